What follows belongs to an exercise in optimizing a design on an open flow for small area, a short achievable clock period and few clock cycles per item; a production flow would make more cautious choices.
RTL that was checked went through simulation tests only; none was proved equivalent to the original.
The runs stand in the order in which they began. Some may have run side by side, so a run need not build on the results above it, and the first need not be the original design.
The series may have gaps, and a smaller design here may also do less where the tests do not look.
Function not checked in runs 2 to 8 and 10 to 17: the RTL went through the layout flow alone.

==> design/flow/run.sh <==
#!/bin/bash
# synth_recipe.tcl (not shown) runs the flow's synth.tcl, then flattens the netlist and writes it again
# the make line also repeats each setting of config.mk as NAME=value (left out here)
make -C /OpenROAD-flow-scripts/flow DESIGN_CONFIG=/design/flow/config.mk WORK_HOME=/design/flow/orfs CLKGATE_MAP_FILE= SYNTH_SCRIPT=/design/flow/synth_recipe.tcl finish
==> design/flow/config.mk <==
export PLATFORM = sky130hd
export DESIGN_NAME = flanger_sweep_state_machine
export DESIGN_NICKNAME = flanger_sweep_state_machine
export VERILOG_FILES = /design/flow/design.v
export SDC_FILE = /design/flow/constraint.sdc
export NUM_CORES = 4
export LEC_CHECK = 0
export CAP_MARGIN = 20
export CORE_MARGIN = 2
export CORE_UTILIZATION = 40
export SLEW_MARGIN = 20
==> design/flow/constraint.sdc <==
create_clock -name core_clock -period 8.0 [get_ports {clk}]
set_input_delay 1.6000 -clock core_clock [delete_from_list [all_inputs] [get_ports {clk}]]
set_output_delay 1.6000 -clock core_clock [all_outputs]
set_load 0.01 [all_outputs]
==> design/flow/design.v <==
module fx_flanger #(
    parameter L = 24
) (
    input  wire        clk,
    input  wire        rst,
    input  wire        shift_en,    
    input  wire        blk_end,     
    input  wire [15:0] x,           
    output wire [31:0] y            
);
    localparam TAPMAX = L - 2;
    reg  [15:0] hist [0:TAPMAX-1];
    reg  [4:0]  tap;
    reg         dir_up;
    wire [15:0] sel = (tap == 5'd0) ? x : hist[tap - 5'd1];
    assign y = {{5{sel[15]}}, sel, 11'd0};
    integer i;
    always @(posedge clk) begin
        if (rst) begin
            for (i = 0; i < TAPMAX; i = i + 1)
                hist[i] <= 16'd0;
        end else if (shift_en) begin
            hist[0] <= x;
            for (i = 1; i < TAPMAX; i = i + 1)
                hist[i] <= hist[i-1];
        end
    end
    always @(posedge clk) begin
        if (rst) begin
            tap    <= TAPMAX[4:0];
            dir_up <= 1'b0;
        end else if (blk_end) begin
            if (!dir_up) begin
                if (tap == 5'd0) begin
                    dir_up <= 1'b1;
                    tap    <= 5'd1;
                end else begin
                    tap    <= tap - 5'd1;
                end
            end else begin
                if (tap == TAPMAX[4:0]) begin
                    dir_up <= 1'b0;
                    tap    <= TAPMAX[4:0] - 5'd1;
                end else begin
                    tap    <= tap + 5'd1;
                end
            end
        end
    end
endmodule
module fx_ringmod #(
    parameter [15:0] RM_LO    = 16'd600,
    parameter [15:0] RM_HI    = 16'd1400,
    parameter [15:0] RM_DELTA = 16'd48
) (
    input  wire        clk,
    input  wire        rst,
    input  wire        blk_end,     
    input  wire [15:0] mic,
    input  wire [15:0] gen,
    output wire [31:0] y,
    output reg  [15:0] freq
);
    reg dir_up;
    assign y = $signed(mic) * $signed(gen);
    wire [16:0] up   = {1'b0, freq} + {1'b0, RM_DELTA};
    wire [16:0] down = {1'b0, freq} - {1'b0, RM_DELTA};
    always @(posedge clk) begin
        if (rst) begin
            freq   <= RM_LO;
            dir_up <= 1'b1;
        end else if (blk_end) begin
            if (dir_up) begin
                if (up > {1'b0, RM_HI}) begin
                    freq   <= RM_HI;
                    dir_up <= 1'b0;
                end else begin
                    freq   <= up[15:0];
                end
            end else begin
                if (down[16] || down[15:0] < RM_LO) begin
                    freq   <= RM_LO;
                    dir_up <= 1'b1;
                end else begin
                    freq   <= down[15:0];
                end
            end
        end
    end
endmodule
module fx_bitcrush (
    input  wire [15:0] x,
    input  wire [2:0]  depth,       
    output wire [31:0] y
);
    wire [3:0]  sh   = 4'd13 - {1'b0, depth};
    wire signed [17:0] xs   = {{2{x[15]}}, x};
    wire signed [17:0] half = 18'sd1 <<< (sh - 4'd1);
    wire signed [17:0] biased = xs + half - {17'd0, x[15]};
    wire signed [17:0] q      = biased >>> sh;
    wire signed [17:0] r      = q <<< sh;
    assign y = {{2{r[17]}}, r[17:0], 12'd0};
endmodule
module flanger_sweep_state_machine #(
    parameter N = 32,              
    parameter L = 24               
) (
    input  wire        clk,
    input  wire        rst,
    input  wire        key_valid,
    input  wire [7:0]  key_char,
    input  wire        btn,
    input  wire        in_valid,
    output wire        in_ready,
    input  wire [15:0] mic,
    input  wire [15:0] gen,
    output reg         out_valid,
    input  wire        out_ready,
    output reg  [31:0] out_data,
    output reg         out_last,
    output reg         out_ev_valid,
    output reg         out_ev_kind,    
    output reg  [7:0]  out_ev_arg,
    output wire [15:0] gen_freq
);
    localparam [2:0] MIN_DEPTH = 3'd1;
    localparam [2:0] MAX_DEPTH = 3'd5;
    localparam [1:0] M_NONE  = 2'd0;
    localparam [1:0] M_FLAN  = 2'd1;
    localparam [1:0] M_RING  = 2'd2;
    localparam [1:0] M_CRUSH = 2'd3;
    reg  [1:0] mode;
    reg        src_sel;
    reg  [2:0] depth;
    reg        key_pend;
    reg  [7:0] key_q;
    reg        btn_pend;
    localparam CW = $clog2(N);
    localparam [CW-1:0] LAST_BEAT = N - 1;
    reg  [CW-1:0] cnt;               
    assign in_ready = !out_valid || out_ready;
    wire acc   = in_valid && in_ready;
    wire first = (cnt == 0);
    wire last  = (cnt == LAST_BEAT);
    wire k_n     = (key_q == 8'h6E);
    wire k_f     = (key_q == 8'h66);
    wire k_r     = (key_q == 8'h72);
    wire k_b     = (key_q == 8'h62);
    wire k_plus  = (key_q == 8'h2B);
    wire k_minus = (key_q == 8'h2D);
    wire k_mode  = k_n | k_f | k_r | k_b;
    wire k_unrec = !(k_mode | k_plus | k_minus);
    reg [1:0] key_mode;
    always @(*) begin
        case (1'b1)
            k_f:     key_mode = M_FLAN;
            k_r:     key_mode = M_RING;
            k_b:     key_mode = M_CRUSH;
            default: key_mode = M_NONE;
        endcase
    end
    reg [2:0] new_depth;
    always @(*) begin
        new_depth = depth;
        if (key_pend && k_plus && depth < MAX_DEPTH)
            new_depth = depth + 3'd1;
        if (key_pend && k_minus && depth > MIN_DEPTH)
            new_depth = depth - 3'd1;
    end
    wire [1:0] new_mode = (key_pend && k_mode) ? key_mode : mode;
    wire       new_src  = src_sel ^ btn_pend;
    wire [1:0] cur_mode  = first ? new_mode  : mode;
    wire       cur_src   = first ? new_src   : src_sel;
    wire [2:0] cur_depth = first ? new_depth : depth;
    always @(posedge clk) begin
        if (rst) begin
            mode     <= M_NONE;
            src_sel  <= 1'b0;
            depth    <= MIN_DEPTH;
            key_pend <= 1'b0;
            key_q    <= 8'd0;
            btn_pend <= 1'b0;
            cnt      <= 0;
        end else begin
            if (acc) begin
                cnt <= last ? 0 : cnt + 1'b1;
                if (first) begin
                    mode    <= new_mode;
                    src_sel <= new_src;
                    depth   <= new_depth;
                end
            end
            if (key_valid) begin
                key_pend <= 1'b1;
                key_q    <= key_char;
            end else if (acc && first) begin
                key_pend <= 1'b0;
            end
            if (btn)
                btn_pend <= 1'b1;
            else if (acc && first)
                btn_pend <= 1'b0;
        end
    end
    wire [15:0] sel = cur_src ? gen : mic;
    wire [31:0] y_flan, y_ring, y_crush;
    fx_flanger #(.L(L)) u_flan (
        .clk      (clk),
        .rst      (rst),
        .shift_en (acc && cur_mode == M_FLAN),
        .blk_end  (acc && last && cur_mode == M_FLAN),
        .x        (sel),
        .y        (y_flan)
    );
    fx_ringmod u_ring (
        .clk      (clk),
        .rst      (rst),
        .blk_end  (acc && last && cur_mode == M_RING),
        .mic      (mic),
        .gen      (gen),
        .y        (y_ring),
        .freq     (gen_freq)
    );
    fx_bitcrush u_crush (
        .x        (sel),
        .depth    (cur_depth),
        .y        (y_crush)
    );
    reg [31:0] y;
    always @(*) begin
        case (cur_mode)
            M_FLAN:  y = y_flan;
            M_RING:  y = y_ring;
            M_CRUSH: y = y_crush;
            default: y = {{4{sel[15]}}, sel, 12'd0};
        endcase
    end
    always @(posedge clk) begin
        if (rst) begin
            out_valid    <= 1'b0;
            out_data     <= 32'd0;
            out_last     <= 1'b0;
            out_ev_valid <= 1'b0;
            out_ev_kind  <= 1'b0;
            out_ev_arg   <= 8'd0;
        end else if (in_ready) begin
            out_valid <= in_valid;
            if (in_valid) begin
                out_data     <= y;
                out_last     <= last;
                out_ev_valid <= first && key_pend && !(k_plus || k_minus);
                out_ev_kind  <= k_unrec;
                out_ev_arg   <= k_unrec ? key_q : {6'd0, key_mode};
            end
        end
    end
endmodule
==> impl_metrics.csv, run 1 <==
group,metric,value,unit
outcome,status,"finished clean",
route,routed_wl,106000,µm
timing,setup_viol,0,
logic_synthesis,ys.flop_type,"dfxtp_1",
die,fp.dieW,289,µm
job,max_cap_viol_count,0,
clock_tree,cts-root-buf,"clkbuf_16",
die,initial_core_util,40.3,%
die,coreArea,80300,µm²
critical_path,r2r_setup_slack,0.22,ns
route,vias_per_cell,5.61,
placed_design,gp_congestion,0.956,
critical_path,startpoint,"cnt[0]",
route,ant_nets,0,
global_route,grt_max_degree,210,
logic_synthesis,ys_seq_area_share,27.0,%
placed_design,io_buffer_count,103,
critical_path,r2r_end,"out_data[27]",
placed_design,dpl-instance-area,35500,µm²
global_route,gr-total-overflow,0,
logic_synthesis,synth_top_cell_by_area,"dfxtp_1",
die,rows,104,
timing,slew_headroom,18.5,%
critical_path,cp-start-kind,"flop",
clock_tree,cts_buffer_depth,3,
global_route,grt_usage,25.2,%
timing,skew,0.0442,ns
logic_synthesis,synthTopCellsByArea,"dfxtp_1, fa_1, nand2_1",
logic_synthesis,ys_ff_latch,437,
critical_path,path_class,"flop to flop",
logic_synthesis,synth_area_per_cell,7.86,µm²
logic_synthesis,synth_top_area_share,27.0,%
critical_path,reg2reg_from,"cnt[0]",
global_route,grt_pass1_vias,28600,
timing,worstMarginPinSlew,1.19,ns
global_route,antenna_found_initial,3,
critical_path,path_max_fanout,8,
timing,rsz0062_at_grt,"yes",
critical_path,endpoint,"out_data[27]",
route,vias,29900,
hold_path,hold_class,"flop to flop",
logic_synthesis,ys_warn_count,4,
logic_synthesis,syn-cell-area,32400,µm²
die,io_pins,107,
clock_tree,cts_max_level,2,
clock_tree,cts.sink_count,437,
clock_tree,cts_hold_buf,0,
logic_synthesis,synth-edff-count,0,
clock_tree,insertion_delay,0.61,ns
layout,fin_util,46.6,%
clock_tree,cts_made_buffers,47,
critical_path,required,8.47,ns
critical_path,setup.worst_path.end_class,"flop",
critical_path,critPathArrivalTime,8.25,ns
timing,finalHoldViolCount,0,
route,first_pass_iters,6,
layout,final_cell_area,37400,µm²
logic_synthesis,async_flop_share,0,%
layout,num-nets-final,4666,
clock_tree,cts_tree,"done",
timing,min_period,7.78,ns
timing,fin_setup_tns,0,ns
timing,period_share,97.2,%
logic_synthesis,synthTopCellsByCount,"nand2_1, a21oi_1, dfxtp_1",
clock_tree,clk_pin_slew,0.07,ns
die,fp.dieH,289,µm
timing,slew_violations,0,
layout,area_delta_synth_final,15.5,%
route,wl_per_cell,19.9,µm
timing,fmax,0.129,GHz
die,dieArea,83200,µm²
critical_path,r2r.worst_path.cells,26,
logic_synthesis,synth_most_common_cell,"nand2_1",
placed_design,dpl.hpwl,74600,µm
route,drt-initial-drc-count,3093,
route,drcViolationCount,0,
layout,layout-drive-gt1-share,9.36,%
logic_synthesis,yosysUniqueCellTypes,104,
global_route,grt_pass1_wl,166000,µm
logic_synthesis,postSynthCellCount,4118,
[flip-flops by register name (all words and copies together), names as in the netlist]
| signal | flops |
|---|---|
| u_ring.freq | 13 |
| mode | 2 |
| key_pend | 1 |
| depth | 3 |
| u_ring.dir_up | 1 |
| u_flan.hist | 352 |
| cnt | 5 |
| out_ev_kind | 1 |
| out_ev_valid | 1 |
| out_ev_arg | 8 |
| btn_pend | 1 |
| u_flan.dir_up | 1 |
| out_last | 1 |
| u_flan.tap | 5 |
| key_q | 8 |
| out_valid | 1 |
| out_data | 32 |
| src_sel | 1 |
[worst min path at each step]
| stage | start | to | slack, ns | depth (start not counted) |
|---|---|---|---|---|
| after floorplan | u_flan.hist[21][1] | u_flan.hist[21][1] | 0.44 | 2 |
| after global placement | out_ev_arg[1] | out_ev_arg[1] | 0.44 | 2 |
| after detailed placement | u_flan.hist[21][5] | u_flan.hist[21][5] | 0.45 | 2 |
| after CTS | u_flan.hist[18][1] | u_flan.hist[19][1] | 0.43 | 2 |
| after global routing | u_flan.hist[18][1] | u_flan.hist[19][1] | 0.46 | 2 |
| final | u_flan.hist[18][1] | u_flan.hist[19][1] | 0.44 | 2 |
[cells in the final DEF (no fill, tap or decap), drive strengths merged, types with 93 or more instances in the layout]
master / count
a21oi: 475
a22oi: 114
and2: 117
buf: 242
dfxtp: 437
fa: 264
ha: 128
inv: 364
nand2: 962
nor2: 180
o21ai: 93
[critical path: stages (launching register included)]
cell and delay (ns):
dfxtp_1 0.35, inv_1 0.07, ha_1 0.17, or4b_4 0.51
nor3_4 0.34, o21ai_2 0.12, a221oi_4 0.41, inv_4 0.05
ha_2 0.22, nand3b_1 0.13, a32oi_1 0.11, nor3_4 0.29
and3_4 0.35, nand3_1 0.11, ha_1 0.29, fa_1 0.56
or4_1 0.65, a2111oi_0 0.39, o21ai_0 0.21, o22a_1 0.34
nand4_1 0.24, a22oi_1 0.18, a32o_1 0.29, a311oi_2 0.45
o221ai_1 0.28, a311o_1 0.37, a22o_1 0.19
[logic make-up after synthesis]
family / Yosys count / synth area share [%]
multiplexers: 47 / 1.63
flip-flops: 437 / 27.0
XOR/XNOR: 65 / 1.76
AND/OR/NAND/NOR: 1516 / 20.4
buffers and inverters: 650 / 7.77
other: 1 / 0.0116
adder cells (fa/ha/maj): 393 / 21.3
AO/OA/AOI/OAI: 1009 / 20.1
[layout make-up]
class	count	area [µm²]
Clock inverter	18	253
Tap cell	1060	1330
Sequential cell	437	8750
Antenna cell	3	7.51
Multi-Input combinational cell	3034	21300
Inverter	364	1370
Fill cell	7957	42900
Timing Repair Buffer	344	2980
Clock buffer	67	1360
[metrics by stage]
step	hold slack (ns)	setup slack [ns]	cells
final	0.440	0.223	5327
after global routing	0.459	-0.0747	5325
after CTS	0.433	0.00920	5313
after detailed placement	0.447	-1.04	5227
after global placement	0.439	-1.06	5227
after floorplan	0.436	-0.000316	4120
[per-layer routing]
metal | wire length, µm | track usage [%] | vias to the layer above
met5 | 13 | 0 | -
met4 | 2780 | 6.80 | 2
met3 | 7350 | 3.72 | 170
met2 | 47800 | 39.8 | 957
met1 | 48100 | 36.0 | 14700
li1 | - | - | 14100
[repair_timing]
action / CTS / global route
pin swaps: 3 / 10
gates resized for setup: 21 / 40
setup buffers: 1 / 10
endpoints found under the setup margin: 8 / 15
hold endpoints to repair: 0 / 0
cloned: 0 / 1
Testbench counts, summed over its fixed seeds: cycles 16,392, items 16,384.
Power of run 1 is not shown: the default activity estimate is doubtful for this run.
==> run 2, diff against run 1 <==
==> design/flow/design.v (replaced) <==
module fx_flanger (
    input  wire        clk,
    input  wire        rst,
    input  wire        shift_en,    
    input  wire        blk_end,     
    input  wire [15:0] x,           
    output wire [15:0] h            
);
    localparam TAPMAX = 22;
    reg  [15:0] hist [0:TAPMAX-1];
    reg  [4:0]  tap;
    reg         dir_up;
    reg  [4:0]  fill;               
    wire [15:0] hsel = hist[tap - 5'd1];
    wire        hvalid = (tap <= fill);
    assign h = (tap == 5'd0) ? x : (hvalid ? hsel : 16'd0);
    integer i;
    always @(posedge clk) begin
        if (shift_en) begin
            hist[0] <= x;
            for (i = 1; i < TAPMAX; i = i + 1)
                hist[i] <= hist[i-1];
        end
    end
    always @(posedge clk) begin
        if (rst) begin
            tap    <= TAPMAX[4:0];
            dir_up <= 1'b0;
            fill   <= 5'd0;
        end else begin
            if (shift_en && fill != 5'd31)
                fill <= fill + 5'd1;
            if (blk_end) begin
                if (!dir_up) begin
                    if (tap == 5'd0) begin
                        dir_up <= 1'b1;
                        tap    <= 5'd1;
                    end else begin
                        tap    <= tap - 5'd1;
                    end
                end else begin
                    if (tap == TAPMAX[4:0]) begin
                        dir_up <= 1'b0;
                        tap    <= TAPMAX[4:0] - 5'd1;
                    end else begin
                        tap    <= tap + 5'd1;
                    end
                end
            end
        end
    end
endmodule
module fx_mul (
    input  wire [15:0] A,
    input  wire [7:0]  one,
    input  wire [7:0]  two,
    input  wire [7:0]  neg,
    input  wire [11:0] inj,
    output wire [31:0] S,
    output wire [31:0] C
);
    wire r0_0 = ((one[0] & A[0]) ^ neg[0]);
    wire r0_1 = (((one[0] & A[1]) | (two[0] & A[0])) ^ neg[0]);
    wire r0_2 = (((one[0] & A[2]) | (two[0] & A[1])) ^ neg[0]);
    wire r0_3 = (((one[0] & A[3]) | (two[0] & A[2])) ^ neg[0]);
    wire r0_4 = (((one[0] & A[4]) | (two[0] & A[3])) ^ neg[0]);
    wire r0_5 = (((one[0] & A[5]) | (two[0] & A[4])) ^ neg[0]);
    wire r0_6 = (((one[0] & A[6]) | (two[0] & A[5])) ^ neg[0]);
    wire r0_7 = (((one[0] & A[7]) | (two[0] & A[6])) ^ neg[0]);
    wire r0_8 = (((one[0] & A[8]) | (two[0] & A[7])) ^ neg[0]);
    wire r0_9 = (((one[0] & A[9]) | (two[0] & A[8])) ^ neg[0]);
    wire r0_10 = (((one[0] & A[10]) | (two[0] & A[9])) ^ neg[0]);
    wire r0_11 = (((one[0] & A[11]) | (two[0] & A[10])) ^ neg[0]);
    wire r0_12 = (((one[0] & A[12]) | (two[0] & A[11])) ^ neg[0]);
    wire r0_13 = (((one[0] & A[13]) | (two[0] & A[12])) ^ neg[0]);
    wire r0_14 = (((one[0] & A[14]) | (two[0] & A[13])) ^ neg[0]);
    wire r0_15 = (((one[0] & A[15]) | (two[0] & A[14])) ^ neg[0]);
    wire r0_16 = (((one[0] & A[15]) | (two[0] & A[15])) ^ neg[0]);
    wire r1_0 = ((one[1] & A[0]) ^ neg[1]);
    wire r1_1 = (((one[1] & A[1]) | (two[1] & A[0])) ^ neg[1]);
    wire r1_2 = (((one[1] & A[2]) | (two[1] & A[1])) ^ neg[1]);
    wire r1_3 = (((one[1] & A[3]) | (two[1] & A[2])) ^ neg[1]);
    wire r1_4 = (((one[1] & A[4]) | (two[1] & A[3])) ^ neg[1]);
    wire r1_5 = (((one[1] & A[5]) | (two[1] & A[4])) ^ neg[1]);
    wire r1_6 = (((one[1] & A[6]) | (two[1] & A[5])) ^ neg[1]);
    wire r1_7 = (((one[1] & A[7]) | (two[1] & A[6])) ^ neg[1]);
    wire r1_8 = (((one[1] & A[8]) | (two[1] & A[7])) ^ neg[1]);
    wire r1_9 = (((one[1] & A[9]) | (two[1] & A[8])) ^ neg[1]);
    wire r1_10 = (((one[1] & A[10]) | (two[1] & A[9])) ^ neg[1]);
    wire r1_11 = (((one[1] & A[11]) | (two[1] & A[10])) ^ neg[1]);
    wire r1_12 = (((one[1] & A[12]) | (two[1] & A[11])) ^ neg[1]);
    wire r1_13 = (((one[1] & A[13]) | (two[1] & A[12])) ^ neg[1]);
    wire r1_14 = (((one[1] & A[14]) | (two[1] & A[13])) ^ neg[1]);
    wire r1_15 = (((one[1] & A[15]) | (two[1] & A[14])) ^ neg[1]);
    wire r1_16 = (((one[1] & A[15]) | (two[1] & A[15])) ^ neg[1]);
    wire r2_0 = ((one[2] & A[0]) ^ neg[2]);
    wire r2_1 = (((one[2] & A[1]) | (two[2] & A[0])) ^ neg[2]);
    wire r2_2 = (((one[2] & A[2]) | (two[2] & A[1])) ^ neg[2]);
    wire r2_3 = (((one[2] & A[3]) | (two[2] & A[2])) ^ neg[2]);
    wire r2_4 = (((one[2] & A[4]) | (two[2] & A[3])) ^ neg[2]);
    wire r2_5 = (((one[2] & A[5]) | (two[2] & A[4])) ^ neg[2]);
    wire r2_6 = (((one[2] & A[6]) | (two[2] & A[5])) ^ neg[2]);
    wire r2_7 = (((one[2] & A[7]) | (two[2] & A[6])) ^ neg[2]);
    wire r2_8 = (((one[2] & A[8]) | (two[2] & A[7])) ^ neg[2]);
    wire r2_9 = (((one[2] & A[9]) | (two[2] & A[8])) ^ neg[2]);
    wire r2_10 = (((one[2] & A[10]) | (two[2] & A[9])) ^ neg[2]);
    wire r2_11 = (((one[2] & A[11]) | (two[2] & A[10])) ^ neg[2]);
    wire r2_12 = (((one[2] & A[12]) | (two[2] & A[11])) ^ neg[2]);
    wire r2_13 = (((one[2] & A[13]) | (two[2] & A[12])) ^ neg[2]);
    wire r2_14 = (((one[2] & A[14]) | (two[2] & A[13])) ^ neg[2]);
    wire r2_15 = (((one[2] & A[15]) | (two[2] & A[14])) ^ neg[2]);
    wire r2_16 = (((one[2] & A[15]) | (two[2] & A[15])) ^ neg[2]);
    wire r3_0 = ((one[3] & A[0]) ^ neg[3]);
    wire r3_1 = (((one[3] & A[1]) | (two[3] & A[0])) ^ neg[3]);
    wire r3_2 = (((one[3] & A[2]) | (two[3] & A[1])) ^ neg[3]);
    wire r3_3 = (((one[3] & A[3]) | (two[3] & A[2])) ^ neg[3]);
    wire r3_4 = (((one[3] & A[4]) | (two[3] & A[3])) ^ neg[3]);
    wire r3_5 = (((one[3] & A[5]) | (two[3] & A[4])) ^ neg[3]);
    wire r3_6 = (((one[3] & A[6]) | (two[3] & A[5])) ^ neg[3]);
    wire r3_7 = (((one[3] & A[7]) | (two[3] & A[6])) ^ neg[3]);
    wire r3_8 = (((one[3] & A[8]) | (two[3] & A[7])) ^ neg[3]);
    wire r3_9 = (((one[3] & A[9]) | (two[3] & A[8])) ^ neg[3]);
    wire r3_10 = (((one[3] & A[10]) | (two[3] & A[9])) ^ neg[3]);
    wire r3_11 = (((one[3] & A[11]) | (two[3] & A[10])) ^ neg[3]);
    wire r3_12 = (((one[3] & A[12]) | (two[3] & A[11])) ^ neg[3]);
    wire r3_13 = (((one[3] & A[13]) | (two[3] & A[12])) ^ neg[3]);
    wire r3_14 = (((one[3] & A[14]) | (two[3] & A[13])) ^ neg[3]);
    wire r3_15 = (((one[3] & A[15]) | (two[3] & A[14])) ^ neg[3]);
    wire r3_16 = (((one[3] & A[15]) | (two[3] & A[15])) ^ neg[3]);
    wire r4_0 = ((one[4] & A[0]) ^ neg[4]);
    wire r4_1 = (((one[4] & A[1]) | (two[4] & A[0])) ^ neg[4]);
    wire r4_2 = (((one[4] & A[2]) | (two[4] & A[1])) ^ neg[4]);
    wire r4_3 = (((one[4] & A[3]) | (two[4] & A[2])) ^ neg[4]);
    wire r4_4 = (((one[4] & A[4]) | (two[4] & A[3])) ^ neg[4]);
    wire r4_5 = (((one[4] & A[5]) | (two[4] & A[4])) ^ neg[4]);
    wire r4_6 = (((one[4] & A[6]) | (two[4] & A[5])) ^ neg[4]);
    wire r4_7 = (((one[4] & A[7]) | (two[4] & A[6])) ^ neg[4]);
    wire r4_8 = (((one[4] & A[8]) | (two[4] & A[7])) ^ neg[4]);
    wire r4_9 = (((one[4] & A[9]) | (two[4] & A[8])) ^ neg[4]);
    wire r4_10 = (((one[4] & A[10]) | (two[4] & A[9])) ^ neg[4]);
    wire r4_11 = (((one[4] & A[11]) | (two[4] & A[10])) ^ neg[4]);
    wire r4_12 = (((one[4] & A[12]) | (two[4] & A[11])) ^ neg[4]);
    wire r4_13 = (((one[4] & A[13]) | (two[4] & A[12])) ^ neg[4]);
    wire r4_14 = (((one[4] & A[14]) | (two[4] & A[13])) ^ neg[4]);
    wire r4_15 = (((one[4] & A[15]) | (two[4] & A[14])) ^ neg[4]);
    wire r4_16 = (((one[4] & A[15]) | (two[4] & A[15])) ^ neg[4]);
    wire r5_0 = ((one[5] & A[0]) ^ neg[5]);
    wire r5_1 = (((one[5] & A[1]) | (two[5] & A[0])) ^ neg[5]);
    wire r5_2 = ((((one[5] & A[2]) | (two[5] & A[1])) ^ neg[5]) | inj[0]);
    wire r5_3 = ((((one[5] & A[3]) | (two[5] & A[2])) ^ neg[5]) | inj[1]);
    wire r5_4 = ((((one[5] & A[4]) | (two[5] & A[3])) ^ neg[5]) | inj[2]);
    wire r5_5 = ((((one[5] & A[5]) | (two[5] & A[4])) ^ neg[5]) | inj[3]);
    wire r5_6 = ((((one[5] & A[6]) | (two[5] & A[5])) ^ neg[5]) | inj[4]);
    wire r5_7 = ((((one[5] & A[7]) | (two[5] & A[6])) ^ neg[5]) | inj[5]);
    wire r5_8 = ((((one[5] & A[8]) | (two[5] & A[7])) ^ neg[5]) | inj[6]);
    wire r5_9 = ((((one[5] & A[9]) | (two[5] & A[8])) ^ neg[5]) | inj[7]);
    wire r5_10 = ((((one[5] & A[10]) | (two[5] & A[9])) ^ neg[5]) | inj[8]);
    wire r5_11 = ((((one[5] & A[11]) | (two[5] & A[10])) ^ neg[5]) | inj[9]);
    wire r5_12 = ((((one[5] & A[12]) | (two[5] & A[11])) ^ neg[5]) | inj[10]);
    wire r5_13 = ((((one[5] & A[13]) | (two[5] & A[12])) ^ neg[5]) | inj[11]);
    wire r5_14 = (((one[5] & A[14]) | (two[5] & A[13])) ^ neg[5]);
    wire r5_15 = (((one[5] & A[15]) | (two[5] & A[14])) ^ neg[5]);
    wire r5_16 = (((one[5] & A[15]) | (two[5] & A[15])) ^ neg[5]);
    wire r6_0 = ((one[6] & A[0]) ^ neg[6]);
    wire r6_1 = (((one[6] & A[1]) | (two[6] & A[0])) ^ neg[6]);
    wire r6_2 = (((one[6] & A[2]) | (two[6] & A[1])) ^ neg[6]);
    wire r6_3 = (((one[6] & A[3]) | (two[6] & A[2])) ^ neg[6]);
    wire r6_4 = (((one[6] & A[4]) | (two[6] & A[3])) ^ neg[6]);
    wire r6_5 = (((one[6] & A[5]) | (two[6] & A[4])) ^ neg[6]);
    wire r6_6 = (((one[6] & A[6]) | (two[6] & A[5])) ^ neg[6]);
    wire r6_7 = (((one[6] & A[7]) | (two[6] & A[6])) ^ neg[6]);
    wire r6_8 = (((one[6] & A[8]) | (two[6] & A[7])) ^ neg[6]);
    wire r6_9 = (((one[6] & A[9]) | (two[6] & A[8])) ^ neg[6]);
    wire r6_10 = (((one[6] & A[10]) | (two[6] & A[9])) ^ neg[6]);
    wire r6_11 = (((one[6] & A[11]) | (two[6] & A[10])) ^ neg[6]);
    wire r6_12 = (((one[6] & A[12]) | (two[6] & A[11])) ^ neg[6]);
    wire r6_13 = (((one[6] & A[13]) | (two[6] & A[12])) ^ neg[6]);
    wire r6_14 = (((one[6] & A[14]) | (two[6] & A[13])) ^ neg[6]);
    wire r6_15 = (((one[6] & A[15]) | (two[6] & A[14])) ^ neg[6]);
    wire r6_16 = (((one[6] & A[15]) | (two[6] & A[15])) ^ neg[6]);
    wire r7_0 = ((one[7] & A[0]) ^ neg[7]);
    wire r7_1 = (((one[7] & A[1]) | (two[7] & A[0])) ^ neg[7]);
    wire r7_2 = (((one[7] & A[2]) | (two[7] & A[1])) ^ neg[7]);
    wire r7_3 = (((one[7] & A[3]) | (two[7] & A[2])) ^ neg[7]);
    wire r7_4 = (((one[7] & A[4]) | (two[7] & A[3])) ^ neg[7]);
    wire r7_5 = (((one[7] & A[5]) | (two[7] & A[4])) ^ neg[7]);
    wire r7_6 = (((one[7] & A[6]) | (two[7] & A[5])) ^ neg[7]);
    wire r7_7 = (((one[7] & A[7]) | (two[7] & A[6])) ^ neg[7]);
    wire r7_8 = (((one[7] & A[8]) | (two[7] & A[7])) ^ neg[7]);
    wire r7_9 = (((one[7] & A[9]) | (two[7] & A[8])) ^ neg[7]);
    wire r7_10 = (((one[7] & A[10]) | (two[7] & A[9])) ^ neg[7]);
    wire r7_11 = (((one[7] & A[11]) | (two[7] & A[10])) ^ neg[7]);
    wire r7_12 = (((one[7] & A[12]) | (two[7] & A[11])) ^ neg[7]);
    wire r7_13 = (((one[7] & A[13]) | (two[7] & A[12])) ^ neg[7]);
    wire r7_14 = (((one[7] & A[14]) | (two[7] & A[13])) ^ neg[7]);
    wire r7_15 = (((one[7] & A[15]) | (two[7] & A[14])) ^ neg[7]);
    wire r7_16 = (((one[7] & A[15]) | (two[7] & A[15])) ^ neg[7]);
    wire s1 = r0_10 ^ r1_8;
    wire c2 = r0_10 & r1_8;
    wire s3 = r0_11 ^ r1_9;
    wire c4 = r0_11 & r1_9;
    wire s5 = r0_12 ^ r1_10 ^ r2_8;
    wire c6 = (r0_12 & r1_10) | (r0_12 & r2_8) | (r1_10 & r2_8);
    wire s7 = r3_6 ^ r4_4;
    wire c8 = r3_6 & r4_4;
    wire s9 = r0_13 ^ r1_11 ^ r2_9;
    wire c10 = (r0_13 & r1_11) | (r0_13 & r2_9) | (r1_11 & r2_9);
    wire s11 = r3_7 ^ r4_5;
    wire c12 = r3_7 & r4_5;
    wire s13 = r0_14 ^ r1_12 ^ r2_10;
    wire c14 = (r0_14 & r1_12) | (r0_14 & r2_10) | (r1_12 & r2_10);
    wire s15 = r3_8 ^ r4_6 ^ r5_4;
    wire c16 = (r3_8 & r4_6) | (r3_8 & r5_4) | (r4_6 & r5_4);
    wire s17 = r6_2 ^ r7_0;
    wire c18 = r6_2 & r7_0;
    wire s19 = r0_15 ^ r1_13 ^ r2_11;
    wire c20 = (r0_15 & r1_13) | (r0_15 & r2_11) | (r1_13 & r2_11);
    wire s21 = r3_9 ^ r4_7 ^ r5_5;
    wire c22 = (r3_9 & r4_7) | (r3_9 & r5_5) | (r4_7 & r5_5);
    wire s23 = r6_3 ^ r7_1;
    wire c24 = r6_3 & r7_1;
    wire s25 = ~r0_16 ^ r1_14 ^ r2_12;
    wire c26 = (~r0_16 & r1_14) | (~r0_16 & r2_12) | (r1_14 & r2_12);
    wire s27 = r3_10 ^ r4_8 ^ r5_6;
    wire c28 = (r3_10 & r4_8) | (r3_10 & r5_6) | (r4_8 & r5_6);
    wire s29 = r6_4 ^ r7_2 ^ 1'b1;
    wire c30 = (r6_4 & r7_2) | (r6_4 & 1'b1) | (r7_2 & 1'b1);
    wire s31 = r1_15 ^ r2_13 ^ r3_11;
    wire c32 = (r1_15 & r2_13) | (r1_15 & r3_11) | (r2_13 & r3_11);
    wire s33 = r4_9 ^ r5_7 ^ r6_5;
    wire c34 = (r4_9 & r5_7) | (r4_9 & r6_5) | (r5_7 & r6_5);
    wire s35 = r7_3 ^ 1'b1;
    wire c36 = r7_3 & 1'b1;
    wire s37 = ~r1_16 ^ r2_14 ^ r3_12;
    wire c38 = (~r1_16 & r2_14) | (~r1_16 & r3_12) | (r2_14 & r3_12);
    wire s39 = r4_10 ^ r5_8 ^ r6_6;
    wire c40 = (r4_10 & r5_8) | (r4_10 & r6_6) | (r5_8 & r6_6);
    wire s41 = r2_15 ^ r3_13 ^ r4_11;
    wire c42 = (r2_15 & r3_13) | (r2_15 & r4_11) | (r3_13 & r4_11);
    wire s43 = r5_9 ^ r6_7;
    wire c44 = r5_9 & r6_7;
    wire s45 = ~r2_16 ^ r3_14 ^ r4_12;
    wire c46 = (~r2_16 & r3_14) | (~r2_16 & r4_12) | (r3_14 & r4_12);
    wire s47 = r3_15 ^ r4_13;
    wire c48 = r3_15 & r4_13;
    wire s49 = r0_6 ^ r1_4;
    wire c50 = r0_6 & r1_4;
    wire s51 = r0_7 ^ r1_5;
    wire c52 = r0_7 & r1_5;
    wire s53 = r0_8 ^ r1_6 ^ r2_4;
    wire c54 = (r0_8 & r1_6) | (r0_8 & r2_4) | (r1_6 & r2_4);
    wire s55 = r3_2 ^ r4_0;
    wire c56 = r3_2 & r4_0;
    wire s57 = r0_9 ^ r1_7 ^ r2_5;
    wire c58 = (r0_9 & r1_7) | (r0_9 & r2_5) | (r1_7 & r2_5);
    wire s59 = r3_3 ^ r4_1;
    wire c60 = r3_3 & r4_1;
    wire s61 = s1 ^ r2_6 ^ r3_4;
    wire c62 = (s1 & r2_6) | (s1 & r3_4) | (r2_6 & r3_4);
    wire s63 = r4_2 ^ r5_0 ^ neg[5];
    wire c64 = (r4_2 & r5_0) | (r4_2 & neg[5]) | (r5_0 & neg[5]);
    wire s65 = s3 ^ r2_7 ^ r3_5;
    wire c66 = (s3 & r2_7) | (s3 & r3_5) | (r2_7 & r3_5);
    wire s67 = r4_3 ^ r5_1 ^ c2;
    wire c68 = (r4_3 & r5_1) | (r4_3 & c2) | (r5_1 & c2);
    wire s69 = s5 ^ s7 ^ r5_2;
    wire c70 = (s5 & s7) | (s5 & r5_2) | (s7 & r5_2);
    wire s71 = r6_0 ^ neg[6] ^ c4;
    wire c72 = (r6_0 & neg[6]) | (r6_0 & c4) | (neg[6] & c4);
    wire s73 = s9 ^ s11 ^ r5_3;
    wire c74 = (s9 & s11) | (s9 & r5_3) | (s11 & r5_3);
    wire s75 = r6_1 ^ c6 ^ c8;
    wire c76 = (r6_1 & c6) | (r6_1 & c8) | (c6 & c8);
    wire s77 = s13 ^ s15 ^ s17;
    wire c78 = (s13 & s15) | (s13 & s17) | (s15 & s17);
    wire s79 = neg[7] ^ c10 ^ c12;
    wire c80 = (neg[7] & c10) | (neg[7] & c12) | (c10 & c12);
    wire s81 = s19 ^ s21 ^ s23;
    wire c82 = (s19 & s21) | (s19 & s23) | (s21 & s23);
    wire s83 = c14 ^ c16 ^ c18;
    wire c84 = (c14 & c16) | (c14 & c18) | (c16 & c18);
    wire s85 = s25 ^ s27 ^ s29;
    wire c86 = (s25 & s27) | (s25 & s29) | (s27 & s29);
    wire s87 = c20 ^ c22 ^ c24;
    wire c88 = (c20 & c22) | (c20 & c24) | (c22 & c24);
    wire s89 = s31 ^ s33 ^ s35;
    wire c90 = (s31 & s33) | (s31 & s35) | (s33 & s35);
    wire s91 = c26 ^ c28 ^ c30;
    wire c92 = (c26 & c28) | (c26 & c30) | (c28 & c30);
    wire s93 = s37 ^ s39 ^ r7_4;
    wire c94 = (s37 & s39) | (s37 & r7_4) | (s39 & r7_4);
    wire s95 = c32 ^ c34 ^ c36;
    wire c96 = (c32 & c34) | (c32 & c36) | (c34 & c36);
    wire s97 = s41 ^ s43 ^ r7_5;
    wire c98 = (s41 & s43) | (s41 & r7_5) | (s43 & r7_5);
    wire s99 = 1'b1 ^ c38 ^ c40;
    wire c100 = (1'b1 & c38) | (1'b1 & c40) | (c38 & c40);
    wire s101 = s45 ^ r5_10 ^ r6_8;
    wire c102 = (s45 & r5_10) | (s45 & r6_8) | (r5_10 & r6_8);
    wire s103 = r7_6 ^ c42 ^ c44;
    wire c104 = (r7_6 & c42) | (r7_6 & c44) | (c42 & c44);
    wire s105 = s47 ^ r5_11 ^ r6_9;
    wire c106 = (s47 & r5_11) | (s47 & r6_9) | (r5_11 & r6_9);
    wire s107 = r7_7 ^ 1'b1 ^ c46;
    wire c108 = (r7_7 & 1'b1) | (r7_7 & c46) | (1'b1 & c46);
    wire s109 = ~r3_16 ^ r4_14 ^ r5_12;
    wire c110 = (~r3_16 & r4_14) | (~r3_16 & r5_12) | (r4_14 & r5_12);
    wire s111 = r6_10 ^ r7_8 ^ c48;
    wire c112 = (r6_10 & r7_8) | (r6_10 & c48) | (r7_8 & c48);
    wire s113 = r4_15 ^ r5_13 ^ r6_11;
    wire c114 = (r4_15 & r5_13) | (r4_15 & r6_11) | (r5_13 & r6_11);
    wire s115 = r7_9 ^ 1'b1;
    wire c116 = r7_9 & 1'b1;
    wire s117 = ~r4_16 ^ r5_14 ^ r6_12;
    wire c118 = (~r4_16 & r5_14) | (~r4_16 & r6_12) | (r5_14 & r6_12);
    wire s119 = r5_15 ^ r6_13;
    wire c120 = r5_15 & r6_13;
    wire s121 = r0_4 ^ r1_2;
    wire c122 = r0_4 & r1_2;
    wire s123 = r0_5 ^ r1_3;
    wire c124 = r0_5 & r1_3;
    wire s125 = s49 ^ r2_2 ^ r3_0;
    wire c126 = (s49 & r2_2) | (s49 & r3_0) | (r2_2 & r3_0);
    wire s127 = s51 ^ r2_3 ^ r3_1;
    wire c128 = (s51 & r2_3) | (s51 & r3_1) | (r2_3 & r3_1);
    wire s129 = s53 ^ s55 ^ neg[4];
    wire c130 = (s53 & s55) | (s53 & neg[4]) | (s55 & neg[4]);
    wire s131 = s57 ^ s59 ^ c54;
    wire c132 = (s57 & s59) | (s57 & c54) | (s59 & c54);
    wire s133 = s61 ^ s63 ^ c58;
    wire c134 = (s61 & s63) | (s61 & c58) | (s63 & c58);
    wire s135 = s65 ^ s67 ^ c62;
    wire c136 = (s65 & s67) | (s65 & c62) | (s67 & c62);
    wire s137 = s69 ^ s71 ^ c66;
    wire c138 = (s69 & s71) | (s69 & c66) | (s71 & c66);
    wire s139 = s73 ^ s75 ^ c70;
    wire c140 = (s73 & s75) | (s73 & c70) | (s75 & c70);
    wire s141 = s77 ^ s79 ^ c74;
    wire c142 = (s77 & s79) | (s77 & c74) | (s79 & c74);
    wire s143 = s81 ^ s83 ^ c78;
    wire c144 = (s81 & s83) | (s81 & c78) | (s83 & c78);
    wire s145 = s85 ^ s87 ^ c82;
    wire c146 = (s85 & s87) | (s85 & c82) | (s87 & c82);
    wire s147 = s89 ^ s91 ^ c86;
    wire c148 = (s89 & s91) | (s89 & c86) | (s91 & c86);
    wire s149 = s93 ^ s95 ^ c90;
    wire c150 = (s93 & s95) | (s93 & c90) | (s95 & c90);
    wire s151 = s97 ^ s99 ^ c94;
    wire c152 = (s97 & s99) | (s97 & c94) | (s99 & c94);
    wire s153 = s101 ^ s103 ^ c98;
    wire c154 = (s101 & s103) | (s101 & c98) | (s103 & c98);
    wire s155 = s105 ^ s107 ^ c102;
    wire c156 = (s105 & s107) | (s105 & c102) | (s107 & c102);
    wire s157 = s109 ^ s111 ^ c106;
    wire c158 = (s109 & s111) | (s109 & c106) | (s111 & c106);
    wire s159 = s113 ^ s115 ^ c110;
    wire c160 = (s113 & s115) | (s113 & c110) | (s115 & c110);
    wire s161 = s117 ^ r7_10 ^ c114;
    wire c162 = (s117 & r7_10) | (s117 & c114) | (r7_10 & c114);
    wire s163 = s119 ^ r7_11 ^ 1'b1;
    wire c164 = (s119 & r7_11) | (s119 & 1'b1) | (r7_11 & 1'b1);
    wire s165 = ~r5_16 ^ r6_14 ^ r7_12;
    wire c166 = (~r5_16 & r6_14) | (~r5_16 & r7_12) | (r6_14 & r7_12);
    wire s167 = r6_15 ^ r7_13;
    wire c168 = r6_15 & r7_13;
    wire s169 = r0_2 ^ r1_0;
    wire c170 = r0_2 & r1_0;
    wire s171 = r0_3 ^ r1_1;
    wire c172 = r0_3 & r1_1;
    wire s173 = s121 ^ r2_0 ^ neg[2];
    wire c174 = (s121 & r2_0) | (s121 & neg[2]) | (r2_0 & neg[2]);
    wire s175 = s123 ^ r2_1 ^ c122;
    wire c176 = (s123 & r2_1) | (s123 & c122) | (r2_1 & c122);
    wire s177 = s125 ^ neg[3] ^ c124;
    wire c178 = (s125 & neg[3]) | (s125 & c124) | (neg[3] & c124);
    wire s179 = s127 ^ c50 ^ c126;
    wire c180 = (s127 & c50) | (s127 & c126) | (c50 & c126);
    wire s181 = s129 ^ c52 ^ c128;
    wire c182 = (s129 & c52) | (s129 & c128) | (c52 & c128);
    wire s183 = s131 ^ c56 ^ c130;
    wire c184 = (s131 & c56) | (s131 & c130) | (c56 & c130);
    wire s185 = s133 ^ c60 ^ c132;
    wire c186 = (s133 & c60) | (s133 & c132) | (c60 & c132);
    wire s187 = s135 ^ c64 ^ c134;
    wire c188 = (s135 & c64) | (s135 & c134) | (c64 & c134);
    wire s189 = s137 ^ c68 ^ c136;
    wire c190 = (s137 & c68) | (s137 & c136) | (c68 & c136);
    wire s191 = s139 ^ c72 ^ c138;
    wire c192 = (s139 & c72) | (s139 & c138) | (c72 & c138);
    wire s193 = s141 ^ c76 ^ c140;
    wire c194 = (s141 & c76) | (s141 & c140) | (c76 & c140);
    wire s195 = s143 ^ c80 ^ c142;
    wire c196 = (s143 & c80) | (s143 & c142) | (c80 & c142);
    wire s197 = s145 ^ c84 ^ c144;
    wire c198 = (s145 & c84) | (s145 & c144) | (c84 & c144);
    wire s199 = s147 ^ c88 ^ c146;
    wire c200 = (s147 & c88) | (s147 & c146) | (c88 & c146);
    wire s201 = s149 ^ c92 ^ c148;
    wire c202 = (s149 & c92) | (s149 & c148) | (c92 & c148);
    wire s203 = s151 ^ c96 ^ c150;
    wire c204 = (s151 & c96) | (s151 & c150) | (c96 & c150);
    wire s205 = s153 ^ c100 ^ c152;
    wire c206 = (s153 & c100) | (s153 & c152) | (c100 & c152);
    wire s207 = s155 ^ c104 ^ c154;
    wire c208 = (s155 & c104) | (s155 & c154) | (c104 & c154);
    wire s209 = s157 ^ c108 ^ c156;
    wire c210 = (s157 & c108) | (s157 & c156) | (c108 & c156);
    wire s211 = s159 ^ c112 ^ c158;
    wire c212 = (s159 & c112) | (s159 & c158) | (c112 & c158);
    wire s213 = s161 ^ c116 ^ c160;
    wire c214 = (s161 & c116) | (s161 & c160) | (c116 & c160);
    wire s215 = s163 ^ c118 ^ c162;
    wire c216 = (s163 & c118) | (s163 & c162) | (c118 & c162);
    wire s217 = s165 ^ c120 ^ c164;
    wire c218 = (s165 & c120) | (s165 & c164) | (c120 & c164);
    wire s219 = s167 ^ 1'b1 ^ c166;
    wire c220 = (s167 & 1'b1) | (s167 & c166) | (1'b1 & c166);
    wire s221 = ~r6_16 ^ r7_14 ^ c168;
    wire c222 = (~r6_16 & r7_14) | (~r6_16 & c168) | (r7_14 & c168);
    wire s223 = r7_15 ^ 1'b1;
    wire c224 = r7_15 & 1'b1;
    assign S = {1'b1, ~r7_16, s223, s221, s219, s217, s215, s213, s211, s209, s207, s205, s203, s201, s199, s197, s195, s193, s191, s189, s187, s185, s183, s181, s179, s177, s175, s173, s171, s169, r0_1, r0_0};
    assign C = {1'b0, c224, c222, c220, c218, c216, c214, c212, c210, c208, c206, c204, c202, c200, c198, c196, c194, c192, c190, c188, c186, c184, c182, c180, c178, c176, c174, c172, c170, neg[1], 1'b0, neg[0]};
endmodule
module fx_crush_bias (
    input  wire        en,
    input  wire        sign,
    input  wire [2:0]  depth,       
    output reg  [11:0] inj
);
    integer p;
    always @(*) begin
        for (p = 12; p < 24; p = p + 1)
            inj[p-12] = en && (sign ? (p < 24 - depth) : (p == 24 - depth));
    end
endmodule
module fx_crush_mask (
    input  wire        en,
    input  wire [2:0]  depth,
    input  wire [31:0] p,
    output reg  [31:0] y
);
    integer i;
    always @(*) begin
        for (i = 0; i < 32; i = i + 1)
            y[i] = p[i] & !(en && (i < 25 - depth));
    end
endmodule
module flanger_sweep_state_machine #(
    parameter N = 32,              
    parameter L = 24               
) (
    input  wire        clk,
    input  wire        rst,
    input  wire        key_valid,
    input  wire [7:0]  key_char,
    input  wire        btn,
    input  wire        in_valid,
    output wire        in_ready,
    input  wire [15:0] mic,
    input  wire [15:0] gen,
    output reg         out_valid,
    input  wire        out_ready,
    output reg  [31:0] out_data,
    output reg         out_last,
    output reg         out_ev_valid,
    output reg         out_ev_kind,    
    output reg  [7:0]  out_ev_arg,
    output wire [15:0] gen_freq
);
    localparam [2:0] MIN_DEPTH = 3'd1;
    localparam [2:0] MAX_DEPTH = 3'd5;
    localparam [1:0] M_NONE  = 2'd0;
    localparam [1:0] M_FLAN  = 2'd1;
    localparam [1:0] M_RING  = 2'd2;
    localparam [1:0] M_CRUSH = 2'd3;
    reg  [1:0] mode;
    reg        src_sel;
    reg  [2:0] depth;
    reg        key_pend;
    reg  [7:0] key_q;
    reg        btn_pend;
    localparam CW = $clog2(N);
    localparam [CW-1:0] LAST_BEAT = N - 1;
    reg  [CW-1:0] cnt;               
    reg        sk_valid;             
    wire       rdy = !sk_valid;      
    assign in_ready = rdy;
    wire acc   = in_valid && rdy;
    wire first = (cnt == 0);
    wire last  = (cnt == LAST_BEAT);
    wire k_n     = (key_q == 8'h6E);
    wire k_f     = (key_q == 8'h66);
    wire k_r     = (key_q == 8'h72);
    wire k_b     = (key_q == 8'h62);
    wire k_plus  = (key_q == 8'h2B);
    wire k_minus = (key_q == 8'h2D);
    wire k_mode  = k_n | k_f | k_r | k_b;
    wire k_unrec = !(k_mode | k_plus | k_minus);
    reg [1:0] key_mode;
    always @(*) begin
        case (1'b1)
            k_f:     key_mode = M_FLAN;
            k_r:     key_mode = M_RING;
            k_b:     key_mode = M_CRUSH;
            default: key_mode = M_NONE;
        endcase
    end
    reg [2:0] new_depth;
    always @(*) begin
        new_depth = depth;
        if (key_pend && k_plus && depth < MAX_DEPTH)
            new_depth = depth + 3'd1;
        if (key_pend && k_minus && depth > MIN_DEPTH)
            new_depth = depth - 3'd1;
    end
    wire [1:0] new_mode = (key_pend && k_mode) ? key_mode : mode;
    wire       new_src  = src_sel ^ btn_pend;
    wire [1:0] cur_mode  = first ? new_mode  : mode;
    wire       cur_src   = first ? new_src   : src_sel;
    wire [2:0] cur_depth = first ? new_depth : depth;
    always @(posedge clk) begin
        if (rst) begin
            mode     <= M_NONE;
            src_sel  <= 1'b0;
            depth    <= MIN_DEPTH;
            key_pend <= 1'b0;
            btn_pend <= 1'b0;
            cnt      <= 0;
        end else begin
            if (acc) begin
                cnt <= last ? 0 : cnt + 1'b1;
                if (first) begin
                    mode    <= new_mode;
                    src_sel <= new_src;
                    depth   <= new_depth;
                end
            end
            if (key_valid)
                key_pend <= 1'b1;
            else if (acc && first)
                key_pend <= 1'b0;
            if (btn)
                btn_pend <= 1'b1;
            else if (acc && first)
                btn_pend <= 1'b0;
        end
    end
    always @(posedge clk) begin
        if (key_valid)
            key_q <= key_char;
    end
    always @(posedge clk) begin
        if (acc && first) begin
            out_ev_valid <= key_pend && !(k_plus || k_minus);
            out_ev_kind  <= k_unrec;
            out_ev_arg   <= k_unrec ? key_q : {6'd0, key_mode};
        end
    end
    wire [15:0] s = cur_src ? gen : mic;
    wire is_flan  = (cur_mode == M_FLAN);
    wire is_ring  = (cur_mode == M_RING);
    wire is_crush = (cur_mode == M_CRUSH);
    wire [15:0] h;
    fx_flanger u_flan (
        .clk      (clk),
        .rst      (rst),
        .shift_en (acc && is_flan),
        .blk_end  (acc && last && is_flan),
        .x        (s),
        .h        (h)
    );
    localparam [7:0] F_LO = 8'd75, F_HI = 8'd175, F_D = 8'd6;
    reg  [7:0] f8;
    reg        f_up;
    wire [7:0] f_upv = f8 + F_D;
    wire [7:0] f_dnv = f8 - F_D;
    always @(posedge clk) begin
        if (rst) begin
            f8   <= F_LO;
            f_up <= 1'b1;
        end else if (acc && last && is_ring) begin
            if (f_up) begin
                if (f_upv > F_HI) begin
                    f8   <= F_HI;
                    f_up <= 1'b0;
                end else begin
                    f8   <= f_upv;
                end
            end else begin
                if (f8 < F_LO + F_D) begin
                    f8   <= F_LO;
                    f_up <= 1'b1;
                end else begin
                    f8   <= f_dnv;
                end
            end
        end
    end
    assign gen_freq = {5'd0, f8, 3'd0};
    wire [15:0] a_in = is_ring ? mic : (is_flan ? h : s);
    reg  [7:0]  one_in, two_in, neg_in;
    wire [16:0] ge = {gen, 1'b0};
    integer j;
    always @(*) begin
        for (j = 0; j < 8; j = j + 1) begin
            if (is_ring) begin
                one_in[j] = ge[2*j+1] ^ ge[2*j];
                two_in[j] = (ge[2*j+2] & ~ge[2*j+1] & ~ge[2*j]) |
                            (~ge[2*j+2] & ge[2*j+1] & ge[2*j]);
                neg_in[j] = ge[2*j+2] & ~(ge[2*j+1] & ge[2*j]);
            end else begin
                one_in[j] = (j == 6);
                two_in[j] = (j == 5) && is_flan;
                neg_in[j] = (j == 5) && is_flan;
            end
        end
    end
    reg        v1, l1, c1;
    reg [2:0]  d1;
    reg [15:0] a1;
    reg [7:0]  one1, two1, neg1;
    always @(posedge clk) begin
        if (rst)
            v1 <= 1'b0;
        else if (rdy)
            v1 <= in_valid;
        if (rdy) begin
            l1   <= last;
            c1   <= is_crush;
            d1   <= cur_depth;
            a1   <= a_in;
            one1 <= one_in;
            two1 <= two_in;
            neg1 <= neg_in;
        end
    end
    wire [11:0] inj;
    fx_crush_bias u_bias (.en(c1), .sign(a1[15]), .depth(d1), .inj(inj));
    wire [31:0] ps, pc;
    fx_mul u_mul (
        .A(a1), .one(one1), .two(two1), .neg(neg1), .inj(inj),
        .S(ps), .C(pc)
    );
    reg        v2, l2, c2;
    reg [2:0]  d2;
    reg [31:0] s2, k2;
    always @(posedge clk) begin
        if (rst)
            v2 <= 1'b0;
        else if (rdy)
            v2 <= v1;
        if (rdy) begin
            l2 <= l1;
            c2 <= c1;
            d2 <= d1;
            s2 <= ps;
            k2 <= pc;
        end
    end
    wire [31:0] prod = s2 + k2;
    wire [31:0] y;
    fx_crush_mask u_mask (.en(c2), .depth(d2), .p(prod), .y(y));
    reg [31:0] sk_data;
    reg        sk_last;
    always @(posedge clk) begin
        if (rst) begin
            out_valid <= 1'b0;
            sk_valid  <= 1'b0;
        end else if (!out_valid || out_ready) begin
            out_valid <= sk_valid || v2;
            sk_valid  <= 1'b0;
        end else if (v2 && !sk_valid) begin
            sk_valid  <= 1'b1;
        end
    end
    always @(posedge clk) begin
        if (!out_valid || out_ready) begin
            out_data <= sk_valid ? sk_data : y;
            out_last <= sk_valid ? sk_last : l2;
        end
        if (!sk_valid) begin
            sk_data <= y;
            sk_last <= l2;
        end
    end
endmodule
==> impl_metrics.csv, run 2 <==
group,metric,value,unit
timing,setup_viol,0,
critical_path,setup.worst_path.end_class,"flop",
logic_synthesis,synth-edff-count,514,
placed_design,io_buffer_count,98,
global_route,gr-total-overflow,0,
critical_path,r2r_end,"a1[3]",
route,wl_per_cell,22.6,µm
global_route,grt_max_degree,205,
logic_synthesis,synth_most_common_cell,"edfxtp_1",
logic_synthesis,yosysUniqueCellTypes,79,
timing,slew_headroom,25.8,%
hold_path,hold_path_end,"u_flan.hist[12][3]",
placed_design,dpl.hpwl,51000,µm
timing,fmax,0.216,GHz
die,initial_core_util,40.5,%
clock_tree,cts_hold_buf,0,
logic_synthesis,synthTopCellsByArea,"edfxtp_1, fa_1, a22oi_1",
die,dieArea,74800,µm²
layout,area_delta_synth_final,13.7,%
layout,layout_common_cells,"edfxtp_1, a22oi_1, nand2_1",
hold_path,worstHoldPathCells,0,
die,coreArea,71700,µm²
die,rows,98,
layout,largestRegisters,"u_flan.hist: 352 flops, out_data: 32 flops, sk_data: 32 flops",
layout,largest_reg_flops,352,
critical_path,path_class,"flop to flop",
route,first_pass_iters,6,
clock_tree,cts_made_buffers,60,
layout,multiInputGateArea,11200,µm²
critical_path,r2r.worst_path.cells,10,
hold_path,min-delay-start,"u_flan.hist[11][3]",
global_route,grt_usage,19.8,%
critical_path,required,8.37,ns
logic_synthesis,ys_warn_count,5,
timing,period_share,57.9,%
layout,fillers,6324,
clock_tree,cts_max_level,2,
logic_synthesis,synth_top_area_share,53.1,%
global_route,met2_usage,32.2,%
critical_path,cp-start-kind,"flop",
clock_tree,cts_tree,"done",
global_route,met1_usage,26.8,%
clock_tree,clk_pin_slew,0.07,ns
die,fp.dieH,274,µm
critical_path,reg2reg_from,"u_flan.tap[1]",
die,io_pins,107,
timing,slew_violations,0,
layout,final_common_cell,"edfxtp_1",
job,max_cap_viol_count,0,
timing,worstMarginPinSlew,1.11,ns
global_route,grt_pass1_wl,114000,µm
logic_synthesis,synth_top_cell_by_area,"edfxtp_1",
critical_path,r2r_setup_slack,3.37,ns
timing,fin_setup_tns,0,ns
layout,regArea,16800,µm²
logic_synthesis,ys_seq_area_share,57.9,%
global_route,use_met3,3.56,%
clock_tree,cts_setup_buffers,0,
layout,regMostFlops,"u_flan.hist",
logic_synthesis,postSynthCellCount,2276,
placed_design,gp_congestion,0.923,
route,drcViolationCount,0,
logic_synthesis,ys_ff_latch,584,
route,vias,19300,
clock_tree,cts_buffer_depth,3,
logic_synthesis,synthTopCellsByCount,"edfxtp_1, a22oi_1, nand2_1",
timing,skew,0.0752,ns
clock_tree,cts-root-buf,"clkbuf_16",
route,vias_per_cell,5.80,
clock_tree,insertion_delay,0.67,ns
clock_tree,cts_resized,0,
layout,layout-drive-gt1-share,7.68,%
clock_tree,cts.sink_count,584,
logic_synthesis,ys.flop_type,"edfxtp_1",
critical_path,path_max_fanout,19,
timing,min_period,4.63,ns
hold_path,hold_class,"flop to flop",
outcome,status,"finished clean",
logic_synthesis,async_flop_share,0,%
route,routed_wl,75100,µm
global_route,busiest_layer,"met2",
die,fp.dieW,274,µm
global_route,antenna_found_initial,3,
logic_synthesis,synth_area_per_cell,12.8,µm²
critical_path,critPathArrivalTime,5.00,ns
timing,finalHoldViolCount,0,
route,drt-initial-drc-count,2701,
logic_synthesis,syn-cell-area,29100,µm²
timing,rsz0062_at_grt,"no",
route,ant_nets,0,
layout,num-nets-final,2540,
global_route,grt_pass1_vias,19100,
-- run 2: cell count changes in the layout (fill, tap and decap cells not counted), moves of 71 or more --
cell      before  now
and2_1       116   16
nor2_1       177   69
a21oi_1      471   96
dfxtp_1      436   69
buf_4        228   34
a22oi_1      114  205
xnor2_1       35  106
fa_1         264   83
edfxtp_1       0  514
nand2_1      959  146
inv_1        362  132
-- run 2: through the flow --
step	cells	worst slack [ns]	util [%]	hold slack [ns]	instance area, µm²
global placement	3208	3.32	43.2	0.407	31000
detailed placement	3209	3.35	43.2	0.406	31000
CTS	3321	3.42	46.0	0.400	33000
global route	3322	3.18	46.1	0.416	33000
floorplan	2283	0.0177	-	0.400	29100
finish	3322	3.37	46.1	0.410	33000
-- run 2: critical path, cell delays in order (launching register included) --
cell and delay (ns):
dfxtp_1 0.42, inv_1 0.21, ha_1 0.63, nor3b_1 0.55
nand2_1 0.23, o22ai_1 0.59, and2_1 0.85, or4_1 0.28
nor4_4 0.10, buf_6 0.17, a221o_1 0.35
-- run 2: per-layer routing --
metal / part of all wire (%) / up-vias
li1: - / 8640
met1: 41 / 9589
met2: 48 / 854
met3: 8.2 / 167
met4: 3.0 / 4
met5: 0.033 / -
-- run 2: area by class of cell --
class | instances | share of cell area (%)
multi-input combinational | 1405 | 33.9
timing repair buffer | 135 | 3.90
tap | 950 | 3.60
clock buffer | 77 | 4.86
inverter | 135 | 1.55
antenna | 1 | 0.00757
sequential | 584 | 51.0
clock inverter | 35 | 1.20
-- run 2: worst max-delay path by stage --
stage | from | to | slack [ns] | depth (start not counted)
finish | u_flan.tap[1] | a1[3] | 3.37 | 10
global route | u_flan.tap[1] | a1[12] | 3.18 | 10
CTS | u_flan.tap[0] | a1[11] | 3.42 | 9
detailed placement | in_valid | u_flan.hist[8][1] | 3.35 | 5
global placement | u_flan.tap[0] | a1[13] | 3.32 | 9
floorplan | sk_valid | u_flan.tap[0] | 0.02 | 5
-- run 2: cell families (layout without fill, tap and decap cells) --
group / Yosys count / in the layout / share of synthesized area (%)
XOR/XNOR: 175 / 175 / 5.27
flip-flops: 584 / 584 / 57.9
AND/OR/NAND/NOR: 421 / 421 / 7.31
buffers and inverters: 294 / 382 / 3.95
AO/OA/AOI/OAI: 598 / 598 / 14.8
multiplexers: 30 / 30 / 1.12
other: 1 / 9 / 0.0129
adder cells (fa/ha/maj): 173 / 173 / 9.59
Power of run 2 is not shown: the default activity estimate is doubtful for this run.
==> run 3, diff against run 2 <==
--- a/design/flow/config.mk
+++ b/design/flow/config.mk
@@ -6,4 +6,5 @@
 export NUM_CORES = 4
 export LEC_CHECK = 0
+export ABC_CLOCK_PERIOD_IN_PS = 2500
 export CAP_MARGIN = 20
 export CORE_MARGIN = 2
==> impl_metrics.csv, run 3 <==
group,metric,value,unit
outcome,status,"finished clean",
layout,fillers,6324,
timing,fin_setup_tns,0,ns
placed_design,io_buffer_count,98,
die,fp.dieH,274,µm
global_route,grt_usage,19.8,%
route,wl_per_cell,22.6,µm
logic_synthesis,synthTopCellsByCount,"edfxtp_1, a22oi_1, nand2_1",
logic_synthesis,synth_top_cell_by_area,"edfxtp_1",
layout,num-nets-final,2540,
layout,area_delta_synth_final,13.7,%
clock_tree,cts_setup_buffers,0,
logic_synthesis,syn-cell-area,29100,µm²
die,io_pins,107,
route,vias,19300,
layout,layout-drive-gt1-share,7.68,%
global_route,grt_max_degree,205,
job,max_cap_viol_count,0,
timing,holdWs,0.410,ns
critical_path,cp-start-kind,"flop",
layout,fin_util,46.1,%
logic_synthesis,synth-edff-count,514,
critical_path,path_class,"flop to flop",
clock_tree,insertion_delay,0.67,ns
die,initial_core_util,40.5,%
timing,slew_violations,0,
layout,largestRegisters,"u_flan.hist: 352 flops, out_data: 32 flops, sk_data: 32 flops",
logic_synthesis,synth_top_area_share,53.1,%
logic_synthesis,ys_warn_count,5,
route,routed_wl,75100,µm
logic_synthesis,synth_most_common_cell,"edfxtp_1",
clock_tree,cts_tree,"done",
route,first_pass_iters,6,
timing,skew,0.0752,ns
timing,setup_viol,0,
logic_synthesis,ys_ff_latch,584,
critical_path,path_max_fanout,19,
layout,regMostFlops,"u_flan.hist",
clock_tree,cts_hold_buf,0,
route,drcViolationCount,0,
timing,rsz0062_at_grt,"no",
critical_path,setup.worst_path.end_class,"flop",
timing,period_share,57.9,%
route,vias_per_cell,5.80,
timing,fmax,0.216,GHz
clock_tree,cts.sink_count,584,
die,dieArea,74800,µm²
clock_tree,cts_max_level,2,
layout,final_common_cell,"edfxtp_1",
layout,layout_common_cells,"edfxtp_1, a22oi_1, nand2_1",
die,fp.dieW,274,µm
clock_tree,cts_made_buffers,60,
placed_design,pre_cts_ws,3.35,ns
logic_synthesis,synthTopCellsByArea,"edfxtp_1, fa_1, a22oi_1",
logic_synthesis,async_flop_share,0,%
placed_design,gp_congestion,0.923,
global_route,grt_pass1_vias,19100,
clock_tree,cts_buffer_depth,3,
timing,slew_headroom,25.8,%
critical_path,critPathArrivalTime,5.00,ns
clock_tree,cts-root-buf,"clkbuf_16",
logic_synthesis,yosysUniqueCellTypes,79,
critical_path,required,8.37,ns
timing,worstMarginPinSlew,1.11,ns
timing,min_period,4.63,ns
clock_tree,clk_pin_slew,0.07,ns
logic_synthesis,postSynthCellCount,2276,
global_route,grt_pass1_wl,114000,µm
route,ant_nets,0,
logic_synthesis,ys.flop_type,"edfxtp_1",
die,coreArea,71700,µm²
timing,finalHoldViolCount,0,
placed_design,dpl.hpwl,51000,µm
logic_synthesis,synth_area_per_cell,12.8,µm²
clock_tree,cts_resized,0,
logic_synthesis,ys_seq_area_share,57.9,%
global_route,gr-total-overflow,0,
global_route,antenna_found_initial,3,
timing,setup_slack,3.37,ns
hold_path,hold_class,"flop to flop",
layout,largest_reg_flops,352,
die,rows,98,
route,drt-initial-drc-count,2701,
==> run 3: final timing paths <==
check | startpoint | end | slack [ns] | cells after the start
max | u_flan.tap[1] | a1[3] | 3.37 | 10
min reg2reg | u_flan.hist[11][3] | u_flan.hist[12][3] | 0.41 | 0
min | u_flan.hist[11][3] | u_flan.hist[12][3] | 0.41 | 0
max reg2reg | u_flan.tap[1] | a1[3] | 3.37 | 10
==> run 3: cells by family (layout without fill, tap and decap cells) <==
group                    after synthesis  in the layout  share of synthesized area [%]
AO/OA/AOI/OAI                        598            598                           14.8
adder cells (fa/ha/maj)              173            173                           9.59
XOR/XNOR                             175            175                           5.27
AND/OR/NAND/NOR                      421            421                           7.31
flip-flops                           584            584                           57.9
multiplexers                          30             30                           1.12
buffers and inverters                294            382                           3.95
other                                  1              9                         0.0129
==> run 3: metrics by stage <==
stage,area (µm²),instances
floorplan,29100,2283
global placement,31000,3208
detailed placement,31000,3209
CTS,33000,3321
global route,33000,3322
finish,33000,3322
==> run 3: critical path, stage by stage (launching register included) <==
cell     delay [ns]
dfxtp_1        0.42
inv_1          0.21
ha_1           0.63
nor3b_1        0.55
nand2_1        0.23
o22ai_1        0.59
and2_1         0.85
or4_1          0.28
nor4_4         0.10
buf_6          0.17
a221o_1        0.35
==> run 3: metal layers <==
layer	part of all wire (%)	routed length (µm)	global-route usage, %
met1	41	30800	26.8
met2	48	35800	32.2
met3	8.2	6150	3.56
met4	3.0	2230	6.72
met5	0.033	25	0
==> run 3: cell type report <==
class / count / area (µm²) / area share, %
antenna: 1 / 2.50 / 0.00757
clock buffer: 77 / 1610 / 4.86
clock inverter: 35 / 398 / 1.20
inverter: 135 / 510 / 1.55
multi-input combinational: 1405 / 11200 / 33.9
sequential: 584 / 16800 / 51.0
tap: 950 / 1190 / 3.60
timing repair buffer: 135 / 1290 / 3.90
Power of run 3 is not shown: the default activity estimate is doubtful for this run.
==> run 4, diff against run 3 <==
--- a/design/flow/config.mk
+++ b/design/flow/config.mk
@@ -6,7 +6,7 @@
 export NUM_CORES = 4
 export LEC_CHECK = 0
-export ABC_CLOCK_PERIOD_IN_PS = 2500
 export CAP_MARGIN = 20
 export CORE_MARGIN = 2
 export CORE_UTILIZATION = 40
+export SETUP_SLACK_MARGIN = 4.5
 export SLEW_MARGIN = 20
==> impl_metrics.csv, run 4 <==
group,metric,value,unit
timing,slew_headroom,31.0,%
timing,fin_setup_tns,0,ns
timing,worstMarginPinSlew,1.04,ns
die,fp.dieH,274,µm
critical_path,path_class,"flop to flop",
logic_synthesis,synth_area_per_cell,12.8,µm²
logic_synthesis,ys_ff_latch,584,
layout,largest_reg_flops,352,
hold_path,hold_class,"flop to flop",
die,rows,98,
critical_path,critPathArrivalTime,4.06,ns
layout,final_common_cell,"edfxtp_1",
timing,slew_violations,0,
logic_synthesis,ys_seq_area_share,57.9,%
timing,min_period,3.71,ns
die,io_pins,107,
timing,rsz0062_at_grt,"yes",
logic_synthesis,synth_top_area_share,53.1,%
logic_synthesis,synth_most_common_cell,"edfxtp_1",
logic_synthesis,async_flop_share,0,%
placed_design,dpl.hpwl,50600,µm
hold_path,hold_path_end,"l2",
route,ant_nets,0,
critical_path,crit_buf_inv,2,
placed_design,io_buffer_count,98,
clock_tree,insertion_delay,0.65,ns
layout,regMostFlops,"u_flan.hist",
logic_synthesis,synth_top_cell_by_area,"edfxtp_1",
logic_synthesis,postSynthCellCount,2276,
critical_path,cpMostUsedCell,"fa_1",
die,coreArea,71700,µm²
route,routed_wl,75800,µm
logic_synthesis,synthTopCellsByArea,"edfxtp_1, fa_1, a22oi_1",
global_route,grt_max_degree,111,
logic_synthesis,ys.flop_type,"edfxtp_1",
critical_path,r2r_end,"s2[18]",
job,max_cap_viol_count,0,
clock_tree,cts.sink_count,584,
hold_path,worstHoldPathCells,0,
route,vias_per_cell,5.70,
logic_synthesis,syn-cell-area,29100,µm²
die,initial_core_util,40.5,%
critical_path,r2r_setup_slack,4.29,ns
route,vias,19600,
global_route,gr-total-overflow,0,
timing,period_share,46.4,%
layout,layout_common_cells,"edfxtp_1, a22oi_1, nand2_1",
clock_tree,cts_made_buffers,66,
global_route,grt_pass1_vias,19400,
hold_path,min-delay-start,"l1",
clock_tree,cts_buffer_depth,3,
logic_synthesis,synth-edff-count,514,
outcome,status,"finished clean",
timing,setup_viol,0,
clock_tree,cts-root-buf,"clkbuf_16",
global_route,grt_usage,20.0,%
critical_path,max_stage_delay,0.53,ns
route,wl_per_cell,22.0,µm
layout,fillers,6270,
die,fp.dieW,274,µm
route,drcViolationCount,0,
clock_tree,clk_pin_slew,0.06,ns
critical_path,cp_slowest_cell,"fa_1",
clock_tree,cts_hold_buf,0,
layout,area_delta_synth_final,18.8,%
placed_design,gp_congestion,0.932,
logic_synthesis,yosysUniqueCellTypes,79,
clock_tree,cts_tree,"done",
global_route,grt_pass1_wl,115000,µm
clock_tree,cts_max_level,3,
layout,layout-drive-gt1-share,14.4,%
critical_path,path_max_fanout,6,
critical_path,r2r.worst_path.cells,12,
logic_synthesis,synthTopCellsByCount,"edfxtp_1, a22oi_1, nand2_1",
layout,largestRegisters,"u_flan.hist: 352 flops, out_data: 32 flops, sk_data: 32 flops",
critical_path,cp-start-kind,"flop",
critical_path,cp_cell_sequence,"inv_2 > ha_4 > o21ai_4 > mux2i_4 > buf_6 > a21oi_2 > a311o_1 > nand2_2 > fa_1 > fa_1 > fa_1 > fa_2",
timing,finalHoldViolCount,0,
global_route,antenna_found_initial,0,
critical_path,setup.worst_path.end_class,"flop",
timing,skew,0.0524,ns
layout,num-nets-final,2657,
logic_synthesis,ys_warn_count,5,
route,first_pass_iters,6,
route,drt-initial-drc-count,2136,
critical_path,required,8.35,ns
die,dieArea,74800,µm²
timing,fmax,0.269,GHz
critical_path,reg2reg_from,"d1[1]",
critical_path,cpLargestDelayFamily,"adder cells",
## run 4: how the worst max path moves through the flow
stage	from	to	slack, ns	cells after the start
floorplan	sk_valid	u_flan.hist[0][0]	0.24	3
global placement	u_flan.tap[0]	a1[5]	3.50	9
detailed placement	u_flan.tap[0]	a1[0]	3.28	9
CTS	d1[1]	s2[18]	4.29	12
global route	d1[1]	s2[18]	4.17	12
finish	d1[1]	s2[18]	4.29	12
## run 4: metal layers
metal	global-route usage [%]	up-vias	share of wire (%)
li1	-	8860	-
met1	26.2	9707	42
met2	32.7	859	47
met3	4.08	173	7.9
met4	7.28	0	3.2
met5	0	-	0
## run 4: layout make-up
| class | instances | area (µm²) | area share (%) |
|---|---|---|---|
| multi-input cells | 1405 | 11400 | 33.1 |
| inverters | 135 | 512 | 1.48 |
| well taps | 950 | 1190 | 3.44 |
| repair buffers | 246 | 2340 | 6.79 |
| flip-flops and latches | 584 | 16800 | 48.8 |
| clock inverters | 36 | 469 | 1.36 |
| diodes | 1 | 2.50 | 0.00725 |
| clock buffers | 81 | 1720 | 4.98 |
## run 4: timing repair
action,in CTS,in global routing
setup buffers,92,15
pin swaps,10,23
gates cloned,1,0
resized for setup,34,38
endpoints found under the setup margin,324,46
hold endpoints to repair,0,0
## run 4: kinds of logic after synthesis
group | share of synthesized area, %
other | 0.0129
xor gates and xnor gates | 5.27
DFF | 57.9
and+or+nand+nor | 7.31
AOI/OAI and AO/OA | 14.8
adders and majority gates | 9.59
buffers and inverters | 3.95
muxes | 1.12
## run 4: worst reg2reg max path, delay by kind of cell (launching register included)
family,cells,cell delay [ns]
muxes,1,0.16
buffers and inverters,2,0.27
AOI/OAI and AO/OA,3,0.43
DFF,1,0.42
and+or+nand+nor,1,0.08
adders and majority gates,5,2.09
## run 4: metrics by stage
stage	std cells	area [µm²]	utilization [%]	worst slack [ns]	hold WS (ns)
floorplan	2283	29100	-	0.239	0.400
global placement	3212	31000	43.3	3.50	0.406
detailed placement	3212	31000	43.3	3.28	0.417
CTS	3422	34200	47.7	4.29	0.430
global route	3437	34500	48.1	4.17	0.438
finish	3438	34500	48.1	4.29	0.427
Power of run 4 is not shown: the default activity estimate is doubtful for this run.
==> run 5, diff against run 4 <==
--- a/design/flow/design.v
+++ b/design/flow/design.v
@@ -4,4 +4,5 @@
     input  wire        shift_en,    
     input  wire        blk_end,     
+    input  wire        early,       
     input  wire [15:0] x,           
     output wire [15:0] h            
@@ -11,9 +12,13 @@
     reg  [4:0]  tap;
     reg         dir_up;
-    reg  [4:0]  fill;               
-    wire [15:0] hsel = hist[tap - 5'd1];
-    wire        hvalid = (tap <= fill);
-    assign h = (tap == 5'd0) ? x : (hvalid ? hsel : 16'd0);
+    reg  [15:0] hsel;
     integer i;
+    always @(*) begin
+        hsel = 16'd0;
+        for (i = 0; i < TAPMAX; i = i + 1)
+            hsel = hsel | ({16{tap == i + 1}} & hist[i]);
+    end
+    wire fresh = (tap == TAPMAX[4:0]) && !dir_up && early;
+    assign h = (tap == 5'd0) ? x : (fresh ? 16'd0 : hsel);
     always @(posedge clk) begin
         if (shift_en) begin
@@ -27,23 +32,18 @@
             tap    <= TAPMAX[4:0];
             dir_up <= 1'b0;
-            fill   <= 5'd0;
-        end else begin
-            if (shift_en && fill != 5'd31)
-                fill <= fill + 5'd1;
-            if (blk_end) begin
-                if (!dir_up) begin
-                    if (tap == 5'd0) begin
-                        dir_up <= 1'b1;
-                        tap    <= 5'd1;
-                    end else begin
-                        tap    <= tap - 5'd1;
-                    end
+        end else if (blk_end) begin
+            if (!dir_up) begin
+                if (tap == 5'd0) begin
+                    dir_up <= 1'b1;
+                    tap    <= 5'd1;
+                end else begin
+                    tap    <= tap - 5'd1;
+                end
+            end else begin
+                if (tap == TAPMAX[4:0]) begin
+                    dir_up <= 1'b0;
+                    tap    <= TAPMAX[4:0] - 5'd1;
                 end else begin
-                    if (tap == TAPMAX[4:0]) begin
-                        dir_up <= 1'b0;
-                        tap    <= TAPMAX[4:0] - 5'd1;
-                    end else begin
-                        tap    <= tap + 5'd1;
-                    end
+                    tap    <= tap + 5'd1;
                 end
             end
@@ -426,24 +426,28 @@
     input  wire        en,
     input  wire        sign,
-    input  wire [2:0]  depth,       
-    output reg  [11:0] inj
+    input  wire [3:0]  le,
+    output wire [11:0] inj
 );
-    integer p;
-    always @(*) begin
-        for (p = 12; p < 24; p = p + 1)
-            inj[p-12] = en && (sign ? (p < 24 - depth) : (p == 24 - depth));
-    end
+    wire [4:0] ge = {1'b1, le};               
+    wire [4:0] eq = ge & ~{ge[3:0], 1'b0};    
+    assign inj[11] = en & (sign ? 1'b0  : eq[0]);
+    assign inj[10] = en & (sign ? ge[0] : eq[1]);
+    assign inj[9]  = en & (sign ? ge[1] : eq[2]);
+    assign inj[8]  = en & (sign ? ge[2] : eq[3]);
+    assign inj[7]  = en & (sign ? ge[3] : eq[4]);
+    assign inj[6:0] = {7{en & sign}};
 endmodule
 module fx_crush_mask (
     input  wire        en,
-    input  wire [2:0]  depth,
+    input  wire [3:0]  le,
     input  wire [31:0] p,
-    output reg  [31:0] y
+    output wire [31:0] y
 );
-    integer i;
-    always @(*) begin
-        for (i = 0; i < 32; i = i + 1)
-            y[i] = p[i] & !(en && (i < 25 - depth));
-    end
+    assign y[19:0]  = p[19:0] & {20{!en}};
+    assign y[20]    = p[20] & !(en & le[3]);     
+    assign y[21]    = p[21] & !(en & le[2]);
+    assign y[22]    = p[22] & !(en & le[1]);
+    assign y[23]    = p[23] & !(en & le[0]);
+    assign y[31:24] = p[31:24];
 endmodule
 module flanger_sweep_state_machine #(
@@ -486,5 +490,6 @@
     reg        sk_valid;             
     wire       rdy = !sk_valid;      
-    assign in_ready = rdy;
+    reg        in_ready_q;           
+    assign in_ready = in_ready_q;
     wire acc   = in_valid && rdy;
     wire first = (cnt == 0);
@@ -568,4 +573,5 @@
         .shift_en (acc && is_flan),
         .blk_end  (acc && last && is_flan),
+        .early    (cnt < 5'd22),
         .x        (s),
         .h        (h)
@@ -618,5 +624,5 @@
     end
     reg        v1, l1, c1;
-    reg [2:0]  d1;
+    reg [3:0]  d1;                   
     reg [15:0] a1;
     reg [7:0]  one1, two1, neg1;
@@ -629,5 +635,6 @@
             l1   <= last;
             c1   <= is_crush;
-            d1   <= cur_depth;
+            d1   <= {cur_depth <= 3'd4, cur_depth <= 3'd3,
+                     cur_depth <= 3'd2, cur_depth <= 3'd1};
             a1   <= a_in;
             one1 <= one_in;
@@ -637,5 +644,5 @@
     end
     wire [11:0] inj;
-    fx_crush_bias u_bias (.en(c1), .sign(a1[15]), .depth(d1), .inj(inj));
+    fx_crush_bias u_bias (.en(c1), .sign(a1[15]), .le(d1), .inj(inj));
     wire [31:0] ps, pc;
     fx_mul u_mul (
@@ -644,5 +651,5 @@
     );
     reg        v2, l2, c2;
-    reg [2:0]  d2;
+    reg [3:0]  d2;
     reg [31:0] s2, k2;
     always @(posedge clk) begin
@@ -661,16 +668,19 @@
     wire [31:0] prod = s2 + k2;
     wire [31:0] y;
-    fx_crush_mask u_mask (.en(c2), .depth(d2), .p(prod), .y(y));
+    fx_crush_mask u_mask (.en(c2), .le(d2), .p(prod), .y(y));
     reg [31:0] sk_data;
     reg        sk_last;
     always @(posedge clk) begin
         if (rst) begin
-            out_valid <= 1'b0;
-            sk_valid  <= 1'b0;
+            out_valid  <= 1'b0;
+            sk_valid   <= 1'b0;
+            in_ready_q <= 1'b1;
         end else if (!out_valid || out_ready) begin
-            out_valid <= sk_valid || v2;
-            sk_valid  <= 1'b0;
+            out_valid  <= sk_valid || v2;
+            sk_valid   <= 1'b0;
+            in_ready_q <= 1'b1;
         end else if (v2 && !sk_valid) begin
-            sk_valid  <= 1'b1;
+            sk_valid   <= 1'b1;
+            in_ready_q <= 1'b0;
         end
     end
--- a/design/flow/config.mk
+++ b/design/flow/config.mk
@@ -9,4 +9,3 @@
 export CORE_MARGIN = 2
 export CORE_UTILIZATION = 40
-export SETUP_SLACK_MARGIN = 4.5
 export SLEW_MARGIN = 20
==> impl_metrics.csv, run 5 <==
group,metric,value,unit
outcome,status,"finished clean",
die,dieArea,72700,µm²
critical_path,r2r_setup_slack,3.92,ns
global_route,grt_usage,18.2,%
global_route,grt_pass1_wl,105000,µm
global_route,grt_max_degree,139,
clock_tree,cts.sink_count,582,
critical_path,cpMostUsedCell,"fa_1",
logic_synthesis,synth_top_area_share,54.9,%
logic_synthesis,synth_top_cell_by_area,"edfxtp_1",
route,drcViolationCount,0,
timing,fmax,0.245,GHz
route,first_pass_iters,5,
clock_tree,cts_hold_buf,0,
layout,fillers,6272,
logic_synthesis,synth_area_per_cell,13.2,µm²
layout,area_delta_synth_final,14.0,%
logic_synthesis,synthTopCellsByCount,"edfxtp_1, a22oi_1, clkbuf_1",
logic_synthesis,ys.flop_type,"edfxtp_1",
critical_path,setup.worst_path.end_class,"flop",
logic_synthesis,ys_ff_latch,582,
placed_design,dpl.cell_count,3047,
global_route,gr-total-overflow,0,
die,io_pins,107,
clock_tree,cts_tree,"done",
logic_synthesis,ys_seq_area_share,59.6,%
clock_tree,cts_buffer_depth,3,
clock_tree,cts_setup_buffers,0,
logic_synthesis,syn-cell-area,28200,µm²
route,wl_per_cell,21.3,µm
logic_synthesis,postSynthCellCount,2139,
clock_tree,cts_resized,0,
layout,multiInputGateArea,10400,µm²
critical_path,required,8.34,ns
critical_path,cp-start-kind,"flop",
logic_synthesis,synth_most_common_cell,"edfxtp_1",
logic_synthesis,synth-edff-count,516,
timing,skew,0.0353,ns
route,drt-initial-drc-count,1877,
timing,worstMarginPinSlew,1.20,ns
logic_synthesis,async_flop_share,0,%
die,fp.dieH,270,µm
timing,slew_headroom,19.6,%
timing,fin_setup_tns,0,ns
timing,setup_viol,0,
die,coreArea,69900,µm²
critical_path,path_max_fanout,23,
route,vias_per_cell,5.66,
timing,finalHoldViolCount,0,
placed_design,gp_congestion,0.879,
critical_path,critPathArrivalTime,4.43,ns
clock_tree,cts_made_buffers,66,
global_route,antenna_found_initial,4,
global_route,use_met3,3.87,%
clock_tree,clk_pin_slew,0.06,ns
clock_tree,cts-root-buf,"clkbuf_16",
logic_synthesis,synthTopCellsByArea,"edfxtp_1, a22oi_1, fa_1",
route,routed_wl,67500,µm
layout,num-nets-final,2380,
die,fp.dieW,270,µm
logic_synthesis,ys_warn_count,3,
clock_tree,insertion_delay,0.62,ns
clock_tree,cts_max_level,3,
global_route,met2_usage,29.3,%
critical_path,path_class,"flop to flop",
timing,min_period,4.08,ns
placed_design,pre_cts_ws,3.71,ns
job,max_cap_viol_count,0,
layout,regMostFlops,"u_flan.hist",
timing,rsz0062_at_grt,"no",
timing,slew_violations,0,
layout,largestRegisters,"u_flan.hist: 352 flops, out_data: 32 flops, sk_data: 32 flops",
placed_design,dpl.hpwl,42400,µm
layout,regArea,16800,µm²
layout,fin_cells,3166,
critical_path,cp_slowest_cell,"edfxtp_1",
global_route,busiest_layer,"met2",
timing,setup_slack,3.92,ns
critical_path,max_stage_delay,0.83,ns
layout,layout-drive-gt1-share,8.09,%
logic_synthesis,yosysUniqueCellTypes,79,
global_route,grt_pass1_vias,17700,
layout,largest_reg_flops,352,
hold_path,hold_class,"flop to flop",
route,vias,17900,
placed_design,io_buffer_count,98,
critical_path,cp_cell_sequence,"inv_1 > nor2_1 > nor2_1 > fa_1 > inv_1 > fa_1 > fa_1 > fa_1",
die,initial_core_util,40.4,%
timing,period_share,51.0,%
die,rows,97,
route,ant_nets,0,
global_route,met1_usage,24.4,%
layout,final_common_cell,"edfxtp_1",
layout,layout_common_cells,"edfxtp_1, a22oi_1, inv_1",
run 5: final cells by class:
cell class                      count  area share (%)
Multi-Input combinational cell   1275            32.2
Clock inverter                     35            1.19
Sequential cell                   582            52.2
Timing Repair Buffer              127            3.82
Inverter                          124            1.46
Antenna cell                        1         0.00777
Tap cell                          940            3.65
Clock buffer                       82            5.44
run 5: logic make-up after synthesis:
logic type      Yosys count  share of synthesized area [%]
xor+xnor                166                           5.15
fa+ha+maj               158                           9.21
other cells               1                         0.0133
compound gates          536                           13.8
mux                      22                          0.869
flops                   582                           59.6
buf+inv                 289                           4.05
simple gates            385                           7.38
run 5: metrics by stage:
| stage | hold WS [ns] | utilization (%) | area (µm²) |
|---|---|---|---|
| after floorplan | 0.400 | - | 28300 |
| after global placement | 0.402 | 42.9 | 30000 |
| after detailed placement | 0.407 | 43.0 | 30000 |
| after CTS | 0.420 | 46.0 | 32200 |
| after global routing | 0.427 | 46.1 | 32200 |
| final | 0.420 | 46.1 | 32200 |
run 5: worst paths after layout:
kind / startpoint / endpoint / depth (start not counted)
min reg2reg: l1 / l2 / 0
max: a1[15] / s2[17] / 8
min: l1 / l2 / 0
max reg2reg: a1[15] / s2[17] / 8
run 5: critical path: cells and delay by family (launching register included):
family | cells | cell delay (ns)
fa+ha+maj | 4 | 2.01
buf+inv | 2 | 0.25
flops | 1 | 0.83
simple gates | 2 | 0.72
run 5: metal layers:
metal / wire length, µm / vias to the layer above / share of wire, %
met5: 11 / - / 0.016
met1: 28600 / 8905 / 42
li1: - / 8140 / -
met2: 31900 / 738 / 47
met3: 4970 / 139 / 7.4
met4: 2050 / 2 / 3.0
Power of run 5 is not shown: the default activity estimate is doubtful for this run.
==> run 6, diff against run 5 <==
--- a/design/flow/config.mk
+++ b/design/flow/config.mk
@@ -9,3 +9,4 @@
 export CORE_MARGIN = 2
 export CORE_UTILIZATION = 40
+export SETUP_SLACK_MARGIN = 5
 export SLEW_MARGIN = 20
==> impl_metrics.csv, run 6 <==
group,metric,value,unit
outcome,status,"finished clean",
clock_tree,cts-root-buf,"clkbuf_16",
critical_path,crit_buf_inv,3,
critical_path,cp-start-kind,"flop",
timing,slew_violations,0,
layout,layout-drive-gt1-share,19.3,%
layout,area_delta_synth_final,21.7,%
logic_synthesis,ys_seq_area_share,59.6,%
logic_synthesis,ys_ff_latch,582,
timing,skew,0.0252,ns
logic_synthesis,synth_top_cell_by_area,"edfxtp_1",
route,first_pass_iters,8,
die,fp.dieH,270,µm
placed_design,gp_congestion,0.879,
route,drt-initial-drc-count,2071,
layout,num-nets-final,2514,
clock_tree,cts_hold_buf,0,
critical_path,critPathArrivalTime,3.70,ns
global_route,grt_pass1_wl,111000,µm
route,routed_wl,72800,µm
clock_tree,clk_pin_slew,0.07,ns
logic_synthesis,synthTopCellsByCount,"edfxtp_1, a22oi_1, clkbuf_1",
logic_synthesis,synth_compound_area_share,13.8,%
layout,largestRegisters,"u_flan.hist: 352 flops, out_data: 32 flops, sk_data: 32 flops",
global_route,gr-total-overflow,0,
global_route,grt_max_degree,111,
critical_path,cp_slowest_cell,"fa_2",
critical_path,max_stage_delay,0.53,ns
layout,largest_reg_flops,352,
logic_synthesis,ys_warn_count,3,
logic_synthesis,synth_area_per_cell,13.2,µm²
placed_design,dpl.hpwl,43200,µm
clock_tree,cts_made_buffers,66,
clock_tree,cts_buffer_depth,3,
critical_path,path_max_fanout,10,
timing,fmax,0.298,GHz
timing,fin_setup_tns,0,ns
timing,holdWs,0.439,ns
timing,rsz0062_at_grt,"yes",
timing,min_period,3.35,ns
clock_tree,cts_max_level,3,
route,vias_per_cell,5.69,
die,dieArea,72700,µm²
die,coreArea,69900,µm²
critical_path,cp_cell_sequence,"buf_12 > a22oi_2 > xor2_1 > o21ai_2 > fa_1 > inv_1 > fa_1 > inv_1 > fa_2 > fa_2",
timing,period_share,41.9,%
logic_synthesis,postSynthCellCount,2139,
die,initial_core_util,40.4,%
critical_path,setup.worst_path.end_class,"flop",
critical_path,cpLargestDelayFamily,"adder cells",
route,drcViolationCount,0,
timing,worstMarginPinSlew,1.16,ns
placed_design,io_buffer_count,98,
layout,final_common_cell,"edfxtp_1",
logic_synthesis,synth-edff-count,516,
clock_tree,cts.sink_count,582,
logic_synthesis,synthTopCellsByArea,"edfxtp_1, a22oi_1, fa_1",
critical_path,path_class,"flop to flop",
job,max_cap_viol_count,0,
logic_synthesis,synth-simple-area-share,7.38,%
clock_tree,insertion_delay,0.62,ns
logic_synthesis,synthMuxAreaShare,0.869,%
global_route,grt_usage,19.6,%
logic_synthesis,synth_most_common_cell,"edfxtp_1",
layout,layout_common_cells,"edfxtp_1, a22oi_1, buf_4",
die,fp.dieW,270,µm
global_route,antenna_found_initial,3,
logic_synthesis,synthXorXnorAreaFrac,5.15,%
timing,finalHoldViolCount,0,
critical_path,required,8.34,ns
route,ant_nets,0,
global_route,grt_pass1_vias,18700,
route,vias,18800,
layout,regMostFlops,"u_flan.hist",
logic_synthesis,synth_comb_area_leader,"compound AO/OA/AOI/OAI gates",
route,wl_per_cell,22.0,µm
die,io_pins,107,
die,rows,97,
logic_synthesis,async_flop_share,0,%
logic_synthesis,synth_top_area_share,54.9,%
logic_synthesis,yosysUniqueCellTypes,79,
logic_synthesis,ys.flop_type,"edfxtp_1",
clock_tree,cts_tree,"done",
timing,slew_headroom,22.3,%
logic_synthesis,syn-cell-area,28200,µm²
timing,setup_viol,0,
logic_synthesis,synth_fa_ha_area_share,9.21,%
hold_path,hold_class,"flop to flop",
[run 6: routing by layer]
layer	up-vias	part of all wire (%)	track usage [%]	routed length [µm]
met5	-	0	0	0
met4	0	4.0	8.19	2900
met3	191	6.9	3.62	5010
met2	849	48	32.5	35100
met1	9337	41	25.3	29700
li1	8427	-	-	-
[run 6: final timing paths]
kind	from	to	slack (ns)	cells past startpoint
setup / recovery	a1[7]	s2[18]	4.65	10
setup reg to reg	a1[7]	s2[18]	4.65	10
hold / removal	u_flan.hist[4][11]	u_flan.hist[5][11]	0.44	0
hold reg to reg	u_flan.hist[4][11]	u_flan.hist[5][11]	0.44	0
[run 6: stage by stage]
step / util (%) / area (µm²) / setup WS (ns) / instances
2_1_floorplan: - / 29000 / 0.246 / 2146
4_1_cts: 48.6 / 34000 / 4.66 / 3286
6_report: 49.1 / 34400 / 4.65 / 3305
3_5_place_dp: 43.3 / 30300 / 3.44 / 3051
3_3_place_gp: 43.3 / 30300 / 3.58 / 3051
5_1_grt: 49.1 / 34400 / 4.56 / 3303
[run 6: worst reg2reg max path, delay by kind of cell, from the launching register on]
family	cells	cell delay, ns
adder cells (fa/ha/maj)	4	1.94
XOR/XNOR	1	0.18
buffers and inverters	3	0.28
flip-flops	1	0.42
AO/OA/AOI/OAI	2	0.26
[run 6: repair_timing]
| action | CTS | global route |
|---|---|---|
| gates cloned | 3 | 1 |
| gates resized for setup | 126 | 57 |
| setup buffers | 112 | 15 |
| pin swaps | 43 | 42 |
| setup endpoints to repair | 434 | 248 |
[run 6: area by class of cell]
class | count | area [µm²]
Antenna cell | 3 | 7.51
Clock buffer | 81 | 1720
Clock inverter | 39 | 574
Fill cell | 6009 | 35500
Inverter | 124 | 469
Multi-Input combinational cell | 1277 | 11000
Sequential cell | 582 | 16800
Tap cell | 940 | 1180
Timing Repair Buffer | 259 | 2580
[run 6: cell families after synthesis]
kind of cell	Yosys count
AOI/OAI and AO/OA	536
xor gates and xnor gates	166
adders and majority gates	158
buffers and inverters	289
DFF	582
muxes	22
other	1
and+or+nand+nor	385
Power of run 6 is not shown: the default activity estimate is doubtful for this run.
==> run 7, diff against run 6 <==
--- a/design/flow/config.mk
+++ b/design/flow/config.mk
@@ -6,4 +6,5 @@
 export NUM_CORES = 4
 export LEC_CHECK = 0
+export ABC_AREA = 1
 export CAP_MARGIN = 20
 export CORE_MARGIN = 2
==> impl_metrics.csv, run 7 <==
group,metric,value,unit
outcome,status,"finished clean",
hold_path,hold_class,"flop to flop",
timing,setup_viol,0,
die,initial_core_util,40.3,%
layout,largest_reg_flops,352,
route,ant_nets,0,
critical_path,cp-start-kind,"flop",
clock_tree,clk_pin_slew,0.07,ns
logic_synthesis,synth_top_area_share,51.9,%
clock_tree,cts_buffer_depth,3,
layout,diodes,0,
logic_synthesis,synth_area_per_cell,10.1,µm²
global_route,grt_usage,20.5,%
clock_tree,cts_made_buffers,61,
logic_synthesis,async_flop_share,0,%
timing,fmax,0.294,GHz
placed_design,pre_cts_ws,3.55,ns
layout,largestRegisters,"u_flan.hist: 352 flops, out_data: 32 flops, sk_data: 32 flops",
logic_synthesis,synth_most_common_cell,"nand2_1",
placed_design,dpl.hpwl,51900,µm
critical_path,required,8.40,ns
die,coreArea,74200,µm²
critical_path,path_max_fanout,7,
timing,finalHoldViolCount,0,
timing,skew,0.0760,ns
logic_synthesis,ys_seq_area_share,56.3,%
route,vias,21700,
layout,num-nets-final,3352,
route,drcViolationCount,0,
logic_synthesis,synthTopCellsByCount,"nand2_1, edfxtp_1, inv_1",
global_route,antenna_found_initial,6,
logic_synthesis,synth_compound_area_share,6.38,%
logic_synthesis,synthMuxAreaShare,0.0377,%
placed_design,gp_congestion,0.882,
global_route,gr-total-overflow,0,
clock_tree,cts_max_level,2,
route,first_pass_iters,5,
logic_synthesis,yosysUniqueCellTypes,58,
timing,min_period,3.40,ns
logic_synthesis,synth_top_cell_by_area,"edfxtp_1",
job,max_cap_viol_count,0,
timing,worstMarginPinSlew,1.06,ns
clock_tree,cts.sink_count,582,
logic_synthesis,synth_comb_area_leader,"simple AND/OR/NAND/NOR gates",
layout,layout_common_cells,"nand2_1, edfxtp_1, inv_1",
timing,slew_violations,0,
die,fp.dieW,277,µm
logic_synthesis,ys_ff_latch,582,
placed_design,io_buffer_count,98,
route,routed_wl,81200,µm
die,io_pins,107,
clock_tree,insertion_delay,0.68,ns
die,dieArea,76900,µm²
die,fp.dieH,277,µm
layout,layout-drive-gt1-share,13.0,%
logic_synthesis,synth-simple-area-share,18.4,%
clock_tree,cts_tree,"done",
die,rows,100,
logic_synthesis,ys.flop_type,"edfxtp_1",
timing,fin_setup_tns,0,ns
layout,regMostFlops,"u_flan.hist",
global_route,grt_pass1_vias,20300,
global_route,grt_max_degree,123,
layout,fin_cells,4170,
route,vias_per_cell,5.21,
critical_path,critPathArrivalTime,3.79,ns
logic_synthesis,synth_fa_ha_area_share,8.70,%
critical_path,path_class,"flop to flop",
timing,rsz0062_at_grt,"yes",
timing,setup_slack,4.60,ns
critical_path,setup.worst_path.end_class,"flop",
global_route,grt_pass1_wl,121000,µm
route,drt-initial-drc-count,2131,
route,wl_per_cell,19.5,µm
timing,period_share,42.5,%
logic_synthesis,syn-cell-area,29900,µm²
placed_design,dpl.cell_count,3944,
logic_synthesis,synthXorXnorAreaFrac,4.16,%
timing,slew_headroom,29.0,%
logic_synthesis,ys_warn_count,3,
layout,area_delta_synth_final,18.5,%
logic_synthesis,synth-edff-count,516,
logic_synthesis,postSynthCellCount,2960,
clock_tree,cts-root-buf,"clkbuf_16",
logic_synthesis,synthTopCellsByArea,"edfxtp_1, nand2_1, fa_1",
layout,final_common_cell,"nand2_1",
==> run 7: cell count changes after synthesis, sizes merged, moves of 98 or more <==
cell and change:
nand3 +109, inv +211, xnor2 -98, o22ai +119, nor2 +183, a22oi -237, nand2 +747
==> run 7: per-stage QoR <==
stage	instance area (µm²)	hold WS, ns	util, %
2_1_floorplan	30300	0.400	-
3_3_place_gp	31900	0.428	43.0
3_5_place_dp	31900	0.432	43.0
4_1_cts	34900	0.442	47.1
5_1_grt	35400	0.449	47.7
6_report	35400	0.441	47.7
==> run 7: layout make-up <==
type / instances / area, µm²
inverter: 339 / 1430
clock buffer: 82 / 1690
clock inverter: 34 / 335
timing repair inverter: 3 / 21.3
tap: 969 / 1210
sequential: 582 / 16800
fill: 6790 / 38800
timing repair buffer: 217 / 2070
multi-input combinational: 1944 / 11800
==> run 7: repair_timing <==
item,in CTS,in global routing
pin swaps,26,19
gates cloned,4,2
resized for setup,158,55
hold buffers,0,0
setup endpoints to repair,322,206
setup buffers,80,24
==> run 7: critical path, cell delays in order, from the launching register on <==
cell and delay [ns]:
edfxtp_1 0.37, clkinvlp_4 0.24, o22ai_2 0.28, buf_4 0.15, a21oi_2 0.07, fa_1 0.53
inv_2 0.04, fa_1 0.42, fa_1 0.58, fa_2 0.43
==> run 7: cells by family after synthesis <==
kind of cell | Yosys count
compound gates | 329
simple gates | 1307
fa+ha+maj | 158
buf+inv | 441
other cells | 1
xor+xnor | 141
mux | 1
flops | 582
==> run 7: layer usage <==
metal  global-route usage, %  vias to the layer above  wire length, µm
li1                        -                    10200                -
met2                    30.8                      848            35100
met5                       0                        -               79
met4                    6.97                       12             2640
met1                    29.2                    10500            36400
met3                    4.77                      170             6930
==> run 7: final timing paths <==
| check | from | to | cells past startpoint | slack, ns |
|---|---|---|---|---|
| max | a1[5] | s2[17] | 9 | 4.60 |
| min | u_flan.hist[17][11] | u_flan.hist[18][11] | 0 | 0.44 |
| max reg2reg | a1[5] | s2[17] | 9 | 4.60 |
| min reg2reg | u_flan.hist[17][11] | u_flan.hist[18][11] | 0 | 0.44 |
Power of run 7 is not shown: the default activity estimate is doubtful for this run.
==> run 8, diff against run 7 <==
--- a/design/flow/design.v
+++ b/design/flow/design.v
@@ -57,6 +57,7 @@
     input  wire [7:0]  neg,
     input  wire [11:0] inj,
-    output wire [31:0] S,
-    output wire [31:0] C
+    output wire [31:0] R0,
+    output wire [31:0] R1,
+    output wire [31:0] R2
 );
     wire r0_0 = ((one[0] & A[0]) ^ neg[0]);
@@ -256,52 +257,52 @@
     wire s59 = r3_3 ^ r4_1;
     wire c60 = r3_3 & r4_1;
-    wire s61 = s1 ^ r2_6 ^ r3_4;
-    wire c62 = (s1 & r2_6) | (s1 & r3_4) | (r2_6 & r3_4);
-    wire s63 = r4_2 ^ r5_0 ^ neg[5];
-    wire c64 = (r4_2 & r5_0) | (r4_2 & neg[5]) | (r5_0 & neg[5]);
-    wire s65 = s3 ^ r2_7 ^ r3_5;
-    wire c66 = (s3 & r2_7) | (s3 & r3_5) | (r2_7 & r3_5);
-    wire s67 = r4_3 ^ r5_1 ^ c2;
-    wire c68 = (r4_3 & r5_1) | (r4_3 & c2) | (r5_1 & c2);
-    wire s69 = s5 ^ s7 ^ r5_2;
-    wire c70 = (s5 & s7) | (s5 & r5_2) | (s7 & r5_2);
-    wire s71 = r6_0 ^ neg[6] ^ c4;
-    wire c72 = (r6_0 & neg[6]) | (r6_0 & c4) | (neg[6] & c4);
-    wire s73 = s9 ^ s11 ^ r5_3;
-    wire c74 = (s9 & s11) | (s9 & r5_3) | (s11 & r5_3);
-    wire s75 = r6_1 ^ c6 ^ c8;
-    wire c76 = (r6_1 & c6) | (r6_1 & c8) | (c6 & c8);
-    wire s77 = s13 ^ s15 ^ s17;
-    wire c78 = (s13 & s15) | (s13 & s17) | (s15 & s17);
-    wire s79 = neg[7] ^ c10 ^ c12;
-    wire c80 = (neg[7] & c10) | (neg[7] & c12) | (c10 & c12);
-    wire s81 = s19 ^ s21 ^ s23;
-    wire c82 = (s19 & s21) | (s19 & s23) | (s21 & s23);
-    wire s83 = c14 ^ c16 ^ c18;
-    wire c84 = (c14 & c16) | (c14 & c18) | (c16 & c18);
-    wire s85 = s25 ^ s27 ^ s29;
-    wire c86 = (s25 & s27) | (s25 & s29) | (s27 & s29);
-    wire s87 = c20 ^ c22 ^ c24;
-    wire c88 = (c20 & c22) | (c20 & c24) | (c22 & c24);
-    wire s89 = s31 ^ s33 ^ s35;
-    wire c90 = (s31 & s33) | (s31 & s35) | (s33 & s35);
-    wire s91 = c26 ^ c28 ^ c30;
-    wire c92 = (c26 & c28) | (c26 & c30) | (c28 & c30);
-    wire s93 = s37 ^ s39 ^ r7_4;
-    wire c94 = (s37 & s39) | (s37 & r7_4) | (s39 & r7_4);
-    wire s95 = c32 ^ c34 ^ c36;
-    wire c96 = (c32 & c34) | (c32 & c36) | (c34 & c36);
-    wire s97 = s41 ^ s43 ^ r7_5;
-    wire c98 = (s41 & s43) | (s41 & r7_5) | (s43 & r7_5);
-    wire s99 = 1'b1 ^ c38 ^ c40;
-    wire c100 = (1'b1 & c38) | (1'b1 & c40) | (c38 & c40);
-    wire s101 = s45 ^ r5_10 ^ r6_8;
-    wire c102 = (s45 & r5_10) | (s45 & r6_8) | (r5_10 & r6_8);
-    wire s103 = r7_6 ^ c42 ^ c44;
-    wire c104 = (r7_6 & c42) | (r7_6 & c44) | (c42 & c44);
-    wire s105 = s47 ^ r5_11 ^ r6_9;
-    wire c106 = (s47 & r5_11) | (s47 & r6_9) | (r5_11 & r6_9);
-    wire s107 = r7_7 ^ 1'b1 ^ c46;
-    wire c108 = (r7_7 & 1'b1) | (r7_7 & c46) | (1'b1 & c46);
+    wire s61 = r2_6 ^ r3_4 ^ r4_2;
+    wire c62 = (r2_6 & r3_4) | (r2_6 & r4_2) | (r3_4 & r4_2);
+    wire s63 = r5_0 ^ neg[5] ^ s1;
+    wire c64 = (r5_0 & neg[5]) | (r5_0 & s1) | (neg[5] & s1);
+    wire s65 = r2_7 ^ r3_5 ^ r4_3;
+    wire c66 = (r2_7 & r3_5) | (r2_7 & r4_3) | (r3_5 & r4_3);
+    wire s67 = r5_1 ^ c2 ^ s3;
+    wire c68 = (r5_1 & c2) | (r5_1 & s3) | (c2 & s3);
+    wire s69 = r5_2 ^ r6_0 ^ neg[6];
+    wire c70 = (r5_2 & r6_0) | (r5_2 & neg[6]) | (r6_0 & neg[6]);
+    wire s71 = c4 ^ s7 ^ s5;
+    wire c72 = (c4 & s7) | (c4 & s5) | (s7 & s5);
+    wire s73 = r5_3 ^ r6_1 ^ c8;
+    wire c74 = (r5_3 & r6_1) | (r5_3 & c8) | (r6_1 & c8);
+    wire s75 = s11 ^ c6 ^ s9;
+    wire c76 = (s11 & c6) | (s11 & s9) | (c6 & s9);
+    wire s77 = neg[7] ^ c12 ^ s17;
+    wire c78 = (neg[7] & c12) | (neg[7] & s17) | (c12 & s17);
+    wire s79 = c10 ^ s13 ^ s15;
+    wire c80 = (c10 & s13) | (c10 & s15) | (s13 & s15);
+    wire s81 = c18 ^ s23 ^ c14;
+    wire c82 = (c18 & s23) | (c18 & c14) | (s23 & c14);
+    wire s83 = c16 ^ s19 ^ s21;
+    wire c84 = (c16 & s19) | (c16 & s21) | (s19 & s21);
+    wire s85 = c24 ^ c20 ^ c22;
+    wire c86 = (c24 & c20) | (c24 & c22) | (c20 & c22);
+    wire s87 = s25 ^ s27 ^ s29;
+    wire c88 = (s25 & s27) | (s25 & s29) | (s27 & s29);
+    wire s89 = s35 ^ c26 ^ c28;
+    wire c90 = (s35 & c26) | (s35 & c28) | (c26 & c28);
+    wire s91 = c30 ^ s31 ^ s33;
+    wire c92 = (c30 & s31) | (c30 & s33) | (s31 & s33);
+    wire s93 = r7_4 ^ c36 ^ c32;
+    wire c94 = (r7_4 & c36) | (r7_4 & c32) | (c36 & c32);
+    wire s95 = c34 ^ s37 ^ s39;
+    wire c96 = (c34 & s37) | (c34 & s39) | (s37 & s39);
+    wire s97 = r7_5 ^ 1'b1 ^ s43;
+    wire c98 = (r7_5 & 1'b1) | (r7_5 & s43) | (1'b1 & s43);
+    wire s99 = c38 ^ c40 ^ s41;
+    wire c100 = (c38 & c40) | (c38 & s41) | (c40 & s41);
+    wire s101 = r5_10 ^ r6_8 ^ r7_6;
+    wire c102 = (r5_10 & r6_8) | (r5_10 & r7_6) | (r6_8 & r7_6);
+    wire s103 = c44 ^ c42 ^ s45;
+    wire c104 = (c44 & c42) | (c44 & s45) | (c42 & s45);
+    wire s105 = r5_11 ^ r6_9 ^ r7_7;
+    wire c106 = (r5_11 & r6_9) | (r5_11 & r7_7) | (r6_9 & r7_7);
+    wire s107 = 1'b1 ^ s47 ^ c46;
+    wire c108 = (1'b1 & s47) | (1'b1 & c46) | (s47 & c46);
     wire s109 = ~r3_16 ^ r4_14 ^ r5_12;
     wire c110 = (~r3_16 & r4_14) | (~r3_16 & r5_12) | (r4_14 & r5_12);
@@ -320,106 +321,51 @@
     wire s123 = r0_5 ^ r1_3;
     wire c124 = r0_5 & r1_3;
-    wire s125 = s49 ^ r2_2 ^ r3_0;
-    wire c126 = (s49 & r2_2) | (s49 & r3_0) | (r2_2 & r3_0);
-    wire s127 = s51 ^ r2_3 ^ r3_1;
-    wire c128 = (s51 & r2_3) | (s51 & r3_1) | (r2_3 & r3_1);
-    wire s129 = s53 ^ s55 ^ neg[4];
-    wire c130 = (s53 & s55) | (s53 & neg[4]) | (s55 & neg[4]);
-    wire s131 = s57 ^ s59 ^ c54;
-    wire c132 = (s57 & s59) | (s57 & c54) | (s59 & c54);
-    wire s133 = s61 ^ s63 ^ c58;
-    wire c134 = (s61 & s63) | (s61 & c58) | (s63 & c58);
-    wire s135 = s65 ^ s67 ^ c62;
-    wire c136 = (s65 & s67) | (s65 & c62) | (s67 & c62);
-    wire s137 = s69 ^ s71 ^ c66;
-    wire c138 = (s69 & s71) | (s69 & c66) | (s71 & c66);
-    wire s139 = s73 ^ s75 ^ c70;
-    wire c140 = (s73 & s75) | (s73 & c70) | (s75 & c70);
-    wire s141 = s77 ^ s79 ^ c74;
-    wire c142 = (s77 & s79) | (s77 & c74) | (s79 & c74);
-    wire s143 = s81 ^ s83 ^ c78;
-    wire c144 = (s81 & s83) | (s81 & c78) | (s83 & c78);
-    wire s145 = s85 ^ s87 ^ c82;
-    wire c146 = (s85 & s87) | (s85 & c82) | (s87 & c82);
-    wire s147 = s89 ^ s91 ^ c86;
-    wire c148 = (s89 & s91) | (s89 & c86) | (s91 & c86);
-    wire s149 = s93 ^ s95 ^ c90;
-    wire c150 = (s93 & s95) | (s93 & c90) | (s95 & c90);
-    wire s151 = s97 ^ s99 ^ c94;
-    wire c152 = (s97 & s99) | (s97 & c94) | (s99 & c94);
-    wire s153 = s101 ^ s103 ^ c98;
-    wire c154 = (s101 & s103) | (s101 & c98) | (s103 & c98);
-    wire s155 = s105 ^ s107 ^ c102;
-    wire c156 = (s105 & s107) | (s105 & c102) | (s107 & c102);
-    wire s157 = s109 ^ s111 ^ c106;
-    wire c158 = (s109 & s111) | (s109 & c106) | (s111 & c106);
-    wire s159 = s113 ^ s115 ^ c110;
-    wire c160 = (s113 & s115) | (s113 & c110) | (s115 & c110);
-    wire s161 = s117 ^ r7_10 ^ c114;
-    wire c162 = (s117 & r7_10) | (s117 & c114) | (r7_10 & c114);
-    wire s163 = s119 ^ r7_11 ^ 1'b1;
-    wire c164 = (s119 & r7_11) | (s119 & 1'b1) | (r7_11 & 1'b1);
+    wire s125 = r2_2 ^ r3_0 ^ neg[3];
+    wire c126 = (r2_2 & r3_0) | (r2_2 & neg[3]) | (r3_0 & neg[3]);
+    wire s127 = r2_3 ^ r3_1 ^ c50;
+    wire c128 = (r2_3 & r3_1) | (r2_3 & c50) | (r3_1 & c50);
+    wire s129 = neg[4] ^ c52 ^ s55;
+    wire c130 = (neg[4] & c52) | (neg[4] & s55) | (c52 & s55);
+    wire s131 = c56 ^ s59 ^ c54;
+    wire c132 = (c56 & s59) | (c56 & c54) | (s59 & c54);
+    wire s133 = c60 ^ c58 ^ s61;
+    wire c134 = (c60 & c58) | (c60 & s61) | (c58 & s61);
+    wire s135 = c62 ^ s65 ^ c64;
+    wire c136 = (c62 & s65) | (c62 & c64) | (s65 & c64);
+    wire s137 = c66 ^ s69 ^ c68;
+    wire c138 = (c66 & s69) | (c66 & c68) | (s69 & c68);
+    wire s139 = c70 ^ s73 ^ c72;
+    wire c140 = (c70 & s73) | (c70 & c72) | (s73 & c72);
+    wire s141 = c74 ^ s77 ^ c76;
+    wire c142 = (c74 & s77) | (c74 & c76) | (s77 & c76);
+    wire s143 = c78 ^ s81 ^ c80;
+    wire c144 = (c78 & s81) | (c78 & c80) | (s81 & c80);
+    wire s145 = c82 ^ s85 ^ c84;
+    wire c146 = (c82 & s85) | (c82 & c84) | (s85 & c84);
+    wire s147 = c86 ^ s89 ^ c88;
+    wire c148 = (c86 & s89) | (c86 & c88) | (s89 & c88);
+    wire s149 = c90 ^ s93 ^ c92;
+    wire c150 = (c90 & s93) | (c90 & c92) | (s93 & c92);
+    wire s151 = s97 ^ c94 ^ c96;
+    wire c152 = (s97 & c94) | (s97 & c96) | (c94 & c96);
+    wire s153 = s101 ^ c98 ^ c100;
+    wire c154 = (s101 & c98) | (s101 & c100) | (c98 & c100);
+    wire s155 = c102 ^ s105 ^ s107;
+    wire c156 = (c102 & s105) | (c102 & s107) | (s105 & s107);
+    wire s157 = c106 ^ s109 ^ s111;
+    wire c158 = (c106 & s109) | (c106 & s111) | (s109 & s111);
+    wire s159 = s115 ^ c110 ^ s113;
+    wire c160 = (s115 & c110) | (s115 & s113) | (c110 & s113);
+    wire s161 = r7_10 ^ c116 ^ c114;
+    wire c162 = (r7_10 & c116) | (r7_10 & c114) | (c116 & c114);
+    wire s163 = r7_11 ^ 1'b1 ^ s119;
+    wire c164 = (r7_11 & 1'b1) | (r7_11 & s119) | (1'b1 & s119);
     wire s165 = ~r5_16 ^ r6_14 ^ r7_12;
     wire c166 = (~r5_16 & r6_14) | (~r5_16 & r7_12) | (r6_14 & r7_12);
     wire s167 = r6_15 ^ r7_13;
     wire c168 = r6_15 & r7_13;
-    wire s169 = r0_2 ^ r1_0;
-    wire c170 = r0_2 & r1_0;
-    wire s171 = r0_3 ^ r1_1;
-    wire c172 = r0_3 & r1_1;
-    wire s173 = s121 ^ r2_0 ^ neg[2];
-    wire c174 = (s121 & r2_0) | (s121 & neg[2]) | (r2_0 & neg[2]);
-    wire s175 = s123 ^ r2_1 ^ c122;
-    wire c176 = (s123 & r2_1) | (s123 & c122) | (r2_1 & c122);
-    wire s177 = s125 ^ neg[3] ^ c124;
-    wire c178 = (s125 & neg[3]) | (s125 & c124) | (neg[3] & c124);
-    wire s179 = s127 ^ c50 ^ c126;
-    wire c180 = (s127 & c50) | (s127 & c126) | (c50 & c126);
-    wire s181 = s129 ^ c52 ^ c128;
-    wire c182 = (s129 & c52) | (s129 & c128) | (c52 & c128);
-    wire s183 = s131 ^ c56 ^ c130;
-    wire c184 = (s131 & c56) | (s131 & c130) | (c56 & c130);
-    wire s185 = s133 ^ c60 ^ c132;
-    wire c186 = (s133 & c60) | (s133 & c132) | (c60 & c132);
-    wire s187 = s135 ^ c64 ^ c134;
-    wire c188 = (s135 & c64) | (s135 & c134) | (c64 & c134);
-    wire s189 = s137 ^ c68 ^ c136;
-    wire c190 = (s137 & c68) | (s137 & c136) | (c68 & c136);
-    wire s191 = s139 ^ c72 ^ c138;
-    wire c192 = (s139 & c72) | (s139 & c138) | (c72 & c138);
-    wire s193 = s141 ^ c76 ^ c140;
-    wire c194 = (s141 & c76) | (s141 & c140) | (c76 & c140);
-    wire s195 = s143 ^ c80 ^ c142;
-    wire c196 = (s143 & c80) | (s143 & c142) | (c80 & c142);
-    wire s197 = s145 ^ c84 ^ c144;
-    wire c198 = (s145 & c84) | (s145 & c144) | (c84 & c144);
-    wire s199 = s147 ^ c88 ^ c146;
-    wire c200 = (s147 & c88) | (s147 & c146) | (c88 & c146);
-    wire s201 = s149 ^ c92 ^ c148;
-    wire c202 = (s149 & c92) | (s149 & c148) | (c92 & c148);
-    wire s203 = s151 ^ c96 ^ c150;
-    wire c204 = (s151 & c96) | (s151 & c150) | (c96 & c150);
-    wire s205 = s153 ^ c100 ^ c152;
-    wire c206 = (s153 & c100) | (s153 & c152) | (c100 & c152);
-    wire s207 = s155 ^ c104 ^ c154;
-    wire c208 = (s155 & c104) | (s155 & c154) | (c104 & c154);
-    wire s209 = s157 ^ c108 ^ c156;
-    wire c210 = (s157 & c108) | (s157 & c156) | (c108 & c156);
-    wire s211 = s159 ^ c112 ^ c158;
-    wire c212 = (s159 & c112) | (s159 & c158) | (c112 & c158);
-    wire s213 = s161 ^ c116 ^ c160;
-    wire c214 = (s161 & c116) | (s161 & c160) | (c116 & c160);
-    wire s215 = s163 ^ c118 ^ c162;
-    wire c216 = (s163 & c118) | (s163 & c162) | (c118 & c162);
-    wire s217 = s165 ^ c120 ^ c164;
-    wire c218 = (s165 & c120) | (s165 & c164) | (c120 & c164);
-    wire s219 = s167 ^ 1'b1 ^ c166;
-    wire c220 = (s167 & 1'b1) | (s167 & c166) | (1'b1 & c166);
-    wire s221 = ~r6_16 ^ r7_14 ^ c168;
-    wire c222 = (~r6_16 & r7_14) | (~r6_16 & c168) | (r7_14 & c168);
-    wire s223 = r7_15 ^ 1'b1;
-    wire c224 = r7_15 & 1'b1;
-    assign S = {1'b1, ~r7_16, s223, s221, s219, s217, s215, s213, s211, s209, s207, s205, s203, s201, s199, s197, s195, s193, s191, s189, s187, s185, s183, s181, s179, s177, s175, s173, s171, s169, r0_1, r0_0};
-    assign C = {1'b0, c224, c222, c220, c218, c216, c214, c212, c210, c208, c206, c204, c202, c200, c198, c196, c194, c192, c190, c188, c186, c184, c182, c180, c178, c176, c174, c172, c170, neg[1], 1'b0, neg[0]};
+    assign R0 = {1'b1, ~r7_16, r7_15, ~r6_16, s167, s165, s163, s161, s159, s157, s155, s153, s151, s149, s147, s145, s143, s141, s139, s137, s135, s133, s131, s129, s127, s125, s123, s121, r0_3, r0_2, r0_1, r0_0};
+    assign R1 = {1'b0, 1'b0, 1'b1, r7_14, 1'b1, c120, c118, s117, c112, c108, c104, s103, s99, s95, s91, s87, s83, s79, s75, s71, s67, s63, s57, s53, s51, s49, r2_1, r2_0, r1_1, r1_0, 1'b0, neg[0]};
+    assign R2 = {1'b0, 1'b0, 1'b0, c168, c166, c164, c162, c160, c158, c156, c154, c152, c150, c148, c146, c144, c142, c140, c138, c136, c134, c132, c130, c128, c126, c124, c122, neg[2], 1'b0, neg[1], 1'b0, 1'b0};
 endmodule
 module fx_crush_bias (
@@ -645,12 +591,12 @@
     wire [11:0] inj;
     fx_crush_bias u_bias (.en(c1), .sign(a1[15]), .le(d1), .inj(inj));
-    wire [31:0] ps, pc;
+    wire [31:0] ps, pc, pt;
     fx_mul u_mul (
         .A(a1), .one(one1), .two(two1), .neg(neg1), .inj(inj),
-        .S(ps), .C(pc)
+        .R0(ps), .R1(pc), .R2(pt)
     );
     reg        v2, l2, c2;
     reg [3:0]  d2;
-    reg [31:0] s2, k2;
+    reg [31:0] s2, k2, t2;
     always @(posedge clk) begin
         if (rst)
@@ -664,7 +610,10 @@
             s2 <= ps;
             k2 <= pc;
+            t2 <= pt;
         end
     end
-    wire [31:0] prod = s2 + k2;
+    wire [31:0] cs_s = s2 ^ k2 ^ t2;
+    wire [31:0] cs_c = (s2 & k2) | (s2 & t2) | (k2 & t2);
+    wire [31:0] prod = cs_s + {cs_c[30:0], 1'b0};
     wire [31:0] y;
     fx_crush_mask u_mask (.en(c2), .le(d2), .p(prod), .y(y));
--- a/design/flow/config.mk
+++ b/design/flow/config.mk
@@ -6,8 +6,10 @@
 export NUM_CORES = 4
 export LEC_CHECK = 0
-export ABC_AREA = 1
 export CAP_MARGIN = 20
 export CORE_MARGIN = 2
 export CORE_UTILIZATION = 40
+export CTS_BUF_LIST = sky130_fd_sc_hd__clkbuf_16
+export CTS_CLUSTER_DIAMETER = 120
+export CTS_CLUSTER_SIZE = 30
 export SETUP_SLACK_MARGIN = 5
 export SLEW_MARGIN = 20
==> impl_metrics.csv, run 8 <==
group,metric,value,unit
outcome,status,"finished clean",
hold_path,hold_class,"flop to flop",
layout,fin_util,46.6,%
route,wl_per_cell,22.6,µm
route,ant_nets,0,
logic_synthesis,synth_area_per_cell,13.6,µm²
route,first_pass_iters,8,
die,fp.dieW,272,µm
timing,period_share,42.2,%
die,dieArea,74000,µm²
logic_synthesis,synthTopCellsByCount,"edfxtp_1, a22oi_1, clkbuf_1",
die,fp.dieH,272,µm
logic_synthesis,synthMuxAreaShare,0.849,%
die,initial_core_util,40.3,%
die,coreArea,71200,µm²
placed_design,gp_congestion,0.819,
timing,finalHoldViolCount,0,
critical_path,r2r.worst_path.cells,12,
critical_path,setup.worst_path.end_class,"flop",
critical_path,critPathArrivalTime,3.74,ns
global_route,grt_max_degree,95,
timing,worstMarginPinSlew,0.952,ns
timing,min_period,3.38,ns
global_route,antenna_found_initial,1,
route,met2_length,31300,µm
logic_synthesis,synth_fa_ha_area_share,9.03,%
layout,num-nets-final,2443,
timing,fmax,0.296,GHz
clock_tree,cts-root-buf,"clkbuf_16",
layout,largest_reg_flops,352,
global_route,grt_pass1_wl,109000,µm
logic_synthesis,synth_most_common_cell,"edfxtp_1",
clock_tree,insertion_delay,0.61,ns
critical_path,cp-start-kind,"flop",
logic_synthesis,async_flop_share,0,%
critical_path,required,8.37,ns
clock_tree,cts_tree,"done",
placed_design,io_buffer_count,98,
clock_tree,cts_buffer_depth,3,
global_route,gr-total-overflow,0,
die,rows,98,
timing,setup_viol,0,
route,vias,18200,
logic_synthesis,synthTopCellsByArea,"edfxtp_1, a22oi_1, fa_1",
timing,slew_headroom,36.5,%
logic_synthesis,synth-simple-area-share,6.13,%
global_route,grt_usage,19.0,%
logic_synthesis,ys_warn_count,3,
logic_synthesis,synth_compound_area_share,14.2,%
route,wl_met1,33800,µm
route,topRoutingLayerUsed,"met4",
logic_synthesis,ys_ff_latch,605,
layout,layout-drive-gt1-share,15.9,%
route,vias_per_cell,5.70,
layout,largestRegisters,"u_flan.hist: 352 flops, out_data: 32 flops, sk_data: 32 flops",
logic_synthesis,synthXorXnorAreaFrac,5.12,%
route,drt-initial-drc-count,2257,
route,wl_met3,5910,µm
logic_synthesis,postSynthCellCount,2112,
logic_synthesis,synth_top_area_share,56.3,%
clock_tree,cts_made_buffers,24,
logic_synthesis,synth_comb_area_leader,"compound AO/OA/AOI/OAI gates",
logic_synthesis,synth-edff-count,539,
job,max_cap_viol_count,0,
clock_tree,cts_max_level,1,
critical_path,path_class,"flop to flop",
logic_synthesis,syn-cell-area,28700,µm²
timing,slew_violations,0,
clock_tree,cts.sink_count,605,
layout,layout_common_cells,"edfxtp_1, a22oi_1, buf_4",
die,io_pins,107,
timing,skew,0.0258,ns
clock_tree,clk_pin_slew,0.11,ns
layout,diodes,0,
layout,fillers,6215,
logic_synthesis,ys_seq_area_share,60.9,%
timing,rsz0062_at_grt,"yes",
global_route,grt_pass1_vias,17600,
layout,area_delta_synth_final,15.6,%
logic_synthesis,ys.flop_type,"edfxtp_1",
hold_path,worstHoldPathCells,0,
route,drcViolationCount,0,
layout,regMostFlops,"u_flan.hist",
layout,final_common_cell,"edfxtp_1",
logic_synthesis,yosysUniqueCellTypes,86,
critical_path,path_max_fanout,2,
route,routed_wl,72200,µm
placed_design,dpl.hpwl,45200,µm
logic_synthesis,synth_top_cell_by_area,"edfxtp_1",
-- run 8: cell count changes after synthesis, moves of 79 or more --
cell	delta
nand2_1	-743
a22oi_1	+240
inv_1	-219
nor2_1	-166
o22ai_1	-120
nand3_1	-108
xnor2_1	+107
xor2_1	-79
-- run 8: kinds of logic after synthesis --
group           count (synthesis)
simple gates                  325
flops                         605
xor+xnor                      168
buf+inv                       261
compound gates                573
mux                            22
fa+ha+maj                     157
other cells                     1
-- run 8: worst paths after layout --
path | from | to | slack, ns
worst min-delay path | l1 | l2 | 0.45
worst max-delay path | k2[4] | out_data[21] | 4.62
worst max register to register | k2[4] | out_data[21] | 4.62
worst min register to register | l1 | l2 | 0.45
-- run 8: through the flow --
stage | TNS, ns | setup WS (ns) | hold WS [ns] | area (µm²) | cells
after CTS | 0 | 4.60 | 0.447 | 32200 | 3123
after global routing | 0 | 4.50 | 0.457 | 33200 | 3199
after floorplan | -24.10 | -0.0685 | 0.400 | 28800 | 2119
after global placement | 0 | 3.69 | 0.417 | 30700 | 3035
after detailed placement | 0 | 3.60 | 0.418 | 30700 | 3035
final | 0 | 4.62 | 0.448 | 33200 | 3199
-- run 8: worst max-delay path: stages (launching register included) --
cell	delay [ns]
edfxtp_1	0.43
fa_2	0.64
ha_4	0.22
o211ai_1	0.20
o211ai_1	0.20
a221oi_2	0.29
buf_4	0.17
buf_6	0.09
o21ba_4	0.14
o21ai_4	0.06
and3_4	0.15
or3_1	0.30
a32o_2	0.26
-- run 8: layout make-up --
cell class                      count  area (µm²)  area share (%)
Sequential cell                   605       17500            52.8
Multi-Input combinational cell   1254       11000            33.1
Timing Repair Buffer              253        2440            7.35
Tap cell                          950        1190            3.58
Clock buffer                       24         601            1.81
Inverter                          102         387            1.16
Clock inverter                     11        76.3           0.230
-- run 8: metal layers --
layer,vias to the layer above,GRT usage (%)
met5,-,0
met4,0,3.73
met3,70,3.02
met2,814,27.8
met1,9106,29.8
li1,8234,-
-- run 8: timing repair --
| action | in CTS | in global routing |
|---|---|---|
| gates resized for setup | 142 | 76 |
| pin swaps | 42 | 48 |
| setup buffers | 50 | 76 |
| setup endpoints to repair | 462 | 173 |
| hold buffers | 0 | 0 |
| gates cloned | 3 | 0 |
Power of run 8 is not shown: the default activity estimate is doubtful for this run.
==> run 9, diff against run 8 <==
--- a/design/flow/design.v
+++ b/design/flow/design.v
@@ -58,6 +58,5 @@
     input  wire [11:0] inj,
     output wire [31:0] R0,
-    output wire [31:0] R1,
-    output wire [31:0] R2
+    output wire [31:0] R1
 );
     wire r0_0 = ((one[0] & A[0]) ^ neg[0]);
@@ -365,7 +364,62 @@
     wire s167 = r6_15 ^ r7_13;
     wire c168 = r6_15 & r7_13;
-    assign R0 = {1'b1, ~r7_16, r7_15, ~r6_16, s167, s165, s163, s161, s159, s157, s155, s153, s151, s149, s147, s145, s143, s141, s139, s137, s135, s133, s131, s129, s127, s125, s123, s121, r0_3, r0_2, r0_1, r0_0};
-    assign R1 = {1'b0, 1'b0, 1'b1, r7_14, 1'b1, c120, c118, s117, c112, c108, c104, s103, s99, s95, s91, s87, s83, s79, s75, s71, s67, s63, s57, s53, s51, s49, r2_1, r2_0, r1_1, r1_0, 1'b0, neg[0]};
-    assign R2 = {1'b0, 1'b0, 1'b0, c168, c166, c164, c162, c160, c158, c156, c154, c152, c150, c148, c146, c144, c142, c140, c138, c136, c134, c132, c130, c128, c126, c124, c122, neg[2], 1'b0, neg[1], 1'b0, 1'b0};
+    wire s169 = r0_2 ^ r1_0;
+    wire c170 = r0_2 & r1_0;
+    wire s171 = r0_3 ^ r1_1;
+    wire c172 = r0_3 & r1_1;
+    wire s173 = r2_0 ^ neg[2] ^ s121;
+    wire c174 = (r2_0 & neg[2]) | (r2_0 & s121) | (neg[2] & s121);
+    wire s175 = r2_1 ^ c122 ^ s123;
+    wire c176 = (r2_1 & c122) | (r2_1 & s123) | (c122 & s123);
+    wire s177 = c124 ^ s49 ^ s125;
+    wire c178 = (c124 & s49) | (c124 & s125) | (s49 & s125);
+    wire s179 = s51 ^ c126 ^ s127;
+    wire c180 = (s51 & c126) | (s51 & s127) | (c126 & s127);
+    wire s181 = s53 ^ c128 ^ s129;
+    wire c182 = (s53 & c128) | (s53 & s129) | (c128 & s129);
+    wire s183 = s57 ^ c130 ^ s131;
+    wire c184 = (s57 & c130) | (s57 & s131) | (c130 & s131);
+    wire s185 = s63 ^ c132 ^ s133;
+    wire c186 = (s63 & c132) | (s63 & s133) | (c132 & s133);
+    wire s187 = s67 ^ c134 ^ s135;
+    wire c188 = (s67 & c134) | (s67 & s135) | (c134 & s135);
+    wire s189 = s71 ^ c136 ^ s137;
+    wire c190 = (s71 & c136) | (s71 & s137) | (c136 & s137);
+    wire s191 = s75 ^ c138 ^ s139;
+    wire c192 = (s75 & c138) | (s75 & s139) | (c138 & s139);
+    wire s193 = s79 ^ c140 ^ s141;
+    wire c194 = (s79 & c140) | (s79 & s141) | (c140 & s141);
+    wire s195 = s83 ^ c142 ^ s143;
+    wire c196 = (s83 & c142) | (s83 & s143) | (c142 & s143);
+    wire s197 = s87 ^ c144 ^ s145;
+    wire c198 = (s87 & c144) | (s87 & s145) | (c144 & s145);
+    wire s199 = s91 ^ c146 ^ s147;
+    wire c200 = (s91 & c146) | (s91 & s147) | (c146 & s147);
+    wire s201 = s95 ^ c148 ^ s149;
+    wire c202 = (s95 & c148) | (s95 & s149) | (c148 & s149);
+    wire s203 = s99 ^ c150 ^ s151;
+    wire c204 = (s99 & c150) | (s99 & s151) | (c150 & s151);
+    wire s205 = s103 ^ c152 ^ s153;
+    wire c206 = (s103 & c152) | (s103 & s153) | (c152 & s153);
+    wire s207 = c104 ^ c154 ^ s155;
+    wire c208 = (c104 & c154) | (c104 & s155) | (c154 & s155);
+    wire s209 = c108 ^ s157 ^ c156;
+    wire c210 = (c108 & s157) | (c108 & c156) | (s157 & c156);
+    wire s211 = c112 ^ s159 ^ c158;
+    wire c212 = (c112 & s159) | (c112 & c158) | (s159 & c158);
+    wire s213 = s117 ^ s161 ^ c160;
+    wire c214 = (s117 & s161) | (s117 & c160) | (s161 & c160);
+    wire s215 = c118 ^ s163 ^ c162;
+    wire c216 = (c118 & s163) | (c118 & c162) | (s163 & c162);
+    wire s217 = c120 ^ s165 ^ c164;
+    wire c218 = (c120 & s165) | (c120 & c164) | (s165 & c164);
+    wire s219 = 1'b1 ^ s167 ^ c166;
+    wire c220 = (1'b1 & s167) | (1'b1 & c166) | (s167 & c166);
+    wire s221 = ~r6_16 ^ r7_14 ^ c168;
+    wire c222 = (~r6_16 & r7_14) | (~r6_16 & c168) | (r7_14 & c168);
+    wire s223 = r7_15 ^ 1'b1;
+    wire c224 = r7_15 & 1'b1;
+    assign R0 = {1'b1, ~r7_16, s223, s221, s219, s217, s215, s213, s211, s209, s207, s205, s203, s201, s199, s197, s195, s193, s191, s189, s187, s185, s183, s181, s179, s177, s175, s173, s171, s169, r0_1, r0_0};
+    assign R1 = {1'b0, c224, c222, c220, c218, c216, c214, c212, c210, c208, c206, c204, c202, c200, c198, c196, c194, c192, c190, c188, c186, c184, c182, c180, c178, c176, c174, c172, c170, neg[1], 1'b0, neg[0]};
 endmodule
 module fx_crush_bias (
@@ -591,12 +645,12 @@
     wire [11:0] inj;
     fx_crush_bias u_bias (.en(c1), .sign(a1[15]), .le(d1), .inj(inj));
-    wire [31:0] ps, pc, pt;
+    wire [31:0] ps, pc;
     fx_mul u_mul (
         .A(a1), .one(one1), .two(two1), .neg(neg1), .inj(inj),
-        .R0(ps), .R1(pc), .R2(pt)
+        .R0(ps), .R1(pc)
     );
     reg        v2, l2, c2;
     reg [3:0]  d2;
-    reg [31:0] s2, k2, t2;
+    reg [31:0] s2, k2;
     always @(posedge clk) begin
         if (rst)
@@ -610,10 +664,7 @@
             s2 <= ps;
             k2 <= pc;
-            t2 <= pt;
         end
     end
-    wire [31:0] cs_s = s2 ^ k2 ^ t2;
-    wire [31:0] cs_c = (s2 & k2) | (s2 & t2) | (k2 & t2);
-    wire [31:0] prod = cs_s + {cs_c[30:0], 1'b0};
+    wire [31:0] prod = s2 + k2;
     wire [31:0] y;
     fx_crush_mask u_mask (.en(c2), .le(d2), .p(prod), .y(y));
--- a/design/flow/config.mk
+++ b/design/flow/config.mk
@@ -9,7 +9,7 @@
 export CORE_MARGIN = 2
 export CORE_UTILIZATION = 40
-export CTS_BUF_LIST = sky130_fd_sc_hd__clkbuf_16
-export CTS_CLUSTER_DIAMETER = 120
-export CTS_CLUSTER_SIZE = 30
+export CTS_BUF_LIST = sky130_fd_sc_hd__clkbuf_8
+export CTS_CLUSTER_DIAMETER = 80
+export CTS_CLUSTER_SIZE = 18
 export SETUP_SLACK_MARGIN = 5
 export SLEW_MARGIN = 20
==> impl_metrics.csv, run 9 <==
group,metric,value,unit
layout,layout-drive-gt1-share,19.8,%
logic_synthesis,synthMuxAreaShare,0.870,%
timing,min_period,3.22,ns
logic_synthesis,synth_most_common_cell,"edfxtp_1",
clock_tree,cts.sink_count,582,
logic_synthesis,postSynthCellCount,2124,
critical_path,path_class,"flop to flop",
die,dieArea,72600,µm²
layout,largest_reg_flops,352,
route,vias_per_cell,5.75,
die,io_pins,107,
timing,fin_setup_tns,0,ns
hold_path,hold_class,"flop to flop",
placed_design,dpl-instance-area,30300,µm²
logic_synthesis,yosysUniqueCellTypes,88,
placed_design,dpl.hpwl,45300,µm
timing,setup_viol,0,
critical_path,r2r.worst_path.cells,9,
logic_synthesis,ys_seq_area_share,59.6,%
route,drt-initial-drc-count,2112,
clock_tree,clk_pin_slew,0.12,ns
logic_synthesis,synthTopCellsByArea,"edfxtp_1, a22oi_1, fa_1",
logic_synthesis,synth-edff-count,516,
die,initial_core_util,40.3,%
global_route,grt_max_degree,90,
route,vias,18700,
clock_tree,cts_max_level,2,
placed_design,io_buffer_count,98,
critical_path,critPathArrivalTime,3.63,ns
timing,fmax,0.310,GHz
global_route,grt_pass1_vias,18500,
hold_path,worstHoldPathCells,0,
clock_tree,cts_tree,"done",
global_route,gr-total-overflow,0,
logic_synthesis,synth_fa_ha_area_share,9.15,%
clock_tree,cts-root-buf,"clkbuf_8",
route,routed_wl,73200,µm
route,drcViolationCount,0,
layout,regMostFlops,"u_flan.hist",
logic_synthesis,synthXorXnorAreaFrac,5.28,%
placed_design,gp_congestion,0.868,
logic_synthesis,ys_ff_latch,582,
timing,slew_headroom,36.8,%
outcome,status,"finished clean",
critical_path,cp-start-kind,"flop",
critical_path,required,8.41,ns
job,max_cap_viol_count,0,
logic_synthesis,synth_top_area_share,54.9,%
die,rows,97,
timing,skew,0.0634,ns
logic_synthesis,synth_top_cell_by_area,"edfxtp_1",
global_route,antenna_found_initial,5,
timing,worstMarginPinSlew,0.948,ns
layout,area_delta_synth_final,17.3,%
layout,num-nets-final,2501,
logic_synthesis,synth_compound_area_share,14.5,%
global_route,grt_usage,19.6,%
logic_synthesis,async_flop_share,0,%
die,fp.dieW,270,µm
layout,fin_util,47.3,%
global_route,grt_pass1_wl,111000,µm
die,coreArea,69900,µm²
logic_synthesis,synth_comb_area_leader,"compound AO/OA/AOI/OAI gates",
die,fp.dieH,270,µm
route,first_pass_iters,8,
timing,finalHoldViolCount,0,
logic_synthesis,synth-simple-area-share,6.62,%
logic_synthesis,synth_area_per_cell,13.3,µm²
clock_tree,cts_hold_buf,0,
clock_tree,cts_buffer_depth,3,
logic_synthesis,synthTopCellsByCount,"edfxtp_1, a22oi_1, clkbuf_1",
placed_design,pre_cts_ws,3.59,ns
layout,layout_common_cells,"edfxtp_1, a22oi_1, buf_4",
clock_tree,insertion_delay,0.70,ns
logic_synthesis,syn-cell-area,28200,µm²
route,ant_nets,0,
clock_tree,cts_made_buffers,41,
layout,final_cell_area,33100,µm²
critical_path,setup.worst_path.end_class,"flop",
timing,slew_violations,0,
timing,setup_slack,4.78,ns
logic_synthesis,ys_warn_count,3,
layout,final_common_cell,"edfxtp_1",
timing,period_share,40.3,%
route,wl_per_cell,22.5,µm
critical_path,path_max_fanout,4,
logic_synthesis,ys.flop_type,"edfxtp_1",
layout,largestRegisters,"u_flan.hist: 352 flops, out_data: 32 flops, sk_data: 32 flops",
timing,rsz0062_at_grt,"yes",
[run 9: stage by stage]
stage | std cells | hold slack (ns)
final | 3257 | 0.425
after global routing | 3257 | 0.449
after CTS | 3233 | 0.421
after detailed placement | 3046 | 0.418
after global placement | 3046 | 0.421
after floorplan | 2131 | 0.400
[run 9: worst paths after layout]
kind,start,slack (ns),end
worst max register to register,one1[1],4.78,s2[13]
worst min register to register,u_flan.hist[10][14],0.42,u_flan.hist[11][14]
worst min-delay path,u_flan.hist[10][14],0.42,u_flan.hist[11][14]
worst max-delay path,one1[1],4.78,s2[13]
[run 9: cell type report]
| class | count | area [µm²] |
|---|---|---|
| multi-input cells | 1273 | 11000 |
| repair buffers | 278 | 2810 |
| fillers | 6151 | 36800 |
| diodes | 1 | 2.50 |
| well taps | 940 | 1180 |
| flip-flops and latches | 582 | 16900 |
| clock inverters | 20 | 155 |
| inverters | 122 | 467 |
| clock buffers | 41 | 564 |
[run 9: routing by layer]
layer | vias to the layer above | GRT usage [%] | wire length [µm]
met4 | 6 | 6.65 | 2220
met3 | 134 | 3.29 | 6160
met2 | 870 | 31.8 | 34300
li1 | 8309 | - | -
met5 | - | 0 | 38
met1 | 9411 | 26.6 | 30500
[run 9: worst max-delay path, cell delays in order (launching register included)]
cell,delay (ns)
edfxtp_1,0.52
buf_6,0.17
buf_6,0.11
a22oi_2,0.15
xor2_1,0.21
fa_1,0.48
fa_2,0.38
fa_1,0.45
inv_1,0.08
fa_2,0.42
[run 9: what timing repair did]
item,CTS,global route
pin swaps,23,70
resized for setup,173,102
cloned,2,2
endpoints found under the setup margin,431,322
setup buffers,124,21
[run 9: cell families after synthesis]
| kind of cell | count (synthesis) |
|---|---|
| simple gates | 354 |
| fa+ha+maj | 157 |
| buf+inv | 276 |
| xor+xnor | 170 |
| mux | 22 |
| flops | 582 |
| compound gates | 562 |
| other cells | 1 |
Testbench counts for the RTL of run 9, summed over its fixed seeds: cycles 16,408, items 16,384.
Power of run 9 is not shown: the default activity estimate is doubtful for this run.
==> run 10, diff against run 9 <==
--- a/design/flow/design.v
+++ b/design/flow/design.v
@@ -56,5 +56,5 @@
     input  wire [7:0]  two,
     input  wire [7:0]  neg,
-    input  wire [11:0] inj,
+    input  wire [4:0]  inj,
     output wire [31:0] R0,
     output wire [31:0] R1
@@ -147,17 +147,17 @@
     wire r5_0 = ((one[5] & A[0]) ^ neg[5]);
     wire r5_1 = (((one[5] & A[1]) | (two[5] & A[0])) ^ neg[5]);
-    wire r5_2 = ((((one[5] & A[2]) | (two[5] & A[1])) ^ neg[5]) | inj[0]);
-    wire r5_3 = ((((one[5] & A[3]) | (two[5] & A[2])) ^ neg[5]) | inj[1]);
-    wire r5_4 = ((((one[5] & A[4]) | (two[5] & A[3])) ^ neg[5]) | inj[2]);
-    wire r5_5 = ((((one[5] & A[5]) | (two[5] & A[4])) ^ neg[5]) | inj[3]);
-    wire r5_6 = ((((one[5] & A[6]) | (two[5] & A[5])) ^ neg[5]) | inj[4]);
-    wire r5_7 = ((((one[5] & A[7]) | (two[5] & A[6])) ^ neg[5]) | inj[5]);
-    wire r5_8 = ((((one[5] & A[8]) | (two[5] & A[7])) ^ neg[5]) | inj[6]);
-    wire r5_9 = ((((one[5] & A[9]) | (two[5] & A[8])) ^ neg[5]) | inj[7]);
-    wire r5_10 = ((((one[5] & A[10]) | (two[5] & A[9])) ^ neg[5]) | inj[8]);
-    wire r5_11 = ((((one[5] & A[11]) | (two[5] & A[10])) ^ neg[5]) | inj[9]);
-    wire r5_12 = ((((one[5] & A[12]) | (two[5] & A[11])) ^ neg[5]) | inj[10]);
-    wire r5_13 = ((((one[5] & A[13]) | (two[5] & A[12])) ^ neg[5]) | inj[11]);
-    wire r5_14 = (((one[5] & A[14]) | (two[5] & A[13])) ^ neg[5]);
+    wire r5_2 = (((one[5] & A[2]) | (two[5] & A[1])) ^ neg[5]);
+    wire r5_3 = (((one[5] & A[3]) | (two[5] & A[2])) ^ neg[5]);
+    wire r5_4 = (((one[5] & A[4]) | (two[5] & A[3])) ^ neg[5]);
+    wire r5_5 = (((one[5] & A[5]) | (two[5] & A[4])) ^ neg[5]);
+    wire r5_6 = (((one[5] & A[6]) | (two[5] & A[5])) ^ neg[5]);
+    wire r5_7 = (((one[5] & A[7]) | (two[5] & A[6])) ^ neg[5]);
+    wire r5_8 = (((one[5] & A[8]) | (two[5] & A[7])) ^ neg[5]);
+    wire r5_9 = (((one[5] & A[9]) | (two[5] & A[8])) ^ neg[5]);
+    wire r5_10 = ((((one[5] & A[10]) | (two[5] & A[9])) ^ neg[5]) | inj[0]);
+    wire r5_11 = ((((one[5] & A[11]) | (two[5] & A[10])) ^ neg[5]) | inj[1]);
+    wire r5_12 = ((((one[5] & A[12]) | (two[5] & A[11])) ^ neg[5]) | inj[2]);
+    wire r5_13 = ((((one[5] & A[13]) | (two[5] & A[12])) ^ neg[5]) | inj[3]);
+    wire r5_14 = ((((one[5] & A[14]) | (two[5] & A[13])) ^ neg[5]) | inj[4]);
     wire r5_15 = (((one[5] & A[15]) | (two[5] & A[14])) ^ neg[5]);
     wire r5_16 = (((one[5] & A[15]) | (two[5] & A[15])) ^ neg[5]);
@@ -423,31 +423,35 @@
     assign R1 = {1'b0, c224, c222, c220, c218, c216, c214, c212, c210, c208, c206, c204, c202, c200, c198, c196, c194, c192, c190, c188, c186, c184, c182, c180, c178, c176, c174, c172, c170, neg[1], 1'b0, neg[0]};
 endmodule
-module fx_crush_bias (
-    input  wire        en,
-    input  wire        sign,
-    input  wire [3:0]  le,
-    output wire [11:0] inj
+module fx_crush_prep (
+    input  wire [15:0] s,
+    input  wire [2:0]  depth,       
+    output wire [15:0] a,           
+    output wire [4:0]  inj          
 );
-    wire [4:0] ge = {1'b1, le};               
-    wire [4:0] eq = ge & ~{ge[3:0], 1'b0};    
-    assign inj[11] = en & (sign ? 1'b0  : eq[0]);
-    assign inj[10] = en & (sign ? ge[0] : eq[1]);
-    assign inj[9]  = en & (sign ? ge[1] : eq[2]);
-    assign inj[8]  = en & (sign ? ge[2] : eq[3]);
-    assign inj[7]  = en & (sign ? ge[3] : eq[4]);
-    assign inj[6:0] = {7{en & sign}};
-endmodule
-module fx_crush_mask (
-    input  wire        en,
-    input  wire [3:0]  le,
-    input  wire [31:0] p,
-    output wire [31:0] y
-);
-    assign y[19:0]  = p[19:0] & {20{!en}};
-    assign y[20]    = p[20] & !(en & le[3]);     
-    assign y[21]    = p[21] & !(en & le[2]);
-    assign y[22]    = p[22] & !(en & le[1]);
-    assign y[23]    = p[23] & !(en & le[0]);
-    assign y[31:24] = p[31:24];
+    wire neg = s[15];
+    wire [11:0] lo_any;
+    assign lo_any[0] = s[0];
+    genvar k;
+    generate
+        for (k = 1; k < 12; k = k + 1) begin : g_any
+            assign lo_any[k] = lo_any[k-1] | s[k];
+        end
+    endgenerate
+    wire up12 = s[11] & (!neg | lo_any[10]);
+    wire up11 = s[10] & (!neg | lo_any[9]);
+    wire up10 = s[9]  & (!neg | lo_any[8]);
+    wire up9  = s[8]  & (!neg | lo_any[7]);
+    wire up8  = s[7]  & (!neg | lo_any[6]);
+    assign inj[4] = (depth == 3'd1) & up12;
+    assign inj[3] = (depth == 3'd2) & up11;
+    assign inj[2] = (depth == 3'd3) & up10;
+    assign inj[1] = (depth == 3'd4) & up9;
+    assign inj[0] = (depth == 3'd5) & up8;
+    assign a[15:12] = s[15:12];
+    assign a[11]    = s[11] & (depth > 3'd1);
+    assign a[10]    = s[10] & (depth > 3'd2);
+    assign a[9]     = s[9]  & (depth > 3'd3);
+    assign a[8]     = s[8]  & (depth > 3'd4);
+    assign a[7:0]   = 8'd0;
 endmodule
 module flanger_sweep_state_machine #(
@@ -605,5 +609,8 @@
     end
     assign gen_freq = {5'd0, f8, 3'd0};
-    wire [15:0] a_in = is_ring ? mic : (is_flan ? h : s);
+    wire [15:0] a_crush;
+    wire [4:0]  inj_in;
+    fx_crush_prep u_crush (.s(s), .depth(cur_depth), .a(a_crush), .inj(inj_in));
+    wire [15:0] a_in = is_ring ? mic : (is_flan ? h : (is_crush ? a_crush : s));
     reg  [7:0]  one_in, two_in, neg_in;
     wire [16:0] ge = {gen, 1'b0};
@@ -623,6 +630,6 @@
         end
     end
-    reg        v1, l1, c1;
-    reg [3:0]  d1;                   
+    reg        v1, l1;
+    reg [4:0]  inj1;
     reg [15:0] a1;
     reg [7:0]  one1, two1, neg1;
@@ -634,7 +641,5 @@
         if (rdy) begin
             l1   <= last;
-            c1   <= is_crush;
-            d1   <= {cur_depth <= 3'd4, cur_depth <= 3'd3,
-                     cur_depth <= 3'd2, cur_depth <= 3'd1};
+            inj1 <= is_crush ? inj_in : 5'd0;
             a1   <= a_in;
             one1 <= one_in;
@@ -643,13 +648,10 @@
         end
     end
-    wire [11:0] inj;
-    fx_crush_bias u_bias (.en(c1), .sign(a1[15]), .le(d1), .inj(inj));
     wire [31:0] ps, pc;
     fx_mul u_mul (
-        .A(a1), .one(one1), .two(two1), .neg(neg1), .inj(inj),
+        .A(a1), .one(one1), .two(two1), .neg(neg1), .inj(inj1),
         .R0(ps), .R1(pc)
     );
-    reg        v2, l2, c2;
-    reg [3:0]  d2;
+    reg        v2, l2;
     reg [31:0] s2, k2;
     always @(posedge clk) begin
@@ -660,13 +662,9 @@
         if (rdy) begin
             l2 <= l1;
-            c2 <= c1;
-            d2 <= d1;
             s2 <= ps;
             k2 <= pc;
         end
     end
-    wire [31:0] prod = s2 + k2;
-    wire [31:0] y;
-    fx_crush_mask u_mask (.en(c2), .le(d2), .p(prod), .y(y));
+    wire [31:0] y = s2 + k2;
     reg [31:0] sk_data;
     reg        sk_last;
--- a/design/flow/config.mk
+++ b/design/flow/config.mk
@@ -9,7 +9,7 @@
 export CORE_MARGIN = 2
 export CORE_UTILIZATION = 40
-export CTS_BUF_LIST = sky130_fd_sc_hd__clkbuf_8
-export CTS_CLUSTER_DIAMETER = 80
-export CTS_CLUSTER_SIZE = 18
+export CTS_BUF_LIST = sky130_fd_sc_hd__clkbuf_16
+export CTS_CLUSTER_DIAMETER = 90
+export CTS_CLUSTER_SIZE = 20
 export SETUP_SLACK_MARGIN = 5
 export SLEW_MARGIN = 20
==> impl_metrics.csv, run 10 <==
group,metric,value,unit
outcome,status,"finished clean",
clock_tree,cts_tree,"done",
placed_design,gp_congestion,0.856,
logic_synthesis,postSynthCellCount,2156,
layout,regArea,16700,µm²
critical_path,r2r.worst_path.cells,10,
route,vias_per_cell,5.79,
route,wl_per_cell,22.8,µm
critical_path,cpLargestDelayFamily,"adder cells",
clock_tree,cts.sink_count,577,
global_route,grt_max_degree,84,
global_route,grt_pass1_vias,18800,
timing,setup_viol,0,
logic_synthesis,synthTopCellsByArea,"edfxtp_1, a22oi_1, fa_1",
layout,layout-drive-gt1-share,21.3,%
layout,largest_reg_flops,352,
route,drcViolationCount,0,
timing,fmax,0.313,GHz
critical_path,cp_cell_sequence,"buf_4 > a22oi_2 > xor2_2 > fa_2 > inv_2 > fa_2 > inv_2 > fa_1 > inv_2 > fa_2",
timing,fin_setup_tns,0,ns
timing,worstMarginPinSlew,0.955,ns
layout,num-nets-final,2541,
clock_tree,cts_buffer_depth,3,
logic_synthesis,ys.flop_type,"edfxtp_1",
route,drt-initial-drc-count,2230,
layout,layout_common_cells,"edfxtp_1, a22oi_1, buf_4",
die,coreArea,69900,µm²
logic_synthesis,synthTopCellsByCount,"edfxtp_1, a22oi_1, clkbuf_1",
route,ant_nets,0,
clock_tree,cts_hold_buf,0,
die,dieArea,72700,µm²
logic_synthesis,yosysUniqueCellTypes,95,
logic_synthesis,async_flop_share,0,%
route,vias,19100,
route,routed_wl,75300,µm
timing,slew_headroom,36.3,%
layout,fillers,6158,
critical_path,setup.worst_path.end_class,"flop",
layout,final_cell_area,33700,µm²
global_route,grt_pass1_wl,114000,µm
die,rows,97,
logic_synthesis,synth_top_area_share,54.3,%
timing,slew_violations,0,
critical_path,cp_slowest_cell,"fa_2",
global_route,gr-total-overflow,0,
timing,finalHoldViolCount,0,
timing,period_share,40.0,%
layout,area_delta_synth_final,19.4,%
die,fp.dieH,270,µm
hold_path,worstHoldPathCells,0,
logic_synthesis,synth_top_cell_by_area,"edfxtp_1",
logic_synthesis,ys_ff_latch,577,
critical_path,cp.depth,10,
placed_design,io_buffer_count,98,
timing,rsz0062_at_grt,"yes",
critical_path,path_max_fanout,4,
logic_synthesis,synth-edff-count,511,
route,first_pass_iters,8,
timing,skew,0.0386,ns
hold_path,hold_class,"flop to flop",
layout,final_common_cell,"edfxtp_1",
timing,min_period,3.20,ns
logic_synthesis,ys_seq_area_share,59.0,%
clock_tree,cts_max_level,2,
logic_synthesis,ys_warn_count,3,
die,io_pins,107,
job,max_cap_viol_count,0,
critical_path,path_class,"flop to flop",
clock_tree,clk_pin_slew,0.08,ns
clock_tree,cts-root-buf,"clkbuf_16",
global_route,grt_usage,20.2,%
die,initial_core_util,40.4,%
clock_tree,insertion_delay,0.59,ns
logic_synthesis,synth_most_common_cell,"edfxtp_1",
critical_path,crit_buf_inv,4,
global_route,antenna_found_initial,2,
logic_synthesis,synth_area_per_cell,13.1,µm²
layout,largestRegisters,"u_flan.hist: 352 flops, out_data: 32 flops, sk_data: 32 flops",
clock_tree,cts_made_buffers,37,
placed_design,dpl.hpwl,47600,µm
placed_design,dpl-instance-area,30300,µm²
critical_path,max_stage_delay,0.58,ns
layout,multiInputGateArea,11300,µm²
die,fp.dieW,270,µm
critical_path,critPathArrivalTime,3.51,ns
logic_synthesis,syn-cell-area,28200,µm²
critical_path,required,8.31,ns
layout,regMostFlops,"u_flan.hist",
critical_path,cp-start-kind,"flop",
## run 10: logic make-up after synthesis
family | count (synthesis) | share of synthesized area, %
flops | 577 | 59.0
compound gates | 550 | 14.0
simple gates | 402 | 7.63
buf+inv | 277 | 3.96
xor+xnor | 165 | 5.14
fa+ha+maj | 156 | 9.09
mux | 28 | 1.10
other cells | 1 | 0.0133
## run 10: timing repair
| action | 4_1_cts | 5_1_grt |
|---|---|---|
| setup buffers | 139 | 21 |
| cloned | 4 | 1 |
| pin swaps | 59 | 62 |
| endpoints found under the setup margin | 500 | 278 |
| gates resized for setup | 157 | 88 |
## run 10: metal layers
layer	share of wire, %	vias up	GRT usage, %
met5	0.041	-	0
met1	43	9600	28.3
met4	2.6	4	5.45
met2	46	902	32.1
met3	8.0	123	4.02
li1	-	8482	-
## run 10: cell type report
cell class	instances	area share (%)
Antenna cell	2	0.0148
Clock buffer	38	2.82
Clock inverter	20	0.572
Inverter	120	1.36
Multi-Input combinational cell	1310	33.4
Sequential cell	577	49.5
Tap cell	940	3.49
Timing Repair Buffer	293	8.84
## run 10: path summary, 6_finish.rpt
path,from,end,slack (ns)
setup / recovery,a1[15],s2[16],4.80
hold / removal,u_flan.hist[15][0],u_flan.hist[16][0],0.45
setup reg to reg,a1[15],s2[16],4.80
hold reg to reg,u_flan.hist[15][0],u_flan.hist[16][0],0.45
## run 10: per-stage QoR
step | hold slack, ns | setup slack, ns | utilization (%) | cells
2_1_floorplan | 0.400 | 0.301 | - | 2163
3_3_place_gp | 0.429 | 3.51 | 43.3 | 3075
3_5_place_dp | 0.434 | 3.44 | 43.3 | 3075
4_1_cts | 0.447 | 4.77 | 47.5 | 3276
5_1_grt | 0.454 | 4.69 | 48.2 | 3298
6_report | 0.449 | 4.80 | 48.2 | 3300
Power of run 10 is not shown: the default activity estimate is doubtful for this run.
==> run 11, diff against run 10 <==
--- a/design/flow/design.v
+++ b/design/flow/design.v
@@ -642,10 +642,12 @@
             l1   <= last;
             inj1 <= is_crush ? inj_in : 5'd0;
-            a1   <= a_in;
-            one1 <= one_in;
-            two1 <= two_in;
-            neg1 <= neg_in;
         end
     end
+    always @(posedge clk) begin
+        a1   <= a1   ^ ({16{rdy}} & (a_in   ^ a1));
+        one1 <= one1 ^ ({8{rdy}}  & (one_in ^ one1));
+        two1 <= two1 ^ ({8{rdy}}  & (two_in ^ two1));
+        neg1 <= neg1 ^ ({8{rdy}}  & (neg_in ^ neg1));
+    end
     wire [31:0] ps, pc;
     fx_mul u_mul (
==> impl_metrics.csv, run 11 <==
group,metric,value,unit
route,vias_per_cell,5.76,
layout,regMostFlops,"u_flan.hist",
logic_synthesis,async_flop_share,0,%
layout,final_common_cell,"edfxtp_1",
timing,min_period,3.18,ns
critical_path,required,8.33,ns
timing,rsz0062_at_grt,"yes",
die,initial_core_util,40.3,%
placed_design,dpl.hpwl,45600,µm
die,dieArea,72600,µm²
logic_synthesis,synth_area_per_cell,13.1,µm²
route,drt-initial-drc-count,1951,
layout,layout_common_cells,"edfxtp_1, a22oi_1, buf_4",
critical_path,cp_cell_sequence,"buf_6 > buf_16 > a22oi_2 > xor2_1 > fa_2 > inv_2 > fa_2 > inv_2 > fa_2 > inv_2 > fa_2",
clock_tree,cts_buffer_depth,3,
logic_synthesis,ys_ff_latch,577,
critical_path,path_max_fanout,4,
route,ant_nets,0,
critical_path,cpLargestDelayFamily,"adder cells",
route,drcViolationCount,0,
logic_synthesis,ys_warn_count,3,
outcome,status,"finished clean",
critical_path,r2r.worst_path.cells,11,
critical_path,path_class,"flop to flop",
critical_path,crit_buf_inv,5,
clock_tree,cts_tree,"done",
logic_synthesis,ys_seq_area_share,59.1,%
logic_synthesis,synth_top_cell_by_area,"edfxtp_1",
timing,setup_viol,0,
global_route,grt_usage,20.1,%
logic_synthesis,synthTopCellsByArea,"edfxtp_1, a22oi_1, fa_1",
logic_synthesis,synth-simple-area-share,7.24,%
hold_path,worstHoldPathCells,0,
layout,largestRegisters,"u_flan.hist: 352 flops, out_data: 32 flops, sk_data: 32 flops",
global_route,gr-total-overflow,0,
clock_tree,cts_made_buffers,36,
critical_path,cp_slowest_cell,"fa_2",
global_route,grt_pass1_wl,114000,µm
logic_synthesis,postSynthCellCount,2155,
logic_synthesis,synth_comb_area_leader,"compound AO/OA/AOI/OAI gates",
die,io_pins,107,
layout,layout-drive-gt1-share,19.9,%
critical_path,cp.depth,11,
placed_design,io_buffer_count,98,
logic_synthesis,synth-edff-count,511,
global_route,antenna_found_initial,4,
logic_synthesis,yosysUniqueCellTypes,84,
global_route,busiest_layer,"met2",
clock_tree,clk_pin_slew,0.09,ns
timing,fin_setup_tns,0,ns
logic_synthesis,synth_top_area_share,54.5,%
logic_synthesis,synth_most_common_cell,"edfxtp_1",
critical_path,critPathArrivalTime,3.51,ns
critical_path,cpMostUsedCell,"fa_2",
logic_synthesis,synthTopCellsByCount,"edfxtp_1, a22oi_1, clkbuf_1",
die,fp.dieH,269,µm
layout,area_delta_synth_final,20.4,%
logic_synthesis,ys.flop_type,"edfxtp_1",
placed_design,gp_congestion,0.894,
route,wl_per_cell,22.9,µm
timing,skew,0.0504,ns
route,routed_wl,75800,µm
route,first_pass_iters,7,
die,coreArea,69900,µm²
hold_path,hold_class,"flop to flop",
timing,slew_headroom,41.2,%
clock_tree,cts.sink_count,577,
logic_synthesis,synth_fa_ha_area_share,9.11,%
logic_synthesis,synth_compound_area_share,14.0,%
global_route,grt_max_degree,71,
timing,period_share,39.8,%
global_route,met2_usage,33.8,%
timing,fmax,0.314,GHz
logic_synthesis,synthXorXnorAreaFrac,5.13,%
clock_tree,cts_max_level,2,
global_route,use_met3,3.16,%
critical_path,max_stage_delay,0.55,ns
clock_tree,cts-root-buf,"clkbuf_16",
critical_path,setup.worst_path.end_class,"flop",
die,fp.dieW,269,µm
global_route,grt_pass1_vias,18700,
hold_path,min-delay-start,"u_flan.hist[1][10]",
timing,worstMarginPinSlew,0.882,ns
timing,slew_violations,0,
layout,largest_reg_flops,352,
clock_tree,insertion_delay,0.62,ns
logic_synthesis,synthMuxAreaShare,1.29,%
timing,finalHoldViolCount,0,
layout,num-nets-final,2549,
job,max_cap_viol_count,0,
die,rows,97,
global_route,met1_usage,26.5,%
route,vias,19100,
critical_path,cp-start-kind,"flop",
logic_synthesis,syn-cell-area,28200,µm²
## run 11: cell count changes in the layout (fill, tap and decap cells not counted), sizes merged, moves of 11 or more
cell / delta
a21oi: -13
a22oi: +17
and2: -11
buf: +13
nand2: +11
nand3: -17
## run 11: metrics by stage
| stage | util, % | worst slack, ns | hold WS (ns) | area [µm²] | std cells |
|---|---|---|---|---|---|
| finish | 48.5 | 4.82 | 0.440 | 33900 | 3306 |
| global route | 48.5 | 4.70 | 0.445 | 33900 | 3306 |
| CTS | 47.7 | 4.81 | 0.428 | 33300 | 3279 |
| detailed placement | 43.5 | 3.45 | 0.412 | 30400 | 3071 |
| global placement | 43.5 | 3.54 | 0.411 | 30400 | 3071 |
| floorplan | - | 0.695 | 0.400 | 28800 | 2162 |
## run 11: worst paths after layout
check,end,slack [ns]
min reg2reg,u_flan.hist[2][10],0.44
max reg2reg,s2[15],4.82
min,u_flan.hist[2][10],0.44
max,s2[15],4.82
## run 11: logic make-up (layout without fill, tap and decap cells)
kind of cell | Yosys count | count (layout)
and+or+nand+nor | 383 | 383
AOI/OAI and AO/OA | 551 | 552
adders and majority gates | 156 | 156
muxes | 34 | 34
buffers and inverters | 288 | 489
xor gates and xnor gates | 165 | 165
other | 1 | 10
DFF | 577 | 577
## run 11: area by class of cell
| cell class | count | area (µm²) |
|---|---|---|
| tap | 940 | 1180 |
| clock buffer | 37 | 926 |
| fill | 6089 | 36000 |
| inverter | 126 | 479 |
| timing repair buffer | 308 | 3190 |
| antenna | 2 | 5.00 |
| clock inverter | 18 | 178 |
| multi-input combinational | 1298 | 11300 |
| sequential | 577 | 16700 |
## run 11: worst register-to-register path, stage by stage, from the launching register on
cell,delay (ns)
edfxtp_1,0.45
buf_6,0.17
buf_16,0.13
a22oi_2,0.14
xor2_1,0.11
fa_2,0.55
inv_2,0.04
fa_2,0.33
inv_2,0.07
fa_2,0.44
inv_2,0.07
fa_2,0.42
## run 11: repair_timing
item / in CTS / in global routing
pin swaps: 35 / 62
setup buffers: 147 / 19
hold buffers: 0 / 0
resized for setup: 140 / 99
endpoints found under the setup margin: 484 / 402
cloned: 6 / 6
## run 11: layer usage
metal | up-vias | part of all wire, % | wire length (µm)
li1 | 8523 | - | -
met1 | 9507 | 40 | 30700
met2 | 857 | 48 | 36700
met3 | 163 | 7.8 | 5890
met4 | 4 | 3.3 | 2490
met5 | - | 0.036 | 27
Power of run 11 is not shown: the default activity estimate is doubtful for this run.
==> run 12, diff against run 11 <==
--- a/design/flow/design.v
+++ b/design/flow/design.v
@@ -642,12 +642,10 @@
             l1   <= last;
             inj1 <= is_crush ? inj_in : 5'd0;
+            a1   <= a_in;
+            one1 <= one_in;
+            two1 <= two_in;
+            neg1 <= neg_in;
         end
     end
-    always @(posedge clk) begin
-        a1   <= a1   ^ ({16{rdy}} & (a_in   ^ a1));
-        one1 <= one1 ^ ({8{rdy}}  & (one_in ^ one1));
-        two1 <= two1 ^ ({8{rdy}}  & (two_in ^ two1));
-        neg1 <= neg1 ^ ({8{rdy}}  & (neg_in ^ neg1));
-    end
     wire [31:0] ps, pc;
     fx_mul u_mul (
--- a/design/flow/config.mk
+++ b/design/flow/config.mk
@@ -8,8 +8,8 @@
 export CAP_MARGIN = 20
 export CORE_MARGIN = 2
-export CORE_UTILIZATION = 40
-export CTS_BUF_LIST = sky130_fd_sc_hd__clkbuf_16
-export CTS_CLUSTER_DIAMETER = 90
-export CTS_CLUSTER_SIZE = 20
-export SETUP_SLACK_MARGIN = 5
+export CORE_UTILIZATION = 55
+export CTS_BUF_LIST = sky130_fd_sc_hd__clkbuf_8
+export CTS_CLUSTER_DIAMETER = 70
+export CTS_CLUSTER_SIZE = 16
+export SETUP_SLACK_MARGIN = 4.8
 export SLEW_MARGIN = 20
==> impl_metrics.csv, run 12 <==
group,metric,value,unit
die,rows,83,
clock_tree,cts_hold_buf,0,
layout,regMostFlops,"u_flan.hist",
logic_synthesis,ys_warn_count,3,
die,coreArea,51000,µm²
timing,setup_viol,0,
placed_design,dpl.hpwl,46600,µm
timing,slew_violations,0,
timing,worstMarginPinSlew,0.979,ns
critical_path,path_max_fanout,10,
die,fp.dieW,231,µm
logic_synthesis,synth_most_common_cell,"edfxtp_1",
die,dieArea,53200,µm²
route,first_pass_iters,6,
critical_path,required,8.46,ns
layout,num-nets-final,2525,
layout,largest_reg_flops,352,
critical_path,reg2reg_from,"u_flan.tap[0]",
timing,setup_slack,4.74,ns
logic_synthesis,ys.flop_type,"edfxtp_1",
route,vias_per_cell,6.24,
logic_synthesis,syn-cell-area,28200,µm²
global_route,grt_usage,26.7,%
logic_synthesis,synth_area_per_cell,13.1,µm²
critical_path,critPathArrivalTime,3.72,ns
job,max_cap_viol_count,0,
global_route,gr-total-overflow,0,
timing,min_period,3.26,ns
logic_synthesis,synthTopCellsByCount,"edfxtp_1, a22oi_1, clkbuf_1",
timing,holdWs,0.446,ns
logic_synthesis,synthTopCellsByArea,"edfxtp_1, a22oi_1, fa_1",
hold_path,hold_class,"flop to flop",
global_route,grt_pass1_wl,109000,µm
layout,area_delta_synth_final,14.0,%
layout,final_common_cell,"edfxtp_1",
global_route,grt_max_degree,98,
timing,fmax,0.307,GHz
clock_tree,clk_pin_slew,0.10,ns
layout,layout_common_cells,"edfxtp_1, a22oi_1, buf_4",
logic_synthesis,synth_top_area_share,54.3,%
clock_tree,cts_made_buffers,44,
logic_synthesis,synth-edff-count,511,
global_route,antenna_found_initial,1,
timing,rsz0062_at_grt,"yes",
clock_tree,cts.sink_count,577,
die,fp.dieH,231,µm
logic_synthesis,synth_top_cell_by_area,"edfxtp_1",
logic_synthesis,async_flop_share,0,%
route,vias,19000,
logic_synthesis,ys_ff_latch,577,
die,io_pins,107,
layout,final_cell_area,32200,µm²
critical_path,cp-start-kind,"flop",
placed_design,io_buffer_count,98,
timing,skew,0.0431,ns
critical_path,path_class,"flop to flop",
placed_design,gp_congestion,0.883,
timing,fin_setup_tns,0,ns
timing,slew_headroom,34.7,%
global_route,grt_pass1_vias,18600,
route,drt-initial-drc-count,2147,
outcome,status,"finished clean",
route,drcViolationCount,0,
timing,finalHoldViolCount,0,
placed_design,dpl-instance-area,29800,µm²
clock_tree,insertion_delay,0.69,ns
route,wl_per_cell,23.5,µm
route,routed_wl,71500,µm
logic_synthesis,postSynthCellCount,2156,
timing,period_share,40.7,%
clock_tree,cts-root-buf,"clkbuf_8",
clock_tree,cts_tree,"done",
logic_synthesis,ys_seq_area_share,59.0,%
clock_tree,cts_max_level,2,
layout,largestRegisters,"u_flan.hist: 352 flops, out_data: 32 flops, sk_data: 32 flops",
route,ant_nets,0,
clock_tree,cts_buffer_depth,3,
critical_path,startpoint,"u_flan.tap[0]",
placed_design,pre_cts_ws,3.98,ns
critical_path,setup.worst_path.end_class,"flop",
layout,layout-drive-gt1-share,15.5,%
hold_path,min-delay-start,"l1",
logic_synthesis,yosysUniqueCellTypes,95,
die,initial_core_util,55.4,%
==> run 12: critical path: stages (launching register included) <==
cell and delay, ns:
dfxtp_1 0.37, inv_1 0.19, ha_1 0.29, nor4bb_4 0.66
buf_4 0.40, a22oi_1 0.13, nand3_1 0.09, nor2_1 0.05
a31oi_1 0.41, o22ai_1 0.16, a221oi_1 0.30
==> run 12: logic make-up after synthesis <==
logic type,synth area share [%]
DFF,59.0
AOI/OAI and AO/OA,14.0
and+or+nand+nor,7.63
buffers and inverters,3.96
xor gates and xnor gates,5.14
adders and majority gates,9.09
muxes,1.10
other,0.0133
==> run 12: worst paths after layout <==
kind           end  slack, ns  depth (start not counted)
min             l2       0.45                          0
max          a1[8]       4.74                         10
min reg2reg     l2       0.45                          0
max reg2reg  a1[8]       4.74                         10
==> run 12: through the flow <==
step                      instances  utilization, %
after floorplan                2163               -
after global placement         2817            58.5
after detailed placement       2817            58.5
after CTS                      3010            62.2
after global routing           3040            63.1
final                          3040            63.1
==> run 12: area by class of cell <==
class,instances,area [µm²]
fill,3967,18800
timing repair buffer,271,2550
multi-input combinational,1309,10800
clock buffer,45,619
clock inverter,37,193
antenna,1,2.50
tap,680,851
sequential,577,16700
inverter,120,458
==> run 12: repair_timing <==
| action | in CTS | in global routing |
|---|---|---|
| cloned | 1 | 0 |
| pin swaps | 3 | 26 |
| setup endpoints to repair | 425 | 320 |
| setup buffers | 110 | 29 |
| resized for setup | 62 | 59 |
==> run 12: per-layer routing <==
metal	track usage, %	part of all wire (%)
met2	39.8	44
met3	6.02	9.9
met4	9.23	3.2
met5	0	0
met1	38.9	43
Power of run 12 is not shown: the default activity estimate is doubtful for this run.
==> run 13, diff against run 12 <==
--- a/design/flow/config.mk
+++ b/design/flow/config.mk
@@ -8,5 +8,5 @@
 export CAP_MARGIN = 20
 export CORE_MARGIN = 2
-export CORE_UTILIZATION = 55
+export CORE_UTILIZATION = 40
 export CTS_BUF_LIST = sky130_fd_sc_hd__clkbuf_8
 export CTS_CLUSTER_DIAMETER = 70
==> impl_metrics.csv, run 13 <==
group,metric,value,unit
critical_path,cp_slowest_cell,"edfxtp_1",
logic_synthesis,synth_top_cell_by_area,"edfxtp_1",
logic_synthesis,async_flop_share,0,%
logic_synthesis,synthTopCellsByArea,"edfxtp_1, a22oi_1, fa_1",
clock_tree,cts-root-buf,"clkbuf_8",
critical_path,cpLargestDelayFamily,"adder cells",
route,vias,18800,
logic_synthesis,ys_seq_area_share,59.0,%
clock_tree,clk_pin_slew,0.10,ns
critical_path,reg2reg_from,"one1[2]",
route,ant_nets,0,
route,wl_per_cell,22.6,µm
global_route,gr-total-overflow,0,
timing,worstMarginPinSlew,0.935,ns
clock_tree,cts.sink_count,577,
logic_synthesis,synth-edff-count,511,
timing,fmax,0.309,GHz
layout,fillers,6309,
hold_path,min-delay-start,"u_flan.hist[12][3]",
die,dieArea,72700,µm²
global_route,grt_pass1_wl,113000,µm
route,drt-initial-drc-count,2285,
critical_path,max_stage_delay,0.57,ns
critical_path,critPathArrivalTime,3.65,ns
critical_path,cp-start-kind,"flop",
outcome,status,"finished clean",
timing,slew_headroom,37.6,%
route,vias_per_cell,5.76,
critical_path,setup.worst_path.end_class,"flop",
layout,regMostFlops,"u_flan.hist",
timing,skew,0.0374,ns
layout,num-nets-final,2512,
critical_path,cpMostUsedCell,"fa_1",
layout,largestRegisters,"u_flan.hist: 352 flops, out_data: 32 flops, sk_data: 32 flops",
placed_design,dpl.cell_count,3079,
clock_tree,cts_made_buffers,45,
route,drcViolationCount,0,
logic_synthesis,ys_warn_count,3,
timing,slew_violations,0,
clock_tree,cts_tree,"done",
clock_tree,insertion_delay,0.69,ns
placed_design,gp_congestion,0.852,
logic_synthesis,synth_area_per_cell,13.1,µm²
die,rows,97,
placed_design,dpl-instance-area,30200,µm²
layout,layout-drive-gt1-share,14.1,%
timing,rsz0062_at_grt,"yes",
critical_path,r2r_end,"s2[17]",
hold_path,hold_path_end,"u_flan.hist[13][3]",
timing,finalHoldViolCount,0,
clock_tree,cts_buffer_depth,3,
timing,fin_setup_tns,0,ns
critical_path,path_class,"flop to flop",
layout,largest_reg_flops,352,
logic_synthesis,synth_most_common_cell,"edfxtp_1",
die,fp.dieW,270,µm
layout,final_common_cell,"edfxtp_1",
logic_synthesis,ys.flop_type,"edfxtp_1",
die,initial_core_util,40.4,%
critical_path,r2r_setup_slack,4.76,ns
global_route,grt_usage,19.8,%
global_route,grt_pass1_vias,18800,
route,routed_wl,73800,µm
layout,layout_common_cells,"edfxtp_1, a22oi_1, buf_4",
placed_design,pre_cts_ws,3.42,ns
route,first_pass_iters,8,
logic_synthesis,synth_top_area_share,54.3,%
layout,area_delta_synth_final,14.5,%
global_route,antenna_found_initial,3,
layout,fin_cells,3271,
critical_path,r2r.worst_path.cells,8,
clock_tree,cts_max_level,2,
die,io_pins,107,
critical_path,path_max_fanout,10,
logic_synthesis,syn-cell-area,28200,µm²
critical_path,crit_buf_inv,2,
hold_path,hold_class,"flop to flop",
placed_design,io_buffer_count,98,
placed_design,dpl.hpwl,47200,µm
clock_tree,cts_hold_buf,0,
die,fp.dieH,270,µm
timing,min_period,3.24,ns
hold_path,worstHoldPathCells,0,
critical_path,cp_cell_sequence,"a22oi_1 > xnor2_1 > fa_2 > inv_1 > fa_1 > fa_1 > inv_1 > fa_1",
layout,final_cell_area,32300,µm²
job,max_cap_viol_count,0,
logic_synthesis,synthTopCellsByCount,"edfxtp_1, a22oi_1, clkbuf_1",
die,coreArea,69900,µm²
logic_synthesis,postSynthCellCount,2156,
critical_path,required,8.41,ns
global_route,grt_max_degree,82,
timing,setup_viol,0,
logic_synthesis,yosysUniqueCellTypes,95,
logic_synthesis,ys_ff_latch,577,
timing,setup_slack,4.76,ns
timing,period_share,40.5,%
==> run 13: cell counts after synthesis <==
Identical to the previous run, type by type.
==> run 13: through the flow <==
| step | hold WS, ns | util, % |
|---|---|---|
| after global placement | 0.415 | 43.1 |
| final | 0.453 | 46.2 |
| after detailed placement | 0.415 | 43.1 |
| after floorplan | 0.400 | - |
| after global routing | 0.462 | 46.2 |
| after CTS | 0.449 | 46.0 |
==> run 13: worst reg2reg max path, delay by kind of cell (launching register included) <==
family,cells,cell delay [ns]
fa+ha+maj,4,1.88
flops,1,0.57
compound gates,1,0.29
buf+inv,2,0.13
xor+xnor,1,0.12
==> run 13: final cells by class <==
class | count | area, µm² | area share [%]
clock buffers | 45 | 619 | 1.92
flip-flops and latches | 577 | 16700 | 51.6
multi-input cells | 1309 | 10700 | 33.1
diodes | 1 | 2.50 | 0.00774
inverters | 120 | 458 | 1.42
repair buffers | 257 | 2480 | 7.68
well taps | 940 | 1180 | 3.64
clock inverters | 22 | 203 | 0.627
==> run 13: cells by family (layout without fill, tap and decap cells) <==
kind of cell	after synthesis	after routing	share of synthesized area (%)
AOI/OAI and AO/OA	550	550	14.0
xor gates and xnor gates	165	165	5.14
adders and majority gates	156	156	9.09
buffers and inverters	277	444	3.96
DFF	577	577	59.0
muxes	28	28	1.10
other	1	9	0.0133
and+or+nand+nor	402	402	7.63
==> run 13: how the worst max path moves through the flow <==
| stage | start | end | depth (start not counted) |
|---|---|---|---|
| floorplan | sk_valid | u_flan.hist[0][0] | 3 |
| global placement | cnt[0] | u_flan.hist[12][12] | 10 |
| detailed placement | cnt[1] | u_flan.hist[12][12] | 10 |
| CTS | out_ev_kind | out_ev_kind | 1 |
| global route | one1[2] | s2[17] | 8 |
| finish | one1[2] | s2[17] | 8 |
==> run 13: what timing repair did <==
item                                    in CTS  in global routing
cloned                                       5                  0
endpoints found under the setup margin     413                137
pin swaps                                    3                  4
gates resized for setup                     58                 33
setup buffers                              112                  7
==> run 13: routing by layer <==
layer | wire length [µm] | up-vias | global-route usage [%] | part of all wire (%)
met5 | 40 | - | 0 | 0.054
met4 | 2490 | 6 | 7.02 | 3.4
met3 | 6320 | 146 | 3.72 | 8.6
met2 | 33800 | 845 | 31.3 | 46
met1 | 31100 | 9412 | 27.3 | 42
li1 | - | 8418 | - | -
Power of run 13 is not shown: the default activity estimate is doubtful for this run.
==> run 14, diff against run 13 <==
==> design/flow/flow/run.sh (new file) <==
#!/bin/bash
# The standard layout, with the adders left to ABC: without ADDER_MAP_FILE,
# synthesis does not turn three-input XOR/majority pairs into full-adder
# cells, so the multiplier's compressor tree is mapped as plain gates.
set -euo pipefail
bash standard.sh ADDER_MAP_FILE= finish > make_finish.log 2>&1
==> design/flow/standard.sh (new file) <==
#!/bin/bash
# synth_recipe.tcl (not shown) runs the flow's synth.tcl, then flattens the netlist and writes it again
# the make line also repeats each setting of config.mk as NAME=value (left out here)
make -C /OpenROAD-flow-scripts/flow DESIGN_CONFIG=/design/flow/config.mk WORK_HOME=/design/flow/orfs CLKGATE_MAP_FILE= SYNTH_SCRIPT=/design/flow/synth_recipe.tcl "${@:-finish}"
--- a/design/flow/config.mk
+++ b/design/flow/config.mk
@@ -12,4 +12,4 @@
 export CTS_CLUSTER_DIAMETER = 70
 export CTS_CLUSTER_SIZE = 16
-export SETUP_SLACK_MARGIN = 4.8
+export SETUP_SLACK_MARGIN = 5
 export SLEW_MARGIN = 20
removed: design/flow/run.sh
==> impl_metrics.csv, run 14 <==
group,metric,value,unit
logic_synthesis,synth_most_common_cell,"edfxtp_1",
route,wl_met1,35000,µm
route,first_pass_iters,6,
critical_path,cp-start-kind,"flop",
global_route,gr-total-overflow,0,
layout,layout_common_cells,"edfxtp_1, xnor2_1, a22oi_1",
route,vias_per_cell,5.79,
global_route,antenna_found_initial,2,
logic_synthesis,synth-edff-count,511,
timing,setup_viol,0,
timing,skew,0.0738,ns
logic_synthesis,synth_top_area_share,54.2,%
logic_synthesis,ys_seq_area_share,58.9,%
logic_synthesis,ys.flop_type,"edfxtp_1",
route,wl_met3,7700,µm
global_route,grt_pass1_wl,119000,µm
route,routed_wl,82300,µm
clock_tree,cts_tree,"done",
timing,slew_headroom,40.4,%
timing,worstMarginPinSlew,0.894,ns
critical_path,r2r_setup_slack,4.93,ns
route,drcViolationCount,0,
clock_tree,clk_pin_slew,0.11,ns
clock_tree,insertion_delay,0.70,ns
timing,fmax,0.325,GHz
critical_path,path_class,"flop to flop",
logic_synthesis,syn-cell-area,28300,µm²
timing,fin_setup_tns,0,ns
die,fp.dieW,270,µm
layout,final_common_cell,"edfxtp_1",
clock_tree,cts_hold_buf,0,
logic_synthesis,synth_top_cell_by_area,"edfxtp_1",
layout,largest_reg_flops,352,
logic_synthesis,synthTopCellsByCount,"edfxtp_1, xnor2_1, a22oi_1",
critical_path,reg2reg_from,"key_q[6]",
die,coreArea,70000,µm²
critical_path,setup.worst_path.end_class,"flop",
layout,regMostFlops,"u_flan.hist",
global_route,grt_usage,21.1,%
global_route,grt_max_degree,69,
timing,rsz0062_at_grt,"yes",
logic_synthesis,ys_warn_count,3,
clock_tree,cts.sink_count,577,
critical_path,cp_slowest_cell,"or4_4",
layout,fillers,6130,
critical_path,startpoint,"key_q[6]",
critical_path,max_stage_delay,0.58,ns
timing,slew_violations,0,
layout,largestRegisters,"u_flan.hist: 352 flops, out_data: 32 flops, sk_data: 32 flops",
placed_design,dpl.hpwl,49000,µm
logic_synthesis,synthTopCellsByArea,"edfxtp_1, xnor2_1, a22oi_1",
critical_path,critPathArrivalTime,3.51,ns
outcome,status,"finished clean",
placed_design,gp_congestion,0.924,
route,ant_nets,0,
critical_path,path_max_fanout,11,
die,fp.dieH,270,µm
die,initial_core_util,40.4,%
route,vias,20800,
clock_tree,cts_buffer_depth,3,
timing,period_share,38.4,%
placed_design,io_buffer_count,98,
die,io_pins,107,
die,dieArea,72900,µm²
layout,regArea,16700,µm²
layout,num-nets-final,2664,
hold_path,hold_class,"flop to flop",
layout,layout-drive-gt1-share,17.4,%
clock_tree,cts-root-buf,"clkbuf_8",
timing,finalHoldViolCount,0,
clock_tree,cts_made_buffers,45,
critical_path,cpMostUsedCell,"buf_8",
route,topRoutingLayerUsed,"met5",
timing,min_period,3.07,ns
layout,multiInputGateArea,11400,µm²
logic_synthesis,postSynthCellCount,2363,
route,wl_per_cell,22.9,µm
logic_synthesis,async_flop_share,0,%
hold_path,min-delay-start,"u_flan.hist[15][3]",
die,rows,97,
logic_synthesis,ys_ff_latch,577,
logic_synthesis,yosysUniqueCellTypes,78,
logic_synthesis,synth_area_per_cell,12.0,µm²
critical_path,required,8.43,ns
route,met2_length,36500,µm
job,max_cap_viol_count,0,
layout,area_delta_synth_final,21.8,%
route,drt-initial-drc-count,2287,
critical_path,cp_cell_sequence,"nand2_1 > or3_4 > or4_4 > o2bb2ai_4 > buf_6 > or2_4 > nor2_4 > buf_8 > buf_4 > clkbuf_16 > buf_8",
global_route,grt_pass1_vias,19300,
clock_tree,cts_max_level,2,
## run 14: final cells by class
type | instances | area share, %
repair buffers | 358 | 12.0
well taps | 940 | 3.41
flip-flops and latches | 577 | 48.4
clock buffers | 46 | 1.84
clock inverters | 38 | 0.839
inverters | 37 | 0.410
multi-input cells | 1599 | 33.1
diodes | 1 | 0.00726
## run 14: per-stage QoR
| stage | utilization [%] | worst slack (ns) | cells | cell area (µm²) | hold WS (ns) |
|---|---|---|---|---|---|
| 6_report | 49.2 | 4.93 | 3596 | 34500 | 0.436 |
| 3_5_place_dp | 43.1 | 3.47 | 3284 | 30200 | 0.432 |
| 5_1_grt | 49.2 | 4.87 | 3596 | 34500 | 0.446 |
| 4_1_cts | 47.0 | 4.94 | 3513 | 32900 | 0.420 |
| 3_3_place_gp | 43.1 | 3.56 | 3284 | 30200 | 0.430 |
| 2_1_floorplan | - | 0.508 | 2370 | 28400 | 0.400 |
## run 14: final timing paths
path / endpoint / cells after the start
hold / removal: u_flan.hist[16][3] / 0
setup reg to reg: u_flan.hist[9][10] / 11
hold reg to reg: u_flan.hist[16][3] / 0
setup / recovery: u_flan.hist[9][10] / 11
## run 14: layer usage
metal | vias up | GRT usage, %
li1 | 9335 | -
met4 | 2 | 7.47
met2 | 1062 | 32.0
met1 | 10200 | 29.7
met3 | 196 | 4.57
met5 | - | 0
## run 14: logic make-up (layout without fill, tap and decap cells)
kind of cell | after synthesis | count (layout) | synth area share, %
AO/OA/AOI/OAI | 578 | 579 | 14.2
XOR/XNOR | 387 | 387 | 12.1
adder cells (fa/ha/maj) | 66 | 66 | 2.35
buffers and inverters | 196 | 479 | 2.77
flip-flops | 577 | 577 | 58.9
multiplexers | 31 | 31 | 1.18
other | 1 | 9 | 0.0132
AND/OR/NAND/NOR | 527 | 528 | 8.56
## run 14: critical path, delay by kind of cell, from the launching register on
family                 cells  cell delay (ns)
AO/OA/AOI/OAI              1             0.15
buffers and inverters      5             0.73
flip-flops                 1             0.41
AND/OR/NAND/NOR            5             1.54
## run 14: repair_timing
action | 4_1_cts | 5_1_grt
pin swaps | 9 | 20
gates resized for setup | 175 | 87
setup buffers | 131 | 45
gates cloned | 14 | 37
setup endpoints to repair | 479 | 421
Power of run 14 is not shown: the default activity estimate is doubtful for this run.
==> run 15, diff against run 14 <==
==> design/flow/flow/run.sh (replaced) <==
#!/bin/bash
# The standard layout, with the adders left to ABC: without ADDER_MAP_FILE,
# synthesis does not turn three-input XOR/majority pairs into full-adder
# cells, so the multiplier's compressor tree is mapped as plain gates.
# Timing repair aims for 5.3 ns of setup slack (a 2.7 ns period).
set -euo pipefail
bash standard.sh ADDER_MAP_FILE= SETUP_SLACK_MARGIN=5.3 finish > make_finish.log 2>&1
==> impl_metrics.csv, run 15 <==
group,metric,value,unit
outcome,status,"finished clean",
hold_path,worstHoldPathCells,0,
logic_synthesis,synth_most_common_cell,"edfxtp_1",
layout,fin_cells,3708,
critical_path,r2r.worst_path.cells,12,
clock_tree,insertion_delay,0.73,ns
critical_path,setup.worst_path.end_class,"flop",
clock_tree,cts_max_level,2,
logic_synthesis,synth_compound_area_share,14.2,%
layout,fin_util,53.2,%
critical_path,r2r_setup_slack,5.00,ns
logic_synthesis,postSynthCellCount,2363,
clock_tree,cts_made_buffers,48,
layout,num-nets-final,2779,
logic_synthesis,synthMuxAreaShare,1.18,%
timing,worstMarginPinSlew,0.954,ns
timing,min_period,3.00,ns
logic_synthesis,synthTopCellsByCount,"edfxtp_1, xnor2_1, a22oi_1",
placed_design,gp_congestion,0.890,
logic_synthesis,synth_top_cell_by_area,"edfxtp_1",
logic_synthesis,synth_comb_area_leader,"compound AO/OA/AOI/OAI gates",
logic_synthesis,syn-cell-area,28300,µm²
global_route,grt_pass1_vias,20400,
placed_design,dpl.cell_count,3283,
die,fp.dieW,270,µm
critical_path,cp-start-kind,"flop",
placed_design,io_buffer_count,98,
logic_synthesis,synthTopCellsByArea,"edfxtp_1, xnor2_1, a22oi_1",
critical_path,path_max_fanout,6,
timing,fmax,0.334,GHz
global_route,antenna_found_initial,3,
hold_path,hold_path_end,"u_flan.hist[11][2]",
logic_synthesis,synth-edff-count,511,
route,vias,21400,
die,dieArea,72900,µm²
logic_synthesis,synth_top_area_share,54.2,%
hold_path,min-delay-start,"u_flan.hist[10][2]",
layout,multiInputGateArea,12900,µm²
layout,layout_common_cells,"edfxtp_1, xnor2_1, buf_4",
layout,regMostFlops,"u_flan.hist",
placed_design,dpl-instance-area,30200,µm²
clock_tree,clk_pin_slew,0.11,ns
timing,slew_violations,0,
timing,skew,0.0643,ns
layout,fillers,5796,
layout,final_common_cell,"edfxtp_1",
layout,final_cell_area,37200,µm²
die,coreArea,70000,µm²
timing,fin_setup_tns,0,ns
clock_tree,cts-root-buf,"clkbuf_8",
critical_path,r2r_end,"u_flan.hist[7][13]",
clock_tree,cts_tree,"done",
route,routed_wl,85000,µm
global_route,grt_max_degree,72,
clock_tree,cts.sink_count,577,
layout,layout-drive-gt1-share,30.9,%
critical_path,reg2reg_from,"key_q[7]",
die,rows,97,
timing,slew_headroom,36.4,%
die,fp.dieH,270,µm
timing,setup_viol,0,
logic_synthesis,ys_ff_latch,577,
route,wl_per_cell,22.9,µm
global_route,grt_pass1_wl,123000,µm
critical_path,critPathArrivalTime,3.45,ns
logic_synthesis,yosysUniqueCellTypes,78,
layout,largest_reg_flops,352,
timing,period_share,37.5,%
route,vias_per_cell,5.78,
logic_synthesis,ys.flop_type,"edfxtp_1",
global_route,grt_usage,21.8,%
route,drt-initial-drc-count,2378,
critical_path,required,8.46,ns
route,first_pass_iters,9,
hold_path,hold_class,"flop to flop",
global_route,gr-total-overflow,0,
timing,rsz0062_at_grt,"yes",
job,max_cap_viol_count,0,
logic_synthesis,synth_fa_ha_area_share,2.35,%
die,initial_core_util,40.4,%
layout,regArea,16700,µm²
critical_path,path_class,"flop to flop",
logic_synthesis,ys_seq_area_share,58.9,%
logic_synthesis,async_flop_share,0,%
layout,area_delta_synth_final,31.5,%
logic_synthesis,synth-simple-area-share,8.56,%
layout,largestRegisters,"u_flan.hist: 352 flops, out_data: 32 flops, sk_data: 32 flops",
logic_synthesis,synth_area_per_cell,12.0,µm²
route,ant_nets,0,
clock_tree,cts_buffer_depth,3,
logic_synthesis,synthXorXnorAreaFrac,12.1,%
placed_design,dpl.hpwl,48300,µm
logic_synthesis,ys_warn_count,3,
timing,finalHoldViolCount,0,
die,io_pins,107,
route,drcViolationCount,0,
[run 15: changes by cell type in the layout (fill, tap and decap cells not counted), sizes merged, moves of 4 or more]
cell           previous run  this run
buf                     237       404
clkdlybuf4s15            36         0
clkbuf                   78        68
clkdlybuf4s50            45        35
dlymetal6s2s              0        10
dlygate4sd2               8         0
inv                      66        62
[run 15: critical path, cell delays in order, from the launching register on]
cell,delay [ns]
edfxtp_1,0.40
nand2b_4,0.16
or3_4,0.36
or4_4,0.47
o2bb2ai_4,0.15
buf_6,0.14
or2_4,0.28
nor2_4,0.11
buf_6,0.14
buf_12,0.15
buf_12,0.15
buf_12,0.11
buf_16,0.12
[run 15: cells by family (layout without fill, tap and decap cells)]
kind of cell | count (synthesis) | count (layout)
AO/OA/AOI/OAI | 578 | 579
flip-flops | 577 | 577
AND/OR/NAND/NOR | 527 | 529
XOR/XNOR | 387 | 387
buffers and inverters | 196 | 590
adder cells (fa/ha/maj) | 66 | 66
multiplexers | 31 | 31
other | 1 | 9
[run 15: repair_timing]
item,4_1_cts,5_1_grt
setup buffers,227,53
endpoints found under the setup margin,519,498
cloned,34,26
gates resized for setup,452,291
pin swaps,86,155
hold buffers,0,0
[run 15: metrics by stage]
stage          setup WS [ns]  hold slack, ns
3_3_place_gp            3.49           0.429
4_1_cts                 5.05           0.414
2_1_floorplan          0.508           0.400
5_1_grt                 4.96           0.460
3_5_place_dp            3.42           0.434
6_report                5.00           0.427
[run 15: how the worst max path moves through the flow]
stage / from / end / slack [ns] / cells after the start
4_1_cts: out_last / out_last / 5.05 / 1
2_1_floorplan: key_q[7] / u_flan.hist[0][0] / 0.51 / 7
3_5_place_dp: in_valid / u_flan.hist[5][5] / 3.42 / 4
6_report: key_q[7] / u_flan.hist[7][13] / 5.00 / 12
5_1_grt: key_q[6] / u_flan.hist[21][3] / 4.96 / 12
3_3_place_gp: in_valid / u_flan.hist[8][1] / 3.49 / 4
[run 15: metal layers]
layer  vias up  share of wire (%)  global-route usage [%]
met5         -             0.0094                       0
met1     10600                 42                    30.4
met4         2                3.5                    7.76
li1       9563                  -                       -
met3       183                9.5                    4.65
met2      1105                 45                    33.4
[run 15: cell type report]
cell class                 count  share of cell area (%)
sequential                   577                    44.9
timing repair buffer         469                    14.4
multi-input combinational   1600                    34.6
clock buffer                  49                    1.81
antenna                        1                 0.00672
tap                          940                    3.16
inverter                      37                   0.400
clock inverter                35                   0.719
Power of run 15 is not shown: the default activity estimate is doubtful for this run.
==> run 16, diff against run 15 <==
--- a/design/flow/design.v
+++ b/design/flow/design.v
@@ -526,7 +526,41 @@
     wire [1:0] new_mode = (key_pend && k_mode) ? key_mode : mode;
     wire       new_src  = src_sel ^ btn_pend;
-    wire [1:0] cur_mode  = first ? new_mode  : mode;
-    wire       cur_src   = first ? new_src   : src_sel;
-    wire [2:0] cur_depth = first ? new_depth : depth;
+    reg  [1:0] cur_mode;
+    reg        cur_src;
+    reg  [2:0] cur_depth;
+    wire       acc_first = acc && first;
+    wire [1:0] mode_n    = acc_first ? new_mode  : mode;
+    wire       src_n     = acc_first ? new_src   : src_sel;
+    wire [2:0] depth_n   = acc_first ? new_depth : depth;
+    wire       kp_n      = key_valid || (key_pend && !acc_first);
+    wire       bp_n      = btn || (btn_pend && !acc_first);
+    wire [7:0] kq_n      = key_valid ? key_char : key_q;
+    wire       first_n   = acc ? last : first;
+    wire n_f     = (kq_n == 8'h66);
+    wire n_r     = (kq_n == 8'h72);
+    wire n_b     = (kq_n == 8'h62);
+    wire n_mode  = (kq_n == 8'h6E) | n_f | n_r | n_b;
+    wire n_plus  = (kq_n == 8'h2B);
+    wire n_minus = (kq_n == 8'h2D);
+    wire [1:0] n_key_mode = n_f ? M_FLAN : n_r ? M_RING : n_b ? M_CRUSH : M_NONE;
+    reg [2:0] n_new_depth;
+    always @(*) begin
+        n_new_depth = depth_n;
+        if (kp_n && n_plus && depth_n < MAX_DEPTH)
+            n_new_depth = depth_n + 3'd1;
+        if (kp_n && n_minus && depth_n > MIN_DEPTH)
+            n_new_depth = depth_n - 3'd1;
+    end
+    always @(posedge clk) begin
+        if (rst) begin
+            cur_mode  <= M_NONE;
+            cur_src   <= 1'b0;
+            cur_depth <= MIN_DEPTH;
+        end else begin
+            cur_mode  <= first_n ? ((kp_n && n_mode) ? n_key_mode : mode_n) : mode_n;
+            cur_src   <= first_n ? (src_n ^ bp_n) : src_n;
+            cur_depth <= first_n ? n_new_depth : depth_n;
+        end
+    end
     always @(posedge clk) begin
         if (rst) begin
@@ -538,12 +572,9 @@
             cnt      <= 0;
         end else begin
-            if (acc) begin
+            if (acc)
                 cnt <= last ? 0 : cnt + 1'b1;
-                if (first) begin
-                    mode    <= new_mode;
-                    src_sel <= new_src;
-                    depth   <= new_depth;
-                end
-            end
+            mode    <= mode_n;
+            src_sel <= src_n;
+            depth   <= depth_n;
             if (key_valid)
                 key_pend <= 1'b1;
==> design/flow/run.sh (new file) <==
#!/bin/bash
# synth_recipe.tcl (not shown) runs the flow's synth.tcl, then flattens the netlist and writes it again
# the make line also repeats each setting of config.mk as NAME=value (left out here)
make -C /OpenROAD-flow-scripts/flow DESIGN_CONFIG=/design/flow/config.mk WORK_HOME=/design/flow/orfs CLKGATE_MAP_FILE= SYNTH_SCRIPT=/design/flow/synth_recipe.tcl finish
--- a/design/flow/config.mk
+++ b/design/flow/config.mk
@@ -12,4 +12,4 @@
 export CTS_CLUSTER_DIAMETER = 70
 export CTS_CLUSTER_SIZE = 16
-export SETUP_SLACK_MARGIN = 5
+export SETUP_SLACK_MARGIN = 4.8
 export SLEW_MARGIN = 20
removed: design/flow/flow/run.sh
removed: design/flow/standard.sh
==> impl_metrics.csv, run 16 <==
group,metric,value,unit
outcome,status,"finished clean",
logic_synthesis,ys_seq_area_share,58.8,%
global_route,grt_usage,19.7,%
layout,fin_cells,3355,
critical_path,r2r.worst_path.cells,8,
logic_synthesis,postSynthCellCount,2206,
timing,period_share,40.2,%
placed_design,dpl.cell_count,3124,
die,coreArea,70100,µm²
timing,holdWs,0.443,ns
logic_synthesis,synth_most_common_cell,"edfxtp_1",
global_route,grt_max_degree,208,
critical_path,reg2reg_from,"two1[7]",
logic_synthesis,syn-cell-area,28400,µm²
job,max_cap_viol_count,0,
timing,slew_headroom,25.6,%
logic_synthesis,synthTopCellsByCount,"edfxtp_1, a22oi_1, clkbuf_1, inv_1, xnor2_1",
timing,finalHoldViolCount,0,
timing,setup_viol,0,
global_route,grt_pass1_wl,113000,µm
route,ant_nets,0,
layout,layout-drive-gt1-share,15.8,%
timing,rsz0062_at_grt,"yes",
route,vias_per_cell,5.79,
die,dieArea,73200,µm²
hold_path,hold_path_end,"l2",
critical_path,setup.worst_path.end_class,"flop",
placed_design,pre_cts_ws,3.23,ns
logic_synthesis,async_flop_share,0,%
logic_synthesis,synth_top_area_share,53.1,%
clock_tree,cts_buffer_depth,3,
timing,slew_violations,0,
hold_path,min-delay-start,"l1",
timing,skew,0.0402,ns
logic_synthesis,synthTopCellsByArea,"edfxtp_1, a22oi_1, fa_1",
layout,largest_reg_flops,352,
critical_path,r2r_setup_slack,4.79,ns
hold_path,worstHoldPathCells,0,
layout,final_common_cell,"edfxtp_1",
clock_tree,insertion_delay,0.70,ns
clock_tree,cts_made_buffers,47,
layout,num-nets-final,2591,
critical_path,path_class,"flop to flop",
logic_synthesis,ys_ff_latch,583,
clock_tree,cts-root-buf,"clkbuf_8",
timing,min_period,3.21,ns
placed_design,io_buffer_count,98,
timing,fmax,0.311,GHz
critical_path,required,8.43,ns
die,io_pins,107,
timing,worstMarginPinSlew,1.12,ns
clock_tree,cts.sink_count,583,
logic_synthesis,yosysUniqueCellTypes,91,
placed_design,dpl.hpwl,46500,µm
die,initial_core_util,40.5,%
clock_tree,clk_pin_slew,0.10,ns
layout,area_delta_synth_final,15.7,%
route,drt-initial-drc-count,2505,
die,fp.dieW,271,µm
logic_synthesis,ys_warn_count,3,
route,drcViolationCount,0,
logic_synthesis,ys.flop_type,"edfxtp_1",
route,first_pass_iters,6,
logic_synthesis,synth-edff-count,503,
layout,largestRegisters,"u_flan.hist: 352 flops, out_data: 32 flops, sk_data: 32 flops",
global_route,grt_pass1_vias,19000,
hold_path,hold_class,"flop to flop",
critical_path,r2r_end,"s2[15]",
route,vias,19400,
critical_path,critPathArrivalTime,3.64,ns
die,fp.dieH,271,µm
die,rows,97,
timing,setup_slack,4.79,ns
logic_synthesis,synth_area_per_cell,12.9,µm²
layout,regMostFlops,"u_flan.hist",
critical_path,path_max_fanout,16,
placed_design,gp_congestion,0.881,
logic_synthesis,synth_top_cell_by_area,"edfxtp_1",
route,routed_wl,74200,µm
critical_path,cp-start-kind,"flop",
clock_tree,cts_max_level,2,
route,wl_per_cell,22.1,µm
global_route,antenna_found_initial,4,
layout,layout_common_cells,"edfxtp_1, a22oi_1, buf_4",
clock_tree,cts_tree,"done",
global_route,gr-total-overflow,0,
## run 16: routing by layer
metal  global-route usage, %  up-vias  routed length, µm
li1                        -     8620                  -
met1                    27.2     9764              31200
met2                    31.9      885              34900
met3                    3.11      155               5900
met4                    6.47        2               2180
met5                       0        -                 11
## run 16: how the worst max path moves through the flow
stage	slack, ns	depth (start not counted)	startpoint	to
2_1_floorplan	-0.67	6	sk_valid	u_flan.tap[4]
3_3_place_gp	3.31	11	in_valid	cur_depth[2]
3_5_place_dp	3.23	11	in_valid	cur_depth[2]
4_1_cts	4.75	11	in_valid	cur_depth[2]
5_1_grt	4.68	10	a1[11]	s2[15]
6_report	4.79	8	two1[7]	s2[15]
## run 16: metrics by stage
stage          TNS [ns]  cell area [µm²]  utilization [%]
6_report              0            32900             46.9
5_1_grt               0            32900             46.9
4_1_cts               0            32400             46.2
3_5_place_dp          0            30300             43.2
3_3_place_gp          0            30300             43.2
2_1_floorplan     -3.13            28500                -
## run 16: what timing repair did
action	4_1_cts	5_1_grt
setup buffers	121	31
resized for setup	78	61
pin swaps	14	41
hold buffers	0	0
setup endpoints to repair	355	327
## run 16: cell type report
class	instances	area, µm²
fillers	6330	37300
flip-flops and latches	583	16700
multi-input cells	1335	11000
repair buffers	280	2590
well taps	940	1180
clock buffers	48	661
inverters	138	529
clock inverters	28	221
diodes	3	7.51
## run 16: kinds of logic (layout without fill, tap and decap cells)
group           count (synthesis)  count (layout)  synth area share [%]
xor+xnor                      172             172                  5.30
simple gates                  394             394                  7.08
other cells                     1              11                0.0132
buf+inv                       295             494                  4.04
mux                            38              38                  1.44
compound gates                563             563                  14.2
flops                         583             583                  58.8
fa+ha+maj                     160             160                  9.21
## run 16: worst max-delay path, stage by stage, from the launching register on
cell and delay (ns):
edfxtp_1 0.73, a22oi_1 0.16, xnor2_1 0.22, ha_1 0.29, fa_1 0.53, inv_1 0.06
fa_1 0.50, inv_1 0.05, fa_1 0.42
Power of run 16 is not shown: the default activity estimate is doubtful for this run.
==> run 17, diff against run 16 <==
==> design/flow/flow/run.sh (new file) <==
#!/bin/bash
# The standard layout with two changes:
# - the adders are left to ABC: without ADDER_MAP_FILE, synthesis does not
#   turn three-input XOR/majority pairs into full-adder cells, so the
#   multiplier's compressor tree is mapped as plain gates;
# - every port gets a buf_2 as its buffer (the standard flow's choice is a
#   slow delay buffer).
set -euo pipefail
bash standard.sh ADDER_MAP_FILE= "BUFFER_PORTS_ARGS=-buffer_cell sky130_fd_sc_hd__buf_2" finish > make_finish.log 2>&1
==> design/flow/standard.sh (new file) <==
#!/bin/bash
# synth_recipe.tcl (not shown) runs the flow's synth.tcl, then flattens the netlist and writes it again
# the make line also repeats each setting of config.mk as NAME=value (left out here)
make -C /OpenROAD-flow-scripts/flow DESIGN_CONFIG=/design/flow/config.mk WORK_HOME=/design/flow/orfs CLKGATE_MAP_FILE= SYNTH_SCRIPT=/design/flow/synth_recipe.tcl "${@:-finish}"
--- a/design/flow/config.mk
+++ b/design/flow/config.mk
@@ -12,4 +12,4 @@
 export CTS_CLUSTER_DIAMETER = 70
 export CTS_CLUSTER_SIZE = 16
-export SETUP_SLACK_MARGIN = 4.8
+export SETUP_SLACK_MARGIN = 5
 export SLEW_MARGIN = 20
removed: design/flow/run.sh
==> impl_metrics.csv, run 17 <==
group,metric,value,unit
logic_synthesis,synth-simple-area-share,8.47,%
layout,final_cell_area,32500,µm²
placed_design,dpl-instance-area,30100,µm²
route,wl_met3,7130,µm
logic_synthesis,synth_compound_area_share,14.4,%
timing,min_period,3.36,ns
clock_tree,cts_buffer_depth,3,
timing,setup_slack,4.64,ns
global_route,grt_max_degree,119,
clock_tree,insertion_delay,0.73,ns
logic_synthesis,synth_most_common_cell,"edfxtp_1",
layout,layout-drive-gt1-share,17.8,%
logic_synthesis,async_flop_share,0,%
critical_path,r2r_setup_slack,4.96,ns
die,initial_core_util,40.2,%
layout,final_common_cell,"edfxtp_1",
layout,largest_reg_flops,352,
layout,regMostFlops,"u_flan.hist",
logic_synthesis,synthXorXnorAreaFrac,12.1,%
clock_tree,clk_pin_slew,0.11,ns
logic_synthesis,synth_area_per_cell,12.1,µm²
logic_synthesis,synthTopCellsByCount,"edfxtp_1, xnor2_1, a22oi_1",
die,fp.dieW,271,µm
critical_path,cp-start-kind,"primary input",
clock_tree,cts.sink_count,583,
placed_design,gp_congestion,0.867,
logic_synthesis,synth-edff-count,503,
logic_synthesis,synth_top_area_share,52.8,%
timing,holdWs,0.434,ns
clock_tree,cts_tree,"done",
logic_synthesis,synth_top_cell_by_area,"edfxtp_1",
logic_synthesis,ys.flop_type,"edfxtp_1",
logic_synthesis,syn-cell-area,28600,µm²
global_route,grt_pass1_wl,116000,µm
layout,layout_common_cells,"edfxtp_1, xnor2_1, a22oi_1",
global_route,antenna_found_initial,13,
logic_synthesis,ys_seq_area_share,58.4,%
route,first_pass_iters,6,
logic_synthesis,ys_ff_latch,583,
critical_path,path_class,"primary input to flop",
die,fp.dieH,271,µm
logic_synthesis,synth_comb_area_leader,"compound AO/OA/AOI/OAI gates",
critical_path,path_max_fanout,5,
route,drt-initial-drc-count,2161,
logic_synthesis,synth_fa_ha_area_share,2.31,%
timing,fmax,0.298,GHz
route,drcViolationCount,0,
logic_synthesis,ys_warn_count,3,
logic_synthesis,synthMuxAreaShare,1.58,%
clock_tree,cts_hold_buf,0,
critical_path,startpoint,"key_valid",
clock_tree,cts-root-buf,"clkbuf_8",
layout,largestRegisters,"u_flan.hist: 352 flops, out_data: 32 flops, sk_data: 32 flops",
route,met2_length,35000,µm
route,topRoutingLayerUsed,"met5",
global_route,grt_usage,20.2,%
timing,setup_viol,0,
die,coreArea,71100,µm²
timing,finalHoldViolCount,0,
critical_path,reg2reg_from,"k2[4]",
layout,num-nets-final,2594,
timing,slew_headroom,28.5,%
logic_synthesis,yosysUniqueCellTypes,85,
timing,skew,0.0742,ns
timing,fin_setup_tns,0,ns
route,vias_per_cell,5.71,
logic_synthesis,synthTopCellsByArea,"edfxtp_1, xnor2_1, a22oi_1",
route,vias,20200,
timing,period_share,42.0,%
route,routed_wl,76500,µm
outcome,status,"finished clean",
timing,rsz0062_at_grt,"yes",
placed_design,io_buffer_count,98,
critical_path,setup.worst_path.end_class,"flop",
critical_path,r2r.worst_path.cells,11,
clock_tree,cts_made_buffers,45,
logic_synthesis,postSynthCellCount,2363,
timing,worstMarginPinSlew,1.07,ns
clock_tree,cts_max_level,2,
route,wl_met1,32200,µm
critical_path,critPathArrivalTime,3.95,ns
layout,area_delta_synth_final,13.7,%
critical_path,required,8.59,ns
hold_path,hold_class,"flop to flop",
route,ant_nets,0,
placed_design,pre_cts_ws,3.52,ns
route,wl_per_cell,21.6,µm
die,io_pins,107,
global_route,gr-total-overflow,0,
global_route,grt_pass1_vias,19100,
critical_path,endpoint,"cur_depth[1]",
critical_path,r2r_end,"out_data[24]",
timing,slew_violations,0,
die,rows,98,
job,max_cap_viol_count,0,
placed_design,dpl.hpwl,48500,µm
die,dieArea,73600,µm²
run 17: cell types whose count changed after synthesis, sizes merged, moves of 12 or more:
| cell | before | now |
|---|---|---|
| a21o | 16 | 4 |
| a221oi | 12 | 30 |
| a222oi | 32 | 1 |
| a22o | 5 | 29 |
| and2 | 7 | 19 |
| fa | 82 | 0 |
| ha | 78 | 0 |
| inv | 136 | 38 |
| maj3 | 0 | 66 |
| nand2 | 99 | 135 |
| nor2 | 84 | 158 |
| xnor2 | 111 | 310 |
| xor2 | 61 | 80 |
run 17: worst min-delay path by stage:
stage	slack [ns]	startpoint	depth (start not counted)	to
after floorplan	0.40	l1	0	l2
after global placement	0.41	l1	0	l2
after detailed placement	0.40	l1	0	l2
after CTS	0.41	u_flan.hist[18][8]	0	u_flan.hist[19][8]
after global routing	0.43	u_flan.hist[18][8]	0	u_flan.hist[19][8]
final	0.43	u_flan.hist[6][15]	0	u_flan.hist[7][15]
run 17: kinds of logic after synthesis:
| group | Yosys count |
|---|---|
| xor gates and xnor gates | 392 |
| and+or+nand+nor | 509 |
| AOI/OAI and AO/OA | 585 |
| adders and majority gates | 66 |
| buffers and inverters | 186 |
| other | 1 |
| DFF | 583 |
| muxes | 41 |
run 17: layout make-up:
cell class | instances | area (µm²)
diodes | 7 | 17.5
clock buffers | 47 | 647
clock inverters | 30 | 186
fillers | 6487 | 38600
inverters | 38 | 150
multi-input cells | 1602 | 11500
flip-flops and latches | 583 | 16700
well taps | 950 | 1190
repair buffers | 278 | 2070
run 17: routing by layer:
metal  vias to the layer above  track usage (%)
met4                         6             6.36
met1                      9925             28.2
li1                       9198                -
met3                       162             4.23
met2                       908             31.5
met5                         -                0
run 17: repair_timing:
item | 4_1_cts | 5_1_grt
pin swaps | 13 | 23
gates cloned | 0 | 1
endpoints found under the setup margin | 324 | 306
setup buffers | 110 | 35
resized for setup | 44 | 49
run 17: stage by stage:
stage	instances	util, %
2_1_floorplan	2370	-
3_3_place_gp	3305	42.3
3_5_place_dp	3305	42.3
4_1_cts	3492	44.9
5_1_grt	3532	45.7
6_report	3535	45.7
run 17: critical path, cell delays in order:
cell and delay, ns:
buf_12 0.11, mux2_4 0.29, or4_1 0.49, or4_4 0.53, buf_6 0.14, nor4_4 0.23
nand3_1 0.14, a21oi_2 0.14, nor2_1 0.06, a311oi_2 0.19
Power of run 17 is not shown: the default activity estimate is doubtful for this run.
==> run 18, diff against run 17 <==
--- a/design/flow/design.v
+++ b/design/flow/design.v
@@ -499,21 +499,14 @@
     wire first = (cnt == 0);
     wire last  = (cnt == LAST_BEAT);
-    wire k_n     = (key_q == 8'h6E);
-    wire k_f     = (key_q == 8'h66);
-    wire k_r     = (key_q == 8'h72);
-    wire k_b     = (key_q == 8'h62);
-    wire k_plus  = (key_q == 8'h2B);
-    wire k_minus = (key_q == 8'h2D);
-    wire k_mode  = k_n | k_f | k_r | k_b;
-    wire k_unrec = !(k_mode | k_plus | k_minus);
-    reg [1:0] key_mode;
-    always @(*) begin
-        case (1'b1)
-            k_f:     key_mode = M_FLAN;
-            k_r:     key_mode = M_RING;
-            k_b:     key_mode = M_CRUSH;
-            default: key_mode = M_NONE;
-        endcase
-    end
+    wire c_f     = (key_char == 8'h66);
+    wire c_r     = (key_char == 8'h72);
+    wire c_b     = (key_char == 8'h62);
+    wire c_mode  = (key_char == 8'h6E) | c_f | c_r | c_b;
+    wire c_plus  = (key_char == 8'h2B);
+    wire c_minus = (key_char == 8'h2D);
+    wire [1:0] c_key_mode = c_f ? M_FLAN : c_r ? M_RING : c_b ? M_CRUSH : M_NONE;
+    reg        k_mode, k_plus, k_minus;
+    reg  [1:0] key_mode;
+    wire       k_unrec = !(k_mode | k_plus | k_minus);
     reg [2:0] new_depth;
     always @(*) begin
@@ -528,37 +521,20 @@
     reg  [1:0] cur_mode;
     reg        cur_src;
-    reg  [2:0] cur_depth;
+    wire [2:0] cur_depth = first ? new_depth : depth;
     wire       acc_first = acc && first;
     wire [1:0] mode_n    = acc_first ? new_mode  : mode;
     wire       src_n     = acc_first ? new_src   : src_sel;
     wire [2:0] depth_n   = acc_first ? new_depth : depth;
-    wire       kp_n      = key_valid || (key_pend && !acc_first);
-    wire       bp_n      = btn || (btn_pend && !acc_first);
-    wire [7:0] kq_n      = key_valid ? key_char : key_q;
     wire       first_n   = acc ? last : first;
-    wire n_f     = (kq_n == 8'h66);
-    wire n_r     = (kq_n == 8'h72);
-    wire n_b     = (kq_n == 8'h62);
-    wire n_mode  = (kq_n == 8'h6E) | n_f | n_r | n_b;
-    wire n_plus  = (kq_n == 8'h2B);
-    wire n_minus = (kq_n == 8'h2D);
-    wire [1:0] n_key_mode = n_f ? M_FLAN : n_r ? M_RING : n_b ? M_CRUSH : M_NONE;
-    reg [2:0] n_new_depth;
-    always @(*) begin
-        n_new_depth = depth_n;
-        if (kp_n && n_plus && depth_n < MAX_DEPTH)
-            n_new_depth = depth_n + 3'd1;
-        if (kp_n && n_minus && depth_n > MIN_DEPTH)
-            n_new_depth = depth_n - 3'd1;
-    end
+    wire       kmode_n   = key_valid ? c_mode : (key_pend && !acc_first && k_mode);
+    wire [1:0] kmd_n     = key_valid ? c_key_mode : key_mode;
+    wire       bp_n      = btn || (btn_pend && !acc_first);
     always @(posedge clk) begin
         if (rst) begin
-            cur_mode  <= M_NONE;
-            cur_src   <= 1'b0;
-            cur_depth <= MIN_DEPTH;
+            cur_mode <= M_NONE;
+            cur_src  <= 1'b0;
         end else begin
-            cur_mode  <= first_n ? ((kp_n && n_mode) ? n_key_mode : mode_n) : mode_n;
-            cur_src   <= first_n ? (src_n ^ bp_n) : src_n;
-            cur_depth <= first_n ? n_new_depth : depth_n;
+            cur_mode <= (first_n && kmode_n) ? kmd_n : mode_n;
+            cur_src  <= first_n ? (src_n ^ bp_n) : src_n;
         end
     end
@@ -588,6 +564,11 @@
     end
     always @(posedge clk) begin
-        if (key_valid)
-            key_q <= key_char;
+        if (key_valid) begin
+            key_q    <= key_char;
+            k_mode   <= c_mode;
+            k_plus   <= c_plus;
+            k_minus  <= c_minus;
+            key_mode <= c_key_mode;
+        end
     end
     always @(posedge clk) begin
==> design/flow/run.sh (new file) <==
#!/bin/bash
# synth_recipe.tcl (not shown) runs the flow's synth.tcl, then flattens the netlist and writes it again
# the make line also repeats each setting of config.mk as NAME=value (left out here)
make -C /OpenROAD-flow-scripts/flow DESIGN_CONFIG=/design/flow/config.mk WORK_HOME=/design/flow/orfs CLKGATE_MAP_FILE= SYNTH_SCRIPT=/design/flow/synth_recipe.tcl finish
--- a/design/flow/config.mk
+++ b/design/flow/config.mk
@@ -12,4 +12,4 @@
 export CTS_CLUSTER_DIAMETER = 70
 export CTS_CLUSTER_SIZE = 16
-export SETUP_SLACK_MARGIN = 5
+export SETUP_SLACK_MARGIN = 4.8
 export SLEW_MARGIN = 20
removed: design/flow/flow/run.sh
removed: design/flow/standard.sh
==> impl_metrics.csv, run 18 <==
group,metric,value,unit
outcome,status,"finished clean",
critical_path,required,8.44,ns
critical_path,r2r.worst_path.cells,10,
clock_tree,cts_max_level,2,
global_route,grt_max_degree,202,
clock_tree,insertion_delay,0.75,ns
layout,layout_common_cells,"edfxtp_1, a22oi_1, inv_1",
timing,worstMarginPinSlew,1.19,ns
clock_tree,cts-root-buf,"clkbuf_8",
global_route,grt_usage,19.6,%
placed_design,pre_cts_ws,3.35,ns
logic_synthesis,synth_area_per_cell,13.1,µm²
clock_tree,cts_made_buffers,48,
logic_synthesis,ys_seq_area_share,59.7,%
layout,num-nets-final,2510,
placed_design,io_buffer_count,98,
placed_design,gp_congestion,0.849,
critical_path,r2r_setup_slack,4.72,ns
layout,multiInputGateArea,10700,µm²
die,initial_core_util,40.3,%
die,dieArea,72800,µm²
die,fp.dieH,270,µm
hold_path,hold_class,"flop to flop",
timing,min_period,3.28,ns
die,coreArea,70000,µm²
logic_synthesis,ys_warn_count,3,
route,ant_nets,0,
route,drt-initial-drc-count,2257,
timing,slew_violations,0,
global_route,gr-total-overflow,0,
die,io_pins,107,
logic_synthesis,postSynthCellCount,2153,
layout,fillers,6259,
logic_synthesis,synthTopCellsByCount,"edfxtp_1, a22oi_1, clkbuf_1",
logic_synthesis,ys.flop_type,"edfxtp_1",
route,routed_wl,73400,µm
timing,setup_slack,4.72,ns
logic_synthesis,async_flop_share,0,%
timing,fmax,0.305,GHz
logic_synthesis,synth_fa_ha_area_share,9.13,%
logic_synthesis,synthMuxAreaShare,1.47,%
route,vias_per_cell,5.74,
clock_tree,cts_tree,"done",
placed_design,dpl.hpwl,47500,µm
critical_path,r2r_end,"s2[15]",
timing,fin_setup_tns,0,ns
route,first_pass_iters,9,
critical_path,reg2reg_from,"one1[1]",
clock_tree,cts.sink_count,585,
timing,period_share,41.0,%
logic_synthesis,synth_most_common_cell,"edfxtp_1",
clock_tree,clk_pin_slew,0.11,ns
die,rows,97,
logic_synthesis,synth_comb_area_leader,"compound AO/OA/AOI/OAI gates",
timing,setup_viol,0,
global_route,grt_pass1_vias,18500,
timing,rsz0062_at_grt,"yes",
layout,area_delta_synth_final,15.2,%
logic_synthesis,yosysUniqueCellTypes,73,
route,vias,18900,
logic_synthesis,synth_top_area_share,54.6,%
layout,final_common_cell,"edfxtp_1",
critical_path,setup.worst_path.end_class,"flop",
layout,regArea,16900,µm²
layout,largestRegisters,"u_flan.hist: 352 flops, out_data: 32 flops, sk_data: 32 flops",
global_route,grt_pass1_wl,111000,µm
logic_synthesis,syn-cell-area,28300,µm²
logic_synthesis,synth-simple-area-share,7.28,%
timing,slew_headroom,20.5,%
critical_path,cp-start-kind,"flop",
critical_path,critPathArrivalTime,3.72,ns
timing,skew,0.0864,ns
layout,final_cell_area,32600,µm²
critical_path,path_max_fanout,5,
layout,layout-drive-gt1-share,14.7,%
timing,finalHoldViolCount,0,
logic_synthesis,synth_compound_area_share,13.4,%
logic_synthesis,synth_top_cell_by_area,"edfxtp_1",
route,wl_per_cell,22.3,µm
clock_tree,cts_buffer_depth,3,
die,fp.dieW,270,µm
logic_synthesis,synth-edff-count,514,
layout,largest_reg_flops,352,
critical_path,path_class,"flop to flop",
clock_tree,cts_hold_buf,0,
critical_path,endpoint,"s2[15]",
timing,holdWs,0.401,ns
layout,regMostFlops,"u_flan.hist",
logic_synthesis,ys_ff_latch,585,
route,drcViolationCount,0,
critical_path,startpoint,"one1[1]",
global_route,antenna_found_initial,4,
placed_design,dpl-instance-area,30100,µm²
logic_synthesis,synthTopCellsByArea,"edfxtp_1, a22oi_1, fa_1",
logic_synthesis,synthXorXnorAreaFrac,5.21,%
job,max_cap_viol_count,0,
run 18: cell count changes in the layout (fill, tap and decap cells not counted), sizes merged, moves of 75 or more:
cell / change
nor2: -87
fa: +82
inv: +94
xnor2: -198
ha: +75
buf: -127
run 18: per-stage QoR:
step / std cells / utilization, %
final: 3288 / 46.5
after global routing: 3288 / 46.5
after CTS: 3277 / 46.1
after detailed placement: 3075 / 43.0
after global placement: 3075 / 43.0
after floorplan: 2160 / -
run 18: final cells by class:
type | count | area share, %
diodes | 1 | 0.00769
clock inverters | 42 | 0.876
flip-flops and latches | 585 | 51.8
well taps | 940 | 3.61
multi-input cells | 1301 | 32.9
clock buffers | 48 | 2.03
inverters | 121 | 1.43
repair buffers | 250 | 7.36
run 18: routing by layer:
metal | wire, µm | part of all wire (%) | GRT usage (%)
met2 | 33300 | 45 | 31.0
met3 | 6790 | 9.2 | 4.19
met4 | 1460 | 2.0 | 4.72
met5 | 26 | 0.035 | 0
met1 | 31800 | 43 | 27.5
run 18: worst max-delay path, cell delays in order (launching register included):
cell	delay, ns
edfxtp_1	0.54
buf_6	0.19
a22oi_2	0.16
xor2_1	0.12
fa_1	0.52
inv_1	0.06
fa_1	0.41
inv_2	0.07
fa_1	0.40
inv_1	0.08
fa_1	0.41
run 18: logic make-up after synthesis:
group | count (synthesis)
other | 1
DFF | 585
adders and majority gates | 157
xor gates and xnor gates | 168
muxes | 38
buffers and inverters | 274
and+or+nand+nor | 395
AOI/OAI and AO/OA | 535
run 18: timing repair:
action | 4_1_cts | 5_1_grt
hold endpoints to repair | 0 | 0
setup endpoints to repair | 178 | 121
setup buffers | 112 | 9
pin swaps | 7 | 33
resized for setup | 81 | 58
run 18: how the worst min path moves through the flow:
stage	from	end	slack [ns]	cells past startpoint
after detailed placement	l1	l2	0.42	0
final	u_flan.hist[2][10]	u_flan.hist[3][10]	0.40	0
after CTS	u_flan.hist[2][10]	u_flan.hist[3][10]	0.40	0
after floorplan	l1	l2	0.40	0
after global routing	u_flan.hist[15][7]	u_flan.hist[16][7]	0.42	0
after global placement	l1	l2	0.41	0
Testbench counts for the RTL of run 18, summed over its fixed seeds: cycles 16,408, items 16,384.
Power of run 18 is not shown: the default activity estimate is doubtful for this run.
==> run 19, diff against run 18 <==
==> design/flow/flow/run.sh (new file) <==
#!/bin/bash
# The standard layout with two changes:
# - the adders are left to ABC: without ADDER_MAP_FILE, synthesis does not
#   turn three-input XOR/majority pairs into full-adder cells, so the
#   multiplier's compressor tree is mapped as plain gates;
# - every port gets a buf_2 as its buffer (the standard flow's choice is a
#   slow delay buffer).
set -euo pipefail
bash standard.sh ADDER_MAP_FILE= "BUFFER_PORTS_ARGS=-buffer_cell sky130_fd_sc_hd__buf_2" finish > make_finish.log 2>&1
==> design/flow/standard.sh (new file) <==
#!/bin/bash
# synth_recipe.tcl (not shown) runs the flow's synth.tcl, then flattens the netlist and writes it again
# the make line also repeats each setting of config.mk as NAME=value (left out here)
make -C /OpenROAD-flow-scripts/flow DESIGN_CONFIG=/design/flow/config.mk WORK_HOME=/design/flow/orfs CLKGATE_MAP_FILE= SYNTH_SCRIPT=/design/flow/synth_recipe.tcl "${@:-finish}"
--- a/design/flow/config.mk
+++ b/design/flow/config.mk
@@ -12,4 +12,4 @@
 export CTS_CLUSTER_DIAMETER = 70
 export CTS_CLUSTER_SIZE = 16
-export SETUP_SLACK_MARGIN = 4.8
+export SETUP_SLACK_MARGIN = 5
 export SLEW_MARGIN = 20
removed: design/flow/run.sh
==> impl_metrics.csv, run 19 <==
group,metric,value,unit
die,coreArea,70400,µm²
clock_tree,cts_buffer_depth,3,
logic_synthesis,synth_most_common_cell,"edfxtp_1",
timing,slew_headroom,22.5,%
clock_tree,insertion_delay,0.70,ns
critical_path,path_class,"primary input to flop",
die,fp.dieW,271,µm
placed_design,gp_congestion,0.873,
logic_synthesis,ys_ff_latch,585,
timing,worstMarginPinSlew,1.16,ns
route,drt-initial-drc-count,1789,
layout,area_delta_synth_final,12.7,%
route,wl_per_cell,21.7,µm
route,drcViolationCount,0,
logic_synthesis,async_flop_share,0,%
critical_path,critPathArrivalTime,3.37,ns
layout,fillers,6377,
die,rows,97,
global_route,grt_pass1_wl,113000,µm
critical_path,max_stage_delay,0.62,ns
clock_tree,cts_hold_buf,0,
logic_synthesis,synthXorXnorAreaFrac,11.9,%
timing,rsz0062_at_grt,"no",
placed_design,dpl.hpwl,46800,µm
logic_synthesis,synth-edff-count,514,
job,max_cap_viol_count,0,
die,initial_core_util,40.6,%
layout,regMostFlops,"u_flan.hist",
die,fp.dieH,271,µm
timing,fmax,0.340,GHz
timing,finalHoldViolCount,0,
logic_synthesis,synth_top_area_share,54.0,%
global_route,grt_usage,19.8,%
logic_synthesis,synthTopCellsByArea,"edfxtp_1, xnor2_1, a22oi_1",
clock_tree,clk_pin_slew,0.10,ns
critical_path,setup.worst_path.end_class,"flop",
placed_design,io_buffer_count,98,
route,ant_nets,0,
clock_tree,cts_tree,"done",
logic_synthesis,ys_seq_area_share,59.0,%
logic_synthesis,ys.flop_type,"edfxtp_1",
logic_synthesis,ys_warn_count,3,
global_route,grt_max_degree,206,
timing,min_period,2.94,ns
logic_synthesis,synth_top_cell_by_area,"edfxtp_1",
layout,layout-drive-gt1-share,16.4,%
critical_path,cp-start-kind,"primary input",
global_route,gr-total-overflow,0,
logic_synthesis,syn-cell-area,28600,µm²
critical_path,cp_cell_sequence,"buf_2 > mux2_2 > or4_4 > nor3_4 > nand2_1 > or2_4 > nor2_1 > nor3_1",
clock_tree,cts-root-buf,"clkbuf_8",
global_route,grt_pass1_vias,18900,
outcome,status,"finished clean",
critical_path,r2r_setup_slack,5.09,ns
timing,fin_setup_tns,0,ns
layout,layout_common_cells,"edfxtp_1, xnor2_1, a22oi_1",
timing,period_share,36.8,%
route,first_pass_iters,8,
layout,final_common_cell,"edfxtp_1",
logic_synthesis,synth_fa_ha_area_share,2.44,%
logic_synthesis,synth_compound_area_share,14.0,%
die,dieArea,73600,µm²
logic_synthesis,synthTopCellsByCount,"edfxtp_1, xnor2_1, a22oi_1",
critical_path,cp_slowest_cell,"or4_4",
clock_tree,cts_made_buffers,45,
route,routed_wl,75400,µm
logic_synthesis,synth_area_per_cell,12.2,µm²
global_route,antenna_found_initial,10,
logic_synthesis,synth-simple-area-share,8.53,%
layout,largestRegisters,"u_flan.hist: 352 flops, out_data: 32 flops, sk_data: 32 flops",
critical_path,path_max_fanout,5,
layout,num-nets-final,2564,
hold_path,hold_class,"flop to flop",
timing,slew_violations,0,
clock_tree,cts_max_level,2,
logic_synthesis,postSynthCellCount,2347,
clock_tree,cts.sink_count,585,
layout,regArea,16900,µm²
timing,skew,0.0461,ns
logic_synthesis,synth_comb_area_leader,"compound AO/OA/AOI/OAI gates",
logic_synthesis,synthMuxAreaShare,1.43,%
die,io_pins,107,
layout,largest_reg_flops,352,
route,vias_per_cell,5.69,
logic_synthesis,yosysUniqueCellTypes,76,
layout,multiInputGateArea,11100,µm²
timing,setup_viol,0,
critical_path,required,8.43,ns
route,vias,19800,
==> run 19: changes by cell type in the layout (fill, tap and decap cells not counted), moves of 48 or more <==
cell     before  now
buf_2         1   98
ha_1         75    0
fa_1         73    0
xnor2_1     110  307
nand2_1      87  135
nor2_1       60  158
inv_1       135   28
maj3_1        0   63
==> run 19: cells by family after synthesis <==
group	after synthesis
flops	585
compound gates	567
simple gates	519
xor+xnor	387
buf+inv	181
fa+ha+maj	69
mux	38
other cells	1
==> run 19: worst paths after layout <==
check                                           to  cells after the start               start
worst min register to register  u_flan.hist[17][9]                      0  u_flan.hist[16][9]
worst min-delay path            u_flan.hist[17][9]                      0  u_flan.hist[16][9]
worst max-delay path                       inj1[4]                      8              gen[4]
worst max register to register         out_data[8]                      8               s2[2]
==> run 19: worst max-delay path: cells and delay by family <==
family                 cells  cell delay (ns)
multiplexers               1             0.29
AND/OR/NAND/NOR            6             1.35
buffers and inverters      1             0.12
==> run 19: per-layer routing <==
metal / vias up / wire (µm) / GRT usage, % / share of wire (%)
met5: - / 41 / 0 / 0.054
met4: 8 / 2850 / 7.94 / 3.8
met3: 175 / 5290 / 3.08 / 7.0
met2: 784 / 35800 / 32.5 / 47
met1: 9751 / 31500 / 26.2 / 42
li1: 9088 / - / - / -
==> run 19: final cells by class <==
| cell class | count | area share, % |
|---|---|---|
| Tap cell | 940 | 3.65 |
| Multi-Input combinational cell | 1588 | 34.4 |
| Clock buffer | 46 | 1.97 |
| Timing Repair Buffer | 274 | 6.63 |
| Clock inverter | 20 | 0.618 |
| Inverter | 24 | 0.315 |
| Antenna cell | 3 | 0.0233 |
| Sequential cell | 585 | 52.4 |
==> run 19: repair_timing <==
item,4_1_cts,5_1_grt
pin swaps,0,5
endpoints found under the hold margin,0,0
setup endpoints to repair,237,102
gates resized for setup,13,11
setup buffers,82,62
==> run 19: per-stage QoR <==
stage | std cells | setup slack [ns] | util, % | cell area [µm²] | hold WS [ns]
after floorplan | 2354 | 0.743 | - | 28600 | 0.400
after global placement | 3267 | 3.95 | 42.5 | 29900 | 0.410
after detailed placement | 3267 | 3.81 | 42.5 | 29900 | 0.431
after CTS | 3415 | 5.00 | 44.9 | 31600 | 0.426
after global routing | 3480 | 4.97 | 45.7 | 32200 | 0.448
final | 3480 | 5.06 | 45.7 | 32200 | 0.437
Power of run 19 is not shown: the default activity estimate is doubtful for this run.
==> run 20, diff against run 19 <==
--- a/design/flow/flow/run.sh
+++ b/design/flow/flow/run.sh
@@ -6,4 +6,5 @@
 # - every port gets a buf_2 as its buffer (the standard flow's choice is a
 #   slow delay buffer).
+# Timing repair aims for 5.15 ns of setup slack (a 2.85 ns period).
 set -euo pipefail
-bash standard.sh ADDER_MAP_FILE= "BUFFER_PORTS_ARGS=-buffer_cell sky130_fd_sc_hd__buf_2" finish > make_finish.log 2>&1
+bash standard.sh ADDER_MAP_FILE= "BUFFER_PORTS_ARGS=-buffer_cell sky130_fd_sc_hd__buf_2" SETUP_SLACK_MARGIN=5.15 finish > make_finish.log 2>&1
==> impl_metrics.csv, run 20 <==
group,metric,value,unit
route,routed_wl,75400,µm
logic_synthesis,synth-edff-count,514,
logic_synthesis,yosysUniqueCellTypes,76,
clock_tree,cts_made_buffers,47,
layout,final_common_cell,"edfxtp_1",
critical_path,r2r.worst_path.cells,9,
logic_synthesis,synth_most_common_cell,"edfxtp_1",
clock_tree,cts.sink_count,585,
global_route,antenna_found_initial,9,
outcome,status,"finished clean",
global_route,grt_usage,19.8,%
global_route,grt_max_degree,94,
layout,layout_common_cells,"edfxtp_1, xnor2_1, a22oi_1",
route,drt-initial-drc-count,1991,
layout,num-nets-final,2596,
clock_tree,cts_buffer_depth,3,
logic_synthesis,async_flop_share,0,%
timing,rsz0062_at_grt,"yes",
placed_design,dpl.hpwl,47300,µm
route,vias,19900,
die,fp.dieW,271,µm
logic_synthesis,synth_top_cell_by_area,"edfxtp_1",
placed_design,gp_congestion,0.851,
route,ant_nets,0,
hold_path,worstHoldPathCells,0,
critical_path,path_class,"flop to flop",
layout,layout-drive-gt1-share,19.9,%
die,dieArea,73600,µm²
logic_synthesis,synthTopCellsByCount,"edfxtp_1, xnor2_1, a22oi_1",
die,coreArea,70400,µm²
global_route,grt_pass1_vias,19300,
layout,area_delta_synth_final,15.1,%
logic_synthesis,synthTopCellsByArea,"edfxtp_1, xnor2_1, a22oi_1",
logic_synthesis,ys_warn_count,3,
placed_design,io_buffer_count,98,
timing,skew,0.0589,ns
logic_synthesis,postSynthCellCount,2347,
critical_path,setup.worst_path.end_class,"flop",
clock_tree,cts_tree,"done",
critical_path,critPathArrivalTime,3.32,ns
layout,regMostFlops,"u_flan.hist",
logic_synthesis,syn-cell-area,28600,µm²
die,fp.dieH,271,µm
timing,period_share,36.2,%
timing,fmax,0.345,GHz
clock_tree,cts-root-buf,"clkbuf_8",
route,first_pass_iters,5,
clock_tree,insertion_delay,0.70,ns
die,rows,97,
clock_tree,cts_hold_buf,0,
clock_tree,clk_pin_slew,0.10,ns
route,wl_per_cell,21.4,µm
timing,finalHoldViolCount,0,
route,vias_per_cell,5.66,
critical_path,required,8.42,ns
route,drcViolationCount,0,
clock_tree,cts_max_level,2,
logic_synthesis,synth_area_per_cell,12.2,µm²
hold_path,hold_class,"flop to flop",
timing,min_period,2.90,ns
layout,largestRegisters,"u_flan.hist: 352 flops, out_data: 32 flops, sk_data: 32 flops",
die,io_pins,107,
timing,setup_viol,0,
logic_synthesis,ys_ff_latch,585,
critical_path,cp-start-kind,"flop",
timing,slew_headroom,31.1,%
timing,fin_setup_tns,0,ns
critical_path,path_max_fanout,3,
job,max_cap_viol_count,0,
global_route,gr-total-overflow,0,
die,initial_core_util,40.6,%
layout,largest_reg_flops,352,
timing,worstMarginPinSlew,1.03,ns
timing,slew_violations,0,
logic_synthesis,ys_seq_area_share,59.0,%
logic_synthesis,synth_top_area_share,54.0,%
layout,fillers,6294,
global_route,grt_pass1_wl,114000,µm
logic_synthesis,ys.flop_type,"edfxtp_1",
run 20: cell counts after synthesis:
No cell type changed its count.
run 20: cell type report:
type                       instances  area [µm²]  area share, %
antenna                            3        7.51         0.0228
clock buffer                      49         674           2.05
clock inverter                    29         216          0.659
inverter                          24        98.8          0.301
multi-input combinational       1590       11400           34.8
sequential                       585       16900           51.4
tap                              940        1180           3.58
timing repair buffer             302        2370           7.21
run 20: logic make-up after synthesis:
kind of cell,after synthesis,share of synthesized area (%)
xor+xnor,387,11.9
flops,585,59.0
simple gates,519,8.53
other cells,1,0.0131
compound gates,567,14.0
fa+ha+maj,69,2.44
mux,38,1.43
buf+inv,181,2.70
run 20: worst max-delay path, cell delays in order (launching register included):
cell	delay (ns)
edfxtp_1	0.45
a31oi_1	0.20
nor2_1	0.06
maj3_2	0.31
maj3_2	0.33
or2_4	0.27
maj3_2	0.32
maj3_2	0.32
xnor2_1	0.13
mux2_2	0.28
run 20: metrics by stage:
step | util [%] | setup slack, ns | hold WS [ns] | std cells | cell area [µm²]
global route | 46.7 | 5.04 | 0.456 | 3522 | 32900
detailed placement | 42.5 | 3.95 | 0.427 | 3269 | 29900
CTS | 45.8 | 5.09 | 0.450 | 3488 | 32200
finish | 46.7 | 5.10 | 0.442 | 3522 | 32900
global placement | 42.5 | 4.03 | 0.407 | 3269 | 29900
floorplan | - | 0.743 | 0.400 | 2354 | 28700
run 20: timing repair:
item                       in CTS  in global routing
setup buffers                 138                 31
setup endpoints to repair     387                353
pin swaps                       9                 30
gates resized for setup        36                 86
gates cloned                    3                  0
run 20: worst paths after layout:
| check | endpoint | startpoint | slack [ns] |
|---|---|---|---|
| setup reg to reg | out_data[15] | s2[9] | 5.10 |
| hold reg to reg | l2 | l1 | 0.44 |
| hold / removal | l2 | l1 | 0.44 |
| setup / recovery | out_data[15] | s2[9] | 5.10 |
run 20: metal layers:
metal  global-route usage, %  vias to the layer above  part of all wire [%]  routed length [µm]
li1                        -                     9158                     -                   -
met1                    25.9                     9767                    42               31300
met2                    32.0                      807                    47               35300
met3                    4.04                      200                   7.6                5710
met4                    8.30                       12                   3.9                2900
met5                       0                        -                  0.10                  79
Power of run 20 is not shown: the default activity estimate is doubtful for this run.
==> run 21, diff against run 20 <==
==> design/flow/flow/run.sh (replaced) <==
#!/bin/bash
# The standard layout with two changes:
# - the adders are left to ABC: without ADDER_MAP_FILE, synthesis does not
#   turn three-input XOR/majority pairs into full-adder cells, so the
#   multiplier's compressor tree is mapped as plain gates;
# - every port gets a buf_2 as its buffer (the standard flow's choice is a
#   slow delay buffer).
set -euo pipefail
bash standard.sh ADDER_MAP_FILE= "BUFFER_PORTS_ARGS=-buffer_cell sky130_fd_sc_hd__buf_2" finish > make_finish.log 2>&1
--- a/design/flow/config.mk
+++ b/design/flow/config.mk
@@ -6,5 +6,5 @@
 export NUM_CORES = 4
 export LEC_CHECK = 0
-export CAP_MARGIN = 20
+export CAP_MARGIN = 10
 export CORE_MARGIN = 2
 export CORE_UTILIZATION = 40
@@ -13,3 +13,3 @@
 export CTS_CLUSTER_SIZE = 16
 export SETUP_SLACK_MARGIN = 5
-export SLEW_MARGIN = 20
+export SLEW_MARGIN = 10
==> impl_metrics.csv, run 21 <==
group,metric,value,unit
hold_path,hold_path_end,"u_flan.hist[17][9]",
layout,regArea,16900,µm²
job,max_cap_viol_count,0,
timing,skew,0.0461,ns
layout,layout-drive-gt1-share,16.4,%
route,first_pass_iters,8,
clock_tree,insertion_delay,0.70,ns
logic_synthesis,synthTopCellsByArea,"edfxtp_1, xnor2_1, a22oi_1",
critical_path,r2r_end,"out_data[8]",
outcome,status,"finished clean",
timing,fin_setup_tns,0,ns
route,ant_nets,0,
global_route,gr-total-overflow,0,
logic_synthesis,synth_area_per_cell,12.2,µm²
critical_path,cp-start-kind,"primary input",
die,fp.dieH,271,µm
timing,min_period,2.94,ns
critical_path,critPathArrivalTime,3.37,ns
logic_synthesis,synth_compound_area_share,14.0,%
critical_path,path_max_fanout,5,
layout,regMostFlops,"u_flan.hist",
clock_tree,cts-root-buf,"clkbuf_8",
global_route,grt_max_degree,206,
die,rows,97,
timing,slew_violations,0,
logic_synthesis,async_flop_share,0,%
route,vias_per_cell,5.69,
logic_synthesis,synth_comb_area_leader,"compound AO/OA/AOI/OAI gates",
logic_synthesis,ys_ff_latch,585,
logic_synthesis,synthMuxAreaShare,1.43,%
logic_synthesis,synth_top_area_share,54.0,%
layout,largestRegisters,"u_flan.hist: 352 flops, out_data: 32 flops, sk_data: 32 flops",
route,wl_per_cell,21.7,µm
timing,setup_viol,0,
clock_tree,cts_buffer_depth,3,
global_route,grt_pass1_vias,18900,
critical_path,r2r_setup_slack,5.09,ns
logic_synthesis,synth_most_common_cell,"edfxtp_1",
clock_tree,cts_max_level,2,
clock_tree,cts_made_buffers,45,
layout,fillers,6377,
logic_synthesis,synth-simple-area-share,8.53,%
critical_path,path_class,"primary input to flop",
global_route,grt_usage,19.8,%
layout,layout_common_cells,"edfxtp_1, xnor2_1, a22oi_1",
placed_design,gp_congestion,0.873,
global_route,antenna_found_initial,10,
logic_synthesis,synth_top_cell_by_area,"edfxtp_1",
logic_synthesis,synthTopCellsByCount,"edfxtp_1, xnor2_1, a22oi_1",
route,routed_wl,75400,µm
logic_synthesis,synthXorXnorAreaFrac,11.9,%
logic_synthesis,postSynthCellCount,2347,
hold_path,hold_class,"flop to flop",
logic_synthesis,ys_seq_area_share,59.0,%
critical_path,required,8.43,ns
critical_path,setup.worst_path.end_class,"flop",
route,drt-initial-drc-count,1789,
timing,fmax,0.340,GHz
timing,slew_headroom,22.5,%
clock_tree,cts.sink_count,585,
placed_design,pre_cts_ws,3.81,ns
logic_synthesis,ys_warn_count,3,
placed_design,dpl.hpwl,46800,µm
critical_path,reg2reg_from,"s2[2]",
layout,largest_reg_flops,352,
timing,period_share,36.8,%
die,io_pins,107,
layout,num-nets-final,2564,
layout,area_delta_synth_final,12.7,%
placed_design,io_buffer_count,98,
hold_path,worstHoldPathCells,0,
hold_path,min-delay-start,"u_flan.hist[16][9]",
route,drcViolationCount,0,
die,dieArea,73600,µm²
logic_synthesis,synth_fa_ha_area_share,2.44,%
timing,finalHoldViolCount,0,
die,coreArea,70400,µm²
logic_synthesis,syn-cell-area,28600,µm²
logic_synthesis,synth-edff-count,514,
global_route,grt_pass1_wl,113000,µm
clock_tree,clk_pin_slew,0.10,ns
critical_path,r2r.worst_path.cells,8,
timing,worstMarginPinSlew,1.16,ns
die,initial_core_util,40.6,%
timing,setup_slack,5.06,ns
logic_synthesis,ys.flop_type,"edfxtp_1",
timing,rsz0062_at_grt,"no",
logic_synthesis,yosysUniqueCellTypes,76,
die,fp.dieW,271,µm
layout,final_common_cell,"edfxtp_1",
route,vias,19800,
layout,multiInputGateArea,11100,µm²
clock_tree,cts_tree,"done",
==> run 21: layout make-up <==
cell class | instances | area share (%)
Antenna cell | 3 | 0.0233
Clock buffer | 46 | 1.97
Clock inverter | 20 | 0.618
Inverter | 24 | 0.315
Multi-Input combinational cell | 1588 | 34.4
Sequential cell | 585 | 52.4
Tap cell | 940 | 3.65
Timing Repair Buffer | 274 | 6.63
==> run 21: worst max path at each step <==
stage,startpoint,end,depth (start not counted),slack (ns)
global placement,in_valid,u_flan.hist[5][0],5,3.95
floorplan,in_valid,u_flan.hist[0][0],2,0.74
finish,gen[4],inj1[4],8,5.06
CTS,a1[14],k2[21],6,5.00
detailed placement,in_valid,u_flan.hist[6][0],5,3.81
global route,k2[7],out_data[24],9,4.97
==> run 21: repair_timing <==
action | in CTS | in global routing
hold buffers | 0 | 0
setup buffers | 82 | 62
endpoints found under the setup margin | 237 | 102
pin swaps | 0 | 5
gates resized for setup | 13 | 11
hold endpoints to repair | 0 | 0
==> run 21: cells by family (layout without fill, tap and decap cells) <==
kind of cell    count (synthesis)  in the layout
xor+xnor                      387            387
buf+inv                       181            364
other cells                     1             11
fa+ha+maj                      69             69
mux                            38             38
flops                         585            585
compound gates                567            567
simple gates                  519            519
==> run 21: per-layer routing <==
metal / vias to the layer above / global-route usage, % / wire length, µm
met3: 175 / 3.08 / 5290
met2: 784 / 32.5 / 35800
li1: 9088 / - / -
met4: 8 / 7.94 / 2850
met5: - / 0 / 41
met1: 9751 / 26.2 / 31500
==> run 21: critical path, cell delays in order <==
cell and delay [ns]:
buf_2 0.12, mux2_2 0.29, or4_4 0.62, nor3_4 0.22, nand2_1 0.10, or2_4 0.26
nor2_1 0.09, nor3_1 0.06
==> run 21: metrics by stage <==
stage               hold slack (ns)  utilization [%]  instance area (µm²)  std cells
finish                        0.437             45.7                32200       3480
global route                  0.448             45.7                32200       3480
CTS                           0.426             44.9                31600       3415
detailed placement            0.431             42.5                29900       3267
global placement              0.410             42.5                29900       3267
floorplan                     0.400                -                28600       2354
Power of run 21 is not shown: the default activity estimate is doubtful for this run.
==> run 22, diff against run 21 <==
--- a/design/flow/config.mk
+++ b/design/flow/config.mk
@@ -6,10 +6,10 @@
 export NUM_CORES = 4
 export LEC_CHECK = 0
-export CAP_MARGIN = 10
+export CAP_MARGIN = 20
 export CORE_MARGIN = 2
-export CORE_UTILIZATION = 40
+export CORE_UTILIZATION = 50
 export CTS_BUF_LIST = sky130_fd_sc_hd__clkbuf_8
 export CTS_CLUSTER_DIAMETER = 70
 export CTS_CLUSTER_SIZE = 16
 export SETUP_SLACK_MARGIN = 5
-export SLEW_MARGIN = 10
+export SLEW_MARGIN = 20
==> impl_metrics.csv, run 22 <==
group,metric,value,unit
layout,num-nets-final,2570,
layout,largest_reg_flops,352,
logic_synthesis,ys_warn_count,3,
placed_design,io_buffer_count,98,
timing,fin_setup_tns,0,ns
route,drcViolationCount,0,
die,fp.dieH,243,µm
route,first_pass_iters,6,
route,drt-initial-drc-count,1845,
critical_path,r2r_setup_slack,5.11,ns
die,dieArea,59000,µm²
die,fp.dieW,243,µm
timing,slew_headroom,38.6,%
global_route,antenna_found_initial,6,
logic_synthesis,synth_top_area_share,54.0,%
global_route,grt_pass1_wl,109000,µm
critical_path,crit_buf_inv,1,
logic_synthesis,ys.flop_type,"edfxtp_1",
layout,regMostFlops,"u_flan.hist",
logic_synthesis,async_flop_share,0,%
global_route,grt_max_degree,215,
logic_synthesis,synth_area_per_cell,12.2,µm²
die,io_pins,107,
job,max_cap_viol_count,0,
clock_tree,cts-root-buf,"clkbuf_8",
layout,layout_common_cells,"edfxtp_1, xnor2_1, a22oi_1",
placed_design,dpl.hpwl,45900,µm
clock_tree,cts_buffer_depth,3,
route,wl_per_cell,22.0,µm
timing,finalHoldViolCount,0,
critical_path,path_max_fanout,5,
logic_synthesis,yosysUniqueCellTypes,76,
critical_path,cp_slowest_cell,"or4_4",
logic_synthesis,postSynthCellCount,2347,
route,ant_nets,0,
timing,worstMarginPinSlew,0.921,ns
clock_tree,cts_made_buffers,45,
timing,period_share,36.8,%
die,initial_core_util,50.7,%
critical_path,path_class,"primary input to flop",
hold_path,hold_class,"flop to flop",
layout,layout-drive-gt1-share,16.7,%
timing,setup_viol,0,
die,rows,87,
critical_path,max_stage_delay,0.59,ns
critical_path,cp-start-kind,"primary input",
logic_synthesis,ys_ff_latch,585,
layout,area_delta_synth_final,12.3,%
logic_synthesis,synthTopCellsByArea,"edfxtp_1, xnor2_1, a22oi_1",
placed_design,gp_congestion,0.838,
die,coreArea,56400,µm²
logic_synthesis,synth_top_cell_by_area,"edfxtp_1",
outcome,status,"finished clean",
layout,largestRegisters,"u_flan.hist: 352 flops, out_data: 32 flops, sk_data: 32 flops",
timing,skew,0.0488,ns
clock_tree,cts_tree,"done",
clock_tree,clk_pin_slew,0.11,ns
logic_synthesis,syn-cell-area,28600,µm²
layout,final_common_cell,"edfxtp_1",
timing,holdWs,0.433,ns
global_route,grt_usage,23.8,%
clock_tree,insertion_delay,0.70,ns
route,routed_wl,72900,µm
critical_path,critPathArrivalTime,3.40,ns
hold_path,min-delay-start,"l1",
placed_design,pre_cts_ws,4.00,ns
critical_path,reg2reg_from,"s2[23]",
logic_synthesis,ys_seq_area_share,59.0,%
logic_synthesis,synthTopCellsByCount,"edfxtp_1, xnor2_1, a22oi_1",
clock_tree,cts.sink_count,585,
global_route,gr-total-overflow,0,
critical_path,setup.worst_path.end_class,"flop",
critical_path,startpoint,"gen[4]",
logic_synthesis,synth-edff-count,514,
critical_path,required,8.45,ns
timing,setup_slack,5.06,ns
critical_path,cpLargestDelayFamily,"simple AND/OR/NAND/NOR gates",
clock_tree,cts_max_level,2,
route,vias_per_cell,5.99,
timing,rsz0062_at_grt,"yes",
timing,fmax,0.340,GHz
timing,min_period,2.94,ns
critical_path,cp_cell_sequence,"buf_2 > mux2_2 > or4_4 > nor3_2 > nand2_1 > or2_4 > nor2_1 > nor3_1",
logic_synthesis,synth_most_common_cell,"edfxtp_1",
global_route,grt_pass1_vias,18600,
timing,slew_violations,0,
route,vias,19800,
## run 22: path summary, 6_finish.rpt
kind,endpoint,cells after the start
max,inj1[4],8
max reg2reg,out_data[28],9
min reg2reg,l2,0
min,l2,0
## run 22: cells by family after synthesis
family,synth area share (%)
flip-flops,59.0
AO/OA/AOI/OAI,14.0
AND/OR/NAND/NOR,8.53
XOR/XNOR,11.9
buffers and inverters,2.70
adder cells (fa/ha/maj),2.44
multiplexers,1.43
other,0.0131
## run 22: repair_timing
item	4_1_cts	5_1_grt
gates cloned	0	1
gates resized for setup	12	20
setup buffers	89	55
setup endpoints to repair	266	291
pin swaps	0	8
hold buffers	0	0
## run 22: cell type report
type                            instances  area [µm²]
Sequential cell                       585       16900
Antenna cell                            1        2.50
Timing Repair Buffer                  280        2180
Tap cell                              756         946
Multi-Input combinational cell       1588       11100
Clock inverter                         27         228
Clock buffer                           47         647
Inverter                               24        98.8
Fill cell                            4808       24300
## run 22: routing by layer
layer | track usage (%) | share of wire [%] | up-vias
met5 | 0 | 0.067 | -
met4 | 8.61 | 3.2 | 8
met3 | 4.52 | 7.3 | 174
met2 | 39.2 | 48 | 778
met1 | 31.4 | 42 | 9740
li1 | - | - | 9110
## run 22: through the flow
step	utilization [%]	std cells	cell area [µm²]
after floorplan	-	2354	28600
after global placement	52.6	3086	29700
after detailed placement	52.7	3087	29700
after CTS	55.7	3250	31400
after global routing	56.9	3308	32100
final	56.9	3308	32100
Power of run 22 is not shown: the default activity estimate is doubtful for this run.
==> run 23, diff against run 22 <==
--- a/design/flow/config.mk
+++ b/design/flow/config.mk
@@ -8,5 +8,5 @@
 export CAP_MARGIN = 20
 export CORE_MARGIN = 2
-export CORE_UTILIZATION = 50
+export CORE_UTILIZATION = 40
 export CTS_BUF_LIST = sky130_fd_sc_hd__clkbuf_8
 export CTS_CLUSTER_DIAMETER = 70
@@ -14,2 +14,3 @@
 export SETUP_SLACK_MARGIN = 5
 export SLEW_MARGIN = 20
+export TNS_END_PERCENT = 10
==> impl_metrics.csv, run 23 <==
group,metric,value,unit
global_route,grt_usage,19.3,%
timing,slew_headroom,37.0,%
placed_design,gp_congestion,0.842,
critical_path,cp_slowest_cell,"dfxtp_1",
clock_tree,clk_pin_slew,0.09,ns
timing,skew,0.0449,ns
placed_design,io_buffer_count,98,
logic_synthesis,yosysUniqueCellTypes,76,
logic_synthesis,postSynthCellCount,2347,
logic_synthesis,synth_top_cell_by_area,"edfxtp_1",
die,dieArea,73600,µm²
timing,fin_setup_tns,0,ns
clock_tree,cts_made_buffers,45,
layout,final_common_cell,"edfxtp_1",
timing,slew_violations,0,
clock_tree,cts_tree,"done",
critical_path,cpLargestDelayFamily,"flip-flops",
hold_path,min-delay-start,"l1",
critical_path,reg2reg_from,"k2[9]",
hold_path,worstHoldPathCells,0,
critical_path,r2r_setup_slack,5.04,ns
logic_synthesis,synth_top_area_share,54.0,%
critical_path,cp-start-kind,"flop",
layout,layout-drive-gt1-share,15.4,%
layout,largest_reg_flops,352,
die,initial_core_util,40.6,%
logic_synthesis,synthTopCellsByArea,"edfxtp_1, xnor2_1, a22oi_1",
layout,area_delta_synth_final,12.2,%
logic_synthesis,ys_ff_latch,585,
logic_synthesis,ys.flop_type,"edfxtp_1",
hold_path,hold_path_end,"l2",
global_route,grt_pass1_wl,111000,µm
critical_path,path_max_fanout,11,
logic_synthesis,ys_warn_count,3,
outcome,status,"finished clean",
layout,largestRegisters,"u_flan.hist: 352 flops, out_data: 32 flops, sk_data: 32 flops",
timing,finalHoldViolCount,0,
timing,period_share,38.1,%
job,max_cap_viol_count,0,
clock_tree,cts_buffer_depth,3,
critical_path,setup.worst_path.end_class,"output port",
route,routed_wl,73900,µm
critical_path,r2r.worst_path.cells,9,
global_route,antenna_found_initial,7,
critical_path,critPathArrivalTime,1.45,ns
die,fp.dieH,271,µm
layout,fillers,6326,
critical_path,cp.depth,1,
logic_synthesis,synth_most_common_cell,"edfxtp_1",
logic_synthesis,ys_seq_area_share,59.0,%
critical_path,crit_buf_inv,1,
route,wl_per_cell,21.4,µm
clock_tree,cts.sink_count,585,
global_route,grt_max_degree,105,
global_route,grt_pass1_vias,18500,
route,drt-initial-drc-count,1967,
route,vias,19700,
critical_path,required,6.40,ns
die,fp.dieW,271,µm
timing,min_period,3.05,ns
placed_design,dpl.hpwl,47700,µm
hold_path,hold_class,"flop to flop",
layout,num-nets-final,2533,
route,drcViolationCount,0,
critical_path,cp_cell_sequence,"buf_2",
logic_synthesis,async_flop_share,0,%
clock_tree,cts-root-buf,"clkbuf_8",
critical_path,r2r_end,"out_data[15]",
die,coreArea,70400,µm²
clock_tree,cts_max_level,2,
critical_path,max_stage_delay,0.57,ns
timing,rsz0062_at_grt,"yes",
timing,fmax,0.328,GHz
timing,worstMarginPinSlew,0.945,ns
die,io_pins,107,
layout,regMostFlops,"u_flan.hist",
route,vias_per_cell,5.70,
logic_synthesis,syn-cell-area,28600,µm²
logic_synthesis,synthTopCellsByCount,"edfxtp_1, xnor2_1, a22oi_1",
logic_synthesis,synth-edff-count,514,
timing,holdWs,0.448,ns
route,ant_nets,0,
die,rows,97,
route,first_pass_iters,6,
layout,layout_common_cells,"edfxtp_1, xnor2_1, a22oi_1",
logic_synthesis,synth_area_per_cell,12.2,µm²
global_route,gr-total-overflow,0,
critical_path,path_class,"flop to output port",
timing,setup_viol,0,
clock_tree,insertion_delay,0.70,ns
==> run 23: cell counts after synthesis <==
No cell type changed its count.
==> run 23: stage by stage <==
stage / area (µm²) / instances / utilization (%) / setup WS [ns]
final: 32000 / 3454 / 45.5 / 4.95
after global routing: 32000 / 3454 / 45.5 / 4.85
after CTS: 30800 / 3344 / 43.8 / 4.80
after detailed placement: 29900 / 3270 / 42.5 / 3.98
after global placement: 29900 / 3270 / 42.5 / 4.05
after floorplan: 28600 / 2354 / - / 0.743
==> run 23: area by class of cell <==
class	instances	area [µm²]	share of cell area, %
Antenna cell	1	2.50	0.00781
Multi-Input combinational cell	1588	11100	34.7
Tap cell	940	1180	3.67
Inverter	24	98.8	0.308
Clock inverter	27	213	0.664
Timing Repair Buffer	243	1950	6.09
Clock buffer	46	633	1.98
Sequential cell	585	16900	52.6
==> run 23: worst max-delay path by stage <==
stage / from / end
6_report: f8[1] / gen_freq[4]
2_1_floorplan: in_valid / u_flan.hist[0][0]
5_1_grt: k2[3] / out_data[15]
3_3_place_gp: in_valid / u_flan.hist[15][6]
4_1_cts: neg1[0] / k2[17]
3_5_place_dp: in_valid / u_flan.hist[15][6]
==> run 23: cells by family after synthesis <==
| logic type | Yosys count | share of synthesized area (%) |
|---|---|---|
| flip-flops | 585 | 59.0 |
| AO/OA/AOI/OAI | 567 | 14.0 |
| AND/OR/NAND/NOR | 519 | 8.53 |
| XOR/XNOR | 387 | 11.9 |
| buffers and inverters | 181 | 2.70 |
| adder cells (fa/ha/maj) | 69 | 2.44 |
| multiplexers | 38 | 1.43 |
| other | 1 | 0.0131 |
==> run 23: per-layer routing <==
layer | part of all wire (%) | global-route usage (%) | wire (µm) | up-vias
met5 | 0.093 | 0 | 69 | -
met1 | 42 | 25.5 | 30900 | 9665
met2 | 47 | 32.0 | 34900 | 800
met4 | 3.2 | 6.55 | 2340 | 10
met3 | 7.7 | 3.71 | 5690 | 168
li1 | - | - | - | 9030
==> run 23: timing repair <==
| action | in CTS | in global routing |
|---|---|---|
| gates resized for setup | 5 | 23 |
| pin swaps | 0 | 2 |
| hold buffers | 0 | 0 |
| hold endpoints to repair | 0 | 0 |
| endpoints found under the setup margin | 307 | 350 |
| setup buffers | 0 | 108 |
| gates cloned | 1 | 0 |
Power of run 23 is not shown: the default activity estimate is doubtful for this run.
==> run 24, diff against run 23 <==
--- a/design/flow/config.mk
+++ b/design/flow/config.mk
@@ -14,3 +14,3 @@
 export SETUP_SLACK_MARGIN = 5
 export SLEW_MARGIN = 20
-export TNS_END_PERCENT = 10
+export TNS_END_PERCENT = 0
==> impl_metrics.csv, run 24 <==
group,metric,value,unit
placed_design,dpl.hpwl,47700,µm
logic_synthesis,postSynthCellCount,2347,
layout,regMostFlops,"u_flan.hist",
logic_synthesis,synth_top_cell_by_area,"edfxtp_1",
die,fp.dieW,271,µm
logic_synthesis,synthTopCellsByCount,"edfxtp_1, xnor2_1, a22oi_1",
hold_path,worstHoldPathCells,0,
critical_path,r2r_setup_slack,4.92,ns
critical_path,r2r.worst_path.cells,7,
die,coreArea,70400,µm²
placed_design,gp_congestion,0.842,
timing,worstMarginPinSlew,1.09,ns
timing,fin_setup_tns,0,ns
logic_synthesis,synth_area_per_cell,12.2,µm²
layout,final_common_cell,"edfxtp_1",
global_route,grt_max_degree,105,
layout,layout-drive-gt1-share,14.5,%
timing,setup_slack,4.92,ns
critical_path,cp-start-kind,"flop",
clock_tree,cts_buffer_depth,3,
critical_path,required,8.45,ns
global_route,grt_usage,19.3,%
logic_synthesis,syn-cell-area,28600,µm²
die,initial_core_util,40.6,%
timing,setup_viol,0,
timing,rsz0062_at_grt,"yes",
placed_design,io_buffer_count,98,
layout,num-nets-final,2515,
logic_synthesis,ys_ff_latch,585,
outcome,status,"finished clean",
timing,period_share,38.4,%
timing,slew_violations,0,
critical_path,reg2reg_from,"u_flan.tap[1]",
clock_tree,insertion_delay,0.70,ns
timing,fmax,0.325,GHz
critical_path,path_max_fanout,14,
logic_synthesis,synthTopCellsByArea,"edfxtp_1, xnor2_1, a22oi_1",
hold_path,min-delay-start,"u_flan.hist[3][1]",
job,max_cap_viol_count,0,
layout,largest_reg_flops,352,
route,vias_per_cell,5.70,
die,dieArea,73600,µm²
clock_tree,cts.sink_count,585,
clock_tree,clk_pin_slew,0.11,ns
critical_path,startpoint,"u_flan.tap[1]",
route,drcViolationCount,0,
logic_synthesis,async_flop_share,0,%
logic_synthesis,ys_warn_count,3,
clock_tree,cts_made_buffers,45,
die,rows,97,
clock_tree,cts_tree,"done",
placed_design,pre_cts_ws,3.98,ns
route,routed_wl,73700,µm
critical_path,endpoint,"a1[2]",
critical_path,setup.worst_path.end_class,"flop",
layout,largestRegisters,"u_flan.hist: 352 flops, out_data: 32 flops, sk_data: 32 flops",
logic_synthesis,ys.flop_type,"edfxtp_1",
global_route,grt_pass1_vias,18500,
die,fp.dieH,271,µm
critical_path,critPathArrivalTime,3.52,ns
timing,finalHoldViolCount,0,
route,wl_per_cell,21.5,µm
logic_synthesis,synth_most_common_cell,"edfxtp_1",
timing,slew_headroom,27.1,%
die,io_pins,107,
timing,skew,0.0411,ns
hold_path,hold_class,"flop to flop",
layout,area_delta_synth_final,11.4,%
global_route,antenna_found_initial,7,
route,first_pass_iters,6,
global_route,gr-total-overflow,0,
timing,min_period,3.08,ns
route,vias,19600,
logic_synthesis,synth_top_area_share,54.0,%
critical_path,r2r_end,"a1[2]",
global_route,grt_pass1_wl,111000,µm
clock_tree,cts-root-buf,"clkbuf_8",
route,ant_nets,0,
logic_synthesis,ys_seq_area_share,59.0,%
critical_path,path_class,"flop to flop",
route,drt-initial-drc-count,2077,
layout,layout_common_cells,"edfxtp_1, xnor2_1, a22oi_1",
logic_synthesis,synth-edff-count,514,
logic_synthesis,yosysUniqueCellTypes,76,
clock_tree,cts_max_level,2,
## run 24: cell counts after synthesis
Identical to the previous run, type by type.
## run 24: kinds of logic after synthesis
logic type	after synthesis	share of synthesized area [%]
AOI/OAI and AO/OA	567	14.0
xor gates and xnor gates	387	11.9
adders and majority gates	69	2.44
buffers and inverters	181	2.70
DFF	585	59.0
muxes	38	1.43
other	1	0.0131
and+or+nand+nor	519	8.53
## run 24: per-stage QoR
| step | instance area (µm²) | instances | hold WS (ns) | util (%) |
|---|---|---|---|---|
| global placement | 29900 | 3270 | 0.406 | 42.5 |
| CTS | 30800 | 3344 | 0.447 | 43.8 |
| floorplan | 28600 | 2354 | 0.400 | - |
| global route | 31800 | 3436 | 0.450 | 45.2 |
| detailed placement | 29900 | 3270 | 0.421 | 42.5 |
| finish | 31800 | 3436 | 0.448 | 45.2 |
## run 24: how the worst min path moves through the flow
stage	end	slack, ns
after detailed placement	l2	0.42
after CTS	l2	0.45
after floorplan	l2	0.40
final	u_flan.hist[4][1]	0.45
after global routing	u_flan.hist[21][13]	0.45
after global placement	l2	0.41
## run 24: critical path, stage by stage (launching register included)
cell and delay (ns):
dfxtp_1 0.46, or2_2 0.45, nor2_1 0.86, buf_4 0.41, a221oi_1 0.14, nand4_1 0.10
o21ai_0 0.11, a22oi_1 0.32
## run 24: layer usage
layer  part of all wire [%]  GRT usage, %  up-vias  wire length (µm)
met4                    3.0          6.55       10              2240
met1                     42          25.5     9659             31000
li1                       -             -     8989                 -
met3                    7.4          3.71      155              5480
met5                  0.094             0        -                69
met2                     47          32.0      787             34900
## run 24: repair_timing
item	in CTS	in global routing
setup buffers	0	90
resized for setup	4	12
cloned	1	0
hold endpoints to repair	0	0
setup endpoints to repair	307	353
hold buffers	0	0
## run 24: layout make-up
cell class,count,area (µm²)
multi-input combinational,1588,11100
timing repair buffer,225,1790
antenna,1,2.50
inverter,24,98.8
tap,940,1180
clock inverter,27,213
sequential,585,16900
fill,6343,38600
clock buffer,46,633
Power of run 24 is not shown: the default activity estimate is doubtful for this run.
==> run 25, diff against run 24 <==
--- a/design/flow/config.mk
+++ b/design/flow/config.mk
@@ -12,5 +12,4 @@
 export CTS_CLUSTER_DIAMETER = 70
 export CTS_CLUSTER_SIZE = 16
-export SETUP_SLACK_MARGIN = 5
+export SETUP_SLACK_MARGIN = 4.9
 export SLEW_MARGIN = 20
-export TNS_END_PERCENT = 0
==> impl_metrics.csv, run 25 <==
group,metric,value,unit
global_route,gr-total-overflow,0,
global_route,grt_pass1_vias,18300,
clock_tree,cts_buffer_depth,3,
route,drt-initial-drc-count,1698,
layout,layout_common_cells,"edfxtp_1, xnor2_1, a22oi_1",
die,dieArea,73600,µm²
placed_design,io_buffer_count,98,
logic_synthesis,synth_top_area_share,54.0,%
critical_path,r2r_setup_slack,4.95,ns
global_route,antenna_found_initial,10,
timing,worstMarginPinSlew,0.931,ns
logic_synthesis,synth_most_common_cell,"edfxtp_1",
critical_path,cp-start-kind,"flop",
die,initial_core_util,40.6,%
clock_tree,cts_tree,"done",
clock_tree,cts_max_level,2,
timing,fin_setup_tns,0,ns
clock_tree,cts.sink_count,585,
route,ant_nets,0,
logic_synthesis,postSynthCellCount,2347,
route,first_pass_iters,7,
timing,setup_viol,0,
logic_synthesis,synth-edff-count,514,
clock_tree,cts-root-buf,"clkbuf_8",
timing,holdWs,0.434,ns
logic_synthesis,ys_seq_area_share,59.0,%
layout,num-nets-final,2527,
clock_tree,insertion_delay,0.70,ns
clock_tree,cts_made_buffers,46,
timing,slew_headroom,37.5,%
logic_synthesis,synthTopCellsByArea,"edfxtp_1, xnor2_1, a22oi_1",
route,vias_per_cell,5.69,
logic_synthesis,ys.flop_type,"edfxtp_1",
die,fp.dieH,271,µm
critical_path,cpLargestDelayFamily,"compound AO/OA/AOI/OAI gates",
critical_path,max_stage_delay,0.51,ns
die,rows,97,
logic_synthesis,ys_ff_latch,585,
layout,final_common_cell,"edfxtp_1",
timing,skew,0.0624,ns
logic_synthesis,async_flop_share,0,%
layout,layout-drive-gt1-share,14.9,%
die,io_pins,107,
timing,finalHoldViolCount,0,
logic_synthesis,synthTopCellsByCount,"edfxtp_1, xnor2_1, a22oi_1",
critical_path,required,8.48,ns
route,wl_per_cell,21.3,µm
logic_synthesis,ys_warn_count,3,
layout,largestRegisters,"u_flan.hist: 352 flops, out_data: 32 flops, sk_data: 32 flops",
critical_path,cp_slowest_cell,"edfxtp_1",
timing,min_period,3.05,ns
critical_path,crit_buf_inv,0,
timing,period_share,38.2,%
critical_path,setup.worst_path.end_class,"flop",
clock_tree,clk_pin_slew,0.10,ns
timing,rsz0062_at_grt,"yes",
route,vias,19600,
outcome,status,"finished clean",
global_route,grt_pass1_wl,110000,µm
logic_synthesis,synth_area_per_cell,12.2,µm²
logic_synthesis,synth_top_cell_by_area,"edfxtp_1",
die,coreArea,70400,µm²
job,max_cap_viol_count,0,
route,drcViolationCount,0,
critical_path,path_class,"flop to flop",
placed_design,gp_congestion,0.857,
hold_path,hold_class,"flop to flop",
logic_synthesis,syn-cell-area,28600,µm²
critical_path,cp_cell_sequence,"xnor2_1 > nor4_2 > a21oi_1 > o211ai_2 > a31oi_4 > maj3_2 > o211ai_2 > a21oi_1 > a311oi_1",
die,fp.dieW,271,µm
route,routed_wl,73600,µm
layout,largest_reg_flops,352,
timing,slew_violations,0,
layout,regMostFlops,"u_flan.hist",
layout,area_delta_synth_final,11.8,%
logic_synthesis,yosysUniqueCellTypes,76,
clock_tree,cts_hold_buf,0,
critical_path,critPathArrivalTime,3.53,ns
critical_path,path_max_fanout,7,
global_route,grt_max_degree,173,
timing,fmax,0.328,GHz
global_route,grt_usage,19.1,%
placed_design,dpl.hpwl,47000,µm
-- run 25: changes by cell type in the layout (fill, tap and decap cells not counted), sizes merged --
cell,before,now
buf,223,236
bufbuf,1,0
clkbuf,47,48
diode,1,4
inv,42,43
-- run 25: path summary, 6_finish.rpt --
| kind | from | cells past startpoint | endpoint |
|---|---|---|---|
| hold / removal | u_flan.hist[4][4] | 0 | u_flan.hist[5][4] |
| setup / recovery | k2[7] | 9 | out_data[24] |
| setup reg to reg | k2[7] | 9 | out_data[24] |
| hold reg to reg | u_flan.hist[4][4] | 0 | u_flan.hist[5][4] |
-- run 25: logic make-up after synthesis --
kind of cell,Yosys count,share of synthesized area [%]
compound gates,567,14.0
xor+xnor,387,11.9
fa+ha+maj,69,2.44
buf+inv,181,2.70
flops,585,59.0
mux,38,1.43
other cells,1,0.0131
simple gates,519,8.53
-- run 25: cell type report --
type / count / area (µm²)
Fill cell: 6485 / 38500
Sequential cell: 585 / 16900
Multi-Input combinational cell: 1588 / 11100
Timing Repair Buffer: 236 / 1840
Tap cell: 940 / 1180
Clock buffer: 48 / 661
Clock inverter: 28 / 219
Inverter: 24 / 98.8
Antenna cell: 4 / 10.0
-- run 25: timing repair --
item                                    in CTS  in global routing
endpoints found under the hold margin        0                  0
pin swaps                                    0                  1
setup buffers                               12                 93
gates resized for setup                      8                 10
endpoints found under the setup margin     338                129
-- run 25: metrics by stage --
step,setup WS [ns],utilization (%),cell area [µm²],std cells
global route,4.80,45.4,31900,3452
finish,4.95,45.4,31900,3453
detailed placement,4.10,42.5,29900,3268
global placement,4.26,42.5,29900,3268
floorplan,0.743,-,28600,2354
CTS,4.91,43.9,30900,3356
-- run 25: per-layer routing --
layer	up-vias	global-route usage (%)	share of wire (%)
met5	-	0	0.094
met4	10	6.98	3.0
met3	141	3.56	7.5
met2	753	31.6	48
met1	9712	25.2	42
li1	9031	-	-
Power of run 25 is not shown: the default activity estimate is doubtful for this run.

==> what the ideal ports hide <==
The results above use ideal ports. As a check the final layouts listed here were re-extracted and re-timed, cells and wires unchanged.
Step 1 sets driving cells, clkbuf_16 on the clock port and buf_2 on the other inputs (assumed; they add their load-dependent delay and slew).
Step 2 adds t to the input delays and takes it off the output delays; t is the mean of the earliest and latest rising clock arrival at the registers after step 1. Input paths then give back, and output paths get back, about the clock's delay inside the block.
a / b / c = ideal / step 1 / step 2; a / b = the first two.
| run | shift t [ns] | slack for setup (ns) | hold slack, ns |
|---|---|---|---|
| run 1 | 0.643 | 0.223 / 0.223 / -0.381 | 0.440 / 0.440 / 0.440 |
| run 2 | 0.700 | 3.369 / 3.369 / 3.369 | 0.410 / 0.410 / 0.410 |
| run 3 | 0.700 | 3.369 / 3.369 / 3.369 | 0.410 / 0.410 / 0.410 |
| run 4 | 0.685 | 4.287 / 4.287 / 4.026 | 0.427 / 0.427 / 0.427 |
| run 5 | 0.670 | 3.918 / 3.918 / 3.687 | 0.420 / 0.420 / 0.420 |
| run 6 | 0.671 | 4.650 / 4.650 / 4.418 | 0.439 / 0.439 / 0.439 |
| run 7 | 0.701 | 4.603 / 4.603 / 4.354 | 0.441 / 0.441 / 0.441 |
| run 8 | 0.660 | 4.623 / 4.623 / 4.398 | 0.448 / 0.448 / 0.448 |
| run 9 | 0.726 | 4.777 / 4.777 / 4.410 | 0.425 / 0.425 / 0.425 |
| run 10 | 0.641 | 4.802 / 4.802 / 4.419 | 0.449 / 0.449 / 0.449 |
| run 11 | 0.657 | 4.817 / 4.817 / 4.355 | 0.440 / 0.440 / 0.440 |
| run 12 | 0.717 | 4.741 / 4.741 / 4.257 | 0.446 / 0.446 / 0.446 |
| run 13 | 0.731 | 4.764 / 4.764 / 4.219 | 0.453 / 0.453 / 0.453 |
| run 14 | 0.732 | 4.926 / 4.926 / 4.379 | 0.436 / 0.436 / 0.436 |
| run 15 | 0.766 | 5.003 / 4.957 / 4.192 | 0.427 / 0.427 / 0.427 |
| run 16 | 0.734 | 4.786 / 4.786 / 4.197 | 0.443 / 0.443 / 0.443 |
| run 17 | 0.756 | 4.644 / 4.649 / 3.893 | 0.434 / 0.434 / 0.434 |
| run 18 | 0.766 | 4.720 / 4.720 / 4.092 | 0.401 / 0.401 / 0.401 |
| run 19 | 0.731 | 5.060 / 5.013 / 4.365 | 0.437 / 0.437 / 0.437 |
| run 20 | 0.736 | 5.104 / 5.098 / 4.427 | 0.442 / 0.442 / 0.442 |
| run 21 | 0.731 | 5.060 / 5.013 / 4.365 | 0.437 / 0.437 / 0.437 |
| run 22 | 0.726 | 5.056 / 5.046 / 4.364 | 0.433 / 0.433 / 0.433 |
| run 23 | 0.737 | 4.952 / 4.890 / 4.380 | 0.448 / 0.448 / 0.448 |
| run 24 | 0.738 | 4.924 / 4.883 / 4.235 | 0.448 / 0.448 / 0.448 |
| run 25 | 0.727 | 4.948 / 4.948 / 4.355 | 0.434 / 0.434 / 0.434 |
With both steps, setup timing fails in run 1, where it was met with ideal ports. The setup slack of run 15, which loses most, moves by -0.046 ns with the drivers and by -0.811 ns with both steps.
